Context: an optimization exercise on an open-source flow, tuned for small area, a short achievable clock period and few clock cycles. The choices shown serve that exercise and are no tape-out recipe. Function was checked by simulation only, so behaviour that the tests miss may differ from the original. The runs stand in the order in which they began. Some may have run side by side, so a run need not build on the results above it, and the first need not be the original design. Some runs may be left out. An edit can pass the tests and still lose a function that they never use. Power and IR drop assume default switching activity.

## design/flow/design.v

```verilog
module cwt_crc_byte (
    input  wire [31:0] t,
    input  wire [31:0] x,
    input  wire [7:0]  b,
    output reg  [31:0] t_n,
    output wire [31:0] x_n
);
    reg [31:0] c;
    integer i;
    always @* begin
        c = {24'd0, t[7:0] ^ x[7:0] ^ b};
        for (i = 0; i < 8; i = i + 1)
            c = c[0] ? ((c >> 1) ^ 32'hEDB88320) : (c >> 1);
        t_n = c ^ (t >> 8);
    end
    assign x_n = x >> 8;
endmodule
module cwt_quant (
    input  wire [63:0] v,
    input  wire        trunc_mode,    
    output reg  [15:0] q,
    output reg         clip,
    output wire        nan
);
    wire        s = v[63];
    wire [10:0] e = v[62:52];
    wire [51:0] m = v[51:0];
    wire [52:0] sig = {1'b1, m};
    assign nan = (e == 11'h7FF) && (m != 52'd0);
    wire [3:0]  k     = e[3:0] + 4'd1;           
    wire [52:0] ipart = sig >> (6'd52 - {2'b00, k});
    wire [52:0] hsh   = sig >> (6'd51 - {2'b00, k});
    wire        half  = hsh[0];
    reg [16:0] mag;
    reg        huge;
    always @* begin
        huge = 1'b0;
        mag  = 17'd0;
        if (e >= 11'd1039) begin
            huge = 1'b1;                         
        end else if (e >= 11'd1023) begin
            mag = ipart[16:0] + {16'd0, (~trunc_mode) & half};
        end else if (e == 11'd1022) begin
            mag = {16'd0, ~trunc_mode};          
        end
    end
    always @* begin
        if (!s) begin
            clip = huge || (mag > 17'd32767);
            q    = clip ? 16'h7FFF : mag[15:0];
        end else begin
            clip = huge || (mag > 17'd32768);
            q    = clip ? 16'h8000 : (16'd0 - mag[15:0]);
        end
    end
endmodule
module cwt_f32cvt (
    input  wire [63:0] v,
    output wire [31:0] f
);
    wire        s = v[63];
    wire [10:0] e = v[62:52];
    wire [52:0] sig = {1'b1, v[51:0]};
    wire        ovf    = (e > 11'd1150);
    wire        normal = (e >= 11'd897);
    wire [10:0] dsh    = 11'd897 - e;
    wire [4:0]  sh     = normal ? 5'd0 : ((dsh > 11'd26) ? 5'd26 : dsh[4:0]);
    wire [78:0] ext    = {sig, 26'd0} >> sh;
    wire [23:0] keep   = ext[78:55];
    wire        guard  = ext[54];
    wire        sticky = |ext[53:0];
    wire        rup    = guard & (sticky | keep[0]);
    wire [7:0]  exp8   = normal ? (e[7:0] + 8'd128) : 8'd0;    
    wire [30:0] base   = {exp8, keep[22:0]};
    wire [30:0] rnd    = base + {30'd0, rup};
    assign f = {s, ovf ? 31'h7F800000 : rnd};
endmodule
module cwt_lane (
    input  wire [63:0] v,
    input  wire        part,      
    input  wire        alg,       
    output wire [15:0] q,
    output wire        clip,
    output wire [31:0] f,
    output wire        nan
);
    cwt_quant u_q (.v(v), .trunc_mode(~part & ~alg), .q(q), .clip(clip), .nan(nan));
    cwt_f32cvt u_f (.v(v), .f(f));
endmodule
module cwt_enc (
    input  wire         clk,
    input  wire         rst,
    input  wire         cmd_valid,
    output wire         cmd_ready,
    input  wire [3:0]   cmd_op,
    input  wire         cmd_chan,
    input  wire         cmd_part,
    input  wire [255:0] cmd_data,
    output reg          rsp_valid,
    output reg  [63:0]  rsp_result,
    output reg  [2:0]   rsp_fault,
    output reg  [5:0]   rsp_len,
    output wire [255:0] rsp_bytes
);
    localparam OP_EINIT  = 4'd0;
    localparam OP_CRCB   = 4'd1;
    localparam OP_CRCF   = 4'd2;
    localparam OP_CRCV   = 4'd3;
    localparam OP_QNT    = 4'd4;
    localparam OP_ENCV   = 4'd5;
    localparam OP_ENCREC = 4'd6;
    localparam OP_RDCLIP = 4'd7;
    localparam OP_RDREC  = 4'd8;
    localparam OP_RDSTAT = 4'd9;
    localparam F_NONE     = 3'd0;
    localparam F_PROTOCOL = 3'd5;
    localparam F_ILLEGAL  = 3'd6;
    localparam F_NUMERIC  = 3'd7;
    localparam S_IDLE = 2'd0;
    localparam S_EXEC = 2'd1;
    localparam S_CRC  = 2'd2;
    reg [1:0]   state;
    reg [3:0]   op;
    reg         chan;
    reg         part;
    reg [255:0] data;
    reg [31:0]  crc_t;
    reg [31:0]  crc_x;
    reg [31:0]  clip0;
    reg [31:0]  clip1;
    reg [31:0]  reccnt;
    reg [1:0]   fmt;
    reg         alg;
    reg         encon;
    reg         integrity;
    reg [255:0] obytes;
    reg [5:0]   olen;      
    reg [5:0]   oidx;      
    reg         oemit;     
    assign cmd_ready = (state == S_IDLE);
    assign rsp_bytes = obytes;
    wire [63:0] lv   [0:3];
    wire        lp   [0:3];
    wire [15:0] lq   [0:3];
    wire        lclip[0:3];
    wire [31:0] lf   [0:3];
    wire        lnan [0:3];
    genvar g;
    generate
        for (g = 0; g < 4; g = g + 1) begin : lane
            assign lv[g] = data[64*g +: 64];
            assign lp[g] = (op == OP_ENCREC) ? g[0] : part;
            cwt_lane u_lane (
                .v(lv[g]), .part(lp[g]), .alg(alg),
                .q(lq[g]), .clip(lclip[g]), .f(lf[g]), .nan(lnan[g])
            );
        end
    endgenerate
    wire i16_l0 = (fmt == 2'd1) || (fmt == 2'd2 && !lp[0]);
    wire i16_re = (fmt == 2'd1) || (fmt == 2'd2);    
    wire i16_im = (fmt == 2'd1);                     
    reg [63:0] v_bytes;
    reg [5:0]  v_len;
    always @* begin
        case (fmt)
            2'd0: begin v_bytes = lv[0];               v_len = 6'd8; end
            2'd3: begin v_bytes = {32'd0, lf[0]};      v_len = 6'd4; end
            default: begin
                if (i16_l0) begin v_bytes = {48'd0, lq[0]}; v_len = 6'd2; end
                else        begin v_bytes = {32'd0, lf[0]}; v_len = 6'd4; end
            end
        endcase
    end
    reg [255:0] r_bytes;
    reg [5:0]   r_len;
    always @* begin
        case (fmt)
            2'd0: begin r_bytes = {lv[3], lv[2], lv[1], lv[0]};                 r_len = 6'd32; end
            2'd1: begin r_bytes = {192'd0, lq[3], lq[2], lq[1], lq[0]};         r_len = 6'd8;  end
            2'd2: begin r_bytes = {160'd0, lf[3], lq[2], lf[1], lq[0]};         r_len = 6'd12; end
            default: begin r_bytes = {128'd0, lf[3], lf[2], lf[1], lf[0]};      r_len = 6'd16; end
        endcase
    end
    wire rec_nan = lnan[0] | lnan[1] | lnan[2] | lnan[3];
    wire [1:0] rec_clip0 = {1'b0, lclip[0] & i16_re} + {1'b0, lclip[1] & i16_im};
    wire [1:0] rec_clip1 = {1'b0, lclip[2] & i16_re} + {1'b0, lclip[3] & i16_im};
    wire [7:0]  cur_byte = obytes[8*oidx[4:0] +: 8];
    wire [31:0] crc_t_n, crc_x_n;
    cwt_crc_byte u_crc (.t(crc_t), .x(crc_x), .b(cur_byte), .t_n(crc_t_n), .x_n(crc_x_n));
    wire [31:0] crc_final = ~(crc_t ^ crc_x);
    always @(posedge clk) begin
        if (rst) begin
            state      <= S_IDLE;
            op         <= 4'd0;
            chan       <= 1'b0;
            part       <= 1'b0;
            data       <= 256'd0;
            crc_t      <= 32'h00000000;
            crc_x      <= 32'hFFFFFFFF;
            clip0      <= 32'd0;
            clip1      <= 32'd0;
            reccnt     <= 32'd0;
            fmt        <= 2'd0;
            alg        <= 1'b0;
            encon      <= 1'b0;
            integrity  <= 1'b0;
            obytes     <= 256'd0;
            olen       <= 6'd0;
            oidx       <= 6'd0;
            oemit      <= 1'b0;
            rsp_valid  <= 1'b0;
            rsp_result <= 64'd0;
            rsp_fault  <= 3'd0;
            rsp_len    <= 6'd0;
        end else begin
            rsp_valid <= 1'b0;
            case (state)
                S_IDLE: begin
                    if (cmd_valid) begin
                        op    <= cmd_op;
                        chan  <= cmd_chan;
                        part  <= cmd_part;
                        data  <= cmd_data;
                        state <= S_EXEC;
                    end
                end
                S_EXEC: begin
                    rsp_result <= 64'd0;
                    rsp_fault  <= F_NONE;
                    rsp_len    <= 6'd0;
                    state      <= S_IDLE;
                    rsp_valid  <= 1'b1;
                    case (op)
                        OP_EINIT: begin
                            crc_t     <= 32'h00000000;
                            crc_x     <= 32'hFFFFFFFF;
                            clip0     <= 32'd0;
                            clip1     <= 32'd0;
                            reccnt    <= 32'd0;
                            integrity <= 1'b0;
                            encon     <= 1'b1;
                            fmt       <= data[1:0];
                            alg       <= data[2];
                        end
                        OP_CRCB: begin
                            obytes    <= {248'd0, data[7:0]};
                            olen      <= 6'd1;
                            oidx      <= 6'd0;
                            oemit     <= 1'b0;
                            rsp_valid <= 1'b0;
                            state     <= S_CRC;
                        end
                        OP_CRCF: begin
                            rsp_result <= {32'd0, crc_final};
                        end
                        OP_CRCV: begin
                            if (crc_final == data[31:0])
                                rsp_result <= 64'd1;
                            else
                                integrity <= 1'b1;
                        end
                        OP_QNT: begin
                            if (!encon)
                                rsp_fault <= F_PROTOCOL;
                            else if (lnan[0])
                                rsp_fault <= F_NUMERIC;
                            else begin
                                rsp_result <= {{48{lq[0][15]}}, lq[0]};
                                if (lclip[0]) begin
                                    if (chan) clip1 <= clip1 + 32'd1;
                                    else      clip0 <= clip0 + 32'd1;
                                end
                            end
                        end
                        OP_ENCV: begin
                            if (!encon)
                                rsp_fault <= F_PROTOCOL;
                            else if (lnan[0])
                                rsp_fault <= F_NUMERIC;
                            else begin
                                if (lclip[0] && i16_l0) begin
                                    if (chan) clip1 <= clip1 + 32'd1;
                                    else      clip0 <= clip0 + 32'd1;
                                end
                                obytes    <= {192'd0, v_bytes};
                                olen      <= v_len;
                                oidx      <= 6'd0;
                                oemit     <= 1'b1;
                                rsp_valid <= 1'b0;
                                state     <= S_CRC;
                            end
                        end
                        OP_ENCREC: begin
                            if (!encon)
                                rsp_fault <= F_PROTOCOL;
                            else if (rec_nan)
                                rsp_fault <= F_NUMERIC;
                            else begin
                                clip0     <= clip0 + {30'd0, rec_clip0};
                                clip1     <= clip1 + {30'd0, rec_clip1};
                                reccnt    <= reccnt + 32'd1;
                                obytes    <= r_bytes;
                                olen      <= r_len;
                                oidx      <= 6'd0;
                                oemit     <= 1'b1;
                                rsp_valid <= 1'b0;
                                state     <= S_CRC;
                            end
                        end
                        OP_RDCLIP: begin
                            rsp_result <= {32'd0, chan ? clip1 : clip0};
                        end
                        OP_RDREC: begin
                            rsp_result <= {32'd0, reccnt};
                        end
                        OP_RDSTAT: begin
                            rsp_result <= {51'd0, alg, 2'b00, fmt, 2'b00, encon, integrity, 1'b0, encon, 2'b00};
                        end
                        default: begin
                            rsp_fault <= F_ILLEGAL;
                        end
                    endcase
                end
                S_CRC: begin
                    crc_t <= crc_t_n;
                    crc_x <= crc_x_n;
                    oidx  <= oidx + 6'd1;
                    if (oidx + 6'd1 == olen) begin
                        rsp_valid  <= 1'b1;
                        rsp_fault  <= F_NONE;
                        rsp_result <= (op == OP_ENCREC) ? 64'd1 : 64'd0;
                        rsp_len    <= oemit ? olen : 6'd0;
                        state      <= S_IDLE;
                    end
                end
                default: state <= S_IDLE;
            endcase
        end
    end
endmodule
```

## design/flow/run.sh

```bash
#!/bin/bash
# synth_recipe.tcl (not shown) runs the flow's synth.tcl, then flattens the netlist and writes it again
# the make line also repeats each setting of config.mk as NAME=value (left out here)
make -C /OpenROAD-flow-scripts/flow DESIGN_CONFIG=/design/flow/config.mk WORK_HOME=/design/flow/orfs CLKGATE_MAP_FILE= SYNTH_SCRIPT=/design/flow/synth_recipe.tcl finish
```

## design/flow/config.mk

```make
export PLATFORM = sky130hd
export DESIGN_NAME = cwt_enc
export DESIGN_NICKNAME = cwt_enc
export VERILOG_FILES = /design/flow/design.v
export SDC_FILE = /design/flow/constraint.sdc
export NUM_CORES = 4
export LEC_CHECK = 0
export CAP_MARGIN = 20
export CORE_MARGIN = 2
export CORE_UTILIZATION = 40
export SLEW_MARGIN = 20
```

## design/flow/constraint.sdc

```tcl
create_clock -name core_clock -period 9.0 [get_ports {clk}]
set_input_delay 1.8000 -clock core_clock [delete_from_list [all_inputs] [get_ports {clk}]]
set_output_delay 1.8000 -clock core_clock [all_outputs]
set_load 0.01 [all_outputs]
```

==> results.sh, run 1 <==
export IMPL_via_per_inst=6.83
export IMPL_dp_slack_ns=0.973
export IMPL_r2r_start="data[118]"
export IMPL_fin_skew_ns=0.0787
export IMPL_die_h_um=400
export IMPL_ir_drop_uv=141
export IMPL_synth_edf_count=0
export IMPL_avgSynthCellArea_um2=7.39
export IMPL_synth_net_count=8835
export IMPL_num_fill_cells=15900
export IMPL_r2r_cells=21
export IMPL_initial_core_util=0.403
export IMPL_worst_pin_slew_ns=1.17
export IMPL_yosysWarnings=3
export IMPL_yosys_area_top_type_share=0.227
export IMPL_final_cell_mix="nand2_1, nor2_1, a21oi_1, dfxtp_1, clkdlybuf4s50_1"
export IMPL_synthArstFlopShare=0
export IMPL_cts_num_sinks=713
export IMPL_critPathCaptureType="flop"
export IMPL_synth_ff_type="dfxtp_1"
export IMPL_drive_gt1_frac=0.0986
export IMPL_min_from="rsp_result[14]"
export IMPL_grt_total_usage=0.420
export IMPL_io_buffers=595
export IMPL_design_area_um2=73400
export IMPL_power_density_nw_per_um2=138
export IMPL_relSlewSlack=0.219
export IMPL_fin_crit_ns=8.20
export IMPL_arrival_ns=8.88
export IMPL_ctsHoldBuffers=0
export IMPL_ys_seq_area_frac=0.227
export IMPL_die_area_um2=160000
export IMPL_fin_nets=8978
export IMPL_min_path_type="flop to flop"
export IMPL_numCtsBuffers=87
export IMPL_cts_root_buf="clkbuf_16"
export IMPL_startpoint="data[118]"
export IMPL_pin_count=596
export IMPL_clockBufferDepth=3
export IMPL_cts_htree_levels=3
export IMPL_core_um2=156000
export IMPL_r2r_slack_ns=0.80
export IMPL_die_x_um=400
export IMPL_final_hold_violation_count=0
export IMPL_syn_cell_area_um2=62800
export IMPL_final_setup_viol_count=0
export IMPL_leakagePower_nw=25.0
export IMPL_path_clk_slew_ns=0.06
export IMPL_fmax_ghz=0.122
export IMPL_cp_endpoint="clip0[31]"
export IMPL_p_total_w=0.0101
export IMPL_drt_wl_total_mm=354
export IMPL_antenna_found_initial=32
export IMPL_drt_first_iter_violations=9968
export IMPL_drv_slew=0
export IMPL_fin_ws_ns=0.800
export IMPL_first_pass_iters=9
export IMPL_status="timing/DRC/antenna clean"
export IMPL_rsz0062_at_grt="no"
export IMPL_grt_pass1_vias=68400
export IMPL_start_kind="flop"
export IMPL_rows=145
export IMPL_place_hpwl_mm=270
export IMPL_synth_distinct_cells=139
export IMPL_synthesis_instances=8498
export IMPL_drv_cap=0
export IMPL_gp_congestion=1.07
export IMPL_drc=0
export IMPL_grt_max_degree=141
export IMPL_clkLatencyLatePin_ns=0.78
export IMPL_overflow=0
export IMPL_final_common_cell="nand2_1"
export IMPL_cts_tree="done"
export IMPL_placed_area_um2=70100
export IMPL_fin_tns_setup_ns=0
export IMPL_cts_setup_buffers=0
export IMPL_reg2reg_to="clip0[31]"
export IMPL_ys_ff_latch=713
export IMPL_grt_pass1_wl_mm=504
export IMPL_synthTopCellsByArea="dfxtp_1, nand2_1, a21oi_1"
export IMPL_wl_per_cell_um=32.8
export IMPL_synth_top_area_cell="dfxtp_1"
export IMPL_fin_crit_sh=0.911
export IMPL_crit_required_ns=9.68
export IMPL_ant_nets=0
export IMPL_area_delta_synth_final_pct=16.8
export IMPL_crit_type="flop to flop"
export IMPL_critPathMaxFanout=22
export IMPL_via_count=73600
export IMPL_cts_repair_resized=0
-- cell usage after synthesis (33+ instances only) --
cell and instances:
clkbuf_1 544, xnor2_1 193, or3_1 44, nor2_1 817, nor3_1 278, dfxtp_1 713
a21o_1 44, a211oi_1 148, inv_1 120, nand2_1 1186, o31ai_1 57, o22ai_1 106
nor4_1 132, or2_2 33, buf_2 96, a311oi_1 46, mux4_2 153, and3_1 84
and2_1 52, a21oi_1 777, mux2_2 74, nand3_1 288, a22oi_1 245, o211ai_1 59
a221oi_1 80, buf_4 56, nand2b_1 55, mux2i_1 260, a31oi_1 123, xor2_1 154
nand4_1 117, o221ai_1 37, buf_1 87, o21ai_0 307, ha_1 70, nor2b_1 56
-- metal layers --
metal,vias up,part of all wire,global-route usage
met4,32,0.080,0.284
met3,1083,0.11,0.115
li1,32100,-,-
met5,-,0.00060,0
met2,4745,0.43,0.637
met1,35700,0.38,0.520
-- cells by family after synthesis --
family | share of synthesized area
xor+xnor | 0.0484
flops | 0.227
mux | 0.113
simple gates | 0.252
fa+ha+maj | 0.0146
buf+inv | 0.0638
compound gates | 0.281
-- metrics by stage --
stage                     cells  hold WS (ns)   util
after floorplan            8498         0.448      -
after global placement    10600         0.438  0.449
after detailed placement  10600         0.441  0.450
after CTS                 10800         0.455  0.470
after global routing      10800         0.485  0.470
final                     10800         0.447  0.470
-- where the power goes --
| part | internal (W) | total (W) | switching, W |
|---|---|---|---|
| sequential | 0.00324 | 0.00352 | 0.000276 |
| clock | 0.00233 | 0.00399 | 0.00167 |
| combinational | 0.000903 | 0.00260 | 0.00170 |
-- worst min path at each step --
| stage | cells after the start | end | slack (ns) |
|---|---|---|---|
| after floorplan | 1 | clip0[31] | 0.45 |
| after detailed placement | 2 | rsp_result[14] | 0.44 |
| after CTS | 2 | rsp_result[14] | 0.45 |
| after global routing | 2 | rsp_result[9] | 0.48 |
| final | 2 | rsp_result[14] | 0.45 |
| after global placement | 2 | rsp_result[10] | 0.44 |
-- critical path, stage by stage (launching register included) --
cell and delay (ns):
dfxtp_1 0.91, inv_2 0.38, ha_1 0.65, a211oi_2 0.73
and3_1 0.26, a221oi_1 0.10, nor4_1 0.94, nor4bb_1 0.45
xor2_1 0.12, o22ai_1 0.16, nand2b_1 0.42, nor2_1 0.15
o21ai_0 0.25, nand3_1 0.45, fa_1 0.53, inv_1 0.11
nand3_1 0.23, or3_1 0.49, nor3_1 0.28, a22o_1 0.20
a31oi_1 0.09, a311oi_1 0.24
-- registers in the layout (all words and copies together) (netlist names), 2 cells and up --
register	cells
fmt	2
rsp_result	33
op	4
data	256
olen	6
obytes	256
clip0	32
oidx	6
state	2
rsp_fault	3
reccnt	32
crc_t	32
crc_x	4
rsp_len	6
clip1	32
-- area by class of cell --
class,count,area [µm²],area share
multi-input combinational,6854,44800,0.611
sequential,713,14300,0.195
timing repair buffer,859,7990,0.109
tap,2058,2570,0.0351
clock buffer,113,2450,0.0333
clock inverter,47,781,0.0106
inverter,126,473,0.00644
antenna,7,17.5,0.000239
Testbench counts, summed over its fixed seeds: cycles 82,690.
==> run 2: changes to the inputs <==
==> design/flow/design.v (replaced) <==
module cwt_crc16 (
    input  wire [127:0] m,
    output wire [31:0]  c
);
    wire t128 = m[5] ^ m[14];
    wire t129 = m[4] ^ m[33];
    wire t130 = m[6] ^ m[44];
    wire t131 = m[8] ^ m[29];
    wire t132 = m[7] ^ m[22];
    wire t133 = m[32] ^ m[75];
    wire t134 = m[3] ^ m[76];
    wire t135 = m[47] ^ m[67];
    wire t136 = m[10] ^ m[96];
    wire t137 = m[12] ^ m[98];
    wire t138 = m[21] ^ m[77];
    wire t139 = m[24] ^ m[80];
    wire t140 = m[30] ^ m[68];
    wire t141 = m[48] ^ m[69];
    wire t142 = m[83] ^ m[103];
    wire t143 = m[23] ^ t131;
    wire t144 = m[34] ^ t128;
    wire t145 = m[11] ^ m[45];
    wire t146 = m[2] ^ m[118];
    wire t147 = m[15] ^ m[16];
    wire t148 = m[17] ^ m[70];
    wire t149 = m[20] ^ m[99];
    wire t150 = m[27] ^ m[37];
    wire t151 = m[28] ^ m[38];
    wire t152 = m[35] ^ m[36];
    wire t153 = m[39] ^ m[40];
    wire t154 = m[56] ^ m[71];
    wire t155 = m[57] ^ m[72];
    wire t156 = m[13] ^ t129;
    wire t157 = m[9] ^ m[95];
    wire t158 = m[19] ^ m[100];
    wire t159 = m[25] ^ m[41];
    wire t160 = m[26] ^ m[42];
    wire t161 = m[31] ^ m[74];
    wire t162 = m[43] ^ m[119];
    wire t163 = m[46] ^ m[66];
    wire t164 = m[49] ^ m[122];
    wire t165 = m[50] ^ m[123];
    wire t166 = m[51] ^ m[124];
    wire t167 = m[52] ^ m[73];
    wire t168 = m[53] ^ m[126];
    wire t169 = m[54] ^ m[62];
    wire t170 = m[79] ^ m[101];
    wire t171 = m[78] ^ t132;
    wire t172 = m[105] ^ t133;
    wire t173 = m[125] ^ t130;
    wire t174 = m[1] ^ m[85];
    wire t175 = m[18] ^ m[58];
    wire t176 = m[59] ^ m[82];
    wire t177 = m[102] ^ t139;
    wire t178 = m[104] ^ t141;
    wire t179 = m[115] ^ t142;
    wire t180 = m[120] ^ t135;
    wire t181 = m[65] ^ t144;
    wire t182 = m[91] ^ t143;
    wire t183 = m[0] ^ m[88];
    wire t184 = m[60] ^ m[89];
    wire t185 = m[61] ^ m[84];
    wire t186 = m[64] ^ m[121];
    wire t187 = m[81] ^ m[127];
    wire t188 = m[86] ^ m[106];
    wire t189 = m[87] ^ m[94];
    wire t190 = m[90] ^ m[110];
    wire t191 = m[63] ^ t134;
    wire t192 = m[92] ^ t137;
    wire t193 = m[97] ^ t145;
    wire t194 = m[108] ^ t147;
    wire t195 = m[111] ^ t138;
    wire t196 = m[107] ^ t140;
    wire t197 = m[109] ^ t136;
    wire t198 = m[112] ^ t154;
    wire t199 = m[113] ^ t155;
    wire t200 = t169 ^ t176;
    wire t201 = t152 ^ t171;
    wire t202 = t156 ^ t158;
    wire t203 = m[48] ^ t167;
    wire t204 = m[93] ^ t146;
    wire t205 = m[114] ^ t148;
    wire t206 = m[116] ^ t162;
    wire t207 = m[117] ^ t174;
    wire t208 = t151 ^ t157;
    wire t209 = t150 ^ t196;
    wire t210 = t166 ^ t172;
    wire t211 = t173 ^ t199;
    wire t212 = t153 ^ t182;
    wire t213 = m[46] ^ m[89];
    wire t214 = m[18] ^ t170;
    wire t215 = m[55] ^ t168;
    wire t216 = m[63] ^ t164;
    wire t217 = m[103] ^ t161;
    wire t218 = t149 ^ t163;
    wire t219 = t160 ^ t185;
    wire t220 = t175 ^ t187;
    wire t221 = m[0] ^ t193;
    wire t222 = t165 ^ t194;
    wire t223 = t197 ^ t201;
    wire t224 = m[15] ^ m[100];
    wire t225 = m[17] ^ m[114];
    wire t226 = m[25] ^ m[47];
    wire t227 = m[30] ^ m[99];
    wire t228 = m[51] ^ m[107];
    wire t229 = m[53] ^ m[70];
    wire t230 = m[75] ^ m[118];
    wire t231 = m[7] ^ t155;
    wire t232 = m[8] ^ t189;
    wire t233 = m[16] ^ t188;
    wire t234 = m[52] ^ t190;
    wire t235 = m[59] ^ t159;
    wire t236 = m[68] ^ t149;
    wire t237 = m[69] ^ t189;
    wire t238 = m[71] ^ t139;
    wire t239 = m[86] ^ t184;
    wire t240 = m[14] ^ t179;
    wire t241 = m[38] ^ t192;
    wire t242 = m[43] ^ t178;
    wire t243 = m[73] ^ t177;
    wire t244 = m[106] ^ t208;
    wire t245 = t166 ^ t198;
    wire t246 = t180 ^ t195;
    wire t247 = m[29] ^ t181;
    wire t248 = m[3] ^ m[72];
    wire t249 = m[4] ^ m[121];
    wire t250 = m[5] ^ m[74];
    wire t251 = m[6] ^ m[80];
    wire t252 = m[9] ^ m[112];
    wire t253 = m[11] ^ m[94];
    wire t254 = m[13] ^ m[57];
    wire t255 = m[19] ^ m[39];
    wire t256 = m[26] ^ m[37];
    wire t257 = m[27] ^ m[62];
    wire t258 = m[28] ^ m[120];
    wire t259 = m[31] ^ m[101];
    wire t260 = m[33] ^ m[36];
    wire t261 = m[42] ^ m[109];
    wire t262 = m[45] ^ m[108];
    wire t263 = m[49] ^ m[77];
    wire t264 = m[56] ^ m[58];
    wire t265 = m[61] ^ m[127];
    wire t266 = m[88] ^ m[102];
    wire t267 = m[90] ^ m[93];
    wire t268 = m[96] ^ m[126];
    wire t269 = m[111] ^ m[127];
    wire t270 = m[1] ^ t136;
    wire t271 = m[20] ^ t134;
    wire t272 = m[23] ^ t130;
    wire t273 = m[32] ^ t186;
    wire t274 = m[41] ^ t133;
    wire t275 = m[55] ^ t161;
    wire t276 = m[64] ^ t132;
    wire t277 = m[65] ^ t153;
    wire t278 = m[76] ^ t163;
    wire t279 = m[78] ^ t137;
    wire t280 = m[82] ^ t147;
    wire t281 = m[84] ^ t167;
    wire t282 = m[87] ^ t183;
    wire t283 = m[91] ^ t140;
    wire t284 = m[93] ^ t135;
    wire t285 = m[101] ^ t226;
    wire t286 = m[113] ^ t150;
    wire t287 = m[117] ^ t227;
    wire t288 = m[123] ^ t188;
    wire t289 = t128 ^ t146;
    wire t290 = t129 ^ t186;
    wire t291 = t140 ^ t165;
    wire t292 = t148 ^ t224;
    wire t293 = t151 ^ t229;
    wire t294 = t159 ^ t213;
    wire t295 = m[66] ^ t178;
    wire t296 = m[67] ^ t195;
    wire t297 = m[79] ^ t177;
    wire t298 = m[85] ^ t205;
    wire t299 = m[98] ^ t200;
    wire t300 = t143 ^ t170;
    wire t301 = t145 ^ t207;
    wire t302 = t154 ^ t172;
    wire t303 = t168 ^ t278;
    wire t304 = t192 ^ t214;
    wire t305 = t198 ^ t233;
    wire t306 = t200 ^ t219;
    wire t307 = t203 ^ t215;
    wire t308 = m[35] ^ t202;
    wire t309 = m[40] ^ t221;
    wire t310 = m[97] ^ t209;
    wire t311 = t141 ^ t240;
    wire t312 = t180 ^ t202;
    wire t313 = t181 ^ t218;
    wire t314 = t183 ^ t241;
    wire t315 = m[54] ^ t223;
    wire t316 = t212 ^ t262;
    wire t317 = m[6] ^ m[112];
    wire t318 = m[8] ^ m[61];
    wire t319 = m[10] ^ m[80];
    wire t320 = m[12] ^ m[119];
    wire t321 = m[16] ^ m[43];
    wire t322 = m[19] ^ m[122];
    wire t323 = m[22] ^ m[40];
    wire t324 = m[23] ^ m[39];
    wire t325 = m[24] ^ m[76];
    wire t326 = m[24] ^ m[94];
    wire t327 = m[26] ^ m[58];
    wire t328 = m[34] ^ m[95];
    wire t329 = m[36] ^ m[110];
    wire t330 = m[44] ^ m[60];
    wire t331 = m[50] ^ m[81];
    wire t332 = m[71] ^ m[84];
    wire t333 = m[77] ^ m[111];
    wire t334 = m[78] ^ m[105];
    wire t335 = m[81] ^ m[94];
    wire t336 = m[88] ^ m[125];
    wire t337 = m[95] ^ m[108];
    wire t338 = m[97] ^ m[121];
    wire t339 = m[103] ^ m[119];
    wire t340 = m[104] ^ m[115];
    wire t341 = m[107] ^ m[110];
    wire t342 = m[2] ^ t152;
    wire t343 = m[3] ^ t146;
    wire t344 = m[7] ^ t175;
    wire t345 = m[15] ^ t157;
    wire t346 = m[21] ^ t184;
    wire t347 = m[35] ^ t249;
    wire t348 = m[45] ^ t168;
    wire t349 = m[46] ^ t257;
    wire t350 = m[47] ^ t138;
    wire t351 = m[67] ^ t251;
    wire t352 = m[70] ^ t263;
    wire t353 = m[72] ^ t265;
    wire t354 = m[73] ^ t162;
    wire t355 = m[74] ^ t253;
    wire t356 = m[83] ^ t137;
    wire t357 = m[92] ^ t184;
    wire t358 = m[98] ^ t176;
    wire t359 = m[102] ^ t138;
    wire t360 = m[104] ^ t142;
    wire t361 = m[109] ^ t248;
    wire t362 = m[114] ^ t169;
    wire t363 = m[116] ^ t225;
    wire t364 = m[124] ^ t264;
    wire t365 = m[125] ^ t131;
    wire t366 = t128 ^ t160;
    wire t367 = t132 ^ t260;
    wire t368 = t136 ^ t174;
    wire t369 = t151 ^ t190;
    wire t370 = t164 ^ t175;
    wire t371 = t164 ^ t228;
    wire t372 = t185 ^ t319;
    wire t373 = t230 ^ t255;
    wire t374 = t250 ^ t258;
    wire t375 = t261 ^ t268;
    wire t376 = t267 ^ t336;
    wire t377 = t323 ^ t339;
    wire t378 = m[11] ^ t220;
    wire t379 = m[13] ^ t216;
    wire t380 = m[20] ^ t191;
    wire t381 = m[27] ^ t206;
    wire t382 = m[28] ^ t156;
    wire t383 = m[42] ^ t294;
    wire t384 = m[50] ^ t237;
    wire t385 = m[54] ^ t276;
    wire t386 = m[55] ^ t204;
    wire t387 = m[59] ^ t285;
    wire t388 = m[60] ^ t282;
    wire t389 = m[64] ^ t217;
    wire t390 = m[79] ^ t234;
    wire t391 = m[92] ^ t238;
    wire t392 = m[120] ^ t144;
    wire t393 = m[122] ^ t217;
    wire t394 = t130 ^ t289;
    wire t395 = t133 ^ t216;
    wire t396 = t148 ^ t207;
    wire t397 = t152 ^ t191;
    wire t398 = t156 ^ t193;
    wire t399 = t157 ^ t287;
    wire t400 = t158 ^ t237;
    wire t401 = t159 ^ t206;
    wire t402 = t160 ^ t270;
    wire t403 = t162 ^ t205;
    wire t404 = t170 ^ t236;
    wire t405 = t171 ^ t333;
    wire t406 = t173 ^ t232;
    wire t407 = t178 ^ t328;
    wire t408 = t179 ^ t269;
    wire t409 = t179 ^ t318;
    wire t410 = t180 ^ t213;
    wire t411 = t187 ^ t290;
    wire t412 = t194 ^ t350;
    wire t413 = t204 ^ t277;
    wire t414 = t206 ^ t254;
    wire t415 = t214 ^ t256;
    wire t416 = t218 ^ t231;
    wire t417 = t220 ^ t284;
    wire t418 = t232 ^ t345;
    wire t419 = t239 ^ t351;
    wire t420 = t259 ^ t368;
    wire t421 = t266 ^ t274;
    wire t422 = t275 ^ t283;
    wire t423 = t293 ^ t361;
    wire t424 = t332 ^ t359;
    wire t425 = m[17] ^ t300;
    wire t426 = m[49] ^ t209;
    wire t427 = m[87] ^ t302;
    wire t428 = m[116] ^ t295;
    wire t429 = t129 ^ t211;
    wire t430 = t149 ^ t210;
    wire t431 = t186 ^ t298;
    wire t432 = t197 ^ t297;
    wire t433 = t201 ^ t244;
    wire t434 = t210 ^ t281;
    wire t435 = t211 ^ t228;
    wire t436 = t231 ^ t242;
    wire t437 = t234 ^ t403;
    wire t438 = t235 ^ t303;
    wire t439 = t243 ^ t330;
    wire t440 = t245 ^ t341;
    wire t441 = t245 ^ t354;
    wire t442 = t246 ^ t377;
    wire t443 = t246 ^ t391;
    wire t444 = t272 ^ t304;
    wire t445 = t273 ^ t299;
    wire t446 = t288 ^ t307;
    wire t447 = t296 ^ t399;
    wire t448 = t301 ^ t325;
    wire t449 = t306 ^ t352;
    wire t450 = t182 ^ t314;
    wire t451 = t203 ^ t313;
    wire t452 = t212 ^ t398;
    wire t453 = t221 ^ t247;
    wire t454 = t223 ^ t346;
    wire t455 = t247 ^ t312;
    wire t456 = t310 ^ t406;
    wire t457 = t311 ^ t445;
    wire t458 = t181 ^ t316;
    wire t459 = t315 ^ t393;
    wire r0_0 = m[18] ^ m[22];
    wire r0_1 = m[33] ^ m[56];
    wire r0_2 = m[99] ^ r0_0;
    wire r0_3 = r0_1 ^ t135;
    wire r0_4 = t185 ^ t252;
    wire r0_5 = t335 ^ r0_2;
    wire r0_6 = r0_3 ^ r0_4;
    wire r0_7 = t270 ^ t279;
    wire r0_8 = t292 ^ t343;
    wire r0_9 = t349 ^ t360;
    wire r0_10 = r0_5 ^ r0_6;
    wire r0_11 = r0_7 ^ r0_8;
    wire r0_12 = r0_9 ^ t395;
    wire r0_13 = t401 ^ t422;
    wire r0_14 = r0_10 ^ r0_11;
    wire r0_15 = r0_12 ^ r0_13;
    wire r0_16 = t439 ^ r0_14;
    wire r0_17 = r0_15 ^ t453;
    wire r0_18 = r0_16 ^ r0_17;
    assign c[0] = r0_18;
    wire r1_0 = m[10] ^ m[113];
    wire r1_1 = m[119] ^ m[2];
    wire r1_2 = m[57] ^ m[62];
    wire r1_3 = m[81] ^ m[99];
    wire r1_4 = r1_0 ^ r1_1;
    wire r1_5 = r1_2 ^ r1_3;
    wire r1_6 = t163 ^ t226;
    wire r1_7 = t258 ^ r1_4;
    wire r1_8 = r1_5 ^ r1_6;
    wire r1_9 = t191 ^ t193;
    wire r1_10 = t207 ^ t219;
    wire r1_11 = t280 ^ t291;
    wire r1_12 = r1_10 ^ r1_11;
    wire r1_13 = r1_7 ^ r1_8;
    wire r1_14 = r1_9 ^ t302;
    wire r1_15 = t389 ^ t407;
    wire r1_16 = r1_12 ^ r1_13;
    wire r1_17 = r1_14 ^ r1_15;
    wire r1_18 = t308 ^ t444;
    wire r1_19 = r1_16 ^ r1_17;
    wire r1_20 = r1_18 ^ r1_19;
    assign c[1] = r1_20;
    wire r2_0 = m[82] ^ m[96];
    wire r2_1 = r2_0 ^ t145;
    wire r2_2 = t259 ^ t263;
    wire r2_3 = t327 ^ r2_1;
    wire r2_4 = r2_2 ^ t177;
    wire r2_5 = t204 ^ t233;
    wire r2_6 = t349 ^ t356;
    wire r2_7 = r2_3 ^ r2_4;
    wire r2_8 = r2_5 ^ r2_6;
    wire r2_9 = t397 ^ r2_7;
    wire r2_10 = r2_8 ^ t430;
    wire r2_11 = t431 ^ t436;
    wire r2_12 = r2_10 ^ r2_11;
    wire r2_13 = r2_9 ^ t455;
    wire r2_14 = r2_12 ^ r2_13;
    assign c[2] = r2_14;
    wire r3_0 = t188 ^ t320;
    wire r3_1 = t331 ^ t334;
    wire r3_2 = r3_0 ^ r3_1;
    wire r3_3 = t179 ^ t273;
    wire r3_4 = t292 ^ t370;
    wire r3_5 = r3_2 ^ r3_3;
    wire r3_6 = r3_4 ^ t382;
    wire r3_7 = t387 ^ t397;
    wire r3_8 = t424 ^ r3_5;
    wire r3_9 = r3_6 ^ r3_7;
    wire r3_10 = r3_8 ^ r3_9;
    wire r3_11 = t451 ^ t456;
    wire r3_12 = r3_10 ^ r3_11;
    assign c[3] = r3_12;
    wire r4_0 = m[6] ^ m[72];
    wire r4_1 = m[85] ^ r4_0;
    wire r4_2 = r4_1 ^ t348;
    wire r4_3 = t358 ^ t371;
    wire r4_4 = r4_2 ^ r4_3;
    wire r4_5 = t222 ^ t388;
    wire r4_6 = t389 ^ t415;
    wire r4_7 = t424 ^ r4_4;
    wire r4_8 = r4_5 ^ r4_6;
    wire r4_9 = t428 ^ t433;
    wire r4_10 = r4_7 ^ r4_8;
    wire r4_11 = r4_9 ^ t455;
    wire r4_12 = r4_10 ^ r4_11;
    assign c[4] = r4_12;
    wire r5_0 = m[121] ^ m[38];
    wire r5_1 = r5_0 ^ t255;
    wire r5_2 = t266 ^ r5_1;
    wire r5_3 = t353 ^ t360;
    wire r5_4 = r5_2 ^ r5_3;
    wire r5_5 = t210 ^ t222;
    wire r5_6 = t300 ^ t396;
    wire r5_7 = t419 ^ r5_4;
    wire r5_8 = r5_5 ^ r5_6;
    wire r5_9 = t426 ^ r5_7;
    wire r5_10 = r5_8 ^ t315;
    wire r5_11 = t451 ^ r5_10;
    wire r5_12 = r5_9 ^ r5_11;
    assign c[5] = r5_12;
    wire r6_0 = m[1] ^ t150;
    wire r6_1 = r6_0 ^ t173;
    wire r6_2 = t191 ^ t293;
    wire r6_3 = t356 ^ r6_1;
    wire r6_4 = r6_2 ^ t210;
    wire r6_5 = t305 ^ t384;
    wire r6_6 = t390 ^ t401;
    wire r6_7 = r6_3 ^ r6_4;
    wire r6_8 = r6_5 ^ r6_6;
    wire r6_9 = t313 ^ r6_7;
    wire r6_10 = r6_8 ^ t316;
    wire r6_11 = t454 ^ r6_10;
    wire r6_12 = r6_9 ^ r6_11;
    assign c[6] = r6_12;
    wire r7_0 = m[109] ^ m[37];
    wire r7_1 = m[41] ^ r7_0;
    wire r7_2 = r7_1 ^ t219;
    wire r7_3 = t282 ^ t287;
    wire r7_4 = t292 ^ t342;
    wire r7_5 = r7_2 ^ r7_3;
    wire r7_6 = r7_4 ^ t244;
    wire r7_7 = t303 ^ t385;
    wire r7_8 = t390 ^ r7_5;
    wire r7_9 = r7_6 ^ r7_7;
    wire r7_10 = t435 ^ t443;
    wire r7_11 = r7_10 ^ r7_8;
    wire r7_12 = r7_9 ^ t452;
    wire r7_13 = r7_11 ^ r7_12;
    assign c[7] = r7_13;
    wire r8_0 = m[100] ^ m[118];
    wire r8_1 = m[121] ^ r8_0;
    wire r8_2 = t248 ^ t252;
    wire r8_3 = t321 ^ t329;
    wire r8_4 = r8_1 ^ r8_2;
    wire r8_5 = r8_3 ^ t238;
    wire r8_6 = t362 ^ r8_4;
    wire r8_7 = r8_5 ^ t209;
    wire r8_8 = t307 ^ t383;
    wire r8_9 = t405 ^ t417;
    wire r8_10 = t420 ^ r8_6;
    wire r8_11 = r8_7 ^ r8_8;
    wire r8_12 = r8_9 ^ t314;
    wire r8_13 = r8_10 ^ r8_11;
    wire r8_14 = r8_12 ^ r8_13;
    wire r8_15 = t458 ^ r8_14;
    assign c[8] = r8_15;
    wire r9_0 = m[22] ^ m[96];
    wire r9_1 = r9_0 ^ t230;
    wire r9_2 = t267 ^ r9_1;
    wire r9_3 = t286 ^ r9_2;
    wire r9_4 = t304 ^ t306;
    wire r9_5 = t408 ^ t419;
    wire r9_6 = t423 ^ r9_3;
    wire r9_7 = r9_4 ^ r9_5;
    wire r9_8 = t308 ^ t428;
    wire r9_9 = r9_6 ^ r9_7;
    wire r9_10 = r9_8 ^ r9_9;
    wire r9_11 = t458 ^ r9_10;
    assign c[9] = r9_11;
    wire r10_0 = m[18] ^ m[66];
    wire r10_1 = r10_0 ^ t225;
    wire r10_2 = r10_1 ^ t192;
    wire r10_3 = t271 ^ t272;
    wire r10_4 = t285 ^ t369;
    wire r10_5 = r10_2 ^ r10_3;
    wire r10_6 = r10_4 ^ t202;
    wire r10_7 = t301 ^ t413;
    wire r10_8 = r10_5 ^ r10_6;
    wire r10_9 = r10_7 ^ t427;
    wire r10_10 = r10_8 ^ r10_9;
    wire r10_11 = r10_10 ^ t459;
    assign c[10] = r10_11;
    wire r11_0 = m[19] ^ m[48];
    wire r11_1 = r11_0 ^ t134;
    wire r11_2 = t320 ^ t326;
    wire r11_3 = t329 ^ t340;
    wire r11_4 = r11_1 ^ r11_2;
    wire r11_5 = r11_3 ^ t144;
    wire r11_6 = t288 ^ r11_4;
    wire r11_7 = r11_5 ^ t296;
    wire r11_8 = t386 ^ t415;
    wire r11_9 = t416 ^ t421;
    wire r11_10 = r11_6 ^ r11_7;
    wire r11_11 = r11_8 ^ r11_9;
    wire r11_12 = r11_10 ^ r11_11;
    wire r11_13 = t452 ^ r11_12;
    assign c[11] = r11_13;
    wire r12_0 = m[0] ^ m[116];
    wire r12_1 = r12_0 ^ t317;
    wire r12_2 = t334 ^ r12_1;
    wire r12_3 = t144 ^ t271;
    wire r12_4 = t364 ^ r12_2;
    wire r12_5 = r12_3 ^ t241;
    wire r12_6 = t243 ^ t383;
    wire r12_7 = t418 ^ r12_4;
    wire r12_8 = r12_5 ^ r12_6;
    wire r12_9 = t308 ^ t426;
    wire r12_10 = t442 ^ r12_7;
    wire r12_11 = r12_8 ^ r12_9;
    wire r12_12 = r12_10 ^ r12_11;
    assign c[12] = r12_12;
    wire r13_0 = m[113] ^ m[117];
    wire r13_1 = r13_0 ^ t249;
    wire r13_2 = t254 ^ t317;
    wire r13_3 = t324 ^ t331;
    wire r13_4 = r13_1 ^ r13_2;
    wire r13_5 = r13_3 ^ t217;
    wire r13_6 = t235 ^ t376;
    wire r13_7 = r13_4 ^ r13_5;
    wire r13_8 = r13_6 ^ t242;
    wire r13_9 = t392 ^ t402;
    wire r13_10 = t404 ^ t412;
    wire r13_11 = r13_10 ^ r13_7;
    wire r13_12 = r13_8 ^ r13_9;
    wire r13_13 = t433 ^ r13_11;
    wire r13_14 = r13_12 ^ r13_13;
    assign c[13] = r13_14;
    wire r14_0 = m[100] ^ m[126];
    wire r14_1 = m[58] ^ r14_0;
    wire r14_2 = t160 ^ t253;
    wire r14_3 = t338 ^ r14_1;
    wire r14_4 = r14_2 ^ t172;
    wire r14_5 = t205 ^ t280;
    wire r14_6 = t286 ^ t371;
    wire r14_7 = r14_3 ^ r14_4;
    wire r14_8 = r14_5 ^ r14_6;
    wire r14_9 = t242 ^ t297;
    wire r14_10 = t394 ^ r14_7;
    wire r14_11 = r14_8 ^ r14_9;
    wire r14_12 = t212 ^ r14_10;
    wire r14_13 = r14_11 ^ t454;
    wire r14_14 = r14_12 ^ r14_13;
    assign c[14] = r14_14;
    wire r15_0 = m[105] ^ m[30];
    wire r15_1 = r15_0 ^ t134;
    wire r15_2 = t150 ^ t164;
    wire r15_3 = t187 ^ r15_1;
    wire r15_4 = r15_2 ^ t235;
    wire r15_5 = t238 ^ t367;
    wire r15_6 = r15_3 ^ r15_4;
    wire r15_7 = r15_5 ^ t222;
    wire r15_8 = t244 ^ t409;
    wire r15_9 = r15_6 ^ r15_7;
    wire r15_10 = r15_8 ^ t309;
    wire r15_11 = t437 ^ t444;
    wire r15_12 = r15_10 ^ r15_11;
    wire r15_13 = r15_9 ^ r15_12;
    assign c[15] = r15_13;
    wire r16_0 = m[106] ^ m[65];
    wire r16_1 = r16_0 ^ t165;
    wire r16_2 = t324 ^ r16_1;
    wire r16_3 = t280 ^ t355;
    wire r16_4 = t366 ^ r16_2;
    wire r16_5 = r16_3 ^ t386;
    wire r16_6 = t395 ^ t405;
    wire r16_7 = t409 ^ t423;
    wire r16_8 = r16_4 ^ r16_5;
    wire r16_9 = r16_6 ^ r16_7;
    wire r16_10 = t310 ^ t312;
    wire r16_11 = t441 ^ r16_10;
    wire r16_12 = r16_8 ^ r16_9;
    wire r16_13 = r16_11 ^ r16_12;
    assign c[16] = r16_13;
    wire r17_0 = m[68] ^ m[75];
    wire r17_1 = m[83] ^ r17_0;
    wire r17_2 = t153 ^ t161;
    wire r17_3 = t169 ^ t326;
    wire r17_4 = r17_1 ^ r17_2;
    wire r17_5 = r17_3 ^ t208;
    wire r17_6 = t271 ^ t279;
    wire r17_7 = t281 ^ t290;
    wire r17_8 = r17_4 ^ r17_5;
    wire r17_9 = r17_6 ^ r17_7;
    wire r17_10 = t211 ^ t222;
    wire r17_11 = t295 ^ t381;
    wire r17_12 = t392 ^ r17_10;
    wire r17_13 = r17_11 ^ r17_8;
    wire r17_14 = r17_9 ^ t425;
    wire r17_15 = t440 ^ r17_12;
    wire r17_16 = r17_13 ^ r17_14;
    wire r17_17 = r17_15 ^ r17_16;
    assign c[17] = r17_17;
    wire r18_0 = m[29] ^ m[34];
    wire r18_1 = m[45] ^ m[69];
    wire r18_2 = m[76] ^ r18_0;
    wire r18_3 = r18_1 ^ t159;
    wire r18_4 = r18_2 ^ r18_3;
    wire r18_5 = t194 ^ t215;
    wire r18_6 = t277 ^ t344;
    wire r18_7 = t347 ^ t374;
    wire r18_8 = r18_4 ^ r18_5;
    wire r18_9 = r18_6 ^ r18_7;
    wire r18_10 = t211 ^ t298;
    wire r18_11 = t379 ^ r18_10;
    wire r18_12 = r18_8 ^ r18_9;
    wire r18_13 = t432 ^ t434;
    wire r18_14 = t447 ^ r18_11;
    wire r18_15 = r18_12 ^ r18_13;
    wire r18_16 = r18_14 ^ r18_15;
    assign c[18] = r18_16;
    wire r19_0 = m[110] ^ m[115];
    wire r19_1 = m[33] ^ m[77];
    wire r19_2 = r19_0 ^ r19_1;
    wire r19_3 = t158 ^ t167;
    wire r19_4 = t230 ^ t251;
    wire r19_5 = r19_2 ^ r19_3;
    wire r19_6 = r19_4 ^ t220;
    wire r19_7 = t291 ^ t365;
    wire r19_8 = t366 ^ r19_5;
    wire r19_9 = r19_6 ^ r19_7;
    wire r19_10 = t305 ^ r19_8;
    wire r19_11 = r19_9 ^ t309;
    wire r19_12 = t431 ^ t438;
    wire r19_13 = r19_10 ^ r19_11;
    wire r19_14 = r19_12 ^ r19_13;
    wire r19_15 = t459 ^ r19_14;
    assign c[19] = r19_15;
    wire r20_0 = m[123] ^ m[25];
    wire r20_1 = m[37] ^ m[86];
    wire r20_2 = r20_0 ^ r20_1;
    wire r20_3 = t136 ^ r20_2;
    wire r20_4 = t191 ^ t199;
    wire r20_5 = t348 ^ t367;
    wire r20_6 = r20_3 ^ r20_4;
    wire r20_7 = r20_5 ^ t182;
    wire r20_8 = t243 ^ t394;
    wire r20_9 = t400 ^ t404;
    wire r20_10 = t408 ^ r20_6;
    wire r20_11 = r20_7 ^ r20_8;
    wire r20_12 = r20_9 ^ t440;
    wire r20_13 = t449 ^ r20_10;
    wire r20_14 = r20_11 ^ r20_12;
    wire r20_15 = r20_13 ^ r20_14;
    assign c[20] = r20_15;
    wire r21_0 = m[124] ^ m[52];
    wire r21_1 = m[65] ^ r21_0;
    wire r21_2 = t135 ^ t154;
    wire r21_3 = t225 ^ t256;
    wire r21_4 = t265 ^ t337;
    wire r21_5 = r21_1 ^ r21_2;
    wire r21_6 = r21_3 ^ r21_4;
    wire r21_7 = t195 ^ t236;
    wire r21_8 = t274 ^ t289;
    wire r21_9 = t370 ^ r21_5;
    wire r21_10 = r21_6 ^ r21_7;
    wire r21_11 = r21_8 ^ t384;
    wire r21_12 = t385 ^ t420;
    wire r21_13 = r21_10 ^ r21_11;
    wire r21_14 = r21_12 ^ r21_9;
    wire r21_15 = t429 ^ r21_13;
    wire r21_16 = r21_14 ^ t450;
    wire r21_17 = r21_15 ^ r21_16;
    assign c[21] = r21_17;
    wire r22_0 = m[21] ^ m[51];
    wire r22_1 = m[95] ^ r22_0;
    wire r22_2 = t161 ^ t165;
    wire r22_3 = t261 ^ t264;
    wire r22_4 = t335 ^ r22_1;
    wire r22_5 = r22_2 ^ r22_3;
    wire r22_6 = t173 ^ t239;
    wire r22_7 = t284 ^ t363;
    wire r22_8 = t372 ^ t373;
    wire r22_9 = r22_4 ^ r22_5;
    wire r22_10 = r22_6 ^ r22_7;
    wire r22_11 = r22_8 ^ t240;
    wire r22_12 = t379 ^ r22_10;
    wire r22_13 = r22_11 ^ r22_9;
    wire r22_14 = t436 ^ t438;
    wire r22_15 = r22_12 ^ r22_13;
    wire r22_16 = r22_14 ^ t450;
    wire r22_17 = r22_15 ^ r22_16;
    assign c[22] = r22_17;
    wire r23_0 = m[14] ^ m[44];
    wire r23_1 = r23_0 ^ t153;
    wire r23_2 = t190 ^ t268;
    wire r23_3 = t340 ^ r23_1;
    wire r23_4 = r23_2 ^ t203;
    wire r23_5 = t276 ^ t291;
    wire r23_6 = t357 ^ r23_3;
    wire r23_7 = r23_4 ^ r23_5;
    wire r23_8 = t414 ^ t417;
    wire r23_9 = t418 ^ r23_6;
    wire r23_10 = r23_7 ^ r23_8;
    wire r23_11 = t430 ^ t448;
    wire r23_12 = t449 ^ r23_10;
    wire r23_13 = r23_11 ^ r23_9;
    wire r23_14 = r23_12 ^ r23_13;
    assign c[23] = r23_14;
    wire r24_0 = m[50] ^ m[53];
    wire r24_1 = m[5] ^ r24_0;
    wire r24_2 = t134 ^ t227;
    wire r24_3 = t322 ^ r24_1;
    wire r24_4 = r24_2 ^ t143;
    wire r24_5 = t177 ^ t358;
    wire r24_6 = t376 ^ r24_3;
    wire r24_7 = r24_4 ^ r24_5;
    wire r24_8 = t305 ^ t378;
    wire r24_9 = t396 ^ t407;
    wire r24_10 = r24_6 ^ r24_7;
    wire r24_11 = r24_8 ^ r24_9;
    wire r24_12 = t434 ^ t442;
    wire r24_13 = r24_10 ^ r24_11;
    wire r24_14 = r24_12 ^ r24_13;
    assign c[24] = r24_14;
    wire r25_0 = m[102] ^ m[15];
    wire r25_1 = m[23] ^ m[77];
    wire r25_2 = r25_0 ^ r25_1;
    wire r25_3 = t174 ^ t322;
    wire r25_4 = r25_2 ^ r25_3;
    wire r25_5 = t347 ^ t372;
    wire r25_6 = r25_4 ^ r25_5;
    wire r25_7 = t299 ^ t380;
    wire r25_8 = t381 ^ t410;
    wire r25_9 = r25_6 ^ r25_7;
    wire r25_10 = r25_8 ^ t427;
    wire r25_11 = t435 ^ t446;
    wire r25_12 = r25_10 ^ r25_11;
    wire r25_13 = r25_9 ^ t453;
    wire r25_14 = r25_12 ^ r25_13;
    assign c[25] = r25_14;
    wire r26_0 = m[90] ^ t130;
    wire r26_1 = t142 ^ r26_0;
    wire r26_2 = t196 ^ t216;
    wire r26_3 = t279 ^ t342;
    wire r26_4 = t362 ^ t364;
    wire r26_5 = t374 ^ r26_1;
    wire r26_6 = r26_2 ^ r26_3;
    wire r26_7 = r26_4 ^ t388;
    wire r26_8 = t411 ^ t412;
    wire r26_9 = t416 ^ r26_5;
    wire r26_10 = r26_6 ^ r26_7;
    wire r26_11 = r26_8 ^ t446;
    wire r26_12 = t448 ^ r26_10;
    wire r26_13 = r26_11 ^ r26_9;
    wire r26_14 = r26_12 ^ r26_13;
    assign c[26] = r26_14;
    wire r27_0 = m[124] ^ m[41];
    wire r27_1 = m[7] ^ r27_0;
    wire r27_2 = t138 ^ t183;
    wire r27_3 = t229 ^ t252;
    wire r27_4 = t260 ^ r27_1;
    wire r27_5 = r27_2 ^ r27_3;
    wire r27_6 = t239 ^ r27_4;
    wire r27_7 = r27_5 ^ t222;
    wire r27_8 = t378 ^ t414;
    wire r27_9 = r27_6 ^ r27_7;
    wire r27_10 = r27_8 ^ t432;
    wire r27_11 = r27_10 ^ r27_9;
    wire r27_12 = t456 ^ t457;
    wire r27_13 = r27_11 ^ r27_12;
    assign c[27] = r27_13;
    wire r28_0 = m[117] ^ m[16];
    wire r28_1 = m[24] ^ r28_0;
    wire r28_2 = t250 ^ t337;
    wire r28_3 = r28_1 ^ r28_2;
    wire r28_4 = t200 ^ t283;
    wire r28_5 = t286 ^ t343;
    wire r28_6 = t344 ^ t365;
    wire r28_7 = t369 ^ t375;
    wire r28_8 = r28_3 ^ r28_4;
    wire r28_9 = r28_5 ^ r28_6;
    wire r28_10 = r28_7 ^ t400;
    wire r28_11 = t410 ^ t421;
    wire r28_12 = r28_10 ^ r28_11;
    wire r28_13 = r28_8 ^ r28_9;
    wire r28_14 = t441 ^ r28_12;
    wire r28_15 = r28_13 ^ r28_14;
    assign c[28] = r28_15;
    wire r29_0 = m[120] ^ t131;
    wire r29_1 = t141 ^ t142;
    wire r29_2 = t183 ^ t269;
    wire r29_3 = t338 ^ r29_0;
    wire r29_4 = r29_1 ^ r29_2;
    wire r29_5 = t208 ^ t357;
    wire r29_6 = t373 ^ t375;
    wire r29_7 = r29_3 ^ r29_4;
    wire r29_8 = r29_5 ^ r29_6;
    wire r29_9 = t380 ^ t387;
    wire r29_10 = t422 ^ r29_7;
    wire r29_11 = r29_8 ^ r29_9;
    wire r29_12 = t429 ^ t437;
    wire r29_13 = r29_10 ^ r29_11;
    wire r29_14 = r29_12 ^ r29_13;
    assign c[29] = r29_14;
    wire r30_0 = m[12] ^ t190;
    wire r30_1 = t224 ^ t257;
    wire r30_2 = t327 ^ r30_0;
    wire r30_3 = r30_1 ^ t171;
    wire r30_4 = t191 ^ t215;
    wire r30_5 = t236 ^ t294;
    wire r30_6 = t355 ^ t363;
    wire r30_7 = r30_2 ^ r30_3;
    wire r30_8 = r30_4 ^ r30_5;
    wire r30_9 = r30_6 ^ t411;
    wire r30_10 = t413 ^ r30_7;
    wire r30_11 = r30_8 ^ r30_9;
    wire r30_12 = t311 ^ t443;
    wire r30_13 = r30_10 ^ r30_11;
    wire r30_14 = r30_12 ^ r30_13;
    assign c[30] = r30_14;
    wire r31_0 = m[90] ^ t163;
    wire r31_1 = t321 ^ r31_0;
    wire r31_2 = t204 ^ t275;
    wire r31_3 = t353 ^ r31_1;
    wire r31_4 = r31_2 ^ t382;
    wire r31_5 = t402 ^ r31_3;
    wire r31_6 = r31_4 ^ t309;
    wire r31_7 = t425 ^ t439;
    wire r31_8 = t447 ^ r31_5;
    wire r31_9 = r31_6 ^ r31_7;
    wire r31_10 = t457 ^ r31_8;
    wire r31_11 = r31_9 ^ r31_10;
    assign c[31] = r31_11;
endmodule
module cwt_quant (
    input  wire [63:0] v,
    input  wire        trunc_mode,    
    output wire [15:0] q,
    output wire        clip,
    output wire        nan
);
    wire        s = v[63];
    wire [10:0] e = v[62:52];
    assign nan = (&e) && (|v[51:0]);
    wire        inr  = (e >= 11'd1022) && (e <= 11'd1038);
    wire        huge = (e >= 11'd1039);
    wire [4:0]  sh   = 5'd14 - e[4:0];           
    wire [16:0] y    = inr ? ({1'b1, v[51:36]} >> sh) : 17'd0;
    wire [15:0] ip   = y[16:1];
    wire        rh   = ~trunc_mode & y[0];
    wire [15:0] sum  = (ip ^ {16{s}}) + {15'd0, rh ^ s};
    wire        cpos = ip[15] | ((&ip[14:0]) & rh);
    wire        cneg = ip[15] & ((|ip[14:0]) | rh);
    assign clip = huge | (s ? cneg : cpos);
    assign q    = clip ? {s, {15{~s}}} : sum;
endmodule
module cwt_f32cvt (
    input  wire [63:0] v,
    output wire [31:0] f
);
    wire        s = v[63];
    wire [10:0] e = v[62:52];
    wire        ovf    = (e > 11'd1150);
    wire        normal = (e >= 11'd897);
    wire [10:0] dsh    = 11'd897 - e;
    wire [4:0]  sh     = normal ? 5'd0 : ((dsh > 11'd26) ? 5'd26 : dsh[4:0]);
    wire [24:0] w      = {1'b1, v[51:28]};
    wire [24:0] ws     = w >> sh;
    wire [25:0] lmask  = ~(26'h3FFFFFF << sh);
    wire        sticky = (|v[27:0]) | (|(w & lmask[24:0]));
    wire [23:0] keep   = ws[24:1];
    wire        guard  = ws[0];
    wire        rup    = guard & (sticky | keep[0]);
    wire [7:0]  exp8   = normal ? (e[7:0] + 8'd128) : 8'd0;    
    wire [30:0] rnd    = {exp8, keep[22:0]} + {30'd0, rup};
    assign f = {s, ovf ? 31'h7F800000 : rnd};
endmodule
module cwt_lane (
    input  wire [63:0] v,
    input  wire        trunc_mode,
    output wire [15:0] q,
    output wire        clip,
    output wire [31:0] f,
    output wire        nan
);
    cwt_quant u_q (.v(v), .trunc_mode(trunc_mode), .q(q), .clip(clip), .nan(nan));
    cwt_f32cvt u_f (.v(v), .f(f));
endmodule
module cwt_enc (
    input  wire         clk,
    input  wire         rst,
    input  wire         cmd_valid,
    output wire         cmd_ready,
    input  wire [3:0]   cmd_op,
    input  wire         cmd_chan,
    input  wire         cmd_part,
    input  wire [255:0] cmd_data,
    output reg          rsp_valid,
    output reg  [63:0]  rsp_result,
    output reg  [2:0]   rsp_fault,
    output reg  [5:0]   rsp_len,
    output reg  [255:0] rsp_bytes
);
    localparam OP_EINIT  = 4'd0;
    localparam OP_CRCB   = 4'd1;
    localparam OP_CRCF   = 4'd2;
    localparam OP_CRCV   = 4'd3;
    localparam OP_QNT    = 4'd4;
    localparam OP_ENCV   = 4'd5;
    localparam OP_ENCREC = 4'd6;
    localparam OP_RDCLIP = 4'd7;
    localparam OP_RDREC  = 4'd8;
    localparam OP_RDSTAT = 4'd9;
    localparam F_NONE     = 3'd0;
    localparam F_PROTOCOL = 3'd5;
    localparam F_ILLEGAL  = 3'd6;
    localparam F_NUMERIC  = 3'd7;
    reg [31:0]  crc;         
    reg [31:0]  clip0;
    reg [31:0]  clip1;
    reg [31:0]  reccnt;
    reg [1:0]   fmt;
    reg         alg;
    reg         encon;
    reg         integrity;
    reg         ready;
    reg         s0_v;
    reg [3:0]   op;
    reg         chan;
    reg         part;
    reg [255:0] data;
    assign cmd_ready = ready;
    wire accept = cmd_valid & ready;
    always @(posedge clk) begin
        op   <= cmd_op;
        chan <= cmd_chan;
        part <= cmd_part;
        data <= cmd_data;
        if (rst) begin
            s0_v  <= 1'b0;
            ready <= 1'b1;
            fmt   <= 2'd0;
            alg   <= 1'b0;
            encon <= 1'b0;
        end else begin
            s0_v  <= accept;
            ready <= ~(accept & (cmd_op == OP_ENCREC) & (fmt == 2'd0) & encon);
            if (accept & (cmd_op == OP_EINIT)) begin
                fmt   <= cmd_data[1:0];
                alg   <= cmd_data[2];
                encon <= 1'b1;
            end
        end
    end
    wire is_einit  = (op == OP_EINIT);
    wire is_crcb   = (op == OP_CRCB);
    wire is_crcf   = (op == OP_CRCF);
    wire is_crcv   = (op == OP_CRCV);
    wire is_qnt    = (op == OP_QNT);
    wire is_encv   = (op == OP_ENCV);
    wire is_encrec = (op == OP_ENCREC);
    wire is_rdclip = (op == OP_RDCLIP);
    wire is_rdrec  = (op == OP_RDREC);
    wire is_rdstat = (op == OP_RDSTAT);
    wire is_illegal = (op >= 4'd10);
    wire [15:0] q0, q1, q2, q3;
    wire        c0, c1, c2, c3;
    wire [31:0] f0, f1, f2, f3;
    wire        n0, n1, n2, n3;
    cwt_lane u_l0 (.v(data[63:0]),    .trunc_mode(~alg & ~(part & ~is_encrec)), .q(q0), .clip(c0), .f(f0), .nan(n0));
    cwt_lane u_l1 (.v(data[127:64]),  .trunc_mode(1'b0),  .q(q1), .clip(c1), .f(f1), .nan(n1));
    cwt_lane u_l2 (.v(data[191:128]), .trunc_mode(~alg),  .q(q2), .clip(c2), .f(f2), .nan(n2));
    cwt_lane u_l3 (.v(data[255:192]), .trunc_mode(1'b0),  .q(q3), .clip(c3), .f(f3), .nan(n3));
    wire uses_enc = is_qnt | is_encv | is_encrec;
    wire any_nan  = is_encrec ? (n0 | n1 | n2 | n3) : n0;
    reg  [2:0] fault;
    always @* begin
        if (is_illegal)                fault = F_ILLEGAL;
        else if (uses_enc & ~encon)    fault = F_PROTOCOL;
        else if (uses_enc & any_nan)   fault = F_NUMERIC;
        else                           fault = F_NONE;
    end
    wire ok = (fault == F_NONE);
    wire i16_re = fmt[0] ^ fmt[1];             
    wire i16_im = (fmt == 2'd1);
    wire i16_v  = part ? i16_im : i16_re;      
    wire lay_raw = (fmt == 2'd0) | is_crcb;
    wire lay_f32 = (fmt == 2'd3) | ((fmt == 2'd2) & is_encv & part);
    wire lay_mix = (fmt == 2'd2) & ~is_encv;
    reg [127:0] bytes_lo;
    always @* begin
        if (lay_raw)      bytes_lo = data[127:0];
        else if (lay_f32) bytes_lo = {f3, f2, f1, f0};
        else if (lay_mix) bytes_lo = {32'd0, f3, q2, f1, q0};
        else              bytes_lo = {64'd0, q3, q2, q1, q0};
    end
    reg [5:0] len;
    reg [5:0] fk;      
    reg       two;     
    always @* begin
        len = 6'd0; fk = 6'd0; two = 1'b0;
        if (ok) begin
            if (is_crcb) fk = 6'b000001;
            else if (is_encrec) begin
                case (fmt)
                    2'd0: begin len = 6'd32; fk = 6'b100000; two = 1'b1; end
                    2'd1: begin len = 6'd8;  fk = 6'b001000; end
                    2'd2: begin len = 6'd12; fk = 6'b010000; end
                    default: begin len = 6'd16; fk = 6'b100000; end
                endcase
            end else if (is_encv) begin
                case (fmt)
                    2'd0: begin len = 6'd8; fk = 6'b001000; end
                    2'd1: begin len = 6'd2; fk = 6'b000010; end
                    2'd2: if (part) begin len = 6'd4; fk = 6'b000100; end
                          else      begin len = 6'd2; fk = 6'b000010; end
                    default: begin len = 6'd4; fk = 6'b000100; end
                endcase
            end
        end
    end
    wire [1:0] inc0 = is_encrec ? ({1'b0, c0 & i16_re} + {1'b0, c1 & i16_im})
                                : {1'b0, c0 & (is_qnt | i16_v) & ~chan};
    wire [1:0] inc1 = is_encrec ? ({1'b0, c2 & i16_re} + {1'b0, c3 & i16_im})
                                : {1'b0, c0 & (is_qnt | i16_v) & chan};
    reg [5:0]  r_fk;
    reg        r_two;
    reg        hi_pend;
    reg [127:0] fm;
    reg [31:0]  post;
    integer b;
    always @* begin
        fm = 128'd0;
        for (b = 0; b < 16; b = b + 1) begin
            if (hi_pend)              fm[8*b +: 8] = rsp_bytes[128 + 8*b +: 8];
            if (r_fk[5])              fm[8*b +: 8] = rsp_bytes[8*b +: 8];
            if (r_fk[4] && b >= 4)    fm[8*b +: 8] = rsp_bytes[8*(b-4) +: 8];
            if (r_fk[3] && b >= 8)    fm[8*b +: 8] = rsp_bytes[8*(b-8) +: 8];
            if (r_fk[2] && b >= 12)   fm[8*b +: 8] = rsp_bytes[8*(b-12) +: 8];
            if (r_fk[1] && b >= 14)   fm[8*b +: 8] = rsp_bytes[8*(b-14) +: 8];
            if (r_fk[0] && b >= 15)   fm[8*b +: 8] = rsp_bytes[8*(b-15) +: 8];
        end
        if (hi_pend | r_fk[5]) fm[31:0]    = fm[31:0]    ^ crc;
        if (r_fk[4])           fm[63:32]   = fm[63:32]   ^ crc;
        if (r_fk[3])           fm[95:64]   = fm[95:64]   ^ crc;
        if (r_fk[2])           fm[127:96]  = fm[127:96]  ^ crc;
        if (r_fk[1])           fm[127:112] = fm[127:112] ^ crc[15:0];
        if (r_fk[0])           fm[127:120] = fm[127:120] ^ crc[7:0];
        post = r_fk[1] ? {16'd0, crc[31:16]} : r_fk[0] ? {8'd0, crc[31:8]} : 32'd0;
    end
    wire [31:0] fold;
    cwt_crc16 u_crc (.m(fm), .c(fold));
    wire        folding  = hi_pend | (|r_fk);
    wire [31:0] crc_next = folding ? (fold ^ post) : crc;
    wire [31:0] crc_fin  = ~crc_next;
    reg [63:0] result;
    always @* begin
        result = 64'd0;
        if (is_crcf)                result = {32'd0, crc_fin};
        if (is_crcv)                result = {63'd0, crc_fin == data[31:0]};
        if (is_qnt & ok)            result = {{48{q0[15]}}, q0};
        if (is_encrec & ok)         result = 64'd1;
        if (is_rdclip)              result = {32'd0, chan ? clip1 : clip0};
        if (is_rdrec)               result = {32'd0, reccnt};
        if (is_rdstat)              result = {51'd0, alg, 2'b00, fmt, 2'b00, encon, integrity, 1'b0, encon, 2'b00};
    end
    always @(posedge clk) begin
        rsp_result      <= result;
        rsp_fault       <= fault;
        rsp_len         <= len;
        rsp_bytes[127:0] <= bytes_lo;
        if (s0_v) rsp_bytes[255:128] <= data[255:128];
        if (rst) begin
            rsp_valid <= 1'b0;
            r_fk      <= 6'd0;
            r_two     <= 1'b0;
            hi_pend   <= 1'b0;
            crc       <= 32'hFFFFFFFF;
            clip0     <= 32'd0;
            clip1     <= 32'd0;
            reccnt    <= 32'd0;
            integrity <= 1'b0;
        end else begin
            rsp_valid <= s0_v;
            r_fk      <= s0_v ? fk : 6'd0;
            r_two     <= s0_v & two;
            hi_pend   <= r_two;
            crc       <= crc_next;
            if (s0_v) begin
                if (is_einit) begin
                    crc       <= 32'hFFFFFFFF;
                    clip0     <= 32'd0;
                    clip1     <= 32'd0;
                    reccnt    <= 32'd0;
                    integrity <= 1'b0;
                end else begin
                    if (ok & uses_enc) begin
                        clip0 <= clip0 + {30'd0, inc0};
                        clip1 <= clip1 + {30'd0, inc1};
                    end
                    if (ok & is_encrec) reccnt <= reccnt + 32'd1;
                    if (is_crcv && crc_fin != data[31:0]) integrity <= 1'b1;
                end
            end
        end
    end
endmodule
==> run 2 against run 1 <==
Against the previous run: sequential cell count fell by 10; sequential power rose by 6.8%; hold slack got worse by 0.017 ns; sequential share of layout area rose by 3.2 points; synthesized cell count fell by 23%; cell area fell by 7.7%; clock skew fell by 0.027 ns; first-iteration DRC count rose by 4.1%; register-to-register slack improved by 0.53 ns; largest cell class unchanged; clock power fell by 14%; final cell count fell by 17%; still clean; count of clock-buffer cells in the layout fell by 7.
==> results.sh, run 2 <==
export IMPL_core_um2=141000
export IMPL_grt_max_degree=84
export IMPL_stdcell_count=8916
export IMPL_crit_type="flop to flop"
export IMPL_cts_tree="done"
export IMPL_status="timing/DRC/antenna clean"
export IMPL_start_kind="flop"
export IMPL_synthTopCellsByArea="dfxtp_1, xnor2_1, xnor3_1"
export IMPL_crit_required_ns=9.63
export IMPL_final_setup_viol_count=0
export IMPL_cts_root_buf="clkbuf_16"
export IMPL_via_count=60800
export IMPL_drive_gt1_frac=0.0955
export IMPL_fin_ws_ns=1.33
export IMPL_numCtsBuffers=80
export IMPL_ctsHoldBuffers=0
export IMPL_max_stage_delay_ns=0.98
export IMPL_yosysWarnings=54
export IMPL_drc=0
export IMPL_switching_share=0.345
export IMPL_syn_cell_area_um2=56800
export IMPL_dp_cells=8731
export IMPL_regArea_um2=15400
export IMPL_cts_setup_buffers=0
export IMPL_fin_tns_setup_ns=0
export IMPL_reg2reg_to="clip0[30]"
export IMPL_p_int_w=0.00608
export IMPL_clockBufferDepth=3
export IMPL_avgSynthCellArea_um2=8.74
export IMPL_utilization=0.480
export IMPL_path_cells="buf_4 -> clkinv_1 -> ha_1 -> mux4_2 -> mux2i_1 -> mux2i_1 -> and2_1 -> nor4b_1 -> nand4_1 -> a21oi_1 -> a2bb2oi_1 -> buf_4 -> nor2b_1 -> ha_1 -> nand2_1 -> o21ai_0 -> ha_1 -> fa_1 -> nand4_1 -> nor2_1 -> and4_1 -> nand2b_1 -> or3_1 -> a21oi_1"
export IMPL_final_hold_violation_count=0
export IMPL_gp_congestion=1.16
export IMPL_die_h_um=381
export IMPL_dp_slack_ns=1.67
export IMPL_crit_top_cell="ha_1"
export IMPL_initial_core_util=0.402
export IMPL_die_area_um2=145000
export IMPL_clkPwrFrac=0.369
export IMPL_drv_cap=0
export IMPL_pin_count=596
export IMPL_rsz0062_at_grt="no"
export IMPL_first_pass_iters=9
export IMPL_top_regs="data x256, rsp_bytes x256, rsp_result x33"
export IMPL_synth_net_count=6820
export IMPL_ir_drop_uv=155
export IMPL_power_density_nw_per_um2=137
export IMPL_rows=138
export IMPL_clkLatencyLatePin_ns=0.76
export IMPL_switching_power_w=0.00321
export IMPL_drt_wl_total_mm=358
export IMPL_cp_endpoint="clip0[30]"
export IMPL_critPathCaptureType="flop"
export IMPL_synthArstFlopShare=0
export IMPL_via_per_inst=6.82
export IMPL_startpoint="data[116]"
export IMPL_grt_pass1_vias=55300
export IMPL_drv_slew=0
export IMPL_die_x_um=381
export IMPL_cts_htree_levels=3
export IMPL_ys_seq_area_frac=0.270
export IMPL_pwr_share_comb=0.226
export IMPL_synth_distinct_cells=134
export IMPL_yosys_top_cells_count="nand2_1, xnor2_1, dfxtp_1, nor2_1, a21oi_1"
export IMPL_r2r_slack_ns=1.33
export IMPL_synthesis_instances=6505
export IMPL_fin_nets=7241
export IMPL_synth_ff_type="dfxtp_1"
export IMPL_r2r_cells=24
export IMPL_synth_most_common_cell="nand2_1"
export IMPL_path_clk_slew_ns=0.06
export IMPL_area_delta_synth_final_pct=19.2
export IMPL_ant_nets=0
export IMPL_antenna_found_initial=54
export IMPL_synth_top_area_cell="dfxtp_1"
export IMPL_fin_crit_sh=0.852
export IMPL_grt_pass1_wl_mm=477
export IMPL_place_hpwl_mm=290
export IMPL_r2r_start="data[116]"
export IMPL_min_path_type="flop to flop"
export IMPL_synth_edf_count=128
export IMPL_fmax_ghz=0.130
export IMPL_seqPwrFrac=0.404
export IMPL_hold_slack_ns=0.430
export IMPL_multiInputGateArea_um2=39200
export IMPL_arrival_ns=8.30
export IMPL_overflow=0
export IMPL_slowest_stage="ha_1"
export IMPL_final_cell_mix="nand2_1, xnor2_1, clkdlybuf4s50_1, dfxtp_1, nor2_1"
export IMPL_drt_first_iter_violations=10400
export IMPL_fin_skew_ns=0.0516
export IMPL_relSlewSlack=0.112
export IMPL_fin_crit_ns=7.67
export IMPL_yosys_area_top_type_share=0.202
export IMPL_num_fill_cells=13700
export IMPL_grt_total_usage=0.474
export IMPL_cts_repair_resized=0
export IMPL_final_common_cell="nand2_1"
export IMPL_io_buffers=594
export IMPL_critPathMaxFanout=28
export IMPL_cts_num_sinks=703
export IMPL_worst_pin_slew_ns=1.33
export IMPL_wl_per_cell_um=40.2
export IMPL_leakagePower_nw=25.4
export IMPL_ys_ff_latch=703
[run 2: cell types whose count changed after synthesis, moves of 138 or more]
| cell | delta |
|---|---|
| nor2_1 | -374 |
| xnor2_1 | +415 |
| nand2_1 | -539 |
| a21oi_1 | -400 |
| nor3_1 | -152 |
| xnor3_1 | +172 |
| xor2_1 | +167 |
| a22oi_1 | -157 |
| clkbuf_1 | -258 |
| dfxtp_1 | -138 |
[run 2: worst min-delay path by stage]
| stage | startpoint | to | slack (ns) | cells after the start |
|---|---|---|---|---|
| after floorplan | data[249] | rsp_bytes[249] | 0.40 | 0 |
| after global placement | data[196] | rsp_bytes[196] | 0.42 | 0 |
| after detailed placement | data[219] | rsp_bytes[219] | 0.42 | 0 |
| after CTS | data[135] | rsp_bytes[135] | 0.43 | 0 |
| after global routing | data[210] | rsp_bytes[210] | 0.44 | 0 |
| final | data[135] | rsp_bytes[135] | 0.43 | 0 |
[run 2: logic make-up (layout without fill, tap and decap cells)]
group,after synthesis,after routing,share of synthesized area
other cells,1,33,0.0000660
compound gates,1683,1683,0.207
fa+ha+maj,51,51,0.0114
buf+inv,570,1059,0.0457
mux,238,238,0.0552
flops,703,703,0.270
xor+xnor,1145,1145,0.227
simple gates,2114,2114,0.184
[run 2: layout make-up]
| type | count | share of cell area |
|---|---|---|
| inverter | 85 | 0.00471 |
| multi-input combinational | 5232 | 0.579 |
| clock buffer | 106 | 0.0329 |
| clock inverter | 44 | 0.00705 |
| tap | 1890 | 0.0349 |
| antenna | 32 | 0.00118 |
| sequential | 703 | 0.227 |
| timing repair buffer | 824 | 0.114 |
[run 2: per-layer routing]
layer | share of wire | vias to the layer above | global-route usage
li1 | - | 24800 | -
met1 | 0.37 | 29400 | 0.582
met2 | 0.41 | 5277 | 0.681
met3 | 0.13 | 1351 | 0.162
met4 | 0.092 | 30 | 0.354
met5 | 0.0012 | - | 0.0116
[run 2: worst max-delay path: cells and delay by family, from the launching register on]
| family | cells | cell delay [ns] |
|---|---|---|
| adder cells (fa/ha/maj) | 4 | 1.90 |
| buffers and inverters | 3 | 1.08 |
| flip-flops | 1 | 0.31 |
| AO/OA/AOI/OAI | 4 | 0.69 |
| AND/OR/NAND/NOR | 10 | 2.42 |
| multiplexers | 3 | 1.12 |
[run 2: power by group through the flow]
stage               Clock (W)  Sequential [W]  Combinational (W)
finish                0.00343         0.00376            0.00210
global route          0.00357         0.00373            0.00216
CTS                   0.00345         0.00371            0.00201
detailed placement          0         0.00378            0.00200
global placement            0         0.00378            0.00200
floorplan                   0         0.00355            0.00113
[run 2: metrics by stage]
step	instance area, µm²	power (W)
2_1_floorplan	56800	0.00468
3_3_place_gp	64800	0.00578
3_5_place_dp	64800	0.00578
4_1_cts	67600	0.00917
5_1_grt	67700	0.00946
6_report	67800	0.00929
Testbench counts for the RTL of run 2, summed over its fixed seeds: cycles 7,628.
==> run 3: changes to the inputs <==
==> design/flow/design.v (replaced) <==
module cwt_crc16 (
    input  wire [127:0] m,
    output wire [31:0]  c
);
    wire t128 = m[5] ^ m[14];
    wire t129 = m[4] ^ m[33];
    wire t130 = m[6] ^ m[44];
    wire t131 = m[8] ^ m[29];
    wire t132 = m[7] ^ m[22];
    wire t133 = m[32] ^ m[75];
    wire t134 = m[3] ^ m[76];
    wire t135 = m[47] ^ m[67];
    wire t136 = m[10] ^ m[96];
    wire t137 = m[12] ^ m[98];
    wire t138 = m[21] ^ m[77];
    wire t139 = m[24] ^ m[80];
    wire t140 = m[30] ^ m[68];
    wire t141 = m[48] ^ m[69];
    wire t142 = m[83] ^ m[103];
    wire t143 = m[23] ^ t131;
    wire t144 = m[34] ^ t128;
    wire t145 = m[11] ^ m[45];
    wire t146 = m[2] ^ m[118];
    wire t147 = m[15] ^ m[16];
    wire t148 = m[17] ^ m[70];
    wire t149 = m[20] ^ m[99];
    wire t150 = m[27] ^ m[37];
    wire t151 = m[28] ^ m[38];
    wire t152 = m[35] ^ m[36];
    wire t153 = m[39] ^ m[40];
    wire t154 = m[56] ^ m[71];
    wire t155 = m[57] ^ m[72];
    wire t156 = m[13] ^ t129;
    wire t157 = m[9] ^ m[95];
    wire t158 = m[19] ^ m[100];
    wire t159 = m[25] ^ m[41];
    wire t160 = m[26] ^ m[42];
    wire t161 = m[31] ^ m[74];
    wire t162 = m[43] ^ m[119];
    wire t163 = m[46] ^ m[66];
    wire t164 = m[49] ^ m[122];
    wire t165 = m[50] ^ m[123];
    wire t166 = m[51] ^ m[124];
    wire t167 = m[52] ^ m[73];
    wire t168 = m[53] ^ m[126];
    wire t169 = m[54] ^ m[62];
    wire t170 = m[79] ^ m[101];
    wire t171 = m[78] ^ t132;
    wire t172 = m[105] ^ t133;
    wire t173 = m[125] ^ t130;
    wire t174 = m[1] ^ m[85];
    wire t175 = m[18] ^ m[58];
    wire t176 = m[59] ^ m[82];
    wire t177 = m[102] ^ t139;
    wire t178 = m[104] ^ t141;
    wire t179 = m[115] ^ t142;
    wire t180 = m[120] ^ t135;
    wire t181 = m[65] ^ t144;
    wire t182 = m[91] ^ t143;
    wire t183 = m[0] ^ m[88];
    wire t184 = m[60] ^ m[89];
    wire t185 = m[61] ^ m[84];
    wire t186 = m[64] ^ m[121];
    wire t187 = m[81] ^ m[127];
    wire t188 = m[86] ^ m[106];
    wire t189 = m[87] ^ m[94];
    wire t190 = m[90] ^ m[110];
    wire t191 = m[63] ^ t134;
    wire t192 = m[92] ^ t137;
    wire t193 = m[97] ^ t145;
    wire t194 = m[108] ^ t147;
    wire t195 = m[111] ^ t138;
    wire t196 = m[107] ^ t140;
    wire t197 = m[109] ^ t136;
    wire t198 = m[112] ^ t154;
    wire t199 = m[113] ^ t155;
    wire t200 = t169 ^ t176;
    wire t201 = t152 ^ t171;
    wire t202 = t156 ^ t158;
    wire t203 = m[48] ^ t167;
    wire t204 = m[93] ^ t146;
    wire t205 = m[114] ^ t148;
    wire t206 = m[116] ^ t162;
    wire t207 = m[117] ^ t174;
    wire t208 = t151 ^ t157;
    wire t209 = t150 ^ t196;
    wire t210 = t166 ^ t172;
    wire t211 = t173 ^ t199;
    wire t212 = t153 ^ t182;
    wire t213 = m[46] ^ m[89];
    wire t214 = m[18] ^ t170;
    wire t215 = m[55] ^ t168;
    wire t216 = m[63] ^ t164;
    wire t217 = m[103] ^ t161;
    wire t218 = t149 ^ t163;
    wire t219 = t160 ^ t185;
    wire t220 = t175 ^ t187;
    wire t221 = m[0] ^ t193;
    wire t222 = t165 ^ t194;
    wire t223 = t197 ^ t201;
    wire t224 = m[15] ^ m[100];
    wire t225 = m[17] ^ m[114];
    wire t226 = m[25] ^ m[47];
    wire t227 = m[30] ^ m[99];
    wire t228 = m[51] ^ m[107];
    wire t229 = m[53] ^ m[70];
    wire t230 = m[75] ^ m[118];
    wire t231 = m[7] ^ t155;
    wire t232 = m[8] ^ t189;
    wire t233 = m[16] ^ t188;
    wire t234 = m[52] ^ t190;
    wire t235 = m[59] ^ t159;
    wire t236 = m[68] ^ t149;
    wire t237 = m[69] ^ t189;
    wire t238 = m[71] ^ t139;
    wire t239 = m[86] ^ t184;
    wire t240 = m[14] ^ t179;
    wire t241 = m[38] ^ t192;
    wire t242 = m[43] ^ t178;
    wire t243 = m[73] ^ t177;
    wire t244 = m[106] ^ t208;
    wire t245 = t166 ^ t198;
    wire t246 = t180 ^ t195;
    wire t247 = m[29] ^ t181;
    wire t248 = m[3] ^ m[72];
    wire t249 = m[4] ^ m[121];
    wire t250 = m[5] ^ m[74];
    wire t251 = m[6] ^ m[80];
    wire t252 = m[9] ^ m[112];
    wire t253 = m[11] ^ m[94];
    wire t254 = m[13] ^ m[57];
    wire t255 = m[19] ^ m[39];
    wire t256 = m[26] ^ m[37];
    wire t257 = m[27] ^ m[62];
    wire t258 = m[28] ^ m[120];
    wire t259 = m[31] ^ m[101];
    wire t260 = m[33] ^ m[36];
    wire t261 = m[42] ^ m[109];
    wire t262 = m[45] ^ m[108];
    wire t263 = m[49] ^ m[77];
    wire t264 = m[56] ^ m[58];
    wire t265 = m[61] ^ m[127];
    wire t266 = m[88] ^ m[102];
    wire t267 = m[90] ^ m[93];
    wire t268 = m[96] ^ m[126];
    wire t269 = m[111] ^ m[127];
    wire t270 = m[1] ^ t136;
    wire t271 = m[20] ^ t134;
    wire t272 = m[23] ^ t130;
    wire t273 = m[32] ^ t186;
    wire t274 = m[41] ^ t133;
    wire t275 = m[55] ^ t161;
    wire t276 = m[64] ^ t132;
    wire t277 = m[65] ^ t153;
    wire t278 = m[76] ^ t163;
    wire t279 = m[78] ^ t137;
    wire t280 = m[82] ^ t147;
    wire t281 = m[84] ^ t167;
    wire t282 = m[87] ^ t183;
    wire t283 = m[91] ^ t140;
    wire t284 = m[93] ^ t135;
    wire t285 = m[101] ^ t226;
    wire t286 = m[113] ^ t150;
    wire t287 = m[117] ^ t227;
    wire t288 = m[123] ^ t188;
    wire t289 = t128 ^ t146;
    wire t290 = t129 ^ t186;
    wire t291 = t140 ^ t165;
    wire t292 = t148 ^ t224;
    wire t293 = t151 ^ t229;
    wire t294 = t159 ^ t213;
    wire t295 = m[66] ^ t178;
    wire t296 = m[67] ^ t195;
    wire t297 = m[79] ^ t177;
    wire t298 = m[85] ^ t205;
    wire t299 = m[98] ^ t200;
    wire t300 = t143 ^ t170;
    wire t301 = t145 ^ t207;
    wire t302 = t154 ^ t172;
    wire t303 = t168 ^ t278;
    wire t304 = t192 ^ t214;
    wire t305 = t198 ^ t233;
    wire t306 = t200 ^ t219;
    wire t307 = t203 ^ t215;
    wire t308 = m[35] ^ t202;
    wire t309 = m[40] ^ t221;
    wire t310 = m[97] ^ t209;
    wire t311 = t141 ^ t240;
    wire t312 = t180 ^ t202;
    wire t313 = t181 ^ t218;
    wire t314 = t183 ^ t241;
    wire t315 = m[6] ^ m[112];
    wire t316 = m[8] ^ m[61];
    wire t317 = m[10] ^ m[80];
    wire t318 = m[12] ^ m[119];
    wire t319 = m[16] ^ m[43];
    wire t320 = m[19] ^ m[122];
    wire t321 = m[22] ^ m[40];
    wire t322 = m[23] ^ m[39];
    wire t323 = m[24] ^ m[76];
    wire t324 = m[24] ^ m[94];
    wire t325 = m[26] ^ m[58];
    wire t326 = m[34] ^ m[95];
    wire t327 = m[36] ^ m[110];
    wire t328 = m[44] ^ m[60];
    wire t329 = m[50] ^ m[81];
    wire t330 = m[54] ^ m[122];
    wire t331 = m[71] ^ m[84];
    wire t332 = m[77] ^ m[111];
    wire t333 = m[78] ^ m[105];
    wire t334 = m[81] ^ m[94];
    wire t335 = m[88] ^ m[125];
    wire t336 = m[95] ^ m[108];
    wire t337 = m[97] ^ m[121];
    wire t338 = m[103] ^ m[119];
    wire t339 = m[104] ^ m[115];
    wire t340 = m[107] ^ m[110];
    wire t341 = m[2] ^ t152;
    wire t342 = m[3] ^ t146;
    wire t343 = m[7] ^ t175;
    wire t344 = m[15] ^ t157;
    wire t345 = m[21] ^ t184;
    wire t346 = m[35] ^ t249;
    wire t347 = m[45] ^ t168;
    wire t348 = m[46] ^ t257;
    wire t349 = m[47] ^ t138;
    wire t350 = m[54] ^ t265;
    wire t351 = m[67] ^ t251;
    wire t352 = m[70] ^ t263;
    wire t353 = m[73] ^ t162;
    wire t354 = m[74] ^ t253;
    wire t355 = m[83] ^ t137;
    wire t356 = m[92] ^ t184;
    wire t357 = m[98] ^ t176;
    wire t358 = m[102] ^ t138;
    wire t359 = m[104] ^ t142;
    wire t360 = m[109] ^ t248;
    wire t361 = m[114] ^ t169;
    wire t362 = m[116] ^ t225;
    wire t363 = m[124] ^ t264;
    wire t364 = m[125] ^ t131;
    wire t365 = t128 ^ t160;
    wire t366 = t132 ^ t260;
    wire t367 = t136 ^ t174;
    wire t368 = t151 ^ t190;
    wire t369 = t164 ^ t175;
    wire t370 = t164 ^ t228;
    wire t371 = t185 ^ t317;
    wire t372 = t230 ^ t255;
    wire t373 = t250 ^ t258;
    wire t374 = t261 ^ t268;
    wire t375 = t267 ^ t335;
    wire t376 = t321 ^ t338;
    wire t377 = m[11] ^ t220;
    wire t378 = m[13] ^ t216;
    wire t379 = m[20] ^ t191;
    wire t380 = m[27] ^ t206;
    wire t381 = m[28] ^ t156;
    wire t382 = m[42] ^ t294;
    wire t383 = m[50] ^ t237;
    wire t384 = m[55] ^ t204;
    wire t385 = m[59] ^ t285;
    wire t386 = m[60] ^ t282;
    wire t387 = m[64] ^ t217;
    wire t388 = m[79] ^ t234;
    wire t389 = m[92] ^ t238;
    wire t390 = m[120] ^ t144;
    wire t391 = t130 ^ t289;
    wire t392 = t133 ^ t216;
    wire t393 = t148 ^ t207;
    wire t394 = t152 ^ t191;
    wire t395 = t156 ^ t193;
    wire t396 = t157 ^ t287;
    wire t397 = t158 ^ t237;
    wire t398 = t159 ^ t206;
    wire t399 = t160 ^ t270;
    wire t400 = t162 ^ t205;
    wire t401 = t170 ^ t236;
    wire t402 = t171 ^ t332;
    wire t403 = t173 ^ t232;
    wire t404 = t178 ^ t326;
    wire t405 = t179 ^ t269;
    wire t406 = t179 ^ t316;
    wire t407 = t180 ^ t213;
    wire t408 = t187 ^ t290;
    wire t409 = t194 ^ t349;
    wire t410 = t204 ^ t277;
    wire t411 = t206 ^ t254;
    wire t412 = t214 ^ t256;
    wire t413 = t217 ^ t235;
    wire t414 = t218 ^ t231;
    wire t415 = t220 ^ t284;
    wire t416 = t232 ^ t344;
    wire t417 = t239 ^ t351;
    wire t418 = t259 ^ t367;
    wire t419 = t262 ^ t293;
    wire t420 = t266 ^ t274;
    wire t421 = t275 ^ t283;
    wire t422 = t331 ^ t358;
    wire t423 = m[17] ^ t300;
    wire t424 = m[49] ^ t209;
    wire t425 = m[72] ^ t222;
    wire t426 = m[87] ^ t302;
    wire t427 = m[116] ^ t295;
    wire t428 = t129 ^ t211;
    wire t429 = t149 ^ t210;
    wire t430 = t186 ^ t298;
    wire t431 = t197 ^ t297;
    wire t432 = t201 ^ t244;
    wire t433 = t210 ^ t281;
    wire t434 = t211 ^ t228;
    wire t435 = t231 ^ t242;
    wire t436 = t234 ^ t400;
    wire t437 = t243 ^ t328;
    wire t438 = t245 ^ t340;
    wire t439 = t245 ^ t353;
    wire t440 = t246 ^ t376;
    wire t441 = t246 ^ t389;
    wire t442 = t272 ^ t304;
    wire t443 = t273 ^ t299;
    wire t444 = t288 ^ t307;
    wire t445 = t296 ^ t396;
    wire t446 = t301 ^ t323;
    wire t447 = t306 ^ t352;
    wire r0_0 = m[18] ^ m[22];
    wire r0_1 = m[33] ^ m[56];
    wire r0_2 = m[99] ^ r0_0;
    wire r0_3 = r0_1 ^ t135;
    wire r0_4 = t185 ^ t252;
    wire r0_5 = t334 ^ r0_2;
    wire r0_6 = r0_3 ^ r0_4;
    wire r0_7 = t270 ^ t279;
    wire r0_8 = t292 ^ t342;
    wire r0_9 = t348 ^ t359;
    wire r0_10 = r0_5 ^ r0_6;
    wire r0_11 = r0_7 ^ r0_8;
    wire r0_12 = r0_9 ^ t221;
    wire r0_13 = t392 ^ t398;
    wire r0_14 = t421 ^ r0_10;
    wire r0_15 = r0_11 ^ r0_12;
    wire r0_16 = r0_13 ^ t247;
    wire r0_17 = t437 ^ r0_14;
    wire r0_18 = r0_15 ^ r0_16;
    wire r0_19 = r0_17 ^ r0_18;
    assign c[0] = r0_19;
    wire r1_0 = m[10] ^ m[113];
    wire r1_1 = m[119] ^ m[2];
    wire r1_2 = m[57] ^ m[62];
    wire r1_3 = m[81] ^ m[99];
    wire r1_4 = r1_0 ^ r1_1;
    wire r1_5 = r1_2 ^ r1_3;
    wire r1_6 = t163 ^ t226;
    wire r1_7 = t258 ^ r1_4;
    wire r1_8 = r1_5 ^ r1_6;
    wire r1_9 = t191 ^ t193;
    wire r1_10 = t207 ^ t219;
    wire r1_11 = t280 ^ t291;
    wire r1_12 = r1_10 ^ r1_11;
    wire r1_13 = r1_7 ^ r1_8;
    wire r1_14 = r1_9 ^ t302;
    wire r1_15 = t387 ^ t404;
    wire r1_16 = r1_12 ^ r1_13;
    wire r1_17 = r1_14 ^ r1_15;
    wire r1_18 = t308 ^ t442;
    wire r1_19 = r1_16 ^ r1_17;
    wire r1_20 = r1_18 ^ r1_19;
    assign c[1] = r1_20;
    wire r2_0 = m[82] ^ m[96];
    wire r2_1 = r2_0 ^ t145;
    wire r2_2 = t259 ^ t263;
    wire r2_3 = t325 ^ r2_1;
    wire r2_4 = r2_2 ^ t177;
    wire r2_5 = t204 ^ t233;
    wire r2_6 = t348 ^ t355;
    wire r2_7 = r2_3 ^ r2_4;
    wire r2_8 = r2_5 ^ r2_6;
    wire r2_9 = t394 ^ r2_7;
    wire r2_10 = r2_8 ^ t247;
    wire r2_11 = t312 ^ t429;
    wire r2_12 = t430 ^ t435;
    wire r2_13 = r2_10 ^ r2_11;
    wire r2_14 = r2_12 ^ r2_9;
    wire r2_15 = r2_13 ^ r2_14;
    assign c[2] = r2_15;
    wire r3_0 = t188 ^ t318;
    wire r3_1 = t329 ^ t333;
    wire r3_2 = r3_0 ^ r3_1;
    wire r3_3 = t179 ^ t203;
    wire r3_4 = t273 ^ t292;
    wire r3_5 = t369 ^ r3_2;
    wire r3_6 = r3_3 ^ r3_4;
    wire r3_7 = t381 ^ t385;
    wire r3_8 = t394 ^ t403;
    wire r3_9 = t422 ^ r3_5;
    wire r3_10 = r3_6 ^ r3_7;
    wire r3_11 = r3_8 ^ t310;
    wire r3_12 = t313 ^ r3_10;
    wire r3_13 = r3_11 ^ r3_9;
    wire r3_14 = r3_12 ^ r3_13;
    assign c[3] = r3_14;
    wire r4_0 = m[6] ^ m[85];
    wire r4_1 = r4_0 ^ t347;
    wire r4_2 = t357 ^ t370;
    wire r4_3 = r4_1 ^ r4_2;
    wire r4_4 = t386 ^ t387;
    wire r4_5 = t412 ^ t422;
    wire r4_6 = r4_3 ^ r4_4;
    wire r4_7 = r4_5 ^ t247;
    wire r4_8 = t312 ^ t425;
    wire r4_9 = t427 ^ t432;
    wire r4_10 = r4_6 ^ r4_7;
    wire r4_11 = r4_8 ^ r4_9;
    wire r4_12 = r4_10 ^ r4_11;
    assign c[4] = r4_12;
    wire r5_0 = m[121] ^ m[38];
    wire r5_1 = r5_0 ^ t255;
    wire r5_2 = t266 ^ r5_1;
    wire r5_3 = t203 ^ t350;
    wire r5_4 = t359 ^ r5_2;
    wire r5_5 = r5_3 ^ t210;
    wire r5_6 = t300 ^ t393;
    wire r5_7 = t417 ^ r5_4;
    wire r5_8 = r5_5 ^ r5_6;
    wire r5_9 = t223 ^ t313;
    wire r5_10 = t424 ^ t425;
    wire r5_11 = r5_10 ^ r5_7;
    wire r5_12 = r5_8 ^ r5_9;
    wire r5_13 = r5_11 ^ r5_12;
    assign c[5] = r5_13;
    wire r6_0 = m[1] ^ t150;
    wire r6_1 = r6_0 ^ t173;
    wire r6_2 = t191 ^ t345;
    wire r6_3 = t355 ^ r6_1;
    wire r6_4 = r6_2 ^ t210;
    wire r6_5 = t305 ^ t383;
    wire r6_6 = t388 ^ t398;
    wire r6_7 = t419 ^ r6_3;
    wire r6_8 = r6_4 ^ r6_5;
    wire r6_9 = r6_6 ^ t212;
    wire r6_10 = t223 ^ t313;
    wire r6_11 = r6_10 ^ r6_7;
    wire r6_12 = r6_8 ^ r6_9;
    wire r6_13 = r6_11 ^ r6_12;
    assign c[6] = r6_13;
    wire r7_0 = m[109] ^ m[37];
    wire r7_1 = m[41] ^ m[54];
    wire r7_2 = r7_0 ^ r7_1;
    wire r7_3 = r7_2 ^ t219;
    wire r7_4 = t276 ^ t282;
    wire r7_5 = t287 ^ t292;
    wire r7_6 = t341 ^ r7_3;
    wire r7_7 = r7_4 ^ r7_5;
    wire r7_8 = t244 ^ t303;
    wire r7_9 = t388 ^ t395;
    wire r7_10 = r7_6 ^ r7_7;
    wire r7_11 = r7_8 ^ r7_9;
    wire r7_12 = t212 ^ t434;
    wire r7_13 = t441 ^ r7_10;
    wire r7_14 = r7_11 ^ r7_12;
    wire r7_15 = r7_13 ^ r7_14;
    assign c[7] = r7_15;
    wire r8_0 = m[100] ^ m[118];
    wire r8_1 = m[121] ^ r8_0;
    wire r8_2 = t248 ^ t252;
    wire r8_3 = t262 ^ t319;
    wire r8_4 = t327 ^ r8_1;
    wire r8_5 = r8_2 ^ r8_3;
    wire r8_6 = t238 ^ t361;
    wire r8_7 = r8_4 ^ r8_5;
    wire r8_8 = r8_6 ^ t181;
    wire r8_9 = t209 ^ t307;
    wire r8_10 = t382 ^ t402;
    wire r8_11 = t415 ^ t418;
    wire r8_12 = r8_10 ^ r8_11;
    wire r8_13 = r8_7 ^ r8_8;
    wire r8_14 = r8_9 ^ t212;
    wire r8_15 = t314 ^ r8_12;
    wire r8_16 = r8_13 ^ r8_14;
    wire r8_17 = r8_15 ^ r8_16;
    assign c[8] = r8_17;
    wire r9_0 = m[22] ^ m[96];
    wire r9_1 = r9_0 ^ t230;
    wire r9_2 = t267 ^ r9_1;
    wire r9_3 = t286 ^ t360;
    wire r9_4 = r9_2 ^ r9_3;
    wire r9_5 = t181 ^ t304;
    wire r9_6 = t306 ^ t405;
    wire r9_7 = t417 ^ t419;
    wire r9_8 = r9_4 ^ r9_5;
    wire r9_9 = r9_6 ^ r9_7;
    wire r9_10 = t212 ^ t308;
    wire r9_11 = t427 ^ r9_10;
    wire r9_12 = r9_8 ^ r9_9;
    wire r9_13 = r9_11 ^ r9_12;
    assign c[9] = r9_13;
    wire r10_0 = m[18] ^ m[66];
    wire r10_1 = r10_0 ^ t225;
    wire r10_2 = t330 ^ r10_1;
    wire r10_3 = t192 ^ t217;
    wire r10_4 = t271 ^ t272;
    wire r10_5 = t285 ^ t368;
    wire r10_6 = r10_2 ^ r10_3;
    wire r10_7 = r10_4 ^ r10_5;
    wire r10_8 = t202 ^ t301;
    wire r10_9 = t410 ^ r10_6;
    wire r10_10 = r10_7 ^ r10_8;
    wire r10_11 = t223 ^ t426;
    wire r10_12 = r10_10 ^ r10_11;
    wire r10_13 = r10_9 ^ r10_12;
    assign c[10] = r10_13;
    wire r11_0 = m[19] ^ m[48];
    wire r11_1 = r11_0 ^ t134;
    wire r11_2 = t318 ^ t324;
    wire r11_3 = t327 ^ t339;
    wire r11_4 = r11_1 ^ r11_2;
    wire r11_5 = r11_3 ^ t144;
    wire r11_6 = t288 ^ r11_4;
    wire r11_7 = r11_5 ^ t296;
    wire r11_8 = t384 ^ t395;
    wire r11_9 = t412 ^ t414;
    wire r11_10 = t420 ^ r11_6;
    wire r11_11 = r11_7 ^ r11_8;
    wire r11_12 = r11_9 ^ t212;
    wire r11_13 = r11_10 ^ r11_11;
    wire r11_14 = r11_12 ^ r11_13;
    assign c[11] = r11_14;
    wire r12_0 = m[0] ^ m[116];
    wire r12_1 = r12_0 ^ t315;
    wire r12_2 = t333 ^ r12_1;
    wire r12_3 = t144 ^ t271;
    wire r12_4 = t363 ^ r12_2;
    wire r12_5 = r12_3 ^ t241;
    wire r12_6 = t243 ^ t382;
    wire r12_7 = t416 ^ r12_4;
    wire r12_8 = r12_5 ^ r12_6;
    wire r12_9 = t308 ^ t424;
    wire r12_10 = t440 ^ r12_7;
    wire r12_11 = r12_8 ^ r12_9;
    wire r12_12 = r12_10 ^ r12_11;
    assign c[12] = r12_12;
    wire r13_0 = m[113] ^ m[117];
    wire r13_1 = r13_0 ^ t249;
    wire r13_2 = t254 ^ t315;
    wire r13_3 = t322 ^ t329;
    wire r13_4 = r13_1 ^ r13_2;
    wire r13_5 = r13_3 ^ t375;
    wire r13_6 = r13_4 ^ r13_5;
    wire r13_7 = t242 ^ t390;
    wire r13_8 = t399 ^ t401;
    wire r13_9 = t409 ^ t413;
    wire r13_10 = r13_6 ^ r13_7;
    wire r13_11 = r13_8 ^ r13_9;
    wire r13_12 = t432 ^ r13_10;
    wire r13_13 = r13_11 ^ r13_12;
    assign c[13] = r13_13;
    wire r14_0 = m[100] ^ m[126];
    wire r14_1 = m[58] ^ r14_0;
    wire r14_2 = t160 ^ t253;
    wire r14_3 = t337 ^ r14_1;
    wire r14_4 = r14_2 ^ t172;
    wire r14_5 = t205 ^ t280;
    wire r14_6 = t286 ^ t345;
    wire r14_7 = t370 ^ r14_3;
    wire r14_8 = r14_4 ^ r14_5;
    wire r14_9 = r14_6 ^ t242;
    wire r14_10 = t297 ^ t391;
    wire r14_11 = r14_10 ^ r14_7;
    wire r14_12 = r14_8 ^ r14_9;
    wire r14_13 = t212 ^ t223;
    wire r14_14 = r14_11 ^ r14_12;
    wire r14_15 = r14_13 ^ r14_14;
    assign c[14] = r14_15;
    wire r15_0 = m[105] ^ m[30];
    wire r15_1 = r15_0 ^ t134;
    wire r15_2 = t150 ^ t164;
    wire r15_3 = t187 ^ r15_1;
    wire r15_4 = r15_2 ^ t235;
    wire r15_5 = t238 ^ t366;
    wire r15_6 = r15_3 ^ r15_4;
    wire r15_7 = r15_5 ^ t222;
    wire r15_8 = t244 ^ t406;
    wire r15_9 = r15_6 ^ r15_7;
    wire r15_10 = r15_8 ^ t309;
    wire r15_11 = t436 ^ t442;
    wire r15_12 = r15_10 ^ r15_11;
    wire r15_13 = r15_9 ^ r15_12;
    assign c[15] = r15_13;
    wire r16_0 = m[106] ^ m[65];
    wire r16_1 = r16_0 ^ t165;
    wire r16_2 = t322 ^ r16_1;
    wire r16_3 = t280 ^ t293;
    wire r16_4 = t354 ^ t360;
    wire r16_5 = t365 ^ r16_2;
    wire r16_6 = r16_3 ^ r16_4;
    wire r16_7 = t384 ^ t392;
    wire r16_8 = t402 ^ t406;
    wire r16_9 = r16_5 ^ r16_6;
    wire r16_10 = r16_7 ^ r16_8;
    wire r16_11 = t310 ^ t312;
    wire r16_12 = t439 ^ r16_10;
    wire r16_13 = r16_11 ^ r16_9;
    wire r16_14 = r16_12 ^ r16_13;
    assign c[16] = r16_14;
    wire r17_0 = m[68] ^ m[75];
    wire r17_1 = m[83] ^ r17_0;
    wire r17_2 = t153 ^ t161;
    wire r17_3 = t169 ^ t324;
    wire r17_4 = r17_1 ^ r17_2;
    wire r17_5 = r17_3 ^ t208;
    wire r17_6 = t271 ^ t279;
    wire r17_7 = t281 ^ t290;
    wire r17_8 = r17_4 ^ r17_5;
    wire r17_9 = r17_6 ^ r17_7;
    wire r17_10 = t211 ^ t222;
    wire r17_11 = t295 ^ t380;
    wire r17_12 = t390 ^ r17_10;
    wire r17_13 = r17_11 ^ r17_8;
    wire r17_14 = r17_9 ^ t423;
    wire r17_15 = t438 ^ r17_12;
    wire r17_16 = r17_13 ^ r17_14;
    wire r17_17 = r17_15 ^ r17_16;
    assign c[17] = r17_17;
    wire r18_0 = m[29] ^ m[34];
    wire r18_1 = m[45] ^ m[69];
    wire r18_2 = m[76] ^ r18_0;
    wire r18_3 = r18_1 ^ t159;
    wire r18_4 = r18_2 ^ r18_3;
    wire r18_5 = t194 ^ t215;
    wire r18_6 = t277 ^ t343;
    wire r18_7 = t346 ^ t373;
    wire r18_8 = r18_4 ^ r18_5;
    wire r18_9 = r18_6 ^ r18_7;
    wire r18_10 = t211 ^ t298;
    wire r18_11 = t378 ^ r18_10;
    wire r18_12 = r18_8 ^ r18_9;
    wire r18_13 = t431 ^ t433;
    wire r18_14 = t445 ^ r18_11;
    wire r18_15 = r18_12 ^ r18_13;
    wire r18_16 = r18_14 ^ r18_15;
    assign c[18] = r18_16;
    wire r19_0 = m[110] ^ m[115];
    wire r19_1 = m[33] ^ m[77];
    wire r19_2 = r19_0 ^ r19_1;
    wire r19_3 = t158 ^ t167;
    wire r19_4 = t230 ^ t251;
    wire r19_5 = t330 ^ r19_2;
    wire r19_6 = r19_3 ^ r19_4;
    wire r19_7 = t220 ^ t291;
    wire r19_8 = t364 ^ t365;
    wire r19_9 = r19_5 ^ r19_6;
    wire r19_10 = r19_7 ^ r19_8;
    wire r19_11 = t303 ^ t305;
    wire r19_12 = t413 ^ r19_10;
    wire r19_13 = r19_11 ^ r19_9;
    wire r19_14 = t223 ^ t309;
    wire r19_15 = t430 ^ r19_12;
    wire r19_16 = r19_13 ^ r19_14;
    wire r19_17 = r19_15 ^ r19_16;
    assign c[19] = r19_17;
    wire r20_0 = m[123] ^ m[25];
    wire r20_1 = m[37] ^ m[86];
    wire r20_2 = r20_0 ^ r20_1;
    wire r20_3 = t136 ^ r20_2;
    wire r20_4 = t191 ^ t199;
    wire r20_5 = t347 ^ t366;
    wire r20_6 = r20_3 ^ r20_4;
    wire r20_7 = r20_5 ^ t182;
    wire r20_8 = t243 ^ t391;
    wire r20_9 = t397 ^ t401;
    wire r20_10 = t405 ^ r20_6;
    wire r20_11 = r20_7 ^ r20_8;
    wire r20_12 = r20_9 ^ t438;
    wire r20_13 = t447 ^ r20_10;
    wire r20_14 = r20_11 ^ r20_12;
    wire r20_15 = r20_13 ^ r20_14;
    assign c[20] = r20_15;
    wire r21_0 = m[124] ^ m[52];
    wire r21_1 = m[65] ^ r21_0;
    wire r21_2 = t135 ^ t154;
    wire r21_3 = t225 ^ t256;
    wire r21_4 = t336 ^ r21_1;
    wire r21_5 = r21_2 ^ r21_3;
    wire r21_6 = t195 ^ t236;
    wire r21_7 = t274 ^ t276;
    wire r21_8 = t289 ^ t350;
    wire r21_9 = t369 ^ r21_4;
    wire r21_10 = r21_5 ^ r21_6;
    wire r21_11 = r21_7 ^ r21_8;
    wire r21_12 = t182 ^ t383;
    wire r21_13 = t418 ^ r21_10;
    wire r21_14 = r21_11 ^ r21_12;
    wire r21_15 = r21_9 ^ t314;
    wire r21_16 = t428 ^ r21_13;
    wire r21_17 = r21_14 ^ r21_15;
    wire r21_18 = r21_16 ^ r21_17;
    assign c[21] = r21_18;
    wire r22_0 = m[21] ^ m[51];
    wire r22_1 = m[95] ^ r22_0;
    wire r22_2 = t161 ^ t165;
    wire r22_3 = t261 ^ t264;
    wire r22_4 = t334 ^ r22_1;
    wire r22_5 = r22_2 ^ r22_3;
    wire r22_6 = t173 ^ t235;
    wire r22_7 = t239 ^ t284;
    wire r22_8 = t362 ^ t371;
    wire r22_9 = t372 ^ r22_4;
    wire r22_10 = r22_5 ^ r22_6;
    wire r22_11 = r22_7 ^ r22_8;
    wire r22_12 = t182 ^ t240;
    wire r22_13 = t303 ^ t378;
    wire r22_14 = r22_10 ^ r22_11;
    wire r22_15 = r22_12 ^ r22_13;
    wire r22_16 = r22_9 ^ t314;
    wire r22_17 = t435 ^ r22_14;
    wire r22_18 = r22_15 ^ r22_16;
    wire r22_19 = r22_17 ^ r22_18;
    assign c[22] = r22_19;
    wire r23_0 = m[14] ^ m[44];
    wire r23_1 = r23_0 ^ t153;
    wire r23_2 = t190 ^ t268;
    wire r23_3 = t339 ^ r23_1;
    wire r23_4 = r23_2 ^ t203;
    wire r23_5 = t276 ^ t291;
    wire r23_6 = t356 ^ r23_3;
    wire r23_7 = r23_4 ^ r23_5;
    wire r23_8 = t411 ^ t415;
    wire r23_9 = t416 ^ r23_6;
    wire r23_10 = r23_7 ^ r23_8;
    wire r23_11 = t429 ^ t446;
    wire r23_12 = t447 ^ r23_10;
    wire r23_13 = r23_11 ^ r23_9;
    wire r23_14 = r23_12 ^ r23_13;
    assign c[23] = r23_14;
    wire r24_0 = m[50] ^ m[53];
    wire r24_1 = m[5] ^ r24_0;
    wire r24_2 = t134 ^ t227;
    wire r24_3 = t320 ^ r24_1;
    wire r24_4 = r24_2 ^ t143;
    wire r24_5 = t177 ^ t357;
    wire r24_6 = t375 ^ r24_3;
    wire r24_7 = r24_4 ^ r24_5;
    wire r24_8 = t305 ^ t377;
    wire r24_9 = t393 ^ t404;
    wire r24_10 = r24_6 ^ r24_7;
    wire r24_11 = r24_8 ^ r24_9;
    wire r24_12 = t433 ^ t440;
    wire r24_13 = r24_10 ^ r24_11;
    wire r24_14 = r24_12 ^ r24_13;
    assign c[24] = r24_14;
    wire r25_0 = m[102] ^ m[15];
    wire r25_1 = m[23] ^ m[77];
    wire r25_2 = r25_0 ^ r25_1;
    wire r25_3 = t174 ^ t320;
    wire r25_4 = r25_2 ^ r25_3;
    wire r25_5 = t346 ^ t371;
    wire r25_6 = r25_4 ^ r25_5;
    wire r25_7 = t221 ^ t299;
    wire r25_8 = t379 ^ t380;
    wire r25_9 = t407 ^ r25_6;
    wire r25_10 = r25_7 ^ r25_8;
    wire r25_11 = t247 ^ t426;
    wire r25_12 = t434 ^ t444;
    wire r25_13 = r25_10 ^ r25_11;
    wire r25_14 = r25_12 ^ r25_9;
    wire r25_15 = r25_13 ^ r25_14;
    assign c[25] = r25_15;
    wire r26_0 = m[90] ^ t130;
    wire r26_1 = t142 ^ r26_0;
    wire r26_2 = t196 ^ t216;
    wire r26_3 = t279 ^ t341;
    wire r26_4 = t361 ^ t363;
    wire r26_5 = t373 ^ r26_1;
    wire r26_6 = r26_2 ^ r26_3;
    wire r26_7 = r26_4 ^ t386;
    wire r26_8 = t408 ^ t409;
    wire r26_9 = t414 ^ r26_5;
    wire r26_10 = r26_6 ^ r26_7;
    wire r26_11 = r26_8 ^ t444;
    wire r26_12 = t446 ^ r26_10;
    wire r26_13 = r26_11 ^ r26_9;
    wire r26_14 = r26_12 ^ r26_13;
    assign c[26] = r26_14;
    wire r27_0 = m[124] ^ m[41];
    wire r27_1 = m[7] ^ r27_0;
    wire r27_2 = t138 ^ t183;
    wire r27_3 = t229 ^ t252;
    wire r27_4 = t260 ^ r27_1;
    wire r27_5 = r27_2 ^ r27_3;
    wire r27_6 = t239 ^ r27_4;
    wire r27_7 = r27_5 ^ t222;
    wire r27_8 = t377 ^ t403;
    wire r27_9 = t411 ^ r27_6;
    wire r27_10 = r27_7 ^ r27_8;
    wire r27_11 = t310 ^ t311;
    wire r27_12 = t431 ^ t443;
    wire r27_13 = r27_10 ^ r27_11;
    wire r27_14 = r27_12 ^ r27_9;
    wire r27_15 = r27_13 ^ r27_14;
    assign c[27] = r27_15;
    wire r28_0 = m[117] ^ m[16];
    wire r28_1 = m[24] ^ r28_0;
    wire r28_2 = t250 ^ t336;
    wire r28_3 = r28_1 ^ r28_2;
    wire r28_4 = t200 ^ t283;
    wire r28_5 = t286 ^ t342;
    wire r28_6 = t343 ^ t364;
    wire r28_7 = t368 ^ t374;
    wire r28_8 = r28_3 ^ r28_4;
    wire r28_9 = r28_5 ^ r28_6;
    wire r28_10 = r28_7 ^ t397;
    wire r28_11 = t407 ^ t420;
    wire r28_12 = r28_10 ^ r28_11;
    wire r28_13 = r28_8 ^ r28_9;
    wire r28_14 = t439 ^ r28_12;
    wire r28_15 = r28_13 ^ r28_14;
    assign c[28] = r28_15;
    wire r29_0 = m[120] ^ t131;
    wire r29_1 = t141 ^ t142;
    wire r29_2 = t183 ^ t269;
    wire r29_3 = t337 ^ r29_0;
    wire r29_4 = r29_1 ^ r29_2;
    wire r29_5 = t208 ^ t356;
    wire r29_6 = t372 ^ t374;
    wire r29_7 = r29_3 ^ r29_4;
    wire r29_8 = r29_5 ^ r29_6;
    wire r29_9 = t379 ^ t385;
    wire r29_10 = t421 ^ r29_7;
    wire r29_11 = r29_8 ^ r29_9;
    wire r29_12 = t428 ^ t436;
    wire r29_13 = r29_10 ^ r29_11;
    wire r29_14 = r29_12 ^ r29_13;
    assign c[29] = r29_14;
    wire r30_0 = m[12] ^ t190;
    wire r30_1 = t224 ^ t257;
    wire r30_2 = t325 ^ r30_0;
    wire r30_3 = r30_1 ^ t171;
    wire r30_4 = t191 ^ t215;
    wire r30_5 = t236 ^ t294;
    wire r30_6 = t354 ^ t362;
    wire r30_7 = r30_2 ^ r30_3;
    wire r30_8 = r30_4 ^ r30_5;
    wire r30_9 = r30_6 ^ t408;
    wire r30_10 = t410 ^ r30_7;
    wire r30_11 = r30_8 ^ r30_9;
    wire r30_12 = t311 ^ t441;
    wire r30_13 = r30_10 ^ r30_11;
    wire r30_14 = r30_12 ^ r30_13;
    assign c[30] = r30_14;
    wire r31_0 = m[72] ^ m[90];
    wire r31_1 = r31_0 ^ t163;
    wire r31_2 = t265 ^ t319;
    wire r31_3 = r31_1 ^ r31_2;
    wire r31_4 = t204 ^ t275;
    wire r31_5 = r31_3 ^ r31_4;
    wire r31_6 = t381 ^ t399;
    wire r31_7 = r31_5 ^ r31_6;
    wire r31_8 = t309 ^ t311;
    wire r31_9 = t423 ^ t437;
    wire r31_10 = t443 ^ t445;
    wire r31_11 = r31_10 ^ r31_7;
    wire r31_12 = r31_8 ^ r31_9;
    wire r31_13 = r31_11 ^ r31_12;
    assign c[31] = r31_13;
endmodule
module cwt_quant (
    input  wire        s,
    input  wire [10:0] e,
    input  wire [16:0] x,
    input  wire        trunc_mode,    
    output wire [15:0] q,
    output wire        clip
);
    wire        inr  = (e >= 11'd1022) && (e <= 11'd1038);
    wire        huge = (e >= 11'd1039);            
    wire [16:0] y    = inr ? x : 17'd0;            
    wire [15:0] ip   = y[16:1];
    wire        rh   = ~trunc_mode & y[0];
    wire [15:0] a    = ip ^ {16{s}};
    wire        ci   = rh ^ s;
    reg  [15:0] sum;
    integer i;
    always @* begin
        for (i = 0; i < 16; i = i + 1)
            sum[i] = a[i] ^ (ci & ((a & ((16'd1 << i) - 16'd1)) == ((16'd1 << i) - 16'd1)));
    end
    wire        cpos = ip[15] | ((&ip[14:0]) & rh);
    wire        cneg = ip[15] & ((|ip[14:0]) | rh);
    assign clip = huge | (s ? cneg : cpos);
    assign q    = clip ? {s, {15{~s}}} : sum;
endmodule
module cwt_f32cvt (
    input  wire        s,
    input  wire [10:0] e,
    input  wire [23:0] x,
    input  wire        sticky,
    output wire [31:0] f
);
    wire        ovf    = (e > 11'd1150);
    wire        normal = (e >= 11'd897);
    wire [7:0]  exp8   = normal ? {~e[7], e[6:0]} : 8'd0;    
    wire        rup    = x[0] & (sticky | x[1]);
    wire [30:0] base   = {exp8, x[23:1]};
    reg  [30:0] rnd;
    integer i;
    always @* begin
        for (i = 0; i < 31; i = i + 1)
            rnd[i] = base[i] ^ (rup & ((base & ((31'd1 << i) - 31'd1)) == ((31'd1 << i) - 31'd1)));
    end
    assign f = {s, ovf ? 31'h7F800000 : rnd};
endmodule
module cwt_lane_pre #(
    parameter LATE = 0           
) (
    input  wire [63:0] v,
    input  wire        raw,
    input  wire        fq,        
    output wire [63:0] w,
    output wire        nan
);
    wire [10:0] e = v[62:52];
    wire [4:0]  aq     = 5'd22 - e[4:0];                
    wire        normal = (e >= 11'd897);
    wire        tiny   = (e <= 11'd870);                 
    wire [4:0]  dsh    = 5'd1 - e[4:0];                  
    wire [4:0]  af     = normal ? 5'd0 : (tiny ? 5'd26 : dsh);
    wire [24:0] sig    = {1'b1, v[51:28]};
    wire [24:0] x;
    generate
        if (LATE) begin : g_two
            wire [24:0] xq = sig >> aq;
            wire [24:0] xf = sig >> af;
            assign x = raw ? sig : (fq ? xq : xf);
        end else begin : g_one
            wire [4:0] sh = raw ? 5'd0 : (fq ? aq : af);
            assign x = sig >> sh;
        end
    endgenerate
    wire [25:0] lmask  = ~(26'h3FFFFFF << af);
    wire        lost   = ~raw & (|(sig & lmask[24:0]));
    assign nan = (&e) && (|v[51:0]);
    assign w   = {v[63:52], x[23:0], v[27:1], v[0] | lost};
endmodule
module cwt_lane_post (
    input  wire [63:0] w,
    input  wire        trunc_mode,
    output wire [15:0] q,
    output wire        clip,
    output wire [31:0] f
);
    cwt_quant  u_q (.s(w[63]), .e(w[62:52]), .x(w[44:28]), .trunc_mode(trunc_mode), .q(q), .clip(clip));
    cwt_f32cvt u_f (.s(w[63]), .e(w[62:52]), .x(w[51:28]), .sticky(|w[27:0]), .f(f));
endmodule
module cwt_enc (
    input  wire         clk,
    input  wire         rst,
    input  wire         cmd_valid,
    output wire         cmd_ready,
    input  wire [3:0]   cmd_op,
    input  wire         cmd_chan,
    input  wire         cmd_part,
    input  wire [255:0] cmd_data,
    output reg          rsp_valid,
    output reg  [63:0]  rsp_result,
    output reg  [2:0]   rsp_fault,
    output reg  [5:0]   rsp_len,
    output reg  [255:0] rsp_bytes
);
    localparam OP_EINIT  = 4'd0;
    localparam OP_CRCB   = 4'd1;
    localparam OP_CRCF   = 4'd2;
    localparam OP_CRCV   = 4'd3;
    localparam OP_QNT    = 4'd4;
    localparam OP_ENCV   = 4'd5;
    localparam OP_ENCREC = 4'd6;
    localparam OP_RDCLIP = 4'd7;
    localparam OP_RDREC  = 4'd8;
    localparam OP_RDSTAT = 4'd9;
    localparam F_NONE     = 3'd0;
    localparam F_PROTOCOL = 3'd5;
    localparam F_ILLEGAL  = 3'd6;
    localparam F_NUMERIC  = 3'd7;
    reg [31:0]  crc;         
    reg [31:0]  clip0;
    reg [31:0]  clip1;
    reg [31:0]  reccnt;
    reg [1:0]   fmt;
    reg         alg;
    reg         encon;
    reg         integrity;
    reg         ready;
    assign cmd_ready = ready;
    wire accept = cmd_valid & ready;
    wire raw_l0 = (cmd_op == OP_CRCB) | (cmd_op == OP_CRCV) | ((fmt == 2'd0) & (cmd_op != OP_QNT));
    wire fq_l0  = (cmd_op == OP_QNT) | (fmt == 2'd1) | ((fmt == 2'd2) & ~((cmd_op == OP_ENCV) & cmd_part));
    wire raw_hi = (fmt == 2'd0);
    wire [255:0] w_d;
    wire [3:0]   nan_d;
    cwt_lane_pre #(.LATE(1)) u_p0 (.v(cmd_data[63:0]),    .raw(raw_l0), .fq(fq_l0),             .w(w_d[63:0]),    .nan(nan_d[0]));
    cwt_lane_pre u_p1 (.v(cmd_data[127:64]),  .raw(raw_hi), .fq(fmt == 2'd1),       .w(w_d[127:64]),  .nan(nan_d[1]));
    cwt_lane_pre u_p2 (.v(cmd_data[191:128]), .raw(raw_hi), .fq(fmt[0] ^ fmt[1]),   .w(w_d[191:128]), .nan(nan_d[2]));
    cwt_lane_pre u_p3 (.v(cmd_data[255:192]), .raw(raw_hi), .fq(fmt == 2'd1),       .w(w_d[255:192]), .nan(nan_d[3]));
    reg         m_v;
    reg [3:0]   op;
    reg         chan;
    reg         part;
    reg [255:0] w;
    reg [3:0]   nan;
    always @(posedge clk) begin
        op   <= cmd_op;
        chan <= cmd_chan;
        part <= cmd_part;
        w    <= w_d;
        nan  <= nan_d;
        if (rst) begin
            m_v   <= 1'b0;
            ready <= 1'b1;
            fmt   <= 2'd0;
            alg   <= 1'b0;
            encon <= 1'b0;
        end else begin
            m_v   <= accept;
            ready <= ~(accept & (((cmd_op == OP_ENCREC) & (fmt == 2'd0) & encon) |
                                 (cmd_op == OP_CRCF) | (cmd_op == OP_CRCV)));
            if (accept & (cmd_op == OP_EINIT)) begin
                fmt   <= cmd_data[1:0];
                alg   <= cmd_data[2];
                encon <= 1'b1;
            end
        end
    end
    wire is_einit  = (op == OP_EINIT);
    wire is_crcb   = (op == OP_CRCB);
    wire is_crcf   = (op == OP_CRCF);
    wire is_crcv   = (op == OP_CRCV);
    wire is_qnt    = (op == OP_QNT);
    wire is_encv   = (op == OP_ENCV);
    wire is_encrec = (op == OP_ENCREC);
    wire is_rdclip = (op == OP_RDCLIP);
    wire is_rdrec  = (op == OP_RDREC);
    wire is_rdstat = (op == OP_RDSTAT);
    wire is_illegal = (op >= 4'd10);
    wire [15:0] q0, q1, q2, q3;
    wire        c0, c1, c2, c3;
    wire [31:0] f0, f1, f2, f3;
    cwt_lane_post u_l0 (.w(w[63:0]),    .trunc_mode(~alg & ~(part & ~is_encrec)), .q(q0), .clip(c0), .f(f0));
    cwt_lane_post u_l1 (.w(w[127:64]),  .trunc_mode(1'b0), .q(q1), .clip(c1), .f(f1));
    cwt_lane_post u_l2 (.w(w[191:128]), .trunc_mode(~alg), .q(q2), .clip(c2), .f(f2));
    cwt_lane_post u_l3 (.w(w[255:192]), .trunc_mode(1'b0), .q(q3), .clip(c3), .f(f3));
    wire uses_enc = is_qnt | is_encv | is_encrec;
    wire any_nan  = is_encrec ? (|nan) : nan[0];
    reg  [2:0] fault;
    always @* begin
        if (is_illegal)                fault = F_ILLEGAL;
        else if (uses_enc & ~encon)    fault = F_PROTOCOL;
        else if (uses_enc & any_nan)   fault = F_NUMERIC;
        else                           fault = F_NONE;
    end
    wire ok = (fault == F_NONE);
    wire i16_re = fmt[0] ^ fmt[1];             
    wire i16_im = (fmt == 2'd1);
    wire i16_v  = part ? i16_im : i16_re;      
    wire lay_raw = (fmt == 2'd0) | is_crcb;
    wire lay_f32 = (fmt == 2'd3) | ((fmt == 2'd2) & is_encv & part);
    wire lay_mix = (fmt == 2'd2) & ~is_encv;
    reg [127:0] bytes_lo;
    always @* begin
        if (lay_raw)      bytes_lo = w[127:0];
        else if (lay_f32) bytes_lo = {f3, f2, f1, f0};
        else if (lay_mix) bytes_lo = {32'd0, f3, q2, f1, q0};
        else              bytes_lo = {64'd0, q3, q2, q1, q0};
    end
    reg [5:0] len;
    reg [5:0] fk;      
    reg       two;     
    always @* begin
        len = 6'd0; fk = 6'd0; two = 1'b0;
        if (ok) begin
            if (is_crcb) fk = 6'b000001;
            else if (is_encrec) begin
                case (fmt)
                    2'd0: begin len = 6'd32; fk = 6'b100000; two = 1'b1; end
                    2'd1: begin len = 6'd8;  fk = 6'b001000; end
                    2'd2: begin len = 6'd12; fk = 6'b010000; end
                    default: begin len = 6'd16; fk = 6'b100000; end
                endcase
            end else if (is_encv) begin
                case (fmt)
                    2'd0: begin len = 6'd8; fk = 6'b001000; end
                    2'd1: begin len = 6'd2; fk = 6'b000010; end
                    2'd2: if (part) begin len = 6'd4; fk = 6'b000100; end
                          else      begin len = 6'd2; fk = 6'b000010; end
                    default: begin len = 6'd4; fk = 6'b000100; end
                endcase
            end
        end
    end
    wire s_two = is_encrec & (fmt == 2'd0);
    wire s16   = is_encrec & (fmt == 2'd3);
    wire s12   = is_encrec & (fmt == 2'd2);
    wire s8    = (is_encrec & (fmt == 2'd1)) | (is_encv & (fmt == 2'd0));
    wire s4    = is_encv & ((fmt == 2'd3) | ((fmt == 2'd2) & part));
    wire s2    = is_encv & ((fmt == 2'd1) | ((fmt == 2'd2) & ~part));
    reg [127:0] bytes_hi;
    always @* begin
        bytes_hi = 128'd0;
        if (s_two)                    bytes_hi = w[255:128];
        else if (s16)                 bytes_hi = {f3, f2, f1, f0};
        else if (s12)                 bytes_hi[127:32] = {f3, q2, f1, q0};
        else if (s8)                  bytes_hi[127:64] = lay_raw ? w[63:0] : {q3, q2, q1, q0};
        else if (s4)                  bytes_hi[127:96] = f0;
        else if (s2)                  bytes_hi[127:112] = q0;
        else                          bytes_hi[127:120] = w[7:0];
    end
    wire [1:0] inc0 = is_encrec ? ({1'b0, c0 & i16_re} + {1'b0, c1 & i16_im})
                                : {1'b0, c0 & (is_qnt | i16_v) & ~chan};
    wire [1:0] inc1 = is_encrec ? ({1'b0, c2 & i16_re} + {1'b0, c3 & i16_im})
                                : {1'b0, c0 & (is_qnt | i16_v) & chan};
    reg  [1:0] r_inc0, r_inc1;
    wire [31:0] clip0_n = add02(clip0, r_inc0);
    wire [31:0] clip1_n = add02(clip1, r_inc1);
    function [31:0] inc32(input [31:0] x);
        integer i;
        begin
            for (i = 0; i < 32; i = i + 1)
                inc32[i] = x[i] ^ ((x & ((32'd1 << i) - 32'd1)) == ((32'd1 << i) - 32'd1));
        end
    endfunction
    function [31:0] add02(input [31:0] x, input [1:0] a);
        begin
            if (a[1])      add02 = {inc32({1'b0, x[31:1]}), x[0]};
            else if (a[0]) add02 = inc32(x);
            else           add02 = x;
        end
    endfunction
    reg [5:0]  r_fk;        
    reg        r_two;       
    reg        r_hs;        
    reg        crcf_pend;   
    reg        crcv_pend;
    reg [127:0] fm;
    reg [31:0]  post;
    always @* begin
        fm = (rsp_bytes[127:0] & {128{r_two}}) | (rsp_bytes[255:128] & {128{r_hs}});
        if (r_fk[5])           fm[31:0]    = fm[31:0]    ^ crc;
        if (r_fk[4])           fm[63:32]   = fm[63:32]   ^ crc;
        if (r_fk[3])           fm[95:64]   = fm[95:64]   ^ crc;
        if (r_fk[2])           fm[127:96]  = fm[127:96]  ^ crc;
        if (r_fk[1])           fm[127:112] = fm[127:112] ^ crc[15:0];
        if (r_fk[0])           fm[127:120] = fm[127:120] ^ crc[7:0];
        post = r_fk[1] ? {16'd0, crc[31:16]} : r_fk[0] ? {8'd0, crc[31:8]} :
               (r_two | r_hs) ? 32'd0 : crc;
    end
    wire [31:0] fold;
    cwt_crc16 u_crc (.m(fm), .c(fold));
    wire [31:0] crc_next = fold ^ post;
    wire crcv_eq = (~crc == rsp_result[31:0]);
    reg [63:0] result;
    always @* begin
        result = 64'd0;
        if (is_crcv)                result = {32'd0, w[31:0]};
        if (is_qnt & ok)            result = {{48{q0[15]}}, q0};
        if (is_encrec & ok)         result = 64'd1;
        if (is_rdclip)              result = {32'd0, chan ? clip1_n : clip0_n};
        if (is_rdrec)               result = {32'd0, reccnt};
        if (is_rdstat)              result = {51'd0, alg, 2'b00, fmt, 2'b00, encon, integrity, 1'b0, encon, 2'b00};
    end
    always @(posedge clk) begin
        if (crcf_pend) begin
            rsp_result <= {32'd0, ~crc};
            rsp_fault  <= F_NONE;
            rsp_len    <= 6'd0;
        end else if (crcv_pend) begin
            rsp_result <= {63'd0, crcv_eq};
            rsp_fault  <= F_NONE;
            rsp_len    <= 6'd0;
        end else begin
            rsp_result <= result;
            rsp_fault  <= fault;
            rsp_len    <= len;
        end
        rsp_bytes[127:0] <= bytes_lo;
        if (m_v) rsp_bytes[255:128] <= bytes_hi;
        if (rst) begin
            rsp_valid <= 1'b0;
            r_fk      <= 6'd0;
            r_two     <= 1'b0;
            r_hs      <= 1'b0;
            crcf_pend <= 1'b0;
            crcv_pend <= 1'b0;
            r_inc0    <= 2'd0;
            r_inc1    <= 2'd0;
            crc       <= 32'hFFFFFFFF;
            clip0     <= 32'd0;
            clip1     <= 32'd0;
            reccnt    <= 32'd0;
            integrity <= 1'b0;
        end else begin
            rsp_valid <= (m_v & ~is_crcf & ~is_crcv) | crcf_pend | crcv_pend;
            crcf_pend <= m_v & is_crcf;
            crcv_pend <= m_v & is_crcv;
            r_fk      <= (m_v ? fk : 6'd0) | {r_two, 5'd0};
            r_two     <= m_v & two;
            r_hs      <= (m_v & (|fk) & ~two) | r_two;
            r_inc0    <= (m_v & ok & uses_enc) ? inc0 : 2'd0;
            r_inc1    <= (m_v & ok & uses_enc) ? inc1 : 2'd0;
            crc       <= crc_next;
            clip0     <= clip0_n;
            clip1     <= clip1_n;
            if (crcv_pend & ~crcv_eq) integrity <= 1'b1;
            if (m_v) begin
                if (is_einit) begin
                    crc       <= 32'hFFFFFFFF;
                    clip0     <= 32'd0;
                    clip1     <= 32'd0;
                    reccnt    <= 32'd0;
                    integrity <= 1'b0;
                end else if (ok & is_encrec) begin
                    reccnt <= inc32(reccnt);
                end
            end
        end
    end
endmodule
--- a/design/flow/config.mk
+++ b/design/flow/config.mk
@@ -5,7 +5,9 @@
 export SDC_FILE = /design/flow/constraint.sdc
 export NUM_CORES = 4
 export LEC_CHECK = 0
+export ABC_CLOCK_PERIOD_IN_PS = 3500
 export CAP_MARGIN = 20
 export CORE_MARGIN = 2
-export CORE_UTILIZATION = 40
+export CORE_UTILIZATION = 45
+export SETUP_SLACK_MARGIN = 5
 export SLEW_MARGIN = 20
==> run 3 against run 2 <==
Against the previous run: register-to-register slack gained 3.5 ns; maximum frequency grew 82%; count of clock-buffer cells in the layout shrank 4; core utilization grew 9.0 points; clock skew grew 0.0013 ns; sequential power grew 6.9%; non-clock buffer count grew 48; wire length shrank 3.7%; critical path type unchanged; highest routed layer unchanged.
==> results.sh, run 3 <==
export IMPL_switching_share=0.389
export IMPL_final_common_cell="nand2_1"
export IMPL_arrival_ns=4.77
export IMPL_seqPwrFrac=0.370
export IMPL_drv_slew=0
export IMPL_rows=127
export IMPL_yosys_top_cells_count="nand2_1, xnor2_1, dfxtp_1, nor2_1, o21ai_0"
export IMPL_numCtsBuffers=77
export IMPL_area_delta_synth_final_pct=25.7
export IMPL_crit_type="flop to flop"
export IMPL_power_density_nw_per_um2=159
export IMPL_yosys_area_top_type_share=0.216
export IMPL_synth_top_area_cell="dfxtp_1"
export IMPL_fin_nets=7234
export IMPL_top_regs="rsp_bytes x256, w x256, rsp_result x33"
export IMPL_switching_power_w=0.00423
export IMPL_final_setup_viol_count=0
export IMPL_synthTopCellsByArea="dfxtp_1, xnor2_1, edfxtp_1"
export IMPL_cts_htree_levels=3
export IMPL_rsz0062_at_grt="yes"
export IMPL_wl_per_cell_um=40.1
export IMPL_p_total_w=0.0109
export IMPL_die_h_um=351
export IMPL_ys_ff_latch=713
export IMPL_leakagePower_nw=24.7
export IMPL_ys_seq_area_frac=0.286
export IMPL_synthArstFlopShare=0
export IMPL_drive_gt1_frac=0.154
export IMPL_critPathMaxFanout=42
export IMPL_gp_congestion=1.19
export IMPL_grt_max_degree=124
export IMPL_initial_core_util=0.453
export IMPL_final_cell_mix="nand2_1, xnor2_1, clkdlybuf4s50_1, nor2_1, dfxtp_1"
export IMPL_via_count=60200
export IMPL_drv_cap=0
export IMPL_ctsHoldBuffers=0
export IMPL_path_clk_slew_ns=0.06
export IMPL_relSlewSlack=0.0763
export IMPL_avgSynthCellArea_um2=8.45
export IMPL_via_per_inst=6.98
export IMPL_hold_slack_ns=0.486
export IMPL_core_um2=120000
export IMPL_synth_distinct_cells=100
export IMPL_pwr_share_comb=0.317
export IMPL_fmax_ghz=0.238
export IMPL_start_kind="flop"
export IMPL_critPathCaptureType="flop"
export IMPL_grt_total_usage=0.536
export IMPL_fin_tns_setup_ns=0
export IMPL_synth_net_count=6743
export IMPL_io_buffers=594
export IMPL_drt_wl_total_mm=345
export IMPL_drc=0
export IMPL_synth_most_common_cell="nand2_1"
export IMPL_place_hpwl_mm=265
export IMPL_synthesis_instances=6423
export IMPL_grt_pass1_wl_mm=455
export IMPL_cts_root_buf="clkbuf_16"
export IMPL_clkPwrFrac=0.313
export IMPL_utilization=0.569
export IMPL_cts_num_sinks=713
export IMPL_cts_tree="done"
export IMPL_die_area_um2=123000
export IMPL_first_pass_iters=17
export IMPL_crit_required_ns=9.57
export IMPL_stdcell_count=8623
export IMPL_fin_crit_sh=0.467
export IMPL_ant_nets=0
export IMPL_clockBufferDepth=3
export IMPL_antenna_found_initial=62
export IMPL_syn_cell_area_um2=54300
export IMPL_worst_pin_slew_ns=1.37
export IMPL_clkLatencyLatePin_ns=0.73
export IMPL_p_int_w=0.00663
export IMPL_min_path_type="flop to flop"
export IMPL_ir_drop_uv=156
export IMPL_fin_crit_ns=4.20
export IMPL_drt_first_iter_violations=11300
export IMPL_synth_edf_count=128
export IMPL_status="timing/DRC/antenna clean"
export IMPL_die_x_um=351
export IMPL_overflow=0
export IMPL_yosysWarnings=3
export IMPL_synth_ff_type="dfxtp_1"
export IMPL_final_hold_violation_count=0
export IMPL_dp_cells=8306
export IMPL_pin_count=596
export IMPL_fin_skew_ns=0.0529
export IMPL_grt_pass1_vias=53600
-- run 3: cell count changes after synthesis, moves of 67 or more --
cell	previous run	this run
nor2_1	443	566
xnor2_1	608	767
xnor2_2	16	97
xnor3_1	172	26
nand2_1	647	781
a21oi_1	377	295
buf_2	103	36
nand3_1	254	129
-- run 3: path summary, 6_finish.rpt --
path,startpoint,to,slack (ns),cells after the start
setup reg to reg,r_hs,crc[12],4.80,11
hold reg to reg,w[84],rsp_bytes[84],0.49,2
setup / recovery,r_hs,crc[12],4.80,11
hold / removal,w[84],rsp_bytes[84],0.49,2
-- run 3: cell families after synthesis --
family	Yosys count	synth area share
buf+inv	535	0.0437
mux	257	0.0540
flops	713	0.286
other cells	1	0.0000691
xor+xnor	1262	0.238
compound gates	1526	0.190
fa+ha+maj	56	0.0129
simple gates	2073	0.175
-- run 3: through the flow --
stage	setup slack (ns)	instance area [µm²]
2_1_floorplan	4.56	54800
3_3_place_gp	2.88	61800
3_5_place_dp	2.80	61800
4_1_cts	4.99	66200
5_1_grt	4.77	68200
6_report	4.80	68200
-- run 3: power groups by stage --
stage	Clock [W]	Combinational, W	Sequential [W]
after detailed placement	0	0.00308	0.00401
after global placement	0	0.00307	0.00401
after floorplan	0	0.00183	0.00368
final	0.00340	0.00344	0.00402
after global routing	0.00349	0.00346	0.00398
after CTS	0.00337	0.00315	0.00394
-- run 3: area by class of cell --
cell class              count  area, µm²
multi-input cells        5183      39100
flip-flops and latches    713      15600
repair buffers            872       8470
fillers                 10800      51600
clock buffers             102       2140
inverters                  67        308
well taps                1612       2020
clock inverters            42        514
diodes                     32       80.1
-- run 3: repair_timing --
| action | in CTS | in global routing |
|---|---|---|
| resized for setup | 300 | 257 |
| setup buffers | 50 | 72 |
| cloned | 10 | 5 |
| pin swaps | 35 | 55 |
| setup endpoints to repair | 301 | 203 |
-- run 3: worst max-delay path: stages (launching register included) --
cell and delay (ns):
dfxtp_4 0.60, bufbuf_16 0.52, a22oi_1 0.14, xnor2_1 0.51
xor2_1 0.90, xnor2_1 0.17, xnor2_1 0.18, xnor2_1 0.39
xnor2_1 0.22, xnor2_2 0.16, xnor2_1 0.14, nand2_1 0.07
-- run 3: layer usage --
layer,vias up,part of all wire,GRT usage
met4,54,0.10,0.410
met2,5991,0.39,0.732
met3,1702,0.16,0.269
met5,-,0.0022,0.0216
met1,28600,0.35,0.634
li1,23900,-,-
Testbench counts for the RTL of run 3, summed over its fixed seeds: cycles 7,800.
==> run 4: changes to the inputs <==
--- a/design/flow/design.v
+++ b/design/flow/design.v
@@ -1095,7 +1095,6 @@
         end
     end
     wire s_two = is_encrec & (fmt == 2'd0);
-    wire s16   = is_encrec & (fmt == 2'd3);
     wire s12   = is_encrec & (fmt == 2'd2);
     wire s8    = (is_encrec & (fmt == 2'd1)) | (is_encv & (fmt == 2'd0));
     wire s4    = is_encv & ((fmt == 2'd3) | ((fmt == 2'd2) & part));
@@ -1104,7 +1103,6 @@
     always @* begin
         bytes_hi = 128'd0;
         if (s_two)                    bytes_hi = w[255:128];
-        else if (s16)                 bytes_hi = {f3, f2, f1, f0};
         else if (s12)                 bytes_hi[127:32] = {f3, q2, f1, q0};
         else if (s8)                  bytes_hi[127:64] = lay_raw ? w[63:0] : {q3, q2, q1, q0};
         else if (s4)                  bytes_hi[127:96] = f0;
@@ -1118,6 +1116,13 @@
     reg  [1:0] r_inc0, r_inc1;
     wire [31:0] clip0_n = add02(clip0, r_inc0);
     wire [31:0] clip1_n = add02(clip1, r_inc1);
+    function [30:0] inc31(input [30:0] x, input c);
+        integer i;
+        begin
+            for (i = 0; i < 31; i = i + 1)
+                inc31[i] = x[i] ^ (c & ((x & ((31'd1 << i) - 31'd1)) == ((31'd1 << i) - 31'd1)));
+        end
+    endfunction
     function [31:0] inc32(input [31:0] x);
         integer i;
         begin
@@ -1127,20 +1132,19 @@
     endfunction
     function [31:0] add02(input [31:0] x, input [1:0] a);
         begin
-            if (a[1])      add02 = {inc32({1'b0, x[31:1]}), x[0]};
-            else if (a[0]) add02 = inc32(x);
-            else           add02 = x;
+            add02 = {inc31(x[31:1], a[1] | (a[0] & x[0])), x[0] ^ a[0]};
         end
     endfunction
     reg [5:0]  r_fk;        
     reg        r_two;       
+    reg        r_lo;        
     reg        r_hs;        
     reg        crcf_pend;   
     reg        crcv_pend;
     reg [127:0] fm;
     reg [31:0]  post;
     always @* begin
-        fm = (rsp_bytes[127:0] & {128{r_two}}) | (rsp_bytes[255:128] & {128{r_hs}});
+        fm = (rsp_bytes[127:0] & {128{r_lo}}) | (rsp_bytes[255:128] & {128{r_hs}});
         if (r_fk[5])           fm[31:0]    = fm[31:0]    ^ crc;
         if (r_fk[4])           fm[63:32]   = fm[63:32]   ^ crc;
         if (r_fk[3])           fm[95:64]   = fm[95:64]   ^ crc;
@@ -1148,7 +1152,7 @@
         if (r_fk[1])           fm[127:112] = fm[127:112] ^ crc[15:0];
         if (r_fk[0])           fm[127:120] = fm[127:120] ^ crc[7:0];
         post = r_fk[1] ? {16'd0, crc[31:16]} : r_fk[0] ? {8'd0, crc[31:8]} :
-               (r_two | r_hs) ? 32'd0 : crc;
+               (r_lo | r_hs) ? 32'd0 : crc;
     end
     wire [31:0] fold;
     cwt_crc16 u_crc (.m(fm), .c(fold));
@@ -1178,12 +1182,13 @@
             rsp_fault  <= fault;
             rsp_len    <= len;
         end
-        rsp_bytes[127:0] <= bytes_lo;
-        if (m_v) rsp_bytes[255:128] <= bytes_hi;
+        rsp_bytes[127:0]   <= r_two ? rsp_bytes[255:128] : bytes_lo;
+        rsp_bytes[255:128] <= bytes_hi;
         if (rst) begin
             rsp_valid <= 1'b0;
             r_fk      <= 6'd0;
             r_two     <= 1'b0;
+            r_lo      <= 1'b0;
             r_hs      <= 1'b0;
             crcf_pend <= 1'b0;
             crcv_pend <= 1'b0;
@@ -1200,7 +1205,8 @@
             crcv_pend <= m_v & is_crcv;
             r_fk      <= (m_v ? fk : 6'd0) | {r_two, 5'd0};
             r_two     <= m_v & two;
-            r_hs      <= (m_v & (|fk) & ~two) | r_two;
+            r_lo      <= (m_v & fk[5]) | r_two;
+            r_hs      <= m_v & (|fk[4:0]);
             r_inc0    <= (m_v & ok & uses_enc) ? inc0 : 2'd0;
             r_inc1    <= (m_v & ok & uses_enc) ? inc1 : 2'd0;
             crc       <= crc_next;
==> design/flow/flow/run.sh (new file) <==
#!/bin/bash
# Layout flow: the standard flow (standard.sh, ORFS) unchanged except
# that the port buffers are buf_2 cells rather than the default delay-cell
# buffers (clkdlybuf4s50_1), which are larger and slow every port's path.
# Each make step's full output is in orfs/logs/; make's own output goes to
# standard.log here.
set -euo pipefail
export BUFFER_PORTS_ARGS="-buffer_cell sky130_fd_sc_hd__buf_2"
bash standard.sh finish > standard.log 2>&1
==> design/flow/standard.sh (new file) <==
#!/bin/bash
# synth_recipe.tcl (not shown) runs the flow's synth.tcl, then flattens the netlist and writes it again
# the make line also repeats each setting of config.mk as NAME=value (left out here)
make -C /OpenROAD-flow-scripts/flow DESIGN_CONFIG=/design/flow/config.mk WORK_HOME=/design/flow/orfs CLKGATE_MAP_FILE= SYNTH_SCRIPT=/design/flow/synth_recipe.tcl "${@:-finish}"
removed: design/flow/run.sh
==> run 4 against run 3 <==
Against the previous run: still clean; maximum frequency decreased by 2.5%; sequential share of layout area down 0.24 points; global-route usage grew 0.20 points; final cell count decreased by 1.4%; hold slack lost 0.014 ns; clock skew down 0.0051 ns.
==> results.sh, run 4 <==
export IMPL_first_pass_iters=9
export IMPL_synth_ff_type="dfxtp_1"
export IMPL_rows=126
export IMPL_crit_type="flop to flop"
export IMPL_wl_per_cell_um=40.4
export IMPL_num_fill_cells=11100
export IMPL_dp_cells=8224
export IMPL_ant_nets=0
export IMPL_critPathCaptureType="flop"
export IMPL_pin_count=596
export IMPL_leakagePower_nw=24.3
export IMPL_p_total_w=0.0102
export IMPL_fin_nets=7184
export IMPL_crit_required_ns=9.37
export IMPL_max_stage_delay_ns=0.99
export IMPL_fin_tns_setup_ns=0
export IMPL_drv_cap=0
export IMPL_crit_family="compound AO/OA/AOI/OAI gates"
export IMPL_r2r_cells=10
export IMPL_stdcell_count=8506
export IMPL_design_area_um2=63400
export IMPL_arrival_ns=4.68
export IMPL_regArea_um2=14400
export IMPL_drt_first_iter_violations=11100
export IMPL_cts_tree="done"
export IMPL_numCtsBuffers=80
export IMPL_place_hpwl_mm=266
export IMPL_via_per_inst=6.92
export IMPL_path_cells="and2_1 -> nand4_1 -> buf_4 -> nor4_4 -> nand2_1 -> nor2_1 -> xnor2_1 -> o21ai_1 -> a222oi_1 -> o211ai_1"
export IMPL_r2r_slack_ns=4.69
export IMPL_fmax_ghz=0.232
export IMPL_final_common_cell="nand2_1"
export IMPL_core_um2=118000
export IMPL_drt_wl_total_mm=343
export IMPL_status="timing/DRC/antenna clean"
export IMPL_critPathMaxFanout=7
export IMPL_relSlewSlack=0.0489
export IMPL_grt_pass1_vias=52800
export IMPL_area_delta_synth_final_pct=18.2
export IMPL_initial_core_util=0.454
export IMPL_syn_cell_area_um2=53700
export IMPL_final_setup_viol_count=0
export IMPL_overflow=0
export IMPL_die_h_um=349
export IMPL_ys_ff_latch=713
export IMPL_synth_top_area_cell="dfxtp_1"
export IMPL_path_clk_slew_ns=0.06
export IMPL_startpoint="w[227]"
export IMPL_fin_crit_sh=0.479
export IMPL_antenna_found_initial=49
export IMPL_synth_most_common_cell="nand2_1"
export IMPL_cts_root_buf="clkbuf_16"
export IMPL_grt_total_usage=0.538
export IMPL_fin_skew_ns=0.0479
export IMPL_yosys_area_top_type_share=0.266
export IMPL_gp_congestion=1.14
export IMPL_reg2reg_to="rsp_bytes[248]"
export IMPL_synthTopCellsByArea="dfxtp_1, xnor2_1, nand2_1"
export IMPL_synth_distinct_cells=121
export IMPL_power_density_nw_per_um2=161
export IMPL_ys_seq_area_frac=0.266
export IMPL_grt_pass1_wl_mm=453
export IMPL_grt_max_degree=121
export IMPL_ctsHoldBuffers=0
export IMPL_synth_edf_count=0
export IMPL_die_area_um2=122000
export IMPL_min_path_type="flop to flop"
export IMPL_avgSynthCellArea_um2=8.34
export IMPL_drv_slew=0
export IMPL_io_buffers=594
export IMPL_top_regs="rsp_bytes x256, w x256, rsp_result x33"
export IMPL_die_x_um=349
export IMPL_crit_buf_inv=1
export IMPL_worstSetupPathDepth=10
export IMPL_synthesis_instances=6439
export IMPL_rsz0062_at_grt="yes"
export IMPL_ir_drop_uv=178
export IMPL_synthArstFlopShare=0
export IMPL_start_kind="flop"
export IMPL_r2r_start="w[227]"
export IMPL_placed_area_um2=58000
export IMPL_multiInputGateArea_um2=38800
export IMPL_slowest_stage="a222oi_1"
export IMPL_final_cell_mix="nand2_1, xnor2_1, dfxtp_1, buf_2, nor2_1"
export IMPL_whs_path_depth=2
export IMPL_final_hold_violation_count=0
export IMPL_cts_num_sinks=713
export IMPL_drc=0
export IMPL_via_count=58900
export IMPL_worst_pin_slew_ns=1.43
export IMPL_clockBufferDepth=3
export IMPL_synth_net_count=6744
export IMPL_yosys_top_cells_count="nand2_1, xnor2_1, dfxtp_1, nor2_1, o21ai_0"
export IMPL_cp_endpoint="rsp_bytes[248]"
export IMPL_drive_gt1_frac=0.231
export IMPL_clkLatencyLatePin_ns=0.72
export IMPL_fin_crit_ns=4.31
export IMPL_yosysWarnings=3
export IMPL_cts_htree_levels=3
export IMPL_utilization=0.537
run 4: cell count changes in the layout (fill, tap and decap cells not counted), sizes merged, moves of 31 or more:
cell           previous run  this run
clkdlybuf4s50           552         0
buf                     276       824
dfxtp                   585       713
edfxtp                  128         0
nor2                    569       509
o21ai                   361       420
mux2i                   202       246
o2bb2ai                   3        34
run 4: kinds of logic after synthesis:
kind of cell	share of synthesized area
simple gates	0.174
compound gates	0.207
xor+xnor	0.241
flops	0.266
buf+inv	0.0489
mux	0.0536
fa+ha+maj	0.00951
other cells	0.0000699
run 4: layout make-up:
cell class                      count  area share
Multi-Input combinational cell   5163       0.611
Sequential cell                   713       0.227
Timing Repair Buffer              828      0.0815
Clock buffer                      105      0.0354
Tap cell                         1536      0.0303
Clock inverter                     41     0.00765
Inverter                           92     0.00659
Antenna cell                       27     0.00107
Timing Repair inverter              1   0.0000789
run 4: routing by layer:
metal / share of wire / GRT usage / routed length (µm)
met5: 0.00087 / 0.0145 / 300
met4: 0.11 / 0.470 / 38300
met3: 0.15 / 0.231 / 51100
met2: 0.40 / 0.755 / 136000
met1: 0.34 / 0.622 / 117000
run 4: repair_timing:
item	in CTS	in global routing
setup buffers	36	57
gates resized for setup	156	193
pin swaps	25	41
setup endpoints to repair	245	202
cloned	6	4
run 4: how the worst min path moves through the flow:
stage	start	to	slack (ns)
after floorplan	w[199]	rsp_bytes[199]	0.43
after global placement	rsp_bytes[194]	rsp_bytes[66]	0.46
after detailed placement	rsp_bytes[190]	rsp_bytes[62]	0.47
after CTS	rsp_bytes[194]	rsp_bytes[66]	0.47
after global routing	w[129]	rsp_bytes[129]	0.50
final	ready	m_v	0.47
run 4: worst register-to-register path, delay by kind of cell, from the launching register on:
kind / cells / cell delay [ns]
AND/OR/NAND/NOR: 5 / 1.05
AO/OA/AOI/OAI: 3 / 1.92
buffers and inverters: 1 / 0.19
XOR/XNOR: 1 / 0.14
flip-flops: 1 / 0.68
run 4: per-stage QoR:
stage	hold slack, ns	worst slack [ns]
after floorplan	0.434	4.64
after detailed placement	0.467	3.36
after global placement	0.464	3.40
after CTS	0.473	4.92
final	0.472	4.69
after global routing	0.503	4.81
run 4: power by group:
part | leakage [nW] | internal (W) | switching (W)
registers | 5.92 | 0.00337 | 0.000588
logic | 17.0 | 0.000970 | 0.00183
clock network | 1.33 | 0.00189 | 0.00157
total | 24.3 | 0.00623 | 0.00400
Testbench counts for the RTL of run 4, summed over its fixed seeds: cycles 7,800.
==> run 5: changes to the inputs <==
==> design/flow/run.sh (new file) <==
#!/bin/bash
# synth_recipe.tcl (not shown) runs the flow's synth.tcl, then flattens the netlist and writes it again
# the make line also repeats each setting of config.mk as NAME=value (left out here)
make -C /OpenROAD-flow-scripts/flow DESIGN_CONFIG=/design/flow/config.mk WORK_HOME=/design/flow/orfs CLKGATE_MAP_FILE= SYNTH_SCRIPT=/design/flow/synth_recipe.tcl finish
--- a/design/flow/config.mk
+++ b/design/flow/config.mk
@@ -6,8 +6,8 @@
 export NUM_CORES = 4
 export LEC_CHECK = 0
 export ABC_CLOCK_PERIOD_IN_PS = 3500
-export CAP_MARGIN = 20
+export CAP_MARGIN = 30
 export CORE_MARGIN = 2
 export CORE_UTILIZATION = 45
 export SETUP_SLACK_MARGIN = 5
-export SLEW_MARGIN = 20
+export SLEW_MARGIN = 30
removed: design/flow/flow/run.sh
removed: design/flow/standard.sh
==> run 5 against run 4 <==
Against the previous run: die area stayed put; critical path depth is the same; cell area increased by 6.8%; largest cell class unchanged; largest power group unchanged; combinational power up 6%; wire length decreased by 0.36%; clock power increased by 5%; hold slack better by 0.0059 ns; first-iteration DRC count fell by 3.8%; register-to-register slack improved by 0.03 ns.
==> results.sh, run 5 <==
export IMPL_r2r_start="w[2]"
export IMPL_fmax_ghz=0.234
export IMPL_final_cell_mix="nand2_1, xnor2_1, dfxtp_1, clkdlybuf4s50_1, nor2_1"
export IMPL_pin_count=596
export IMPL_leakagePower_nw=24.6
export IMPL_final_common_cell="nand2_1"
export IMPL_antenna_found_initial=37
export IMPL_overflow=0
export IMPL_ir_drop_uv=160
export IMPL_met2WireLength_mm=133
export IMPL_crit_type="flop to flop"
export IMPL_place_hpwl_mm=262
export IMPL_ant_nets=0
export IMPL_relSlewSlack=0.225
export IMPL_synth_ff_type="dfxtp_1"
export IMPL_min_path_type="flop to flop"
export IMPL_final_hold_violation_count=0
export IMPL_top_layer="met5"
export IMPL_syn_cell_area_um2=53700
export IMPL_crit_required_ns=9.59
export IMPL_final_setup_viol_count=0
export IMPL_min_from="rsp_bytes[227]"
export IMPL_yosys_top_cells_count="nand2_1, xnor2_1, dfxtp_1, nor2_1, o21ai_0"
export IMPL_multiInputGateArea_um2=39300
export IMPL_clkLatencyLatePin_ns=0.75
export IMPL_ys_ff_latch=713
export IMPL_fin_crit_ns=4.28
export IMPL_grt_pass1_wl_mm=452
export IMPL_worst_pin_slew_ns=1.16
export IMPL_drive_gt1_frac=0.167
export IMPL_rsz0062_at_grt="yes"
export IMPL_fin_skew_ns=0.0784
export IMPL_drt_met1_wl_mm=118
export IMPL_switching_power_w=0.00404
export IMPL_yosysWarnings=3
export IMPL_wl_met3_mm=51.6
export IMPL_first_pass_iters=15
export IMPL_drv_cap=0
export IMPL_p_int_w=0.00655
export IMPL_clkPwrFrac=0.345
export IMPL_core_um2=118000
export IMPL_placed_area_um2=61000
export IMPL_synth_top_area_cell="dfxtp_1"
export IMPL_path_clk_slew_ns=0.06
export IMPL_cts_root_buf="clkbuf_16"
export IMPL_r2r_slack_ns=4.72
export IMPL_via_count=59600
export IMPL_seqPwrFrac=0.376
export IMPL_fin_crit_sh=0.476
export IMPL_synth_distinct_cells=121
export IMPL_synth_edf_count=0
export IMPL_grt_pass1_vias=53600
export IMPL_start_kind="flop"
export IMPL_clockBufferDepth=3
export IMPL_synth_most_common_cell="nand2_1"
export IMPL_drt_wl_total_mm=342
export IMPL_drt_first_iter_violations=10600
export IMPL_status="timing/DRC/antenna clean"
export IMPL_numCtsBuffers=81
export IMPL_regArea_um2=14400
export IMPL_cts_htree_levels=3
export IMPL_power_density_nw_per_um2=156
export IMPL_critPathCaptureType="flop"
export IMPL_die_x_um=349
export IMPL_yosys_area_top_type_share=0.266
export IMPL_grt_max_degree=122
export IMPL_synthArstFlopShare=0
export IMPL_initial_core_util=0.454
export IMPL_die_h_um=349
export IMPL_area_delta_synth_final_pct=26.2
export IMPL_io_buffers=594
export IMPL_fin_nets=7277
export IMPL_switching_share=0.382
export IMPL_cts_tree="done"
export IMPL_grt_total_usage=0.536
export IMPL_synth_net_count=6744
export IMPL_top_regs="rsp_bytes x256, w x256, rsp_result x33"
export IMPL_drc=0
export IMPL_avgSynthCellArea_um2=8.34
export IMPL_wl_per_cell_um=39.8
export IMPL_fin_tns_setup_ns=0
export IMPL_critPathMaxFanout=10
export IMPL_arrival_ns=4.87
export IMPL_via_per_inst=6.94
export IMPL_startpoint="w[2]"
export IMPL_design_area_um2=67700
export IMPL_gp_congestion=1.18
export IMPL_synthesis_instances=6439
export IMPL_cts_num_sinks=713
export IMPL_rows=126
export IMPL_synthTopCellsByArea="dfxtp_1, xnor2_1, nand2_1"
export IMPL_num_fill_cells=10500
export IMPL_ys_seq_area_frac=0.266
export IMPL_die_area_um2=122000
export IMPL_pwr_share_comb=0.279
export IMPL_drv_slew=0
## run 5: worst max-delay path, stage by stage (launching register included)
cell	delay, ns
dfxtp_1	0.99
nor4_1	0.15
nand4_1	0.16
o2111a_1	0.47
nand4_2	0.39
nor4_2	0.35
xor2_1	0.17
o21ai_0	0.24
a2111o_1	0.51
a211oi_1	0.36
a221o_2	0.35
## run 5: layout make-up
class / count / area share
timing repair buffer: 917 / 0.130
antenna: 22 / 0.000813
clock inverter: 51 / 0.00997
multi-input combinational: 5167 / 0.580
inverter: 92 / 0.00626
sequential: 713 / 0.212
clock buffer: 99 / 0.0330
tap: 1536 / 0.0284
## run 5: power groups by stage
stage,clock [W],combinational (W),sequential (W)
after global routing,0.00377,0.00298,0.00393
final,0.00365,0.00296,0.00398
after floorplan,0,0.00156,0.00357
after global placement,0,0.00263,0.00397
after CTS,0.00363,0.00270,0.00390
after detailed placement,0,0.00264,0.00397
## run 5: path summary, 6_finish.rpt
check / to / cells after the start
worst max-delay path: rsp_bytes[252] / 10
worst min-delay path: rsp_bytes[99] / 2
worst max register to register: rsp_bytes[252] / 10
worst min register to register: rsp_bytes[99] / 2
## run 5: cell families after synthesis
family	after synthesis	synth area share
and+or+nand+nor	2012	0.174
adders and majority gates	41	0.00951
other	1	0.0000699
buffers and inverters	568	0.0489
xor gates and xnor gates	1254	0.241
AOI/OAI and AO/OA	1571	0.207
muxes	279	0.0536
DFF	713	0.266
## run 5: timing repair
| action | in CTS | in global routing |
|---|---|---|
| gates resized for setup | 223 | 301 |
| gates cloned | 9 | 5 |
| pin swaps | 40 | 65 |
| hold buffers | 0 | 0 |
| setup buffers | 78 | 92 |
| setup endpoints to repair | 270 | 206 |
## run 5: routing by layer
metal | vias up | GRT usage
met2 | 5610 | 0.736
li1 | 23900 | -
met3 | 1658 | 0.244
met5 | - | 0.00903
met1 | 28400 | 0.622
met4 | 38 | 0.472
## run 5: metrics by stage
stage | hold WS [ns] | worst slack [ns] | cells | util | total power (W)
final | 0.478 | 4.72 | 8597 | 0.573 | 0.0106
after CTS | 0.478 | 4.94 | 8467 | 0.555 | 0.0102
after global placement | 0.463 | 3.07 | 8229 | 0.516 | 0.00659
after floorplan | 0.434 | 4.64 | 6439 | - | 0.00513
after detailed placement | 0.465 | 3.10 | 8230 | 0.516 | 0.00661
after global routing | 0.484 | 4.83 | 8580 | 0.573 | 0.0107
==> run 6: changes to the inputs <==
==> design/flow/flow/run.sh (new file) <==
#!/bin/bash
# Layout flow: the standard flow (standard.sh, ORFS) unchanged except
# that the port buffers are buf_1 cells rather than the default delay-cell
# buffers (clkdlybuf4s50_1), which are larger and slow every port's path.
# Each make step's full output is in orfs/logs/; make's own output goes to
# standard.log here.
set -euo pipefail
export BUFFER_PORTS_ARGS="-buffer_cell sky130_fd_sc_hd__buf_1"
bash standard.sh finish > standard.log 2>&1
==> design/flow/standard.sh (new file) <==
#!/bin/bash
# synth_recipe.tcl (not shown) runs the flow's synth.tcl, then flattens the netlist and writes it again
# the make line also repeats each setting of config.mk as NAME=value (left out here)
make -C /OpenROAD-flow-scripts/flow DESIGN_CONFIG=/design/flow/config.mk WORK_HOME=/design/flow/orfs CLKGATE_MAP_FILE= SYNTH_SCRIPT=/design/flow/synth_recipe.tcl "${@:-finish}"
removed: design/flow/run.sh
==> run 6 against run 5 <==
Against the previous run: still clean on timing, DRC and antenna; sequential cell count stayed put; synthesized cell count did not move; wire length decreased by 0.64%; combinational power down 4%; global-route usage down 0.28 points; critical endpoint is now crc[3].
==> results.sh, run 6 <==
export IMPL_drv_cap=0
export IMPL_avgSynthCellArea_um2=8.34
export IMPL_rsz0062_at_grt="yes"
export IMPL_final_cell_mix="nand2_1, xnor2_1, dfxtp_1, buf_1, nor2_1"
export IMPL_synthArstFlopShare=0
export IMPL_start_kind="flop"
export IMPL_die_h_um=349
export IMPL_fin_crit_ns=4.35
export IMPL_fin_nets=7182
export IMPL_synth_distinct_cells=121
export IMPL_gp_congestion=1.14
export IMPL_synth_most_common_cell="nand2_1"
export IMPL_relSlewSlack=0.182
export IMPL_via_per_inst=6.90
export IMPL_synthesis_instances=6439
export IMPL_critPathMaxFanout=50
export IMPL_drive_gt1_frac=0.151
export IMPL_syn_cell_area_um2=53700
export IMPL_fmax_ghz=0.230
export IMPL_numCtsBuffers=81
export IMPL_synth_top_area_cell="dfxtp_1"
export IMPL_die_area_um2=122000
export IMPL_grt_pass1_vias=53000
export IMPL_pin_count=596
export IMPL_die_x_um=349
export IMPL_min_path_type="flop to flop"
export IMPL_rows=126
export IMPL_final_common_cell="nand2_1"
export IMPL_fin_skew_ns=0.0561
export IMPL_overflow=0
export IMPL_cts_htree_levels=3
export IMPL_top_regs="rsp_bytes x256, w x256, rsp_result x33"
export IMPL_p_total_w=0.0104
export IMPL_whs_path_depth=2
export IMPL_antenna_found_initial=27
export IMPL_drt_wl_total_mm=340
export IMPL_io_buffers=594
export IMPL_power_density_nw_per_um2=165
export IMPL_crit_required_ns=9.56
export IMPL_final_setup_viol_count=0
export IMPL_initial_core_util=0.454
export IMPL_cts_num_sinks=713
export IMPL_clockBufferDepth=3
export IMPL_synth_ff_type="dfxtp_1"
export IMPL_fin_tns_setup_ns=0
export IMPL_ant_nets=0
export IMPL_first_pass_iters=17
export IMPL_ys_ff_latch=713
export IMPL_area_delta_synth_final_pct=17.2
export IMPL_worst_pin_slew_ns=1.22
export IMPL_grt_total_usage=0.533
export IMPL_status="timing/DRC/antenna clean"
export IMPL_critPathCaptureType="flop"
export IMPL_synth_edf_count=0
export IMPL_grt_max_degree=112
export IMPL_cts_root_buf="clkbuf_16"
export IMPL_place_hpwl_mm=266
export IMPL_drv_slew=0
export IMPL_ctsHoldBuffers=0
export IMPL_cts_tree="done"
export IMPL_r2r_cells=12
export IMPL_final_hold_violation_count=0
export IMPL_ir_drop_uv=189
export IMPL_path_clk_slew_ns=0.07
export IMPL_leakagePower_nw=22.4
export IMPL_grt_pass1_wl_mm=450
export IMPL_yosysWarnings=3
export IMPL_core_um2=118000
export IMPL_wl_per_cell_um=40.0
export IMPL_synth_net_count=6744
export IMPL_arrival_ns=4.91
export IMPL_drt_first_iter_violations=10200
export IMPL_clkLatencyLatePin_ns=0.73
export IMPL_fin_crit_sh=0.483
export IMPL_yosys_top_cells_count="nand2_1, xnor2_1, dfxtp_1, nor2_1, o21ai_0"
export IMPL_ys_seq_area_frac=0.266
export IMPL_via_count=58600
export IMPL_yosys_area_top_type_share=0.266
export IMPL_crit_type="flop to flop"
export IMPL_drc=0
export IMPL_synthTopCellsByArea="dfxtp_1, xnor2_1, nand2_1"
run 6: cell counts after synthesis:
Identical to the previous run, type by type.
run 6: logic make-up after synthesis:
logic type                 Yosys count  share of synthesized area
xor gates and xnor gates          1254                      0.241
DFF                                713                      0.266
buffers and inverters              568                     0.0489
muxes                              279                     0.0536
and+or+nand+nor                   2012                      0.174
adders and majority gates           41                    0.00951
AOI/OAI and AO/OA                 1571                      0.207
other                                1                  0.0000699
run 6: power by group:
group          internal [W]  switching, W
sequential          0.00337      0.000525
clock               0.00206       0.00160
combinational      0.000952       0.00190
total               0.00638       0.00402
run 6: final timing paths:
path / endpoint / start / slack [ns]
worst max-delay path: crc[3] / r_hs / 4.65
worst min-delay path: rsp_bytes[101] / rsp_bytes[229] / 0.48
worst max register to register: crc[3] / r_hs / 4.65
worst min register to register: rsp_bytes[101] / rsp_bytes[229] / 0.48
run 6: final cells by class:
type	count	area, µm²
Clock inverter	51	732
Timing Repair Buffer	827	4370
Tap cell	1536	1920
Fill cell	11200	55300
Clock buffer	97	2150
Multi-Input combinational cell	5162	39000
Inverter	92	412
Antenna cell	18	45.0
Sequential cell	713	14300
run 6: metrics by stage:
stage / utilization / worst slack [ns] / instances / hold slack (ns) / area [µm²]
after floorplan: - / 4.64 / 6439 / 0.434 / 54300
after global placement: 0.485 / 3.64 / 8234 / 0.464 / 57300
after detailed placement: 0.485 / 3.49 / 8235 / 0.474 / 57400
after CTS: 0.521 / 4.91 / 8434 / 0.485 / 61600
after global routing: 0.532 / 4.85 / 8479 / 0.505 / 62900
final: 0.532 / 4.65 / 8496 / 0.482 / 62900
run 6: layer usage:
layer | vias to the layer above | global-route usage | share of wire
li1 | 23700 | - | -
met1 | 28100 | 0.619 | 0.35
met2 | 5270 | 0.755 | 0.40
met3 | 1548 | 0.214 | 0.14
met4 | 20 | 0.466 | 0.11
met5 | - | 0.00903 | 0.00087
run 6: timing repair:
item                                   in CTS  in global routing
cloned                                      6                  2
setup buffers                              45                 38
setup endpoints to repair                 253                212
resized for setup                         162                192
pin swaps                                  22                 30
endpoints found under the hold margin       0                  0
run 6: worst max-delay path: stages, from the launching register on:
cell,delay (ns)
dfxtp_4,0.47
buf_16,0.26
a22oi_1,0.88
xnor2_2,0.38
xor2_1,0.24
buf_4,0.22
xnor2_2,0.40
xnor2_1,0.18
xnor2_1,0.39
xnor2_1,0.17
xnor2_1,0.29
xnor2_1,0.16
nand2_1,0.06

[static timing again, ports no longer ideal]
In the flow no input, the clock included, has a driving cell. The finished layouts below were timed again as built, in two steps. Step 1 assumes that a clkbuf_16 drives the clock port and a buf_2 every other input. Step 2, shift: input delay + t, output delay - t, t = (earliest + latest rising clock arrival at the registers) / 2. This alone moves slack from input paths to output paths. Three values: ideal, step 1, step 2; two values: the first two.
run | shift t [ns] | slack for setup (ns) | worst hold slack (ns) | pins driven straight from the clock port
run 1 | 0.825 | 0.800 / 0.800 / 0.800 | 0.447 / 0.447 / 0.447 | 1
run 2 | 0.822 | 1.334 / 1.334 / 1.334 | 0.430 / 0.430 / 0.430 | 1
run 3 | 0.791 | 4.797 / 4.797 / 4.170 | 0.486 / 0.486 / 0.486 | 1
run 4 | 0.793 | 4.690 / 4.690 / 4.134 | 0.472 / 0.472 / 0.472 | 1
run 5 | 0.793 | 4.719 / 4.719 / 4.243 | 0.478 / 0.478 / 0.478 | 1
run 6 | 0.802 | 4.651 / 4.651 / 4.256 | 0.482 / 0.482 / 0.482 | 1
After both steps setup and hold are still met in every run listed. The setup slack of run 3, which loses most, moves by 0.000 ns with the drivers and by -0.627 ns with both steps.
